What follows belongs to an exercise in optimizing a design on an open flow for small area, a short achievable clock period and few clock cycles; a production flow would make more cautious choices. At most, simulation tests tie the RTL to the original design; equivalence was not proved. Runs are listed by start time; runs that overlapped did not see each other's results, and the first one shown may already differ from the original design. The series may have gaps, and a smaller design here may also do less where the tests do not look. Function not checked in run 2: the RTL went through the layout flow alone. Power figures rest on the tool's default switching activity, not on a simulated workload.

--- config.mk ---
export PLATFORM = sky130hd
export DESIGN_NAME = omd_fpu
export DESIGN_NICKNAME = omd_fpu
export VERILOG_FILES = /design/flow/design.v
export SDC_FILE = /design/flow/constraint.sdc
export NUM_CORES = 4
export LEC_CHECK = 0
export CAP_MARGIN = 20
export CORE_MARGIN = 2
export CORE_UTILIZATION = 35
export PLACE_DENSITY = 0.5
export SLEW_MARGIN = 20
--- constraint.sdc ---
create_clock -name core_clock -period 27.0 [get_ports {clk}]
set_input_delay 5.4000 -clock core_clock [delete_from_list [all_inputs] [get_ports {clk}]]
set_output_delay 5.4000 -clock core_clock [all_outputs]
set_load 0.01 [all_outputs]
--- design.v ---
module omd_round (
    input  wire               sign,
    input  wire signed [13:0] exp,
    input  wire        [54:0] sig,
    output wire        [63:0] result
);
    wire signed [13:0] bexp = exp + 14'sd1023;
    wire signed [13:0] rsh_s = 14'sd1 - bexp;
    wire        [6:0]  rsh = (bexp >= 14'sd1) ? 7'd0 :
                             (rsh_s > 14'sd60) ? 7'd60 : rsh_s[6:0];
    wire [109:0] ext = {sig, 55'd0} >> rsh;
    wire [54:0]  ssig = {ext[109:56], ext[55] | (|ext[54:0])};
    wire [10:0]  efield = (bexp >= 14'sd1) ? bexp[10:0] : 11'd0;
    wire [62:0]  pk = {efield, ssig[53:2]};
    wire lsb   = ssig[2];
    wire guard = ssig[1];
    wire stk   = ssig[0];
    wire inc   = guard & (stk | lsb);
    wire [62:0] rounded = pk + {62'd0, inc};
    wire ovf = (bexp >= 14'sd2047);
    assign result = ovf ? {sign, 11'h7ff, 52'd0} : {sign, rounded};
endmodule
module omd_fadd (
    input  wire [63:0] a,
    input  wire [63:0] b,
    input  wire        sub,
    output reg  [63:0] result
);
    localparam [63:0] QNAN = 64'h7ff8_0000_0000_0000;
    wire        sa = a[63];
    wire        sb = b[63] ^ sub;
    wire [10:0] ea = a[62:52];
    wire [10:0] eb = b[62:52];
    wire [51:0] fa = a[51:0];
    wire [51:0] fb = b[51:0];
    wire a_nan  = (ea == 11'h7ff) && (fa != 52'd0);
    wire b_nan  = (eb == 11'h7ff) && (fb != 52'd0);
    wire a_inf  = (ea == 11'h7ff) && (fa == 52'd0);
    wire b_inf  = (eb == 11'h7ff) && (fb == 52'd0);
    wire a_zero = (ea == 11'd0) && (fa == 52'd0);
    wire b_zero = (eb == 11'd0) && (fb == 52'd0);
    wire        swap = (b[62:0] > a[62:0]);
    wire        s_big = swap ? sb : sa;
    wire        s_sml = swap ? sa : sb;
    wire [10:0] e_big = swap ? eb : ea;
    wire [10:0] e_sml = swap ? ea : eb;
    wire [52:0] m_big = swap ? {eb != 11'd0, fb} : {ea != 11'd0, fa};
    wire [52:0] m_sml = swap ? {ea != 11'd0, fa} : {eb != 11'd0, fb};
    wire [10:0] x_big = (e_big == 11'd0) ? 11'd1 : e_big;
    wire [10:0] x_sml = (e_sml == 11'd0) ? 11'd1 : e_sml;
    wire [10:0] diff  = x_big - x_sml;
    wire [6:0]   dsh  = (diff > 11'd60) ? 7'd60 : diff[6:0];
    wire [111:0] bext = {m_sml, 3'b000, 56'd0} >> dsh;
    wire [55:0]  opa  = {m_big, 3'b000};
    wire [55:0]  opb  = {bext[111:57], bext[56] | (|bext[55:0])};
    wire        eff_sub = s_big ^ s_sml;
    wire [56:0] sum = eff_sub ? ({1'b0, opa} - {1'b0, opb}) : ({1'b0, opa} + {1'b0, opb});
    reg [6:0] lz;
    integer i;
    always @* begin
        lz = 7'd57;
        for (i = 0; i <= 56; i = i + 1)
            if (sum[i]) lz = 7'd56 - i[6:0];
    end
    wire [56:0] norm = sum << lz;
    wire signed [13:0] rexp = $signed({3'b000, x_big}) - 14'sd1023 + 14'sd1 - $signed({7'd0, lz});
    wire [54:0] rsig = {norm[56:3], |norm[2:0]};
    wire [63:0] rounded;
    omd_round u_round (
        .sign  (s_big),
        .exp   (rexp),
        .sig   (rsig),
        .result(rounded)
    );
    always @* begin
        if (a_nan || b_nan || (a_inf && b_inf && (sa != sb)))
            result = QNAN;
        else if (a_inf)
            result = {sa, 11'h7ff, 52'd0};
        else if (b_inf)
            result = {sb, 11'h7ff, 52'd0};
        else if (a_zero && b_zero)
            result = {sa & sb, 63'd0};
        else if (sum == 57'd0)
            result = 64'd0;
        else
            result = rounded;
    end
endmodule
module omd_fmul (
    input  wire        clk,
    input  wire        rst,
    input  wire        start,
    input  wire [63:0] a,
    input  wire [63:0] b,
    output reg         done,
    output reg  [63:0] result
);
    localparam [63:0] QNAN = 64'h7ff8_0000_0000_0000;
    localparam [1:0] S_IDLE = 2'd0,
                     S_RUN  = 2'd1,
                     S_FIN  = 2'd2;
    wire        sr = a[63] ^ b[63];
    wire [10:0] ea = a[62:52];
    wire [10:0] eb = b[62:52];
    wire [51:0] fa = a[51:0];
    wire [51:0] fb = b[51:0];
    wire a_nan  = (ea == 11'h7ff) && (fa != 52'd0);
    wire b_nan  = (eb == 11'h7ff) && (fb != 52'd0);
    wire a_inf  = (ea == 11'h7ff) && (fa == 52'd0);
    wire b_inf  = (eb == 11'h7ff) && (fb == 52'd0);
    wire a_zero = (ea == 11'd0) && (fa == 52'd0);
    wire b_zero = (eb == 11'd0) && (fb == 52'd0);
    wire [52:0] ma = {ea != 11'd0, fa};
    wire [52:0] mb = {eb != 11'd0, fb};
    wire [10:0] xa = (ea == 11'd0) ? 11'd1 : ea;
    wire [10:0] xb = (eb == 11'd0) ? 11'd1 : eb;
    reg  [1:0]         state;
    reg  [5:0]         count;
    reg  [52:0]        mcand;      
    reg  [52:0]        mplier;     
    reg  [52:0]        hi;         
    reg  [52:0]        lo;         
    reg                sign_r;
    reg  signed [13:0] exp_r;
    reg  [1:0]         special;    
    wire [53:0] psum = {1'b0, hi} + (mplier[0] ? {1'b0, mcand} : 54'd0);
    always @(posedge clk) begin
        if (rst) begin
            state <= S_IDLE;
            done  <= 1'b0;
        end else begin
            done <= 1'b0;
            case (state)
                S_IDLE: if (start) begin
                    mcand  <= ma;
                    mplier <= mb;
                    hi     <= 53'd0;
                    lo     <= 53'd0;
                    count  <= 6'd52;
                    sign_r <= sr;
                    exp_r  <= $signed({3'b000, xa}) + $signed({3'b000, xb}) - 14'sd2046 + 14'sd1;
                    if (a_nan || b_nan || (a_inf && b_zero) || (a_zero && b_inf))
                        special <= 2'd1;
                    else if (a_inf || b_inf)
                        special <= 2'd2;
                    else if (a_zero || b_zero)
                        special <= 2'd3;
                    else
                        special <= 2'd0;
                    state  <= S_RUN;
                end
                S_RUN: begin
                    hi     <= psum[53:1];
                    lo     <= {psum[0], lo[52:1]};
                    mplier <= {1'b0, mplier[52:1]};
                    count  <= count - 6'd1;
                    if (count == 6'd0)
                        state <= S_FIN;
                end
                S_FIN: begin
                    done  <= 1'b1;
                    state <= S_IDLE;
                end
                default: state <= S_IDLE;
            endcase
        end
    end
    wire [105:0] prod = {hi, lo};
    reg [6:0] lz;
    integer i;
    always @* begin
        lz = 7'd106;
        for (i = 0; i <= 105; i = i + 1)
            if (prod[i]) lz = 7'd105 - i[6:0];
    end
    wire [105:0] norm = prod << lz;
    wire signed [13:0] rexp = exp_r - $signed({7'd0, lz});
    wire [54:0] rsig = {norm[105:52], |norm[51:0]};
    wire [63:0] rounded;
    omd_round u_round (
        .sign  (sign_r),
        .exp   (rexp),
        .sig   (rsig),
        .result(rounded)
    );
    always @* begin
        case (special)
            2'd1:    result = QNAN;
            2'd2:    result = {sign_r, 11'h7ff, 52'd0};
            2'd3:    result = {sign_r, 63'd0};
            default: result = rounded;
        endcase
    end
endmodule
module omd_fdiv (
    input  wire        clk,
    input  wire        rst,
    input  wire        start,
    input  wire [63:0] a,
    input  wire [63:0] b,
    output reg         done,
    output wire [63:0] result
);
    localparam [63:0] QNAN = 64'h7ff8_0000_0000_0000;
    localparam [1:0] S_IDLE = 2'd0,
                     S_RUN  = 2'd1,
                     S_FIN  = 2'd2;
    wire        sr = a[63] ^ b[63];
    wire [10:0] ea = a[62:52];
    wire [10:0] eb = b[62:52];
    wire [51:0] fa = a[51:0];
    wire [51:0] fb = b[51:0];
    wire a_nan  = (ea == 11'h7ff) && (fa != 52'd0);
    wire b_nan  = (eb == 11'h7ff) && (fb != 52'd0);
    wire a_inf  = (ea == 11'h7ff) && (fa == 52'd0);
    wire b_inf  = (eb == 11'h7ff) && (fb == 52'd0);
    wire a_zero = (ea == 11'd0) && (fa == 52'd0);
    wire b_zero = (eb == 11'd0) && (fb == 52'd0);
    wire [52:0] ma = {ea != 11'd0, fa};
    wire [52:0] mb = {eb != 11'd0, fb};
    wire [10:0] xa = (ea == 11'd0) ? 11'd1 : ea;
    wire [10:0] xb = (eb == 11'd0) ? 11'd1 : eb;
    reg [5:0] lza, lzb;
    integer i;
    always @* begin
        lza = 6'd53;
        lzb = 6'd53;
        for (i = 0; i <= 52; i = i + 1) begin
            if (ma[i]) lza = 6'd52 - i[5:0];
            if (mb[i]) lzb = 6'd52 - i[5:0];
        end
    end
    wire [52:0] na = ma << lza;
    wire [52:0] nb = mb << lzb;
    wire signed [13:0] qexp = ($signed({3'b000, xa}) - $signed({8'd0, lza}))
                            - ($signed({3'b000, xb}) - $signed({8'd0, lzb}));
    reg  [1:0]         state;
    reg  [5:0]         count;
    reg  [54:0]        rem;
    reg  [52:0]        dvs;
    reg  [55:0]        quo;
    reg                sign_r;
    reg  signed [13:0] exp_r;
    reg  [1:0]         special;    
    wire [55:0] rdiff = {1'b0, rem} - {3'b000, dvs};
    wire        qbit  = ~rdiff[55];
    always @(posedge clk) begin
        if (rst) begin
            state <= S_IDLE;
            done  <= 1'b0;
        end else begin
            done <= 1'b0;
            case (state)
                S_IDLE: if (start) begin
                    rem     <= {2'b00, na};
                    dvs     <= nb;
                    quo     <= 56'd0;
                    count   <= 6'd55;
                    sign_r  <= sr;
                    exp_r   <= qexp;
                    if (a_nan || b_nan || (a_zero && b_zero) || (a_inf && b_inf))
                        special <= 2'd1;
                    else if (a_inf || b_zero)
                        special <= 2'd2;
                    else if (a_zero || b_inf)
                        special <= 2'd3;
                    else
                        special <= 2'd0;
                    state   <= S_RUN;
                end
                S_RUN: begin
                    quo <= {quo[54:0], qbit};
                    rem <= qbit ? {rdiff[53:0], 1'b0} : {rem[53:0], 1'b0};
                    count <= count - 6'd1;
                    if (count == 6'd0)
                        state <= S_FIN;
                end
                S_FIN: begin
                    done  <= 1'b1;
                    state <= S_IDLE;
                end
                default: state <= S_IDLE;
            endcase
        end
    end
    wire        sticky = (rem != 55'd0);
    wire [54:0] rsig = quo[55] ? {quo[55:2], (|quo[1:0]) | sticky} : {quo[54:1], quo[0] | sticky};
    wire signed [13:0] rexp = quo[55] ? exp_r : exp_r - 14'sd1;
    wire [63:0] rounded;
    omd_round u_round (
        .sign  (sign_r),
        .exp   (rexp),
        .sig   (rsig),
        .result(rounded)
    );
    assign result = (special == 2'd1) ? QNAN :
                    (special == 2'd2) ? {sign_r, 11'h7ff, 52'd0} :
                    (special == 2'd3) ? {sign_r, 63'd0} :
                    rounded;
endmodule
module omd_fpu (
    input  wire        clk,
    input  wire        rst,
    input  wire        in_valid,
    output wire        in_ready,
    input  wire [1:0]  op,
    input  wire [63:0] a,
    input  wire [63:0] b,
    output reg         out_valid,
    output reg  [63:0] result
);
    localparam [1:0] OP_ADD = 2'd0,
                     OP_SUB = 2'd1,
                     OP_MUL = 2'd2,
                     OP_DIV = 2'd3;
    localparam [1:0] S_IDLE = 2'd0,
                     S_EXEC = 2'd1,
                     S_WAIT = 2'd2;
    reg  [1:0]  state;
    reg  [1:0]  op_r;
    reg  [63:0] a_r;
    reg  [63:0] b_r;
    assign in_ready = (state == S_IDLE);
    wire [63:0] add_res;
    wire [63:0] mul_res;
    wire [63:0] div_res;
    wire        div_done;
    omd_fadd u_fadd (
        .a     (a_r),
        .b     (b_r),
        .sub   (op_r == OP_SUB),
        .result(add_res)
    );
    wire        mul_done;
    omd_fmul u_fmul (
        .clk   (clk),
        .rst   (rst),
        .start (state == S_EXEC && op_r == OP_MUL),
        .a     (a_r),
        .b     (b_r),
        .done  (mul_done),
        .result(mul_res)
    );
    omd_fdiv u_fdiv (
        .clk   (clk),
        .rst   (rst),
        .start (state == S_EXEC && op_r == OP_DIV),
        .a     (a_r),
        .b     (b_r),
        .done  (div_done),
        .result(div_res)
    );
    always @(posedge clk) begin
        if (rst) begin
            state     <= S_IDLE;
            out_valid <= 1'b0;
            result    <= 64'd0;
        end else begin
            out_valid <= 1'b0;
            case (state)
                S_IDLE: if (in_valid) begin
                    op_r  <= op;
                    a_r   <= a;
                    b_r   <= b;
                    state <= S_EXEC;
                end
                S_EXEC: begin
                    if (op_r == OP_MUL || op_r == OP_DIV) begin
                        state <= S_WAIT;
                    end else begin
                        result    <= add_res;
                        out_valid <= 1'b1;
                        state     <= S_IDLE;
                    end
                end
                S_WAIT: if (mul_done || div_done) begin
                    result    <= mul_done ? mul_res : div_res;
                    out_valid <= 1'b1;
                    state     <= S_IDLE;
                end
                default: state <= S_IDLE;
            endcase
        end
    end
endmodule
--- run.sh ---
#!/bin/bash
# synth_recipe.tcl (not shown) runs the flow's synth.tcl, then flattens the netlist and writes it again
# the make line also repeats each setting of config.mk as NAME=value (left out here)
make -C /OpenROAD-flow-scripts/flow DESIGN_CONFIG=/design/flow/config.mk WORK_HOME=/design/flow/orfs CLKGATE_MAP_FILE= SYNTH_SCRIPT=/design/flow/synth_recipe.tcl finish
==> results of run 1 <==
-- through the flow --
stage / std cells / cell area, um^2 / power (uW) / utilization / hold WS (ps)
detailed placement: 15868 / 100200 / 5978 / 0.3778 / 447.8
global placement: 15867 / 100100 / 6010 / 0.3777 / 446.5
floorplan: 12564 / 93240 / 3833 / - / 420.6
CTS: 16014 / 103100 / 7229 / 0.3888 / 456.3
global route: 16028 / 103200 / 7656 / 0.3894 / 486.1
finish: 16038 / 103300 / 7468 / 0.3895 / 453.2
-- worst register-to-register path: cells and delay by family, from the launching register on --
family,cells,cell delay [ps]
AO/OA/AOI/OAI,41,10980
XOR/XNOR,2,200
adder cells (fa/ha/maj),6,1980
buffers and inverters,10,1950
flip-flops,1,770
multiplexers,3,930
AND/OR/NAND/NOR,32,9020
-- registers in the layout, indices dropped and copies added, names as in the netlist, 14 cells and up --
register / flops
u_fmul.lo: 53
u_fmul.hi: 53
u_fdiv.dvs: 53
u_fdiv.quo: 56
u_fdiv.rem: 55
b_r: 64
u_fmul.mplier: 53
u_fdiv.exp_r: 14
a_r: 64
result: 64
u_fmul.mcand: 53
u_fmul.exp_r: 14
-- cell usage after synthesis (all sizes together) (141+ instances only) --
cell type  instances
nand3            329
and2             229
a31oi            149
nor2            1235
o211ai           251
xnor2            254
nor3             477
a211oi           267
inv              510
o22ai            224
nand4            158
buf              257
nor4             153
o21ai            783
nand2           1366
edfxtp           552
mux2i           1021
a21oi            872
ha               375
clkbuf           701
mux2             141
-- area by class of cell --
| cell class | count | share of cell area |
|---|---|---|
| sequential | 625 | 0.1747 |
| multi-input combinational | 10463 | 0.6756 |
| timing repair buffer | 741 | 0.05946 |
| tap | 3533 | 0.04281 |
| antenna | 12 | 0.0002908 |
| inverter | 518 | 0.01894 |
| clock inverter | 50 | 0.006919 |
| clock buffer | 96 | 0.02130 |
-- path summary, 6_finish.rpt --
path	start	to	slack, ps	depth (start not counted)
setup / recovery	a_r[36]	result[51]	1020	94
hold / removal	result[20]	result[20]	450	2
setup reg to reg	a_r[36]	result[51]	1020	94
hold reg to reg	result[20]	result[20]	450	2
-- timing repair --
item | 4_1_cts | 5_1_grt
setup buffers | 0 | 10
endpoints found under the setup margin | 0 | 60
gates resized for setup | 0 | 7
-- metal layers --
metal | vias up | share of wire
li1 | 47065 | -
met1 | 52473 | 0.40
met2 | 6423 | 0.43
met3 | 1543 | 0.096
met4 | 14 | 0.073
met5 | - | 0.00017
-- placed cells by master (no fill, tap or decap), types with 134 or more instances in the layout --
master and instances:
nor2_1 1218, o21ai_0 702, nor4_1 134, ha_1 372, edfxtp_1 552, nand4_1 155, nand3_1 322, mux2i_1 1017
nor3_1 463, clkdlybuf4s50_1 197, xor2_1 136, xnor2_1 253, inv_1 500, buf_4 532, and2_1 221, o22ai_1 221
mux2_2 137, nand2_1 1356, o211ai_1 243, a31oi_1 146, a21oi_1 856, a211oi_1 255
-- kinds of logic (layout without fill, tap and decap cells) --
family / Yosys count / after routing / share of synthesized area
compound gates: 3911 / 3911 / 0.2849
xor+xnor: 392 / 392 / 0.03714
fa+ha+maj: 383 / 383 / 0.05204
buf+inv: 1476 / 1405 / 0.06406
flops: 625 / 625 / 0.1935
mux: 1201 / 1201 / 0.1361
other cells: 1 / 13 / 0.00004022
simple gates: 4575 / 4575 / 0.2322
-- power breakdown --
part	internal (uW)	switching [uW]
combinational	1520	3540
clock	740	492
sequential	1100	74.7
==> summary.md, run 1 <==
| Metric | Value |
|---|---|
| DIE HEIGHT | `520.1 um` |
| Slowest CP cell | `a21oi_1` |
| First-pass GRT wire length | `762600 um` |
| GRT Util Overall | `0.3813` |
| Mapped Cells | `12564` |
| Max-cap violations | `0` |
| Most used cell along the critical path | `a21oi_1` |
| Leakage Power | `0.03914 uW` |
| Drt first pass iters | `27` |
| Fmax | `38.49 MHz` |
| Register area | `18040 um^2` |
| Final Cycle Share | `0.9622` |
| CP max FO | `35` |
| Layout cell share with drive strength beyond 1 | `0.09533` |
| Slew HR | `0.1399` |
| Syn Nets | `13080` |
| Grt met3 use | `0.08581` |
| CP Launch Type | `register` |
| Predominant post-synthesis flop cell | `edfxtp_1` |
| Pwr/cell area | `72.33 nW/um^2` |
| Post-synth top area cell | `edfxtp_1` |
| Slew Limit Fails | `0` |
| Seq cells post-synth | `625` |
| Vias per inst | `6.704` |
| Drt wl/cell | `33.75 um` |
| Initial antenna violation count | `22` |
| Worst-path clk slew | `70 ps` |
| # DRC | `0` |
| Boundary Pins | `199` |
| Clock sinks | `625` |
| Family with the most delay on the worst path | `compound AO/OA/AOI/OAI gates` |
| Routed vias | `107518` |
| Clock Skews | `61.34 ps` |
| Minimum clock period | `25980 ps` |
| DP Wirelength | `422200 um` |
| Final worst slack | `1021 ps` |
| Largest net degree at the start of global routing | `155` |
| Slew at the pin with the worst max-slew slack | `1277 ps` |
| Hold_buf cts | `0` |
| Worst hold-check path type | `reg -> reg` |
| Distinct cells, synth | `144` |
| Fin. Hold Viols | `0` |
| Number of global-route vias before repair | `101040` |
| Crit. End Element | `register` |
| Register area share after synthesis | `0.1935` |
| Fillers | `27836` |
| Worst EP arrival | `26660 ps` |
| WS Path Type | `reg -> reg` |
| Final WL | `541300 um` |
| Avg Cell Area, Syn | `7.421 um^2` |
| 1st-iter DRT viols | `15053` |
| Final setup TNS | `0 ps` |
| Top cells by area, synth | `edfxtp_1 (18%), mux2i_1 (11%), nand2_1 (5.5%), ha_1 (5.0%), nor2_1 (5.0%)` |
| Unrepaired setup endpoints after global routing | `no` |
| GR Overflow Total | `0` |
| Post-synth top area share | `0.1778` |
| Die X | `520.1 um` |
| Multi-input combinational cell area | `69760 um^2` |
| Initial Utilization | `0.3517` |
| Max incr delay on CP | `780 ps` |
| Standard-cell rows | `189` |
| Worst-skew pair later-pin latency | `840 ps` |
| Max clock buf depth | `4` |
| Global routing usage on met1 | `0.4881` |
| Worst path bufs/invs | `10` |
| Mapped Area | `93240 um^2` |
| Final count of negative-setup-slack endpoints | `0` |
| Total number of H-tree levels | `3` |
| TritonCTS clock tree | `built` |
| Max IR drop VDD | `57.75 uV` |
| Final ANT Viol Nets | `0` |
| IO buf count | `198` |
| Core area | `265100 um^2` |
| Yosys warnings | `4` |
| Routability congestion estimate | `1.065` |
| CTS Root Cell | `clkbuf_16` |
| Pre-CTS WS | `1272 ps` |
| Number of enable flip-flop cells after synthesis | `552` |
| Status | `complete, no violations` |
| Async SR Flop Fraction | `0` |
| Gr busiest metal | `met2` |
| Worst EP required | `27680 ps` |
| Met2 GRT Util | `0.5825` |
| Area grow syn2layout | `10.74%` |
| Nets | `12948` |
| Cts bufs inserted | `83` |
| Die ar. | `270500 um^2` |
Testbench counts, summed over its fixed seeds: cycles 78,059.
==> inputs of run 2 (changes only) <==
==> design.v (replaced) <==
module omd_round (
    input  wire               sign,
    input  wire signed [13:0] bexp,
    input  wire        [54:0] sig,
    output wire        [63:0] result
);
    wire        norm  = (bexp >= 14'sd1);
    wire [13:0] rsh_f = 14'd1 - bexp;
    wire [5:0]  rsh   = norm ? 6'd0 : ((|rsh_f[13:6]) ? 6'd63 : rsh_f[5:0]);
    wire [54:0] sh    = sig >> rsh;
    wire [54:0] lmask = ~({55{1'b1}} << rsh);
    wire        stk   = sh[0] | (|(sig & lmask));
    wire [10:0] efield = norm ? bexp[10:0] : 11'd0;
    wire [62:0] pk     = {efield, sh[53:2]};
    wire        inc    = sh[1] & (stk | sh[2]);
    wire [62:0] rounded = pk + {62'd0, inc};
    wire ovf = (bexp >= 14'sd2047);
    assign result = ovf ? {sign, 11'h7ff, 52'd0} : {sign, rounded};
endmodule
module omd_fpu (
    input  wire        clk,
    input  wire        rst,
    input  wire        in_valid,
    output wire        in_ready,
    input  wire [1:0]  op,
    input  wire [63:0] a,
    input  wire [63:0] b,
    output reg         out_valid,
    output reg  [63:0] result
);
    localparam [63:0] QNAN = 64'h7ff8_0000_0000_0000;
    reg               in_ready_r;
    reg               s0_v;
    reg  [1:0]        s0_op;
    reg  [63:0]       a_r, b_r;
    reg  signed [7:0] eadj;        
    reg               div_run;
    reg  [3:0]        div_cnt;
    reg  [2:0]        rext;        
    reg  [55:0]       quo;
    reg  [1:0]        div_spec;
    assign in_ready = in_ready_r;
    wire        sa = a_r[63];
    wire        sb = b_r[63] ^ (s0_op == 2'd1);
    wire [10:0] ea = a_r[62:52];
    wire [10:0] eb = b_r[62:52];
    wire [51:0] fa = a_r[51:0];
    wire [51:0] fb = b_r[51:0];
    wire a_ez = (ea == 11'd0), b_ez = (eb == 11'd0);
    wire a_em = (ea == 11'h7ff), b_em = (eb == 11'h7ff);
    wire a_fz = (fa == 52'd0), b_fz = (fb == 52'd0);
    wire a_nan = a_em & ~a_fz, b_nan = b_em & ~b_fz;
    wire a_inf = a_em & a_fz,  b_inf = b_em & b_fz;
    wire a_zero = a_ez & a_fz, b_zero = b_ez & b_fz;
    wire a_sub = a_ez & ~a_fz, b_sub = b_ez & ~b_fz;
    reg s1_v, s1_mul, s2_v, s2_mul;
    wire s1_mulq = s1_v & s1_mul;
    wire s2_mulq = s2_v & s2_mul;
    wire s0_is_add = ~s0_op[1];
    wire s0_is_mul = (s0_op == 2'd2);
    wire s0_is_div = (s0_op == 2'd3);
    wire any_sub   = a_sub | b_sub;
    wire norm_now  = s0_v & s0_op[1] & ~div_run & any_sub;
    wire mul_go    = s0_v & s0_is_mul & ~any_sub & ~s1_mulq & ~s2_mulq;
    wire s0_go     = (s0_v & s0_is_add) | mul_go;
    wire div_start = s0_v & s0_is_div & ~div_run & ~any_sub;
    wire div_fin   = div_run & (div_cnt == 4'd13);
    wire s0_free   = ~s0_v | s0_go | div_fin;
    wire in_a_sub = (a[62:52] == 11'd0) & (a[51:0] != 52'd0);
    wire in_b_sub = (b[62:52] == 11'd0) & (b[51:0] != 52'd0);
    wire accept   = in_valid & in_ready_r;
    wire rdy_acc  = ~op[1] | (~op[0] & ~in_a_sub & ~in_b_sub & ~mul_go & ~s1_mulq);
    wire rdy_hold = s0_is_mul ? (~any_sub & ~s1_mulq) : (div_run & (div_cnt == 4'd12));
    wire rdy_next = accept ? rdy_acc : (s0_free ? 1'b1 : rdy_hold);
    wire [54:0] rem0 = div_run ? {rext, fa} : {3'b001, fa};
    wire [52:0] dvs  = {1'b1, fb};
    wire [55:0] d0 = {1'b0, rem0} - {3'b000, dvs};
    wire        q0 = ~d0[55];
    wire [54:0] rem1 = q0 ? {d0[53:0], 1'b0} : {rem0[53:0], 1'b0};
    wire [55:0] d1 = {1'b0, rem1} - {3'b000, dvs};
    wire        q1 = ~d1[55];
    wire [54:0] rem2 = q1 ? {d1[53:0], 1'b0} : {rem1[53:0], 1'b0};
    wire [55:0] d2 = {1'b0, rem2} - {3'b000, dvs};
    wire        q2 = ~d2[55];
    wire [54:0] rem3 = q2 ? {d2[53:0], 1'b0} : {rem2[53:0], 1'b0};
    wire [55:0] d3 = {1'b0, rem3} - {3'b000, dvs};
    wire        q3 = ~d3[55];
    wire [54:0] rem4 = q3 ? {d3[53:0], 1'b0} : {rem3[53:0], 1'b0};
    wire [55:0] quo_fin = {quo[51:0], q0, q1, q2, q3};
    wire        div_stk = (rem4 != 55'd0);
    wire signed [13:0] div_e = $signed({3'b000, ea}) - $signed({3'b000, eb})
                             + {{6{eadj[7]}}, eadj} + 14'sd1022;
    always @(posedge clk) begin
        if (rst) begin
            in_ready_r <= 1'b1;
            s0_v       <= 1'b0;
            div_run    <= 1'b0;
        end else begin
            in_ready_r <= rdy_next;
            if (in_ready_r)
                s0_v <= in_valid;
            else if (s0_free)
                s0_v <= 1'b0;
            if (div_fin)
                div_run <= 1'b0;
            else if (div_start)
                div_run <= 1'b1;
        end
        if (in_ready_r) begin
            s0_op <= op;
            a_r   <= a;
            b_r   <= b;
            eadj  <= 8'sd0;
        end else if (norm_now) begin
            if (a_sub) begin
                a_r[51:0] <= {fa[50:0], 1'b0};
                if (fa[51]) a_r[62:52] <= 11'd1;
                eadj <= eadj - 8'sd1;
            end else begin
                b_r[51:0] <= {fb[50:0], 1'b0};
                if (fb[51]) b_r[62:52] <= 11'd1;
                eadj <= s0_is_mul ? eadj - 8'sd1 : eadj + 8'sd1;
            end
        end else if (div_start | div_run) begin
            a_r[51:0] <= rem4[51:0];
        end
        if (div_start | div_run) begin
            rext    <= rem4[54:52];
            quo     <= quo_fin;
            div_cnt <= div_run ? div_cnt + 4'd1 : 4'd1;
        end
        if (div_start) begin
            if (a_nan | b_nan | (a_zero & b_zero) | (a_inf & b_inf))
                div_spec <= 2'd1;
            else if (a_inf | b_zero)
                div_spec <= 2'd2;
            else if (a_zero | b_inf)
                div_spec <= 2'd3;
            else
                div_spec <= 2'd0;
        end
    end
    reg  [51:0] ma_r;
    reg  [35:0] mbh_r;
    reg  [52:0] macc_r;
    reg         mstk;
    wire        arr_sel = s1_mulq | s2_mulq;
    wire [52:0] mcand   = {1'b1, arr_sel ? ma_r : fa};
    wire [17:0] chunk   = arr_sel ? mbh_r[17:0] : fb[17:0];
    wire [52:0] addend  = arr_sel ? macc_r : 53'd0;
    wire [70:0] prod    = {18'd0, addend} + mcand * chunk;
    always @(posedge clk) begin
        if (mul_go) begin
            ma_r   <= fa;
            mbh_r  <= {2'b01, fb[51:18]};
            macc_r <= prod[70:18];
            mstk   <= |prod[17:0];
        end else if (s1_mulq) begin
            mbh_r  <= {18'd0, mbh_r[35:18]};
            macc_r <= prod[70:18];
            mstk   <= mstk | (|prod[17:0]);
        end
    end
    wire        swap = (b_r[62:0] > a_r[62:0]);
    wire [10:0] xa = a_ez ? 11'd1 : ea;
    wire [10:0] xb = b_ez ? 11'd1 : eb;
    wire [10:0] dab = xa - xb;
    wire [10:0] dba = xb - xa;
    wire [10:0] diff = swap ? dba : dab;
    wire [5:0]  dsh  = ((|diff[10:6]) || (diff[5:0] > 6'd60)) ? 6'd60 : diff[5:0];
    wire [52:0] ma = {~a_ez, fa};
    wire [52:0] mb = {~b_ez, fb};
    reg         add_nan, add_inf, add_zero, add_ssgn;
    always @* begin
        add_nan  = a_nan | b_nan | (a_inf & b_inf & (sa ^ sb));
        add_inf  = a_inf | b_inf;
        add_zero = a_zero & b_zero;
        add_ssgn = add_inf ? (a_inf ? sa : sb) : (sa & sb);
    end
    wire [1:0] add_spec = add_nan ? 2'd1 : add_inf ? 2'd2 : add_zero ? 2'd3 : 2'd0;
    wire       add_sign = (add_spec != 2'd0) ? add_ssgn : (swap ? sb : sa);
    wire [1:0] mul_spec = (a_nan | b_nan | (a_inf & b_zero) | (a_zero & b_inf)) ? 2'd1 :
                          (a_inf | b_inf) ? 2'd2 :
                          (a_zero | b_zero) ? 2'd3 : 2'd0;
    wire signed [13:0] mul_e = $signed({3'b000, xa}) + $signed({3'b000, xb})
                             + {{6{eadj[7]}}, eadj} - 14'sd1023;
    reg  [1:0]  s1_spec;
    reg         s1_sign, s1_esub;
    reg  [13:0] s1_e;
    reg  [5:0]  s1_dsh;
    reg  [52:0] s1_mbig, s1_msml;
    always @(posedge clk) begin
        if (rst) s1_v <= 1'b0;
        else     s1_v <= s0_go;
        s1_mul  <= s0_is_mul;
        s1_spec <= s0_is_mul ? mul_spec : add_spec;
        s1_sign <= s0_is_mul ? (a_r[63] ^ b_r[63]) : add_sign;
        s1_e    <= s0_is_mul ? mul_e : {3'b000, swap ? xb : xa};
        s1_esub <= sa ^ sb;
        s1_dsh  <= dsh;
        s1_mbig <= swap ? mb : ma;
        s1_msml <= swap ? ma : mb;
    end
    wire [54:0] al_in = {s1_msml, 2'b00};
    wire [54:0] al_sh = al_in >> s1_dsh;
    wire [54:0] al_lm = ~({55{1'b1}} << s1_dsh);
    wire        al_st = |(al_in & al_lm);
    wire [56:0] opa   = {1'b0, s1_mbig, 3'b000};
    wire [56:0] opb   = {1'b0, al_sh, al_st};
    wire [56:0] sum   = s1_esub ? (opa - opb) : (opa + opb);
    reg  [1:0]  s2_spec;
    reg         s2_sign;
    reg  [13:0] s2_e;
    reg  [56:0] s2_sum;
    always @(posedge clk) begin
        if (rst) s2_v <= 1'b0;
        else     s2_v <= s1_v;
        s2_mul  <= s1_mul;
        s2_spec <= s1_spec;
        s2_sign <= s1_sign;
        s2_e    <= s1_e;
        s2_sum  <= sum;
    end
    wire [63:0] n0 = {s2_sum, 7'd0};
    wire        z5 = (n0[63:32] == 32'd0);
    wire [63:0] n1 = z5 ? {n0[31:0], 32'd0} : n0;
    wire        z4 = (n1[63:48] == 16'd0);
    wire [63:0] n2 = z4 ? {n1[47:0], 16'd0} : n1;
    wire        z3 = (n2[63:56] == 8'd0);
    wire [63:0] n3 = z3 ? {n2[55:0], 8'd0} : n2;
    wire        z2 = (n3[63:60] == 4'd0);
    wire [63:0] n4 = z2 ? {n3[59:0], 4'd0} : n3;
    wire        z1 = (n4[63:62] == 2'd0);
    wire [63:0] n5 = z1 ? {n4[61:0], 2'd0} : n4;
    wire        z0 = ~n5[63];
    wire [63:0] n6 = z0 ? {n5[62:0], 1'd0} : n5;
    wire [5:0]  lz = {z5, z4, z3, z2, z1, z0};
    wire [54:0] add_sig = {n6[63:10], |n6[9:7]};
    wire        sum_zero = (s2_sum == 57'd0);
    reg         s3_v;
    reg  [1:0]  s3_spec;
    reg         s3_sign;
    reg  [13:0] s3_e;
    reg  [69:0] s3_f;
    reg         s3_stk;
    always @(posedge clk) begin
        if (rst) s3_v <= 1'b0;
        else     s3_v <= s2_v | div_fin;
        if (div_fin) begin
            s3_spec <= div_spec;
            s3_sign <= a_r[63] ^ b_r[63];
            s3_e    <= div_e;
            s3_f    <= {quo_fin, 14'd0};
            s3_stk  <= div_stk;
        end else if (s2_mul) begin
            s3_spec <= s2_spec;
            s3_sign <= s2_sign;
            s3_e    <= s2_e;
            s3_f    <= prod[69:0];
            s3_stk  <= mstk;
        end else begin
            s3_spec <= (s2_spec == 2'd0 && sum_zero) ? 2'd3 : s2_spec;
            s3_sign <= (s2_spec == 2'd0 && sum_zero) ? 1'b0 : s2_sign;
            s3_e    <= s2_e - {8'd0, lz};
            s3_f    <= {add_sig, 15'd0};
            s3_stk  <= 1'b0;
        end
    end
    wire        hi   = s3_f[69];
    wire [54:0] rsig = hi ? {s3_f[69:16], (|s3_f[15:0]) | s3_stk}
                          : {s3_f[68:15], (|s3_f[14:0]) | s3_stk};
    wire signed [13:0] rexp = s3_e + {13'd0, hi};
    wire [63:0] rounded;
    omd_round u_round (
        .sign  (s3_sign),
        .bexp  (rexp),
        .sig   (rsig),
        .result(rounded)
    );
    always @(posedge clk) begin
        if (rst) out_valid <= 1'b0;
        else     out_valid <= s3_v;
        case (s3_spec)
            2'd1:    result <= QNAN;
            2'd2:    result <= {s3_sign, 11'h7ff, 52'd0};
            2'd3:    result <= {s3_sign, 63'd0};
            default: result <= rounded;
        endcase
    end
endmodule
==> run 2 against run 1 <==
Net effect:
- via count shrank 13%
- area after synthesis grew 2.9%
- first-iteration DRC count shrank 30%
- flip-flop and latch count grew 80
- highest routed layer unchanged
==> summary.md, run 2 <==
| Metric | Value |
|---|---|
| Status | `complete, no violations` |
| Cts bufs inserted | `99 (+19%)` |
| Top cells by area, synth | `fa_1 (18%), edfxtp_1 (10%), ha_1 (8.4%), dfxtp_1 (7.8%), nand2_1 (7.1%)` |
| Post-synth top cells | `nand2_1 (1825), inv_1 (1237), nor2_1 (991), fa_1 (878), o21ai_0 (776)` |
| Predominant post-synthesis flop cell | `dfxtp_1` |
| Hold_buf cts | `0 (unchanged)` |
| Hold WS | `324.7 ps (-128.5 ps)` |
| Max Used Layer | `met5` |
| Die ar. | `278400 um^2 (+2.9%)` |
| CP Launch Point | `a_r[4]` |
| Initial Utilization | `0.3513 (-0.0003909)` |
| Worst hold-check path type | `reg -> reg` |
| Syn Nets | `13626 (+4.2%)` |
| Number of enable flip-flop cells after synthesis | `331 (-40%)` |
| Max reg flops | `70` |
| Mux share of post-synthesis cell area | `0.05287 (-0.08327)` |
| # DRC | `0 (unchanged)` |
| Drt first pass iters | `10 (-63%)` |
| Metal3 WL | `36920 um (-29%)` |
| Worst path bufs/invs | `9 (-1)` |
| WS Path Type | `reg -> reg` |
| Avg Cell Area, Syn | `8.015 um^2 (+8.0%)` |
| Worst Setup EP | `a_r[29]` |
| Fmax | `44.75 MHz (+16%)` |
| Final setup TNS | `0 ps (unchanged)` |
| Post-synth top area share | `0.1832 (+0.005382)` |
| Family with the most delay on the worst path | `compound AO/OA/AOI/OAI gates` |
| Fin. Hold Viols | `0 (unchanged)` |
| R2r worst-path depth | `58 (-38%)` |
| Register area share after synthesis | `0.1816 (-0.01186)` |
| Minimum clock period | `22350 ps (-3633 ps)` |
| Initial antenna violation count | `66 (+200%)` |
| IO buf count | `198 (unchanged)` |
| Unrepaired setup endpoints after global routing | `no` |
| Count leader, synth | `nand2_1` |
| Die X | `527.6 um (+1.4%)` |
| Clock sinks | `705 (+13%)` |
| XOR/XNOR Fraction of Synth Area | `0.04103 (+0.003887)` |
| Most frequent cells in the layout | `nand2_1 (1821), inv_1 (1235), nor2_1 (988), fa_1 (878), o21ai_0 (734)` |
| Slew at the pin with the worst max-slew slack | `1352 ps (+75.03 ps)` |
| Boundary Pins | `199 (unchanged)` |
| Slew HR | `0.08930 (-0.05055)` |
| Slowest CP cell | `o211ai_1` |
| TritonCTS clock tree | `built` |
| Reg-to-reg critical path endpoint | `a_r[29]` |
| WP depth | `58 (-38%)` |
| Compound-Gate Fraction of Synth Area | `0.1923 (-0.09260)` |
| GR Overflow Total | `0 (unchanged)` |
| Routability congestion estimate | `1.046 (-1.8%)` |
| Standard-cell rows | `192 (+1.6%)` |
| Main combinational cell family by area after synthesis | `adder cells` |
| Final Cycle Share | `0.8276 (-0.1346)` |
| Worst EP required | `27540 ps (-140 ps)` |
| Final count of negative-setup-slack endpoints | `0 (unchanged)` |
| Adder-Cell Fraction of Synth Area | `0.2671 (+0.2150)` |
| Beginning of the worst hold path | `s1_e[13]` |
| Setup Fix Bufs, Post-CTS | `0 (unchanged)` |
| Met1 WL | `205100 um (-6.5%)` |
| Total number of H-tree levels | `3 (unchanged)` |
| Final WL | `484100 um (-11%)` |
| Distinct cells, synth | `125 (-13%)` |
| CTS Root Cell | `clkbuf_16` |
| Worst EP arrival | `22880 ps (-3780 ps)` |
| Pre-CTS WS | `5315 ps (+4043 ps)` |
| Worst-skew pair later-pin latency | `860 ps (+20 ps)` |
| First-pass GRT wire length | `680100 um (-11%)` |
| Vias per inst | `5.927 (-12%)` |
| Simple-gate share of the synthesized area | `0.1876 (-0.04465)` |
| Core area | `273100 um^2 (+3.0%)` |
| Most used cell along the critical path | `o21ai_0` |
| GRT Util Overall | `0.3384 (-0.04289)` |
| Most flop-heavy register | `s3_f` |
| CP Launch Type | `register` |
| Slew Limit Fails | `0 (unchanged)` |
| Crit. End Element | `register` |
| Max incr delay on CP | `870 ps (+90 ps)` |
| Resize count post-CTS | `0 (unchanged)` |
| 1st-iter DRT viols | `10475 (-30%)` |
| Async SR Flop Fraction | `0 (unchanged)` |
| Drt wl/cell | `30.80 um (-8.7%)` |
| Worst-path clk slew | `60 ps (about the same)` |
| Nets | `13528 (+4.5%)` |
| Max-cap violations | `0 (unchanged)` |
| Seq cells post-synth | `705 (+13%)` |
| Most common cell after layout, fill and taps aside | `nand2_1` |
| CP max FO | `52 (+49%)` |
| Largest net degree at the start of global routing | `86 (-45%)` |
| Final ANT Viol Nets | `0 (unchanged)` |
| Routed vias | `93148 (-13%)` |
| Yosys warnings | `1 (-3)` |
| Number of global-route vias before repair | `90465 (-10%)` |
| Mapped Area | `95960 um^2 (+2.9%)` |
| Reg-to-reg slack, setup | `4650 ps (+3630 ps)` |
| Mapped Cells | `11973 (-4.7%)` |
| DP Wirelength | `392500 um (-7.0%)` |
| Max clock buf depth | `4 (unchanged)` |
| Final worst slack | `4654 ps (+3633 ps)` |
| Clock Skews | `79.98 ps (+18.63 ps)` |
| Metal2 WL | `213600 um (-7.5%)` |
| Layout cell share with drive strength beyond 1 | `0.06793 (-0.02740)` |
| Area grow syn2layout | `10.61%` |
| DIE HEIGHT | `527.6 um (+1.4%)` |
| R2r startpoint | `a_r[4]` |
| Post-synth top area cell | `fa_1` |
[run 2: cell count changes after synthesis, sizes merged, moves of 168 or more]
cell / before / now
mux2i: 1021 / 292
clkbuf: 701 / 533
nand2: 1366 / 1828
nor3: 477 / 184
edfxtp: 552 / 331
dfxtp: 73 / 374
nor2: 1235 / 992
inv: 510 / 1240
ha: 375 / 642
fa: 8 / 878
[run 2: layout make-up]
type	count	area, um^2
inverter	1251	4696
multi-input combinational	9337	71630
antenna	174	435.4
tap	3589	4491
fill	28170	167000
clock buffer	125	2765
clock inverter	54	570.5
timing repair buffer	481	4114
sequential	705	17450
[run 2: stage by stage]
| step | util | instances | instance area, um^2 |
|---|---|---|---|
| finish | 0.3886 | 15716 | 106100 |
| global route | 0.3884 | 15692 | 106100 |
| CTS | 0.3869 | 15541 | 105700 |
| detailed placement | 0.3747 | 15362 | 102400 |
| global placement | 0.3746 | 15358 | 102300 |
| floorplan | - | 11973 | 95960 |
[run 2: kinds of logic (layout without fill, tap and decap cells)]
| logic type | count (synthesis) | count (layout) |
|---|---|---|
| AND/OR/NAND/NOR | 4017 | 4017 |
| AO/OA/AOI/OAI | 2896 | 2896 |
| buffers and inverters | 1931 | 1911 |
| adder cells (fa/ha/maj) | 1522 | 1522 |
| flip-flops | 705 | 705 |
| multiplexers | 455 | 455 |
| XOR/XNOR | 447 | 447 |
| other | 0 | 174 |
[run 2: per-layer routing]
layer	global-route usage	vias up
met4	0.1771	14
met1	0.4559	46703
li1	-	41026
met2	0.5265	4594
met5	0	-
met3	0.04575	811
[run 2: worst min path at each step]
stage | end | depth (start not counted)
after floorplan | s2_e[0] | 0
after global placement | s2_e[3] | 0
after detailed placement | s2_spec[0] | 0
after CTS | s2_spec[0] | 0
after global routing | s2_e[13] | 0
final | s2_e[13] | 0
Power of run 2 is not shown: default switching activity piles up to over one toggle a cycle in this logic, so the estimate is an artifact.
==> inputs of run 3 (changes only) <==
--- a/design.v
+++ b/design.v
@@ -36,8 +36,10 @@
     reg  signed [7:0] eadj;        
     reg               div_run;
-    reg  [3:0]        div_cnt;
-    reg  [2:0]        rext;        
-    reg  [55:0]       quo;
+    reg  [4:0]        div_cnt;
+    reg  [56:0]       dwc;         
+    reg  [53:0]       dqp, dqn;    
     reg  [1:0]        div_spec;
+    reg               div_sign;
+    reg  [13:0]       div_e;
     assign in_ready = in_ready_r;
     wire        sa = a_r[63];
@@ -65,5 +67,6 @@
     wire s0_go     = (s0_v & s0_is_add) | mul_go;
     wire div_start = s0_v & s0_is_div & ~div_run & ~any_sub;
-    wire div_fin   = div_run & (div_cnt == 4'd13);
+    wire div_fin   = div_run & (div_cnt == 5'd18);
+    wire div_iter  = div_start | (div_run & ~div_fin);
     wire s0_free   = ~s0_v | s0_go | div_fin;
     wire in_a_sub = (a[62:52] == 11'd0) & (a[51:0] != 52'd0);
@@ -71,24 +74,61 @@
     wire accept   = in_valid & in_ready_r;
     wire rdy_acc  = ~op[1] | (~op[0] & ~in_a_sub & ~in_b_sub & ~mul_go & ~s1_mulq);
-    wire rdy_hold = s0_is_mul ? (~any_sub & ~s1_mulq) : (div_run & (div_cnt == 4'd12));
+    wire rdy_hold = s0_is_mul ? (~any_sub & ~s1_mulq) : (div_run & (div_cnt == 5'd17));
     wire rdy_next = accept ? rdy_acc : (s0_free ? 1'b1 : rdy_hold);
-    wire [54:0] rem0 = div_run ? {rext, fa} : {3'b001, fa};
-    wire [52:0] dvs  = {1'b1, fb};
-    wire [55:0] d0 = {1'b0, rem0} - {3'b000, dvs};
-    wire        q0 = ~d0[55];
-    wire [54:0] rem1 = q0 ? {d0[53:0], 1'b0} : {rem0[53:0], 1'b0};
-    wire [55:0] d1 = {1'b0, rem1} - {3'b000, dvs};
-    wire        q1 = ~d1[55];
-    wire [54:0] rem2 = q1 ? {d1[53:0], 1'b0} : {rem1[53:0], 1'b0};
-    wire [55:0] d2 = {1'b0, rem2} - {3'b000, dvs};
-    wire        q2 = ~d2[55];
-    wire [54:0] rem3 = q2 ? {d2[53:0], 1'b0} : {rem2[53:0], 1'b0};
-    wire [55:0] d3 = {1'b0, rem3} - {3'b000, dvs};
-    wire        q3 = ~d3[55];
-    wire [54:0] rem4 = q3 ? {d3[53:0], 1'b0} : {rem3[53:0], 1'b0};
-    wire [55:0] quo_fin = {quo[51:0], q0, q1, q2, q3};
-    wire        div_stk = (rem4 != 55'd0);
-    wire signed [13:0] div_e = $signed({3'b000, ea}) - $signed({3'b000, eb})
-                             + {{6{eadj[7]}}, eadj} + 14'sd1022;
+    wire [56:0] dD = {3'b000, 1'b1, fb, 1'b0};
+    wire [56:0] ws [0:3];
+    wire [56:0] wc [0:3];
+    wire [2:0]  qp, qn;
+    assign ws[0] = {div_run ? a_r[56:52] : 5'b00001, fa};
+    assign wc[0] = dwc;
+    genvar k;
+    generate
+        for (k = 0; k < 3; k = k + 1) begin : srt
+            wire [3:0]  yh  = ws[k][55:52] + wc[k][55:52];
+            wire        pos = ~yh[3];
+            wire        neg = yh[3] & ~(yh == 4'b1111);
+            wire [56:0] s2  = {ws[k][55:0], 1'b0};
+            wire [56:0] c2  = {wc[k][55:0], 1'b0};
+            wire [56:0] t   = pos ? ~dD : (neg ? dD : 57'd0);
+            wire [56:0] cy  = (s2 & c2) | (s2 & t) | (c2 & t);
+            assign ws[k+1] = s2 ^ c2 ^ t;
+            assign wc[k+1] = {cy[55:0], pos};
+            assign qp[2-k] = pos;
+            assign qn[2-k] = neg;
+        end
+    endgenerate
+    wire [56:0] wrs   = ws[1];
+    wire [56:0] wrc   = wc[1];
+    wire [56:0] wsum  = wrs + wrc;
+    wire        wneg  = wsum[56];
+    wire        wz0   = ((wrs ^ wrc) == {(wrs[55:0] | wrc[55:0]), 1'b0});
+    wire [56:0] zs    = wrs ^ wrc ^ dD;
+    wire [56:0] zc    = {((wrs[55:0] & wrc[55:0]) | (wrs[55:0] & dD[55:0]) | (wrc[55:0] & dD[55:0])), 1'b0};
+    wire        wz1   = ((zs ^ zc) == {(zs[55:0] | zc[55:0]), 1'b0});
+    wire [53:0] zq    = dqp - dqn;
+    wire [53:0] zq1   = zq - 54'd1;
+    wire        usez1 = qn[2] | (wneg & ~qp[2]);
+    wire [54:0] qfull = {usez1 ? zq1 : zq, qp[2] ^ qn[2] ^ wneg};
+    wire [55:0] quo_fin = {qfull, 1'b0};
+    wire        div_stk = wneg ? ~wz1 : ~wz0;
+    reg [63:0] a_nx, b_nx;
+    always @* begin
+        a_nx = a_r;
+        b_nx = b_r;
+        if (in_ready_r) begin
+            a_nx = a;
+            b_nx = b;
+        end else if (norm_now) begin
+            if (a_sub) begin
+                a_nx[51:0] = {fa[50:0], 1'b0};
+                if (fa[51]) a_nx[62:52] = 11'd1;
+            end else begin
+                b_nx[51:0] = {fb[50:0], 1'b0};
+                if (fb[51]) b_nx[62:52] = 11'd1;
+            end
+        end else if (div_iter) begin
+            a_nx[56:0] = ws[3];
+        end
+    end
     always @(posedge clk) begin
         if (rst) begin
@@ -107,26 +147,20 @@
                 div_run <= 1'b1;
         end
+        a_r <= a_nx;
+        b_r <= b_nx;
         if (in_ready_r) begin
             s0_op <= op;
-            a_r   <= a;
-            b_r   <= b;
             eadj  <= 8'sd0;
         end else if (norm_now) begin
-            if (a_sub) begin
-                a_r[51:0] <= {fa[50:0], 1'b0};
-                if (fa[51]) a_r[62:52] <= 11'd1;
+            if (a_sub)
                 eadj <= eadj - 8'sd1;
-            end else begin
-                b_r[51:0] <= {fb[50:0], 1'b0};
-                if (fb[51]) b_r[62:52] <= 11'd1;
+            else
                 eadj <= s0_is_mul ? eadj - 8'sd1 : eadj + 8'sd1;
-            end
-        end else if (div_start | div_run) begin
-            a_r[51:0] <= rem4[51:0];
         end
-        if (div_start | div_run) begin
-            rext    <= rem4[54:52];
-            quo     <= quo_fin;
-            div_cnt <= div_run ? div_cnt + 4'd1 : 4'd1;
+        dwc <= div_iter ? wc[3] : 57'd0;
+        if (div_iter) begin
+            dqp     <= {dqp[50:0], qp};
+            dqn     <= {dqn[50:0], qn};
+            div_cnt <= div_run ? div_cnt + 5'd1 : 5'd1;
         end
         if (div_start) begin
@@ -139,25 +173,69 @@
             else
                 div_spec <= 2'd0;
+            div_sign <= a_r[63] ^ b_r[63];
+            div_e    <= {3'b000, ea} - {3'b000, eb} + {{6{eadj[7]}}, eadj} + 14'd1022;
         end
     end
-    reg  [51:0] ma_r;
-    reg  [35:0] mbh_r;
-    reg  [52:0] macc_r;
+    reg  [51:0] ma_r;       
+    reg  [17:0] mch_r;      
+    reg         ylo_r;      
+    reg  [17:0] mbh_r;      
+    reg  [54:0] macc_r;
     reg         mstk;
-    wire        arr_sel = s1_mulq | s2_mulq;
-    wire [52:0] mcand   = {1'b1, arr_sel ? ma_r : fa};
-    wire [17:0] chunk   = arr_sel ? mbh_r[17:0] : fb[17:0];
-    wire [52:0] addend  = arr_sel ? macc_r : 53'd0;
-    wire [70:0] prod    = {18'd0, addend} + mcand * chunk;
+    wire        arr_busy_nx = mul_go | s1_mulq;
+    wire [52:0] mx  = {1'b1, ma_r};
+    wire [18:0] my  = {mch_r, ylo_r};
+    wire [54:0] accrow = {~macc_r[54], macc_r[53:0]};
+    localparam [72:0] BOOTH_K = -((73'd1 << 54) + (73'd1 << 54) + (73'd1 << 56) + (73'd1 << 58)
+                                 + (73'd1 << 60) + (73'd1 << 62) + (73'd1 << 64) + (73'd1 << 66)
+                                 + (73'd1 << 68) + (73'd1 << 70));
+    wire [72:0] brow [0:8];
+    wire [16:0] negrow;
+    genvar i;
+    generate
+        for (i = 0; i < 9; i = i + 1) begin : booth
+            wire [2:0]  bits = my[2*i+2:2*i];
+            wire        neg  = bits[2];
+            wire        one  = bits[1] ^ bits[0];
+            wire        two  = (bits == 3'b100) | (bits == 3'b011);
+            wire [53:0] mag  = one ? {1'b0, mx} : (two ? {mx, 1'b0} : 54'd0);
+            wire [53:0] ppx  = mag ^ {54{neg}};
+            assign brow[i] = {{(18-2*i){1'b0}}, ~neg, ppx, {(2*i){1'b0}}};
+            if (i < 8) begin : nb
+                assign negrow[2*i]   = neg;
+                assign negrow[2*i+1] = 1'b0;
+            end else begin : nl
+                assign negrow[16] = neg;
+            end
+        end
+    endgenerate
+    wire [72:0] prod = {18'd0, accrow} + brow[0] + brow[1] + brow[2] + brow[3] + brow[4]
+                     + brow[5] + brow[6] + brow[7] + brow[8] + {56'd0, negrow} + BOOTH_K;
     always @(posedge clk) begin
+        if (arr_busy_nx) begin
+            macc_r <= prod[72:18];
+            mstk   <= mstk | (|prod[17:0]);
+        end else begin
+            macc_r <= 55'd0;
+            mstk   <= 1'b0;
+        end
         if (mul_go) begin
-            ma_r   <= fa;
-            mbh_r  <= {2'b01, fb[51:18]};
-            macc_r <= prod[70:18];
-            mstk   <= |prod[17:0];
+            mch_r <= fb[35:18];
+            ylo_r <= fb[17];
+            mbh_r <= {2'b01, fb[51:36]};
         end else if (s1_mulq) begin
-            mbh_r  <= {18'd0, mbh_r[35:18]};
-            macc_r <= prod[70:18];
-            mstk   <= mstk | (|prod[17:0]);
+            mch_r <= mbh_r;
+            ylo_r <= mch_r[17];
+        end else begin
+            mch_r <= b_nx[17:0];
+            ylo_r <= 1'b0;
+        end
+        if (!arr_busy_nx) begin
+            if (in_ready_r)
+                ma_r <= a[51:0];
+            else if (norm_now & a_sub)
+                ma_r <= {fa[50:0], 1'b0};
+            else
+                ma_r <= fa;
         end
     end
@@ -171,4 +249,9 @@
     wire [52:0] ma = {~a_ez, fa};
     wire [52:0] mb = {~b_ez, fb};
+    wire [52:0] msml = swap ? ma : mb;
+    wire [54:0] al_in = {msml, 2'b00};
+    wire [54:0] al_lm = ~({55{1'b1}} << dsh);
+    wire        al_st = |(al_in & al_lm);
+    wire [54:0] al_c  = al_in >> {dsh[5:3], 3'b000};
     reg         add_nan, add_inf, add_zero, add_ssgn;
     always @* begin
@@ -183,11 +266,11 @@
                           (a_inf | b_inf) ? 2'd2 :
                           (a_zero | b_zero) ? 2'd3 : 2'd0;
-    wire signed [13:0] mul_e = $signed({3'b000, xa}) + $signed({3'b000, xb})
-                             + {{6{eadj[7]}}, eadj} - 14'sd1023;
+    wire [13:0] mul_e = {3'b000, xa} + {3'b000, xb} + {{6{eadj[7]}}, eadj} - 14'd1023;
     reg  [1:0]  s1_spec;
-    reg         s1_sign, s1_esub;
+    reg         s1_sign, s1_esub, s1_st;
     reg  [13:0] s1_e;
-    reg  [5:0]  s1_dsh;
-    reg  [52:0] s1_mbig, s1_msml;
+    reg  [2:0]  s1_dlo;
+    reg  [52:0] s1_mbig;
+    reg  [54:0] s1_msh;
     always @(posedge clk) begin
         if (rst) s1_v <= 1'b0;
@@ -198,14 +281,12 @@
         s1_e    <= s0_is_mul ? mul_e : {3'b000, swap ? xb : xa};
         s1_esub <= sa ^ sb;
-        s1_dsh  <= dsh;
+        s1_dlo  <= dsh[2:0];
+        s1_st   <= al_st;
         s1_mbig <= swap ? mb : ma;
-        s1_msml <= swap ? ma : mb;
+        s1_msh  <= al_c;
     end
-    wire [54:0] al_in = {s1_msml, 2'b00};
-    wire [54:0] al_sh = al_in >> s1_dsh;
-    wire [54:0] al_lm = ~({55{1'b1}} << s1_dsh);
-    wire        al_st = |(al_in & al_lm);
+    wire [54:0] al_sh = s1_msh >> s1_dlo;
     wire [56:0] opa   = {1'b0, s1_mbig, 3'b000};
-    wire [56:0] opb   = {1'b0, al_sh, al_st};
+    wire [56:0] opb   = {1'b0, al_sh, s1_st};
     wire [56:0] sum   = s1_esub ? (opa - opb) : (opa + opb);
     reg  [1:0]  s2_spec;
@@ -222,20 +303,21 @@
         s2_sum  <= sum;
     end
-    wire [63:0] n0 = {s2_sum, 7'd0};
-    wire        z5 = (n0[63:32] == 32'd0);
-    wire [63:0] n1 = z5 ? {n0[31:0], 32'd0} : n0;
-    wire        z4 = (n1[63:48] == 16'd0);
-    wire [63:0] n2 = z4 ? {n1[47:0], 16'd0} : n1;
-    wire        z3 = (n2[63:56] == 8'd0);
-    wire [63:0] n3 = z3 ? {n2[55:0], 8'd0} : n2;
-    wire        z2 = (n3[63:60] == 4'd0);
-    wire [63:0] n4 = z2 ? {n3[59:0], 4'd0} : n3;
-    wire        z1 = (n4[63:62] == 2'd0);
-    wire [63:0] n5 = z1 ? {n4[61:0], 2'd0} : n4;
-    wire        z0 = ~n5[63];
-    wire [63:0] n6 = z0 ? {n5[62:0], 1'd0} : n5;
-    wire [5:0]  lz = {z5, z4, z3, z2, z1, z0};
-    wire [54:0] add_sig = {n6[63:10], |n6[9:7]};
-    wire        sum_zero = (s2_sum == 57'd0);
+    wire [63:0] nv = {s2_sum, 7'd0};
+    wire [7:0]  bnz;
+    wire [2:0]  blz [0:7];
+    generate
+        for (i = 0; i < 8; i = i + 1) begin : lzb
+            wire [7:0] by = nv[8*i+7:8*i];
+            assign bnz[i] = |by;
+            assign blz[i] = by[7] ? 3'd0 : by[6] ? 3'd1 : by[5] ? 3'd2 : by[4] ? 3'd3 :
+                            by[3] ? 3'd4 : by[2] ? 3'd5 : by[1] ? 3'd6 : 3'd7;
+        end
+    endgenerate
+    wire [2:0] bsel = bnz[7] ? 3'd7 : bnz[6] ? 3'd6 : bnz[5] ? 3'd5 : bnz[4] ? 3'd4 :
+                      bnz[3] ? 3'd3 : bnz[2] ? 3'd2 : bnz[1] ? 3'd1 : 3'd0;
+    wire [5:0]  lz   = {~bsel, blz[bsel]};
+    wire [63:0] nrm  = nv << lz;
+    wire [54:0] add_sig = {nrm[63:10], |nrm[9:7]};
+    wire        sum_zero = ~(|bnz);
     reg         s3_v;
     reg  [1:0]  s3_spec;
@@ -249,5 +331,5 @@
         if (div_fin) begin
             s3_spec <= div_spec;
-            s3_sign <= a_r[63] ^ b_r[63];
+            s3_sign <= div_sign;
             s3_e    <= div_e;
             s3_f    <= {quo_fin, 14'd0};
@@ -270,5 +352,5 @@
     wire [54:0] rsig = hi ? {s3_f[69:16], (|s3_f[15:0]) | s3_stk}
                           : {s3_f[68:15], (|s3_f[14:0]) | s3_stk};
-    wire signed [13:0] rexp = s3_e + {13'd0, hi};
+    wire [13:0] rexp = s3_e + {13'd0, hi};
     wire [63:0] rounded;
     omd_round u_round (
==> run 3 against run 2 <==
Net effect:
- first-iteration DRC count decreased by 17%
- via count down 9.6%
- synthesized cell count is 8.2% lower
- clock skew about the same
- worst setup slack improved by 11000 ps
- design area fell by 2.2%
- routed wire length fell by 13%
- non-clock buffer count down 11
- fmax is 100% higher
- final cell count shrank 7.9%
- critical path type unchanged
- critical endpoint is now s3_f[67]
- highest routed layer unchanged
==> summary.md, run 3 <==
| Metric | Value |
|---|---|
| Status | `complete, no violations` |
| Slew HR | `0.1805 (+0.09121)` |
| Post-synth top cells | `inv_1 (1054), nor2_1 (1031), a21oi_1 (760), xnor2_1 (728), ha_1 (714)` |
| Seq cells post-synth | `831 (+18%)` |
| Final count of negative-setup-slack endpoints | `0 (unchanged)` |
| Vias per inst | `5.822 (-1.8%)` |
| Die X | `522.1 um (-1.0%)` |
| Worst hold-check path type | `reg -> reg` |
| Final ANT Viol Nets | `0 (unchanged)` |
| Fmax | `91.32 MHz (+100%)` |
| Post-synth top area cell | `fa_1` |
| TritonCTS clock tree | `built` |
| Cts bufs inserted | `106 (+7.1%)` |
| Routed vias | `84252 (-9.6%)` |
| Slew at the pin with the worst max-slew slack | `1225 ps (-126.7 ps)` |
| Nets | `12305 (-9.0%)` |
| WS Path Type | `reg -> reg` |
| Clock sinks | `831 (+18%)` |
| Worst-path clk slew | `70 ps (about the same)` |
| Max clock buf depth | `3 (-1)` |
| IO buf count | `198 (unchanged)` |
| Slew Limit Fails | `0 (unchanged)` |
| Register area share after synthesis | `0.2101 (+0.02849)` |
| Routability congestion estimate | `1.005 (-4.0%)` |
| Max incr delay on CP | `720 ps (-150 ps)` |
| 1st-iter DRT viols | `8725 (-17%)` |
| DP Wirelength | `332500 um (-15%)` |
| Unrepaired setup endpoints after global routing | `no` |
| Core area | `267400 um^2 (-2.1%)` |
| GR Overflow Total | `0 (unchanged)` |
| Yosys warnings | `1 (unchanged)` |
| CP Launch Type | `register` |
| Most frequent cells in the layout | `inv_1 (1053), nor2_1 (1023), a21oi_1 (752), xnor2_1 (715), ha_1 (705)` |
| GRT Util Overall | `0.3010 (-0.03738)` |
| Die ar. | `272600 um^2 (-2.1%)` |
| Worst-skew pair later-pin latency | `830 ps (-30 ps)` |
| Total number of H-tree levels | `3 (unchanged)` |
| Max-cap violations | `0 (unchanged)` |
| Area grow syn2layout | `10.48%` |
| Predominant post-synthesis flop cell | `dfxtp_1` |
| Worst EP required | `27600 ps (+60 ps)` |
| Drt first pass iters | `9 (-1)` |
| Slowest CP cell | `clkinv_1` |
| Standard-cell rows | `190 (-1.0%)` |
| Async SR Flop Fraction | `0 (unchanged)` |
| Max reg flops | `70 (unchanged)` |
| Avg Cell Area, Syn | `8.552 um^2 (+6.7%)` |
| Final WL | `420900 um (-13%)` |
| Clock Skews | `79.76 ps (-0.2205 ps)` |
| Distinct cells, synth | `115 (-8.0%)` |
| Number of global-route vias before repair | `82871 (-8.4%)` |
| Final setup TNS | `0 ps (unchanged)` |
| Initial Utilization | `0.3513 (about the same)` |
| Setup Fix Bufs, Post-CTS | `0 (unchanged)` |
| Mapped Area | `93960 um^2 (-2.1%)` |
| Most common cell after layout, fill and taps aside | `inv_1` |
| Count leader, synth | `inv_1` |
| CTS Root Cell | `clkbuf_16` |
| Syn Nets | `12476 (-8.4%)` |
| Post-synth top area share | `0.1368 (-0.04637)` |
| Final Cycle Share | `0.4056 (-0.4220)` |
| Top cells by area, synth | `fa_1 (14%), dfxtp_1 (11%), edfxtp_1 (9.9%), ha_1 (9.5%), xnor2_1 (6.8%)` |
| Resize count post-CTS | `0 (unchanged)` |
| CP max FO | `30 (-42%)` |
| Initial antenna violation count | `21 (-68%)` |
| Mapped Cells | `10987 (-8.2%)` |
| Layout cell share with drive strength beyond 1 | `0.07424 (+0.006311)` |
| DIE HEIGHT | `522.1 um (-1.0%)` |
| Most flop-heavy register | `s3_f` |
| First-pass GRT wire length | `602500 um (-11%)` |
| Hold_buf cts | `0 (unchanged)` |
| Crit. End Element | `register` |
| Number of enable flip-flop cells after synthesis | `310 (-6.3%)` |
| Worst EP arrival | `11550 ps (-11330 ps)` |
| Largest net degree at the start of global routing | `97 (+13%)` |
| Boundary Pins | `199 (unchanged)` |
| Minimum clock period | `10950 ps (-11390 ps)` |
| Drt wl/cell | `29.08 um (-5.6%)` |
| # DRC | `0 (unchanged)` |
| Fin. Hold Viols | `0 (unchanged)` |
-- run 3: per-stage QoR --
stage	util	cells	area [um^2]	worst slack [ps]	hold WS, ps
after floorplan	-	10987	93960	18300	309.6
after global placement	0.3735	14257	99880	16310	312.5
after detailed placement	0.3737	14258	99940	16140	313.6
after CTS	0.3879	14460	103700	16120	309.9
after global routing	0.3881	14464	103800	15530	308.9
final	0.3881	14472	103800	16050	315.4
-- run 3: final timing paths --
kind                            depth (start not counted)  startpoint  slack [ps]       end
worst max-delay path                                   30   mch_r[11]       16050  s3_f[67]
worst min-delay path                                    0     s1_sign         320   s2_sign
worst max register to register                         30   mch_r[11]       16050  s3_f[67]
worst min register to register                          0     s1_sign         320   s2_sign
-- run 3: worst max-delay path: cells and delay by family (launching register included) --
kind | cells | cell delay (ps)
AOI/OAI and AO/OA | 15 | 4490
adders and majority gates | 7 | 3240
DFF | 1 | 310
xor gates and xnor gates | 1 | 200
and+or+nand+nor | 2 | 720
buffers and inverters | 5 | 1730
-- run 3: layer usage --
metal,global-route usage,up-vias,share of wire
met5,0,-,0.00013
met4,0.1569,8,0.061
met3,0.04606,809,0.071
met2,0.4844,3691,0.45
met1,0.3891,41828,0.41
li1,-,37916,-
-- run 3: area by class of cell --
class | instances | area [um^2]
inverter | 1064 | 3996
clock inverter | 74 | 963.4
clock buffer | 128 | 2838
timing repair buffer | 470 | 4044
tap | 3552 | 4444
multi-input combinational | 8343 | 67730
sequential | 831 | 19760
fill | 27244 | 163600
antenna | 10 | 25.02
-- run 3: kinds of logic after synthesis --
family / Yosys count / synth area share
compound gates: 2698 / 0.1891
xor+xnor: 913 / 0.08541
fa+ha+maj: 1358 / 0.2321
buf+inv: 1813 / 0.07420
flops: 831 / 0.2101
mux: 571 / 0.06812
simple gates: 2803 / 0.1410
Testbench counts for the RTL of run 3, summed over its fixed seeds: cycles 6,008.
Power of run 3 is left out for the same reason.
==> inputs of run 4 (changes only) <==
--- a/design.v
+++ b/design.v
@@ -30,4 +30,8 @@
 );
     localparam [63:0] QNAN = 64'h7ff8_0000_0000_0000;
+    localparam integer DNS  = 4;
+    localparam integer DNIT = 14;
+    localparam integer DQW  = DNS * DNIT;
+    localparam integer DG   = DQW + 1;
     reg               in_ready_r;
     reg               s0_v;
@@ -38,5 +42,5 @@
     reg  [4:0]        div_cnt;
     reg  [56:0]       dwc;         
-    reg  [53:0]       dqp, dqn;    
+    reg  [DQW-1:0]    dqp, dqn;    
     reg  [1:0]        div_spec;
     reg               div_sign;
@@ -67,5 +71,5 @@
     wire s0_go     = (s0_v & s0_is_add) | mul_go;
     wire div_start = s0_v & s0_is_div & ~div_run & ~any_sub;
-    wire div_fin   = div_run & (div_cnt == 5'd18);
+    wire div_fin   = div_run & (div_cnt == DNIT);
     wire div_iter  = div_start | (div_run & ~div_fin);
     wire s0_free   = ~s0_v | s0_go | div_fin;
@@ -74,18 +78,37 @@
     wire accept   = in_valid & in_ready_r;
     wire rdy_acc  = ~op[1] | (~op[0] & ~in_a_sub & ~in_b_sub & ~mul_go & ~s1_mulq);
-    wire rdy_hold = s0_is_mul ? (~any_sub & ~s1_mulq) : (div_run & (div_cnt == 5'd17));
+    wire rdy_hold = s0_is_mul ? (~any_sub & ~s1_mulq) : (div_run & (div_cnt == DNIT - 1));
     wire rdy_next = accept ? rdy_acc : (s0_free ? 1'b1 : rdy_hold);
     wire [56:0] dD = {3'b000, 1'b1, fb, 1'b0};
-    wire [56:0] ws [0:3];
-    wire [56:0] wc [0:3];
-    wire [2:0]  qp, qn;
+    wire [56:0] ws [0:DNS];
+    wire [56:0] wc [0:DNS];
+    wire [DNS-1:0] qp, qn;
+    wire [DNS-1:0] qpos, qneg;
     assign ws[0] = {div_run ? a_r[56:52] : 5'b00001, fa};
     assign wc[0] = dwc;
-    genvar k;
+    genvar k, m;
     generate
-        for (k = 0; k < 3; k = k + 1) begin : srt
-            wire [3:0]  yh  = ws[k][55:52] + wc[k][55:52];
-            wire        pos = ~yh[3];
-            wire        neg = yh[3] & ~(yh == 4'b1111);
+        for (k = 0; k < DNS; k = k + 1) begin : srt
+            wire pos, neg;
+            if (k == 0) begin : dir
+                wire [3:0] yh = ws[0][55:52] + wc[0][55:52];
+                assign pos = ~yh[3];
+                assign neg = yh[3] & ~(yh == 4'b1111);
+            end else begin : spec
+                wire [2:0] cp, cn;
+                for (m = 0; m < 3; m = m + 1) begin : cand
+                    wire [4:0] tq = (m == 0) ? ~dD[55:51] : (m == 2) ? dD[55:51] : 5'd0;
+                    wire [3:0] sq = ws[k-1][54:51] ^ wc[k-1][54:51] ^ tq[4:1];
+                    wire [3:0] cq = (ws[k-1][53:50] & wc[k-1][53:50]) | (ws[k-1][53:50] & tq[3:0])
+                                  | (wc[k-1][53:50] & tq[3:0]);
+                    wire [3:0] yq = sq + cq;
+                    assign cp[m] = ~yq[3];
+                    assign cn[m] = yq[3] & ~(yq == 4'b1111);
+                end
+                assign pos = qpos[k-1] ? cp[0] : (qneg[k-1] ? cp[2] : cp[1]);
+                assign neg = qpos[k-1] ? cn[0] : (qneg[k-1] ? cn[2] : cn[1]);
+            end
+            assign qpos[k] = pos;
+            assign qneg[k] = neg;
             wire [56:0] s2  = {ws[k][55:0], 1'b0};
             wire [56:0] c2  = {wc[k][55:0], 1'b0};
@@ -94,6 +117,6 @@
             assign ws[k+1] = s2 ^ c2 ^ t;
             assign wc[k+1] = {cy[55:0], pos};
-            assign qp[2-k] = pos;
-            assign qn[2-k] = neg;
+            assign qp[DNS-1-k] = pos;
+            assign qn[DNS-1-k] = neg;
         end
     endgenerate
@@ -102,14 +125,25 @@
     wire [56:0] wsum  = wrs + wrc;
     wire        wneg  = wsum[56];
-    wire        wz0   = ((wrs ^ wrc) == {(wrs[55:0] | wrc[55:0]), 1'b0});
-    wire [56:0] zs    = wrs ^ wrc ^ dD;
-    wire [56:0] zc    = {((wrs[55:0] & wrc[55:0]) | (wrs[55:0] & dD[55:0]) | (wrc[55:0] & dD[55:0])), 1'b0};
-    wire        wz1   = ((zs ^ zc) == {(zs[55:0] | zc[55:0]), 1'b0});
-    wire [53:0] zq    = dqp - dqn;
-    wire [53:0] zq1   = zq - 54'd1;
-    wire        usez1 = qn[2] | (wneg & ~qp[2]);
-    wire [54:0] qfull = {usez1 ? zq1 : zq, qp[2] ^ qn[2] ^ wneg};
-    wire [55:0] quo_fin = {qfull, 1'b0};
-    wire        div_stk = wneg ? ~wz1 : ~wz0;
+    wire        wz0   = (wsum == 57'd0);
+    wire        wz1   = ((wsum ^ dD) == {(wsum[55:0] | dD[55:0]), 1'b0});
+    wire [DQW-1:0] zq    = dqp - dqn;
+    wire [DQW-1:0] zq1   = zq - {{(DQW-1){1'b0}}, 1'b1};
+    wire           usez1 = qneg[0] | (wneg & ~qpos[0]);
+    wire [DG-1:0]  qfull = {usez1 ? zq1 : zq, qpos[0] ^ qneg[0] ^ wneg};
+    wire           rem_nz = wneg ? ~wz1 : ~wz0;
+    wire [55:0]    quo_fin;
+    wire           div_stk;
+    generate
+        if (DG == 55) begin : q55
+            assign quo_fin = {qfull, 1'b0};
+            assign div_stk = rem_nz;
+        end else if (DG == 56) begin : q56
+            assign quo_fin = qfull;
+            assign div_stk = rem_nz;
+        end else begin : q57
+            assign quo_fin = qfull[56:1];
+            assign div_stk = rem_nz | qfull[0];
+        end
+    endgenerate
     reg [63:0] a_nx, b_nx;
     always @* begin
@@ -128,5 +162,5 @@
             end
         end else if (div_iter) begin
-            a_nx[56:0] = ws[3];
+            a_nx[56:0] = ws[DNS];
         end
     end
@@ -158,8 +192,8 @@
                 eadj <= s0_is_mul ? eadj - 8'sd1 : eadj + 8'sd1;
         end
-        dwc <= div_iter ? wc[3] : 57'd0;
+        dwc <= div_iter ? wc[DNS] : 57'd0;
         if (div_iter) begin
-            dqp     <= {dqp[50:0], qp};
-            dqn     <= {dqn[50:0], qn};
+            dqp     <= {dqp[DQW-1-DNS:0], qp};
+            dqn     <= {dqn[DQW-1-DNS:0], qn};
             div_cnt <= div_run ? div_cnt + 5'd1 : 5'd1;
         end
@@ -178,12 +212,12 @@
     end
     reg  [51:0] ma_r;       
-    reg  [17:0] mch_r;      
-    reg         ylo_r;      
     reg  [17:0] mbh_r;      
+    reg         y35_r;      
     reg  [54:0] macc_r;
     reg         mstk;
     wire        arr_busy_nx = mul_go | s1_mulq;
     wire [52:0] mx  = {1'b1, ma_r};
-    wire [18:0] my  = {mch_r, ylo_r};
+    wire [18:0] nmy = mul_go  ? {fb[35:17]} :
+                      s1_mulq ? {mbh_r, y35_r} : {b_nx[17:0], 1'b0};
     wire [54:0] accrow = {~macc_r[54], macc_r[53:0]};
     localparam [72:0] BOOTH_K = -((73'd1 << 54) + (73'd1 << 54) + (73'd1 << 56) + (73'd1 << 58)
@@ -195,8 +229,11 @@
     generate
         for (i = 0; i < 9; i = i + 1) begin : booth
-            wire [2:0]  bits = my[2*i+2:2*i];
-            wire        neg  = bits[2];
-            wire        one  = bits[1] ^ bits[0];
-            wire        two  = (bits == 3'b100) | (bits == 3'b011);
+            wire [2:0]  nb3  = nmy[2*i+2:2*i];
+            reg         neg, one, two;    
+            always @(posedge clk) begin
+                neg <= nb3[2];
+                one <= nb3[1] ^ nb3[0];
+                two <= (nb3 == 3'b100) | (nb3 == 3'b011);
+            end
             wire [53:0] mag  = one ? {1'b0, mx} : (two ? {mx, 1'b0} : 54'd0);
             wire [53:0] ppx  = mag ^ {54{neg}};
@@ -221,13 +258,6 @@
         end
         if (mul_go) begin
-            mch_r <= fb[35:18];
-            ylo_r <= fb[17];
             mbh_r <= {2'b01, fb[51:36]};
-        end else if (s1_mulq) begin
-            mch_r <= mbh_r;
-            ylo_r <= mch_r[17];
-        end else begin
-            mch_r <= b_nx[17:0];
-            ylo_r <= 1'b0;
+            y35_r <= fb[35];
         end
         if (!arr_busy_nx) begin
==> run 4 against run 3 <==
Net effect:
- first-iteration DRC count is 1.8% lower
- worst hold slack better by 9.6 ps
- largest cell class unchanged
- via count is 3.2% higher
==> summary.md, run 4 <==
| Metric | Value |
|---|---|
| R2r startpoint | `a_r[53]` |
| Worst EP arrival | `11780 ps (+230 ps)` |
| Number of enable flip-flop cells after synthesis | `315 (+1.6%)` |
| CTS Root Cell | `clkbuf_16` |
| Most common cell after layout, fill and taps aside | `inv_1` |
| Predominant post-synthesis flop cell | `dfxtp_1` |
| Minimum clock period | `11020 ps (+69.60 ps)` |
| IO buf count | `198 (unchanged)` |
| Clock Skews | `83.75 ps (+3.988 ps)` |
| Fillers | `27787 (+2.0%)` |
| Seq cells post-synth | `844 (+1.6%)` |
| GR Overflow Total | `0 (unchanged)` |
| Mapped Area | `96360 um^2 (+2.6%)` |
| DP Wirelength | `329200 um (-0.99%)` |
| Worst EP required | `27760 ps (+160 ps)` |
| Drt first pass iters | `6 (-3)` |
| Most frequent cells in the layout | `inv_1 (1196), nand2_1 (949), nor2_1 (763), a21oi_1 (730), ha_1 (696)` |
| Syn Nets | `12910 (+3.5%)` |
| Die ar. | `279500 um^2 (+2.5%)` |
| Status | `complete, no violations` |
| Post-synth top cells | `inv_1 (1200), nand2_1 (954), nor2_1 (768), a21oi_1 (736), ha_1 (696)` |
| Setup Fix Bufs, Post-CTS | `0 (unchanged)` |
| Max-cap violations | `0 (unchanged)` |
| Final ANT Viol Nets | `0 (unchanged)` |
| Final count of negative-setup-slack endpoints | `0 (unchanged)` |
| Layout cell share with drive strength beyond 1 | `0.06383 (-0.01041)` |
| Most flop-heavy register | `s3_f` |
| Cts bufs inserted | `111 (+4.7%)` |
| Avg Cell Area, Syn | `8.432 um^2 (-1.4%)` |
| Pre-CTS WS | `16230 ps (+95.70 ps)` |
| TritonCTS clock tree | `built` |
| Yosys warnings | `1 (unchanged)` |
| Vias per inst | `5.813 (-0.15%)` |
| Number of global-route vias before repair | `86152 (+4.0%)` |
| Nets | `12752 (+3.6%)` |
| 1st-iter DRT viols | `8568 (-1.8%)` |
| Reg-to-reg slack, setup | `15980 ps (-70 ps)` |
| Unrepaired setup endpoints after global routing | `no` |
| DIE HEIGHT | `528.7 um (+1.3%)` |
| Standard-cell rows | `192 (+1.1%)` |
| Total number of H-tree levels | `3 (unchanged)` |
| Fmax | `90.74 MHz (-0.63%)` |
| GRT Util Overall | `0.2920 (-0.008945)` |
| Resize count post-CTS | `0 (unchanged)` |
| Slew HR | `0.09443 (-0.08608)` |
| Worst Hold End | `s2_e[6]` |
| Boundary Pins | `199 (unchanged)` |
| WS Path Type | `reg -> reg` |
| # DRC | `0 (unchanged)` |
| Final worst slack | `15980 ps (-69.60 ps)` |
| Max incr delay on CP | `1010 ps (+290 ps)` |
| Routability congestion estimate | `0.9765 (-2.8%)` |
| Worst-path clk slew | `70 ps (about the same)` |
| Fin. Hold Viols | `0 (unchanged)` |
| Largest net degree at the start of global routing | `102 (+5.2%)` |
| Family with the most delay on the worst path | `compound AO/OA/AOI/OAI gates` |
| Slew at the pin with the worst max-slew slack | `1344 ps (+119.1 ps)` |
| Mapped Cells | `11427 (+4.0%)` |
| Post-synth top area cell | `fa_1` |
| Worst path bufs/invs | `3 (-2)` |
| Slowest CP cell | `nor4_1` |
| Max reg flops | `70 (unchanged)` |
| CP max FO | `43 (+43%)` |
| Die X | `528.7 um (+1.3%)` |
| WHS Path Cells | `0 (unchanged)` |
| Max clock buf depth | `4 (+1)` |
| CP Launch Type | `register` |
| Crit. End Element | `register` |
| Initial antenna violation count | `30 (+43%)` |
| First-pass GRT wire length | `606200 um (+0.62%)` |
| Top cells by area, synth | `fa_1 (14%), dfxtp_1 (11%), edfxtp_1 (9.8%), ha_1 (9.0%), xnor2_1 (5.9%)` |
| Routed vias | `86959 (+3.2%)` |
| Clock sinks | `844 (+1.6%)` |
| Slew Limit Fails | `0 (unchanged)` |
| Hold_buf cts | `0 (unchanged)` |
| Async SR Flop Fraction | `0 (unchanged)` |
| Distinct cells, synth | `113 (-1.7%)` |
| Core area | `273600 um^2 (+2.3%)` |
| Reg-to-reg critical path endpoint | `s3_stk` |
| Final WL | `419100 um (-0.42%)` |
| Count leader, synth | `inv_1` |
| Initial Utilization | `0.3522 (+0.0008424)` |
| Worst hold-check path type | `reg -> reg` |
| Worst-skew pair later-pin latency | `890 ps (+60 ps)` |
| Drt wl/cell | `28.02 um (-3.7%)` |
| Beginning of the worst hold path | `s1_e[6]` |
| Area grow syn2layout | `10.35%` |
| Post-synth top area share | `0.1359 (-0.0009155)` |
| Final Cycle Share | `0.4082 (+0.002578)` |
| Register area share after synthesis | `0.2081 (-0.002015)` |
| R2r worst-path depth | `35 (+17%)` |
| Final setup TNS | `0 ps (unchanged)` |
-- run 4: cell types whose count changed in the layout (fill, tap and decap cells not counted), moves of 67 or more --
cell / previous run / this run
mux2_2: 120 / 44
inv_1: 1053 / 1196
xor2_1: 180 / 273
mux2i_1: 399 / 564
nand2_1: 675 / 949
and2_1: 65 / 132
nor2_1: 1023 / 763
nor2b_1: 178 / 57
o21ai_0: 434 / 556
a22oi_1: 527 / 441
-- run 4: worst max path at each step --
stage	cells past startpoint	slack, ps	from	endpoint
3_5_place_dp	35	16230	a_r[53]	s3_stk
5_1_grt	34	15420	a_r[53]	s3_stk
4_1_cts	35	16180	a_r[53]	s3_stk
2_1_floorplan	27	18970	booth[4].neg	macc_r[54]
6_report	35	15980	a_r[53]	s3_stk
3_3_place_gp	30	16490	a_r[53]	s3_stk
-- run 4: cell type report --
class / instances / area (um^2) / area share
flip-flops and latches: 844 / 20100 / 0.1890
clock inverters: 45 / 553.0 / 0.005201
inverters: 1211 / 4549 / 0.04278
multi-input cells: 8601 / 69090 / 0.6497
repair buffers: 500 / 4282 / 0.04027
well taps: 3589 / 4491 / 0.04223
clock buffers: 157 / 3242 / 0.03049
diodes: 12 / 30.03 / 0.0002824
-- run 4: cell families (layout without fill, tap and decap cells) --
kind of cell               after synthesis  in the layout  share of synthesized area
adders and majority gates             1351           1351                     0.2264
AOI/OAI and AO/OA                     2833           2833                     0.1913
buffers and inverters                 1982           1913                    0.07843
other                                    0             12                          0
xor gates and xnor gates               927            927                    0.08426
muxes                                  647            647                    0.07272
DFF                                    844            844                     0.2081
and+or+nand+nor                       2843           2843                     0.1388
-- run 4: per-layer routing --
layer,global-route usage,part of all wire
met5,0.003636,0.00051
met4,0.1529,0.061
met3,0.04875,0.069
met2,0.4660,0.45
met1,0.3773,0.42
-- run 4: stage by stage --
stage | cells | hold WS [ps] | utilization | instance area (um^2)
final | 14959 | 325.0 | 0.3886 | 106300
after CTS | 14946 | 326.2 | 0.3884 | 106300
after detailed placement | 14744 | 312.1 | 0.3745 | 102500
after global routing | 14948 | 331.6 | 0.3885 | 106300
after floorplan | 11427 | 309.6 | - | 96360
after global placement | 14744 | 315.7 | 0.3745 | 102500
Testbench counts for the RTL of run 4, summed over its fixed seeds: cycles 5,660.
Power of run 4 is left out for the same reason.
==> inputs of run 5 (changes only) <==
--- a/config.mk
+++ b/config.mk
@@ -6,4 +6,5 @@
 export NUM_CORES = 4
 export LEC_CHECK = 0
+export ABC_AREA = 1
 export CAP_MARGIN = 20
 export CORE_MARGIN = 2
==> run 5 against run 4 <==
Net effect:
- still clean
- critical path depth is 4 higher
- clock skew is 31 ps higher
- flip-flop and latch count stayed put
- synthesized cell count is 22% higher
- register-to-register slack better by 1500 ps
- critical path type unchanged
==> summary.md, run 5 <==
| Metric | Value |
|---|---|
| IO buf count | `198 (unchanged)` |
| Avg Cell Area, Syn | `7.067 um^2 (-16%)` |
| Worst EP required | `27610 ps (-150 ps)` |
| Clock sinks | `844 (unchanged)` |
| Worst EP arrival | `10180 ps (-1600 ps)` |
| R2r startpoint | `div_run` |
| Final WL | `420100 um (+0.23%)` |
| Syn Nets | `15465 (+20%)` |
| # DRC | `0 (unchanged)` |
| Async SR Flop Fraction | `0 (unchanged)` |
| TritonCTS clock tree | `built` |
| Final count of negative-setup-slack endpoints | `0 (unchanged)` |
| DP Wirelength | `338300 um (+2.8%)` |
| Cts bufs inserted | `109 (-1.8%)` |
| Core area | `281600 um^2 (+2.9%)` |
| Initial Utilization | `0.3510 (-0.001188)` |
| Final ANT Viol Nets | `0 (unchanged)` |
| 1st-iter DRT viols | `9091 (+6.1%)` |
| Die ar. | `286600 um^2 (+2.5%)` |
| Most frequent cells in the layout | `nand2_1 (2736), inv_1 (2017), o21ai_0 (1136), nor2_1 (1007), nand3_1 (937)` |
| Layout cell share with drive strength beyond 1 | `0.04146 (-0.02237)` |
| Most common cell after layout, fill and taps aside | `nand2_1` |
| Max incr delay on CP | `570 ps (-440 ps)` |
| Routed vias | `95603 (+9.9%)` |
| Mux share of post-synthesis cell area | `0.003178 (-0.06954)` |
| Post-synth top cells | `nand2_1 (2755), inv_1 (2019), o21ai_0 (1145), nor2_1 (1015), nand3_1 (940)` |
| Top cells by area, synth | `fa_1 (13%), dfxtp_1 (11%), nand2_1 (10%), edfxtp_1 (9.6%), ha_1 (8.8%)` |
| Mapped Cells | `13982 (+22%)` |
| Register area share after synthesis | `0.2029 (-0.005180)` |
| WS Path Type | `reg -> reg` |
| Worst hold-check path type | `reg -> reg` |
| Most used cell along the critical path | `inv_1` |
| Max reg flops | `70 (unchanged)` |
| Most flop-heavy register | `s3_f` |
| Initial antenna violation count | `20 (-33%)` |
| Final Cycle Share | `0.3543 (-0.05384)` |
| XOR/XNOR Fraction of Synth Area | `0.07683 (-0.007428)` |
| Drt wl/cell | `23.81 um (-15%)` |
| Worst-skew pair later-pin latency | `900 ps (about the same)` |
| Hold_buf cts | `0 (unchanged)` |
| Unrepaired setup endpoints after global routing | `no` |
| Number of enable flip-flop cells after synthesis | `315 (unchanged)` |
| Beginning of the worst hold path | `s1_e[12]` |
| Max-cap violations | `0 (unchanged)` |
| Slew HR | `0.1469 (+0.05245)` |
| Standard-cell rows | `195 (+1.6%)` |
| Distinct cells, synth | `76 (-33%)` |
| Post-synth top area cell | `fa_1` |
| CTS Root Cell | `clkbuf_16` |
| Number of global-route vias before repair | `91339 (+6.0%)` |
| Post-synth top area share | `0.1325 (-0.003382)` |
| Post-Layout Inst Area | `107900 um^2 (+1.4%)` |
| Adder-Cell Fraction of Synth Area | `0.2206 (-0.005736)` |
| Seq cells post-synth | `844 (unchanged)` |
| Count leader, synth | `nand2_1` |
| Boundary Pins | `199 (unchanged)` |
| Predominant post-synthesis flop cell | `dfxtp_1` |
| DIE HEIGHT | `535.4 um (+1.3%)` |
| First-pass GRT wire length | `616900 um (+1.8%)` |
| Crit. End Element | `register` |
| Slew Limit Fails | `0 (unchanged)` |
| Minimum clock period | `9567 ps (-1454 ps)` |
| Simple-gate share of the synthesized area | `0.2277 (+0.08884)` |
| Final setup TNS | `0 ps (unchanged)` |
| Largest net degree at the start of global routing | `108 (+5.9%)` |
| Resize count post-CTS | `0 (unchanged)` |
| Total number of H-tree levels | `3 (unchanged)` |
| Post-DP Area | `104300 um^2 (+1.8%)` |
| Area grow syn2layout | `9.146%` |
| Drt first pass iters | `6 (unchanged)` |
| Vias per inst | `5.419 (-6.8%)` |
| CP Launch Type | `register` |
| CP max FO | `58 (+35%)` |
| Family with the most delay on the worst path | `buffers and inverters` |
| Nets | `15287 (+20%)` |
| Slowest CP cell | `fa_1` |
| Status | `complete, no violations` |
| GR Overflow Total | `0 (unchanged)` |
| Worst path bufs/invs | `14 (+11)` |
| Fmax | `104.5 MHz (+15%)` |
| Fin. Hold Viols | `0 (unchanged)` |
| Main combinational cell family by area after synthesis | `simple AND/OR/NAND/NOR gates` |
| GRT Util Overall | `0.2857 (-0.006326)` |
| Clock Skews | `115.2 ps (+31.46 ps)` |
| Routability congestion estimate | `0.9954 (+1.9%)` |
| Slew at the pin with the worst max-slew slack | `1266 ps (-77.85 ps)` |
| Max clock buf depth | `4 (unchanged)` |
| Worst-path clk slew | `60 ps (about the same)` |
| Yosys warnings | `1 (unchanged)` |
| CP Launch Point | `div_run` |
| Mapped Area | `98820 um^2 (+2.6%)` |
| Setup Fix Bufs, Post-CTS | `0 (unchanged)` |
| Die X | `535.4 um (+1.3%)` |
| Compound-Gate Fraction of Synth Area | `0.1609 (-0.03045)` |
run 5: final timing paths:
path	endpoint	slack, ps	depth (start not counted)
setup reg to reg	a_r[29]	17430	39
hold reg to reg	s2_e[12]	330	0
setup / recovery	a_r[29]	17430	39
hold / removal	s2_e[12]	330	0
run 5: layout make-up:
| cell class | instances | area [um^2] |
|---|---|---|
| inverter | 2159 | 8104 |
| antenna | 7 | 17.52 |
| multi-input combinational | 10334 | 68250 |
| sequential | 844 | 20070 |
| fill | 30391 | 173700 |
| tap | 3743 | 4683 |
| clock inverter | 51 | 525.5 |
| timing repair buffer | 356 | 3166 |
| clock buffer | 149 | 3040 |
run 5: kinds of logic (layout without fill, tap and decap cells):
family          count (synthesis)  after routing
flops                         844            844
simple gates                 5289           5289
xor+xnor                      866            866
buf+inv                      2804           2715
other cells                     0              7
compound gates               2798           2798
mux                            31             31
fa+ha+maj                    1350           1350
run 5: metal layers:
metal  share of wire  GRT usage  vias up
met4           0.055     0.1348        8
li1                -          -    45525
met5         0.00013          0        -
met1            0.44     0.3873    45685
met2            0.44     0.4493     3713
met3           0.068    0.03704      672
run 5: per-stage QoR:
stage / hold slack [ps] / std cells / utilization / setup WS, ps
global route: 335.6 / 17638 / 0.3830 / 16640
global placement: 312.4 / 17434 / 0.3703 / 17550
floorplan: 309.6 / 13982 / - / 17840
detailed placement: 312.1 / 17436 / 0.3703 / 17310
CTS: 326.5 / 17636 / 0.3830 / 17310
finish: 326.2 / 17643 / 0.3831 / 17430
Power of run 5 is left out for the same reason.
==> inputs of run 6 (changes only) <==
--- a/design.v
+++ b/design.v
@@ -42,5 +42,6 @@
     reg  [4:0]        div_cnt;
     reg  [56:0]       dwc;         
-    reg  [DQW-1:0]    dqp, dqn;    
+    reg  [DQW-1:0]    dqq, dqm;    
+    reg  [DNS-1:0]    dgp, dgn;    
     reg  [1:0]        div_spec;
     reg               div_sign;
@@ -127,8 +128,12 @@
     wire        wz0   = (wsum == 57'd0);
     wire        wz1   = ((wsum ^ dD) == {(wsum[55:0] | dD[55:0]), 1'b0});
-    wire [DQW-1:0] zq    = dqp - dqn;
-    wire [DQW-1:0] zq1   = zq - {{(DQW-1){1'b0}}, 1'b1};
+    wire [DNS+1:0] dval = {2'b00, dgp} - {2'b00, dgn};     
+    wire [DNS+1:0] dvm1 = dval - {{(DNS+1){1'b0}}, 1'b1};   
+    wire [DQW-1:0] dq_nx = dval[DNS+1] ? {dqm[DQW-1-DNS:0], dval[DNS-1:0]}
+                                       : {dqq[DQW-1-DNS:0], dval[DNS-1:0]};
+    wire [DQW-1:0] dm_nx = dvm1[DNS+1] ? {dqm[DQW-1-DNS:0], dvm1[DNS-1:0]}
+                                       : {dqq[DQW-1-DNS:0], dvm1[DNS-1:0]};
     wire           usez1 = qneg[0] | (wneg & ~qpos[0]);
-    wire [DG-1:0]  qfull = {usez1 ? zq1 : zq, qpos[0] ^ qneg[0] ^ wneg};
+    wire [DG-1:0]  qfull = {usez1 ? dm_nx : dq_nx, qpos[0] ^ qneg[0] ^ wneg};
     wire           rem_nz = wneg ? ~wz1 : ~wz0;
     wire [55:0]    quo_fin;
@@ -194,6 +199,8 @@
         dwc <= div_iter ? wc[DNS] : 57'd0;
         if (div_iter) begin
-            dqp     <= {dqp[DQW-1-DNS:0], qp};
-            dqn     <= {dqn[DQW-1-DNS:0], qn};
+            dgp     <= qp;
+            dgn     <= qn;
+            dqq     <= div_run ? dq_nx : {DQW{1'b0}};
+            dqm     <= div_run ? dm_nx : {DQW{1'b1}};
             div_cnt <= div_run ? div_cnt + 5'd1 : 5'd1;
         end
==> run 6 against run 5 <==
Net effect:
- clock skew fell by 22 ps
- synthesized cell count shrank 2.9%
- utilization grew 0.14 points
- critical endpoint is now a_r[27]
==> summary.md, run 6 <==
| Metric | Value |
|---|---|
| Largest net degree at the start of global routing | `212 (+96%)` |
| Max reg flops | `70 (unchanged)` |
| Post-synth top cells | `nand2_1 (2701), inv_1 (1937), o21ai_0 (1200), nor2_1 (982), nand3_1 (867)` |
| Max incr delay on CP | `880 ps (+310 ps)` |
| First-pass GRT wire length | `597900 um (-3.1%)` |
| Most common cell after layout, fill and taps aside | `nand2_1` |
| Hold_buf cts | `0 (unchanged)` |
| GR Overflow Total | `0 (unchanged)` |
| Predominant post-synthesis flop cell | `dfxtp_1` |
| Die ar. | `278700 um^2 (-2.8%)` |
| Post-synth top area cell | `fa_1` |
| Post-Layout Inst Area | `105100 um^2 (-2.5%)` |
| Yosys warnings | `1 (unchanged)` |
| Seq cells post-synth | `844 (unchanged)` |
| Total number of H-tree levels | `3 (unchanged)` |
| Max clock buf depth | `3 (-1)` |
| DP Wirelength | `321800 um (-4.9%)` |
| IO buf count | `198 (unchanged)` |
| Initial antenna violation count | `19 (-5.0%)` |
| Top cells by area, synth | `fa_1 (14%), dfxtp_1 (11%), nand2_1 (11%), edfxtp_1 (9.8%), ha_1 (8.4%)` |
| Area grow syn2layout | `9.416%` |
| Number of enable flip-flop cells after synthesis | `315 (unchanged)` |
| Worst-path clk slew | `60 ps (about the same)` |
| Vias per inst | `5.437 (+0.34%)` |
| Most used cell along the critical path | `o21ai_0` |
| Most flop-heavy register | `s3_f` |
| CP Launch Type | `register` |
| Layout cell share with drive strength beyond 1 | `0.04343 (+0.001973)` |
| Clock sinks | `844 (unchanged)` |
| DIE HEIGHT | `527.9 um (-1.4%)` |
| Count leader, synth | `nand2_1` |
| Die X | `527.9 um (-1.4%)` |
| Routed vias | `92779 (-3.0%)` |
| Unrepaired setup endpoints after global routing | `no` |
| Setup Fix Bufs, Post-CTS | `0 (unchanged)` |
| Post-synth top area share | `0.1363 (+0.003793)` |
| Worst EP arrival | `11050 ps (+870 ps)` |
| Final Cycle Share | `0.3892 (+0.03483)` |
| Clock Skews | `93.03 ps (-22.18 ps)` |
| Fin. Hold Viols | `0 (unchanged)` |
| Worst hold-check path type | `reg -> reg` |
| CTS Root Cell | `clkbuf_16` |
| Crit. End Element | `register` |
| Boundary Pins | `199 (unchanged)` |
| CP max FO | `55 (-5.2%)` |
| Async SR Flop Fraction | `0 (unchanged)` |
| Worst-skew pair later-pin latency | `840 ps (-60 ps)` |
| 1st-iter DRT viols | `8732 (-3.9%)` |
| Family with the most delay on the worst path | `buffers and inverters` |
| Register area share after synthesis | `0.2087 (+0.005808)` |
| Avg Cell Area, Syn | `7.079 um^2 (+0.16%)` |
| # DRC | `0 (unchanged)` |
| WS Path Type | `reg -> reg` |
| Distinct cells, synth | `78 (+2.6%)` |
| GRT Util Overall | `0.2840 (-0.001755)` |
| Cts bufs inserted | `106 (-2.8%)` |
| Drt first pass iters | `6 (unchanged)` |
| Final WL | `404300 um (-3.8%)` |
| Worst EP required | `27540 ps (-70 ps)` |
| Fmax | `95.17 MHz (-9.0%)` |
| Slowest CP cell | `dfxtp_1` |
| Worst path bufs/invs | `8 (-6)` |
| Routability congestion estimate | `1.009 (+1.4%)` |
| Slew HR | `0.1629 (+0.01599)` |
| Final count of negative-setup-slack endpoints | `0 (unchanged)` |
| Status | `complete, no violations` |
| Max-cap violations | `0 (unchanged)` |
| Number of global-route vias before repair | `89643 (-1.9%)` |
| Slew at the pin with the worst max-slew slack | `1243 ps (-23.73 ps)` |
| Slew Limit Fails | `0 (unchanged)` |
| Mapped Area | `96070 um^2 (-2.8%)` |
| Fillers | `29079 (-4.3%)` |
| Nets | `14807 (-3.1%)` |
| Most frequent cells in the layout | `nand2_1 (2685), inv_1 (1933), o21ai_0 (1194), nor2_1 (975), nand3_1 (867)` |
| Resize count post-CTS | `0 (unchanged)` |
| Initial Utilization | `0.3514 (+0.0004358)` |
| Final setup TNS | `0 ps (unchanged)` |
| Core area | `273400 um^2 (-2.9%)` |
| Minimum clock period | `10510 ps (+940.5 ps)` |
| Mapped Cells | `13571 (-2.9%)` |
| Drt wl/cell | `23.69 um (-0.50%)` |
| Standard-cell rows | `192 (-1.5%)` |
| Final ANT Viol Nets | `0 (unchanged)` |
| TritonCTS clock tree | `built` |
| Post-DP Area | `101400 um^2 (-2.7%)` |
| Syn Nets | `15003 (-3.0%)` |
[run 6: changes by cell type after synthesis, sizes merged, moves of 51 or more]
cell   change
o21ai     +51
a21oi     -63
nand2     -62
ha        -51
nand3     -82
inv       -94
[run 6: cell families (layout without fill, tap and decap cells)]
logic type | Yosys count | after routing | synth area share
AO/OA/AOI/OAI | 2760 | 2760 | 0.1631
XOR/XNOR | 781 | 781 | 0.07120
adder cells (fa/ha/maj) | 1299 | 1299 | 0.2203
buffers and inverters | 2746 | 2644 | 0.1084
flip-flops | 844 | 844 | 0.2087
multiplexers | 30 | 30 | 0.003178
other | 0 | 6 | 0
AND/OR/NAND/NOR | 5111 | 5111 | 0.2251
[run 6: cell type report]
class / count / area (um^2) / area share
multi-input combinational: 9981 / 65810 / 0.6261
sequential: 844 / 20070 / 0.1909
inverter: 2077 / 7797 / 0.07418
tap: 3589 / 4491 / 0.04272
timing repair buffer: 365 / 3246 / 0.03088
clock buffer: 152 / 3103 / 0.02952
clock inverter: 50 / 581.8 / 0.005535
antenna: 6 / 15.01 / 0.0001428
[run 6: worst paths after layout]
kind	slack (ps)	to	depth (start not counted)	from
setup / recovery	16490	a_r[27]	36	div_run
setup reg to reg	16490	a_r[27]	36	div_run
hold / removal	320	s2_e[7]	0	s1_e[7]
hold reg to reg	320	s2_e[7]	0	s1_e[7]
[run 6: routing by layer]
layer,up-vias,part of all wire,global-route usage
met5,-,0.00024,0
met4,14,0.049,0.1228
met1,44429,0.43,0.3796
met2,3517,0.45,0.4555
met3,685,0.069,0.04009
li1,44134,-,-
[run 6: through the flow]
stage          utilization  hold WS (ps)  worst slack (ps)  instances
2_1_floorplan            -         309.6             17880      13571
4_1_cts             0.3844         320.2             16650      17057
3_3_place_gp        0.3709         310.4             16920      16855
5_1_grt             0.3845         325.2             15870      17061
3_5_place_dp        0.3709         312.1             16670      16855
6_report            0.3845         321.7             16490      17064
Testbench counts for the RTL of run 6, summed over its fixed seeds: cycles 5,660.
Power of run 6 is left out for the same reason.
==> inputs of run 7 (changes only) <==
==> flow/run.sh (new file) <==
#!/bin/bash
# Own layout flow: the standard flow (standard.sh, all steps unchanged) run with a
# config that adds to the standard flow's config.mk a setup slack margin for the resizer's
# repair_timing steps, so that they size and buffer the longest paths below the
# clock period. The SDC, the clock period and every other setting stay the standard flow's.
# Gate cloning is left off so that no register is ever duplicated.
set -euo pipefail
work="$(pwd)"
{
  cat "$work/config.mk"
  echo "export SETUP_SLACK_MARGIN = 19"
  echo "export SKIP_GATE_CLONING = 1"
} > "$work/config_own.mk"
sed "s#DESIGN_CONFIG=[^ ]*#DESIGN_CONFIG=$work/config_own.mk#" "$work/standard.sh" > "$work/standard_own.sh"
bash "$work/standard_own.sh" > "$work/standard_own.log" 2>&1
==> standard.sh (new file) <==
#!/bin/bash
# synth_recipe.tcl (not shown) runs the flow's synth.tcl, then flattens the netlist and writes it again
# the make line also repeats each setting of config.mk as NAME=value (left out here)
make -C /OpenROAD-flow-scripts/flow DESIGN_CONFIG=/design/flow/config.mk WORK_HOME=/design/flow/orfs CLKGATE_MAP_FILE= SYNTH_SCRIPT=/design/flow/synth_recipe.tcl "${@:-finish}"
removed: run.sh
==> run 7 against run 6 <==
Net effect:
- clock skew increased by 1.3 ps
- synthesized cell count unchanged
- sequential share of layout area decreased by 0.10 points
- critical endpoint is now in_ready_r
==> summary.md, run 7 <==
| Metric | Value |
|---|---|
| Status | `complete, no violations` |
| Drt wl/cell | `23.86 um (+0.73%)` |
| Unrepaired setup endpoints after global routing | `yes` |
| Post-DP Area | `101400 um^2 (about the same)` |
| # DRC | `0 (unchanged)` |
| CP Launch Point | `a[0]` |
| Vias per inst | `5.444 (+0.12%)` |
| Async SR Flop Fraction | `0 (unchanged)` |
| Cts bufs inserted | `103 (-2.8%)` |
| Slew at the pin with the worst max-slew slack | `1231 ps (-11.51 ps)` |
| Post-synth top area cell | `fa_1` |
| Number of global-route vias before repair | `89751 (+0.12%)` |
| Beginning of the worst hold path | `s1_e[5]` |
| Max-cap violations | `0 (unchanged)` |
| Largest net degree at the start of global routing | `121 (-43%)` |
| Routability congestion estimate | `1.003 (-0.65%)` |
| Fmax | `127.3 MHz (+34%)` |
| Grt met3 use | `0.03926 (-0.0008289)` |
| R2r startpoint | `booth[6].one` |
| Worst-path clk slew | `60 ps (about the same)` |
| Minimum clock period | `7858 ps (-2650 ps)` |
| Predominant post-synthesis flop cell | `dfxtp_1` |
| Post-synth top cells | `nand2_1 (2701), inv_1 (1937), o21ai_0 (1200), nor2_1 (982), nand3_1 (867)` |
| First-pass GRT wire length | `602000 um (+0.69%)` |
| Placed Cells | `16862 (+0.042%)` |
| Gr busiest metal | `met2` |
| Worst EP required | `27740 ps (+200 ps)` |
| Max clock buf depth | `3 (unchanged)` |
| Die ar. | `278700 um^2 (unchanged)` |
| Nets | `14837 (+0.20%)` |
| Initial antenna violation count | `12 (-7)` |
| Met2 GRT Util | `0.4548 (-0.0007534)` |
| GRT Util Overall | `0.2868 (+0.002795)` |
| CP max FO | `2 (-96%)` |
| Layout cell share with drive strength beyond 1 | `0.04868 (+0.005252)` |
| Slew HR | `0.1706 (+0.007752)` |
| Clock sinks | `844 (unchanged)` |
| WHS Path Cells | `0 (unchanged)` |
| Max reg flops | `70 (unchanged)` |
| Final count of negative-setup-slack endpoints | `0 (unchanged)` |
| Most common cell after layout, fill and taps aside | `nand2_1` |
| Count leader, synth | `nand2_1` |
| Seq cells post-synth | `844 (unchanged)` |
| Worst hold-check path type | `reg -> reg` |
| Clock Skews | `94.37 ps (+1.338 ps)` |
| CTS Root Cell | `clkbuf_16` |
| Mapped Area | `96070 um^2 (unchanged)` |
| Worst-skew pair later-pin latency | `840 ps (about the same)` |
| Worst EP arrival | `8600 ps (-2450 ps)` |
| Final WL | `407900 um (+0.89%)` |
| Most frequent cells in the layout | `nand2_1 (2684), inv_1 (1930), o21ai_0 (1157), nor2_1 (974), nand3_1 (867)` |
| Core area | `273400 um^2 (unchanged)` |
| Fin. Hold Viols | `0 (unchanged)` |
| Yosys warnings | `1 (unchanged)` |
| GR Overflow Total | `0 (unchanged)` |
| Post-synth top area share | `0.1363 (unchanged)` |
| 1st-iter DRT viols | `8752 (+0.23%)` |
| Distinct cells, synth | `78 (unchanged)` |
| Final cell count without fillers | `17091 (+0.16%)` |
| Total number of H-tree levels | `3 (unchanged)` |
| Final ANT Viol Nets | `0 (unchanged)` |
| Global routing usage on met1 | `0.3823 (+0.002616)` |
| Hold WS | `327.5 ps (+5.862 ps)` |
| IO buf count | `198 (unchanged)` |
| Syn Nets | `15003 (unchanged)` |
| Avg Cell Area, Syn | `7.079 um^2 (unchanged)` |
| R2r worst-path depth | `33 (-8.3%)` |
| Final setup TNS | `0 ps (unchanged)` |
| Mapped Cells | `13571 (unchanged)` |
| Initial Utilization | `0.3514 (unchanged)` |
| Routed vias | `93040 (+0.28%)` |
| Standard-cell rows | `192 (unchanged)` |
| Final Cycle Share | `0.2910 (-0.09813)` |
| Top cells by area, synth | `fa_1 (14%), dfxtp_1 (11%), nand2_1 (11%), edfxtp_1 (9.8%), ha_1 (8.4%)` |
| Slew Limit Fails | `0 (unchanged)` |
| DIE HEIGHT | `527.9 um (unchanged)` |
| WS Path Type | `in -> reg` |
| Register area share after synthesis | `0.2087 (unchanged)` |
| TritonCTS clock tree | `built` |
| Crit. End Element | `register` |
| DP Wirelength | `323700 um (+0.56%)` |
| Most flop-heavy register | `s3_f` |
| Drt first pass iters | `6 (unchanged)` |
| Post-Layout Inst Area | `105700 um^2 (+0.57%)` |
| Area grow syn2layout | `10.04%` |
| Number of enable flip-flop cells after synthesis | `315 (unchanged)` |
| Die X | `527.9 um (unchanged)` |
| Boundary Pins | `199 (unchanged)` |
| CP Launch Type | `input port` |
## run 7: cell counts after synthesis
No cell type changed its count.
## run 7: path summary, 6_finish.rpt
kind                                    to  slack (ps)
worst max-delay path            in_ready_r       19140
worst min-delay path               s2_e[5]         330
worst max register to register    s3_f[60]       19290
worst min register to register     s2_e[5]         330
## run 7: cells by family after synthesis
family / count (synthesis) / synth area share
simple gates: 5111 / 0.2251
compound gates: 2760 / 0.1631
buf+inv: 2746 / 0.1084
fa+ha+maj: 1299 / 0.2203
flops: 844 / 0.2087
xor+xnor: 781 / 0.07120
mux: 30 / 0.003178
## run 7: worst max-delay path, cell delays in order
cell             delay [ps]
clkdlybuf4s50_1         750
nor4_1                  330
nand3_1                 200
nor2_1                  710
nand2_1                 340
a41oi_1                 450
nand3_1                 130
a21oi_1                 140
nor2_1                   50
nand2_1                  80
## run 7: area by class of cell
type	instances	area, um^2
Multi-Input combinational cell	9981	66000
Tap cell	3589	4491
Fill cell	29115	167700
Timing Repair Buffer	398	3665
Antenna cell	7	17.52
Clock inverter	65	714.4
Inverter	2077	7881
Sequential cell	844	20070
Clock buffer	130	2868
## run 7: metrics by stage
| stage | setup WS [ps] | utilization |
|---|---|---|
| 2_1_floorplan | 19990 | - |
| 3_3_place_gp | 17500 | 0.3711 |
| 3_5_place_dp | 17360 | 0.3711 |
| 4_1_cts | 19000 | 0.3849 |
| 5_1_grt | 18990 | 0.3866 |
| 6_report | 19140 | 0.3867 |
## run 7: repair_timing
action / 4_1_cts / 5_1_grt
setup buffers: 2 / 25
hold buffers: 0 / 0
resized for setup: 50 / 105
pin swaps: 1 / 4
endpoints found under the setup margin: 205 / 176
## run 7: layer usage
| metal | vias to the layer above | share of wire |
|---|---|---|
| met5 | - | 0.00018 |
| met3 | 732 | 0.069 |
| li1 | 44184 | - |
| met2 | 3524 | 0.44 |
| met1 | 44590 | 0.43 |
| met4 | 10 | 0.056 |
Power of run 7 is left out for the same reason.
==> inputs of run 8 (changes only) <==
--- a/design.v
+++ b/design.v
@@ -33,5 +33,5 @@
     localparam integer DNIT = 14;
     localparam integer DQW  = DNS * DNIT;
-    localparam integer DG   = DQW + 1;
+    localparam integer DG   = DQW;
     reg               in_ready_r;
     reg               s0_v;
@@ -75,6 +75,6 @@
     wire div_iter  = div_start | (div_run & ~div_fin);
     wire s0_free   = ~s0_v | s0_go | div_fin;
-    wire in_a_sub = (a[62:52] == 11'd0) & (a[51:0] != 52'd0);
-    wire in_b_sub = (b[62:52] == 11'd0) & (b[51:0] != 52'd0);
+    wire in_a_sub = (a[62:52] == 11'd0);
+    wire in_b_sub = (b[62:52] == 11'd0);
     wire accept   = in_valid & in_ready_r;
     wire rdy_acc  = ~op[1] | (~op[0] & ~in_a_sub & ~in_b_sub & ~mul_go & ~s1_mulq);
@@ -122,6 +122,6 @@
         end
     endgenerate
-    wire [56:0] wrs   = ws[1];
-    wire [56:0] wrc   = wc[1];
+    wire [56:0] wrs   = a_r[56:0];
+    wire [56:0] wrc   = dwc;
     wire [56:0] wsum  = wrs + wrc;
     wire        wneg  = wsum[56];
@@ -134,6 +134,5 @@
     wire [DQW-1:0] dm_nx = dvm1[DNS+1] ? {dqm[DQW-1-DNS:0], dvm1[DNS-1:0]}
                                        : {dqq[DQW-1-DNS:0], dvm1[DNS-1:0]};
-    wire           usez1 = qneg[0] | (wneg & ~qpos[0]);
-    wire [DG-1:0]  qfull = {usez1 ? dm_nx : dq_nx, qpos[0] ^ qneg[0] ^ wneg};
+    wire [DG-1:0]  qfull = wneg ? dm_nx : dq_nx;
     wire           rem_nz = wneg ? ~wz1 : ~wz0;
     wire [55:0]    quo_fin;
--- a/flow/run.sh
+++ b/flow/run.sh
@@ -4,11 +4,13 @@
 # repair_timing steps, so that they size and buffer the longest paths below the
 # clock period. The SDC, the clock period and every other setting stay the standard flow's.
-# Gate cloning is left off so that no register is ever duplicated.
+# Gate cloning and buffer removal are left off, so that no register is ever
+# duplicated and the port buffers stay.
 set -euo pipefail
 work="$(pwd)"
 {
   cat "$work/config.mk"
-  echo "export SETUP_SLACK_MARGIN = 19"
+  echo "export SETUP_SLACK_MARGIN = 21"
   echo "export SKIP_GATE_CLONING = 1"
+  echo "export SKIP_BUFFER_REMOVAL = 1"
 } > "$work/config_own.mk"
 sed "s#DESIGN_CONFIG=[^ ]*#DESIGN_CONFIG=$work/config_own.mk#" "$work/standard.sh" > "$work/standard_own.sh"
==> run 8 against run 7 <==
Net effect:
- fmax up 16%
- clock-buffer cell count up 13
- area after synthesis up 0.14%
- design area up 10%
- routed wire length up 11%
- global-route usage up 2.6 points
- worst hold slack about the same
- utilization up 4.0 points
- largest cell class unchanged
==> summary.md, run 8 <==
| Metric | Value |
|---|---|
| GRT Util Overall | `0.3130 (+0.02623)` |
| Most frequent cells in the layout | `nand2_1 (2544), inv_1 (1765), o21ai_0 (1048), nor2_1 (904), nand3_1 (850)` |
| First-pass GRT wire length | `647000 um (+7.5%)` |
| Die X | `528.3 um (about the same)` |
| Standard-cell rows | `192 (unchanged)` |
| Worst-skew pair later-pin latency | `820 ps (-20 ps)` |
| Fmax | `147.6 MHz (+16%)` |
| Routability congestion estimate | `1.004 (about the same)` |
| Post-synth top area share | `0.1353 (-0.001020)` |
| Hold_buf cts | `0 (unchanged)` |
| Core area | `273600 um^2 (about the same)` |
| Drt first pass iters | `7 (+1)` |
| Slowest CP cell | `fa_2` |
| Final worst slack | `20230 ps (+1084 ps)` |
| Largest net degree at the start of global routing | `112 (-7.4%)` |
| Grt met3 use | `0.05885 (+0.01959)` |
| Unrepaired setup endpoints after global routing | `yes` |
| 1st-iter DRT viols | `11687 (+34%)` |
| Count leader, synth | `nand2_1` |
| Status | `complete, no violations` |
| Post-DP Area | `102200 um^2 (+0.71%)` |
| Minimum clock period | `6774 ps (-1084 ps)` |
| Seq cells post-synth | `845 (+0.12%)` |
| Cts bufs inserted | `108 (+4.9%)` |
| Family with the most delay on the worst path | `adder cells` |
| CTS Root Cell | `clkbuf_16` |
| Nets | `15275 (+3.0%)` |
| IO buf count | `198 (unchanged)` |
| TritonCTS clock tree | `built` |
| Drt wl/cell | `25.85 um (+8.3%)` |
| # DRC | `0 (unchanged)` |
| Register area share after synthesis | `0.2086 (about the same)` |
| Worst EP required | `27630 ps (-110 ps)` |
| WS Path Type | `reg -> reg` |
| Initial Utilization | `0.3516 (about the same)` |
| Area grow syn2layout | `21.38%` |
| Worst-path clk slew | `70 ps (about the same)` |
| Vias per inst | `5.591 (+2.7%)` |
| DP Wirelength | `334600 um (+3.4%)` |
| Met2 GRT Util | `0.4824 (+0.02766)` |
| CP max FO | `4 (+2)` |
| Slew HR | `0.1119 (-0.05874)` |
| Final count of negative-setup-slack endpoints | `0 (unchanged)` |
| Syn Nets | `15004 (+0.0067%)` |
| CP Launch Type | `register` |
| Slew at the pin with the worst max-slew slack | `1318 ps (+87.19 ps)` |
| Die ar. | `279100 um^2 (+0.14%)` |
| Final ANT Viol Nets | `0 (unchanged)` |
| Initial antenna violation count | `26 (+14)` |
| Post-synth top cells | `nand2_1 (2710), inv_1 (1866), o21ai_0 (1207), nor2_1 (981), nand3_1 (883)` |
| Post-synth top area cell | `fa_1` |
| Final Cycle Share | `0.2509 (-0.04013)` |
| Final WL | `453300 um (+11%)` |
| Mapped Cells | `13573 (+0.015%)` |
| Post-Layout Inst Area | `116800 um^2 (+10%)` |
| Distinct cells, synth | `81 (+3.8%)` |
| Pre-CTS WS | `17550 ps (+185.5 ps)` |
| Most common cell after layout, fill and taps aside | `nand2_1` |
| Max clock buf depth | `3 (unchanged)` |
| Global routing usage on met1 | `0.4209 (+0.03863)` |
| Worst path bufs/invs | `12 (+11)` |
| GR Overflow Total | `0 (unchanged)` |
| Mapped Area | `96200 um^2 (+0.14%)` |
| Slew Limit Fails | `0 (unchanged)` |
| Total number of H-tree levels | `3 (unchanged)` |
| Worst EP arrival | `7400 ps (-1200 ps)` |
| Final setup TNS | `0 ps (unchanged)` |
| Max-cap violations | `0 (unchanged)` |
| Gr busiest metal | `met2` |
| Clock Skews | `87.51 ps (-6.863 ps)` |
| Clock sinks | `845 (+0.12%)` |
| Yosys warnings | `1 (unchanged)` |
| Async SR Flop Fraction | `0 (unchanged)` |
| Layout cell share with drive strength beyond 1 | `0.1580 (+0.1093)` |
| Max reg flops | `70 (unchanged)` |
| Crit. End Element | `register` |
| Number of global-route vias before repair | `93339 (+4.0%)` |
| Boundary Pins | `199 (unchanged)` |
| Max incr delay on CP | `560 ps (-190 ps)` |
| Number of enable flip-flop cells after synthesis | `315 (unchanged)` |
| Worst hold-check path type | `reg -> reg` |
| Top cells by area, synth | `fa_1 (14%), dfxtp_1 (11%), nand2_1 (11%), edfxtp_1 (9.8%), ha_1 (8.4%)` |
| Avg Cell Area, Syn | `7.088 um^2 (+0.12%)` |
| Routed vias | `98058 (+5.4%)` |
| Predominant post-synthesis flop cell | `dfxtp_1` |
| DIE HEIGHT | `528.3 um (about the same)` |
| Most flop-heavy register | `s3_f` |
| Fin. Hold Viols | `0 (unchanged)` |
==> run 8: changes by cell type in the layout (fill, tap and decap cells not counted), sizes merged, moves of 21 or more <==
| cell | previous run | this run |
|---|---|---|
| a21oi | 580 | 621 |
| buf | 197 | 719 |
| clkdlybuf4s50 | 198 | 99 |
| inv | 1975 | 1926 |
| nand2 | 2716 | 2743 |
| nand3 | 868 | 889 |
| nand4 | 148 | 126 |
| o21ai | 1213 | 1244 |
| o22ai | 524 | 493 |
==> run 8: worst reg2reg max path: cells and delay by family (launching register included) <==
kind	cells	cell delay, ps
AO/OA/AOI/OAI	5	790
XOR/XNOR	2	430
adder cells (fa/ha/maj)	6	2800
buffers and inverters	12	1010
flip-flops	1	350
AND/OR/NAND/NOR	14	1210
==> run 8: cell families after synthesis <==
| group | Yosys count | share of synthesized area |
|---|---|---|
| AO/OA/AOI/OAI | 2804 | 0.1650 |
| flip-flops | 845 | 0.2086 |
| buffers and inverters | 2708 | 0.1079 |
| XOR/XNOR | 774 | 0.07047 |
| multiplexers | 13 | 0.001392 |
| adder cells (fa/ha/maj) | 1298 | 0.2195 |
| AND/OR/NAND/NOR | 5131 | 0.2270 |
==> run 8: through the flow <==
step                instances  utilization  hold WS [ps]
floorplan               13573            -         309.6
global placement        16851       0.3734         312.9
detailed placement      16851       0.3734         314.3
CTS                     17340       0.4129         328.3
global route            17529       0.4267         333.0
finish                  17539       0.4267         328.0
==> run 8: worst paths after layout <==
kind	startpoint	endpoint	slack [ps]	cells after the start
worst max-delay path	booth[7].one	s3_f[54]	20230	39
worst min-delay path	s1_sign	s2_sign	330	0
worst max register to register	booth[7].one	s3_f[54]	20230	39
worst min register to register	s1_sign	s2_sign	330	0
==> run 8: area by class of cell <==
cell class	instances	area, um^2
diodes	10	25.02
clock buffers	143	3073
clock inverters	63	509.2
fillers	27940	156900
inverters	2032	7921
multi-input cells	10020	71260
flip-flops and latches	845	20190
well taps	3589	4491
repair buffers	837	9303
==> run 8: metal layers <==
| metal | up-vias | share of wire |
|---|---|---|
| met2 | 4903 | 0.43 |
| met1 | 47122 | 0.42 |
| li1 | 45102 | - |
| met3 | 927 | 0.095 |
| met4 | 4 | 0.058 |
| met5 | - | 0.000053 |
==> run 8: timing repair <==
action                                   CTS  global route
cloned                                     0             0
setup buffers                            283           188
resized for setup                       1418           561
pin swaps                                241           243
endpoints found under the setup margin   599           460
Testbench counts for the RTL of run 8, summed over its fixed seeds: cycles 5,660.
Power of run 8 is left out for the same reason.
==> inputs of run 9 (changes only) <==
--- a/design.v
+++ b/design.v
@@ -42,5 +42,5 @@
     reg  [4:0]        div_cnt;
     reg  [56:0]       dwc;         
-    reg  [DQW-1:0]    dqq, dqm;    
+    reg  [DQW-1:0]    dqq;         
     reg  [DNS-1:0]    dgp, dgn;    
     reg  [1:0]        div_spec;
@@ -61,4 +61,6 @@
     wire a_zero = a_ez & a_fz, b_zero = b_ez & b_fz;
     wire a_sub = a_ez & ~a_fz, b_sub = b_ez & ~b_fz;
+    reg  [56:0] s2_sum;
+    reg  [52:0] s1_mbig;
     reg s1_v, s1_mul, s2_v, s2_mul;
     wire s1_mulq = s1_v & s1_mul;
@@ -71,13 +73,14 @@
     wire mul_go    = s0_v & s0_is_mul & ~any_sub & ~s1_mulq & ~s2_mulq;
     wire s0_go     = (s0_v & s0_is_add) | mul_go;
-    wire div_start = s0_v & s0_is_div & ~div_run & ~any_sub;
-    wire div_fin   = div_run & (div_cnt == DNIT);
-    wire div_iter  = div_start | (div_run & ~div_fin);
-    wire s0_free   = ~s0_v | s0_go | div_fin;
+    reg  div_fin;       
+    wire div_start = s0_v & s0_is_div & ~div_run & ~div_fin & ~any_sub;
+    wire div_last  = div_run & (div_cnt == DNIT - 1);
+    wire div_iter  = div_start | div_run;
+    wire s0_free   = ~s0_v | s0_go | div_last;
     wire in_a_sub = (a[62:52] == 11'd0);
     wire in_b_sub = (b[62:52] == 11'd0);
     wire accept   = in_valid & in_ready_r;
     wire rdy_acc  = ~op[1] | (~op[0] & ~in_a_sub & ~in_b_sub & ~mul_go & ~s1_mulq);
-    wire rdy_hold = s0_is_mul ? (~any_sub & ~s1_mulq) : (div_run & (div_cnt == DNIT - 1));
+    wire rdy_hold = s0_is_mul ? (~any_sub & ~s1_mulq) : (div_run & (div_cnt == DNIT - 2));
     wire rdy_next = accept ? rdy_acc : (s0_free ? 1'b1 : rdy_hold);
     wire [56:0] dD = {3'b000, 1'b1, fb, 1'b0};
@@ -122,12 +125,14 @@
         end
     endgenerate
-    wire [56:0] wrs   = a_r[56:0];
+    wire [56:0] wrs   = s2_sum;
     wire [56:0] wrc   = dwc;
     wire [56:0] wsum  = wrs + wrc;
     wire        wneg  = wsum[56];
     wire        wz0   = (wsum == 57'd0);
-    wire        wz1   = ((wsum ^ dD) == {(wsum[55:0] | dD[55:0]), 1'b0});
+    wire [56:0] dDf   = {3'b000, s1_mbig, 1'b0};
+    wire        wz1   = ((wsum ^ dDf) == {(wsum[55:0] | dDf[55:0]), 1'b0});
     wire [DNS+1:0] dval = {2'b00, dgp} - {2'b00, dgn};     
     wire [DNS+1:0] dvm1 = dval - {{(DNS+1){1'b0}}, 1'b1};   
+    wire [DQW-1:0] dqm   = dqq - {{(DQW-1){1'b0}}, 1'b1};    
     wire [DQW-1:0] dq_nx = dval[DNS+1] ? {dqm[DQW-1-DNS:0], dval[DNS-1:0]}
                                        : {dqq[DQW-1-DNS:0], dval[DNS-1:0]};
@@ -174,4 +179,5 @@
             s0_v       <= 1'b0;
             div_run    <= 1'b0;
+            div_fin    <= 1'b0;
         end else begin
             in_ready_r <= rdy_next;
@@ -180,8 +186,9 @@
             else if (s0_free)
                 s0_v <= 1'b0;
-            if (div_fin)
+            if (div_last)
                 div_run <= 1'b0;
             else if (div_start)
                 div_run <= 1'b1;
+            div_fin <= div_last;
         end
         a_r <= a_nx;
@@ -201,5 +208,4 @@
             dgn     <= qn;
             dqq     <= div_run ? dq_nx : {DQW{1'b0}};
-            dqm     <= div_run ? dm_nx : {DQW{1'b1}};
             div_cnt <= div_run ? div_cnt + 5'd1 : 5'd1;
         end
@@ -307,5 +313,4 @@
     reg  [13:0] s1_e;
     reg  [2:0]  s1_dlo;
-    reg  [52:0] s1_mbig;
     reg  [54:0] s1_msh;
     always @(posedge clk) begin
@@ -319,5 +324,5 @@
         s1_dlo  <= dsh[2:0];
         s1_st   <= al_st;
-        s1_mbig <= swap ? mb : ma;
+        s1_mbig <= (swap | s0_is_div) ? mb : ma;    
         s1_msh  <= al_c;
     end
@@ -329,5 +334,4 @@
     reg         s2_sign;
     reg  [13:0] s2_e;
-    reg  [56:0] s2_sum;
     always @(posedge clk) begin
         if (rst) s2_v <= 1'b0;
@@ -337,5 +341,5 @@
         s2_sign <= s1_sign;
         s2_e    <= s1_e;
-        s2_sum  <= sum;
+        s2_sum  <= div_last ? ws[DNS] : sum;    
     end
     wire [63:0] nv = {s2_sum, 7'd0};
--- a/flow/run.sh
+++ b/flow/run.sh
@@ -10,5 +10,5 @@
 {
   cat "$work/config.mk"
-  echo "export SETUP_SLACK_MARGIN = 21"
+  echo "export SETUP_SLACK_MARGIN = 20.2"
   echo "export SKIP_GATE_CLONING = 1"
   echo "export SKIP_BUFFER_REMOVAL = 1"
==> run 9 against run 8 <==
Net effect:
- still clean on timing, DRC and antenna
- clock skew is 26 ps lower
- global-route usage increased by 1.9 points
- register-to-register slack got worse by 70 ps
- sequential share of layout area decreased by 0.60 points
- synthesized cell count increased by 1.5%
==> summary.md, run 9 <==
| Metric | Value |
|---|---|
| Pre-CTS WS | `18070 ps (+521.8 ps)` |
| Area grow syn2layout | `15.99%` |
| # DRC | `0 (unchanged)` |
| Seq cells post-synth | `794 (-6.0%)` |
| Syn Nets | `15212 (+1.4%)` |
| Minimum clock period | `6845 ps (+70.20 ps)` |
| Fin. Hold Viols | `0 (unchanged)` |
| Nets | `15271 (-0.026%)` |
| Largest net degree at the start of global routing | `101 (-9.8%)` |
| Core area | `273100 um^2 (-0.18%)` |
| CTS Root Cell | `clkbuf_16` |
| Routability congestion estimate | `1.018 (+1.5%)` |
| Slew Limit Fails | `0 (unchanged)` |
| Worst EP required | `27660 ps (+30 ps)` |
| Slew HR | `0.1200 (+0.008123)` |
| Worst-path clk slew | `70 ps (about the same)` |
| Initial antenna violation count | `47 (+81%)` |
| Count leader, synth | `nand2_1` |
| Final core occ | `0.4076 (-0.01914)` |
| Hold_buf cts | `0 (unchanged)` |
| Max incr delay on CP | `770 ps (+210 ps)` |
| GRT Util Overall | `0.3322 (+0.01924)` |
| Post-synth top area share | `0.1354 (about the same)` |
| Gr busiest metal | `met2` |
| CP Launch Type | `register` |
| 1st-iter DRT viols | `10716 (-8.3%)` |
| Most flop-heavy register | `s3_f` |
| Routed vias | `98296 (+0.24%)` |
| Grt met3 use | `0.05779 (-0.001054)` |
| Max reg flops | `70 (unchanged)` |
| Drt wl/cell | `27.43 um (+6.1%)` |
| Most used cell along the critical path | `nand2_1` |
| CP max FO | `6 (+2)` |
| Final count of negative-setup-slack endpoints | `0 (unchanged)` |
| Unrepaired setup endpoints after global routing | `yes` |
| Initial Utilization | `0.3514 (about the same)` |
| Die ar. | `278400 um^2 (-0.22%)` |
| Slew at the pin with the worst max-slew slack | `1306 ps (-12.06 ps)` |
| Crit-path cells | `ha_1 > inv_1 > o21ai_0 > a21oi_1 > o21ai_0 > nand2_1 > nand2_1 > nand2_1 > nand2_1 > a21oi_1 > o21ai_0 > a21oi_1 > o21ai_0 > xnor2_1 > ha_1 > xor2_1 > nand4_1 > or4_1 > nor3_1 > a41o_1 > nand2_1 > nand2_1 > nand2_1` |
| Worst hold-check path type | `reg -> reg` |
| Mapped Cells | `13777 (+1.5%)` |
| Worst EP arrival | `7500 ps (+100 ps)` |
| WS Path Type | `reg -> reg` |
| Register area share after synthesis | `0.1930 (-0.01559)` |
| Standard-cell rows | `192 (unchanged)` |
| Final ANT Viol Nets | `0 (unchanged)` |
| Yosys warnings | `1 (unchanged)` |
| IO buf count | `198 (unchanged)` |
| Final Cycle Share | `0.2535 (+0.002600)` |
| Post-synth top area cell | `fa_1` |
| Crit. End Element | `register` |
| Drt first pass iters | `9 (+2)` |
| Max clock buf depth | `3 (unchanged)` |
| Final setup TNS | `0 ps (unchanged)` |
| Placed Cells | `17074 (+1.3%)` |
| Async SR Flop Fraction | `0 (unchanged)` |
| Final WL | `481000 um (+6.1%)` |
| GR Overflow Total | `0 (unchanged)` |
| Avg Cell Area, Syn | `6.967 um^2 (-1.7%)` |
| Most common cell after layout, fill and taps aside | `nand2_1` |
| Worst-skew pair later-pin latency | `810 ps (about the same)` |
| Final cell count without fillers | `17538 (-0.0057%)` |
| DP Wirelength | `367400 um (+9.8%)` |
| DIE HEIGHT | `527.7 um (-0.11%)` |
| Vias per inst | `5.605 (+0.25%)` |
| Boundary Pins | `199 (unchanged)` |
| Clock Skews | `61.02 ps (-26.49 ps)` |
| Clock sinks | `794 (-6.0%)` |
| Final worst slack | `20160 ps (-70.20 ps)` |
| Met2 GRT Util | `0.5139 (+0.03144)` |
| Number of enable flip-flop cells after synthesis | `263 (-17%)` |
| Predominant post-synthesis flop cell | `dfxtp_1` |
| Most frequent cells in the layout | `nand2_1 (2627), inv_1 (2059), o21ai_0 (1123), nor2_1 (994), nand3_1 (851)` |
| Fmax | `146.1 MHz (-1.0%)` |
| First-pass GRT wire length | `676800 um (+4.6%)` |
| Mapped Area | `95980 um^2 (-0.23%)` |
| Layout cell share with drive strength beyond 1 | `0.09832 (-0.05971)` |
| Distinct cells, synth | `77 (-4.9%)` |
| Top cells by area, synth | `fa_1 (14%), dfxtp_1 (11%), nand2_1 (10%), ha_1 (8.5%), edfxtp_1 (8.2%)` |
| Number of global-route vias before repair | `93587 (+0.27%)` |
| Status | `complete, no violations` |
| Cts bufs inserted | `101 (-6.5%)` |
| Total number of H-tree levels | `3 (unchanged)` |
| Max-cap violations | `0 (unchanged)` |
| Post-synth top cells | `nand2_1 (2679), inv_1 (2090), o21ai_0 (1262), nor2_1 (1035), nand3_1 (866)` |
| TritonCTS clock tree | `built` |
| Die X | `527.7 um (-0.11%)` |
| Global routing usage on met1 | `0.4297 (+0.008763)` |
| Slowest CP cell | `o21ai_0` |
-- run 9: stage by stage --
step | hold WS [ps] | area, um^2
floorplan | 309.6 | 96000
global placement | 310.0 | 101400
detailed placement | 312.8 | 101400
CTS | 326.0 | 108200
global route | 331.9 | 111300
finish | 325.8 | 111300
-- run 9: logic make-up (layout without fill, tap and decap cells) --
family / Yosys count / in the layout / share of synthesized area
simple gates: 5088 / 5088 / 0.2250
flops: 794 / 794 / 0.1930
other cells: 0 / 25 / 0
mux: 24 / 24 / 0.002542
buf+inv: 2882 / 3029 / 0.1152
compound gates: 2867 / 2867 / 0.1690
fa+ha+maj: 1302 / 1302 / 0.2205
xor+xnor: 820 / 820 / 0.07482
-- run 9: final cells by class --
class / count / area (um^2)
fill: 28913 / 161800
multi-input combinational: 10101 / 69320
sequential: 794 / 18580
inverter: 2200 / 8474
timing repair buffer: 638 / 6909
tap: 3589 / 4491
clock buffer: 135 / 2904
clock inverter: 56 / 596.8
antenna: 25 / 62.56
-- run 9: critical path: cells and delay by family (launching register included) --
family          cells  cell delay (ps)
xor+xnor            2              340
simple gates       10             2230
flops               1              660
compound gates      8             2800
buf+inv             1               90
fa+ha+maj           2              580
-- run 9: timing repair --
action / 4_1_cts / 5_1_grt
gates resized for setup: 573 / 433
gates cloned: 0 / 0
setup endpoints to repair: 417 / 284
setup buffers: 119 / 127
pin swaps: 79 / 164
-- run 9: path summary, 6_finish.rpt --
path	start	to	slack, ps	depth (start not counted)
max	s2_sum[4]	s3_stk	20160	23
min reg2reg	s1_spec[1]	s2_spec[1]	330	0
max reg2reg	s2_sum[4]	s3_stk	20160	23
min	s1_spec[1]	s2_spec[1]	330	0
-- run 9: layer usage --
metal | wire length [um] | up-vias
li1 | - | 45164
met2 | 207200 | 4780
met1 | 194800 | 47212
met4 | 37690 | 16
met3 | 41200 | 1124
met5 | 125 | -
Testbench counts for the RTL of run 9, summed over its fixed seeds: cycles 5,577.
Power of run 9 is left out for the same reason.
==> inputs of run 10 (changes only) <==
--- a/design.v
+++ b/design.v
@@ -170,7 +170,7 @@
                 if (fb[51]) b_nx[62:52] = 11'd1;
             end
-        end else if (div_iter) begin
-            a_nx[56:0] = ws[DNS];
         end
+        if (div_iter & ~in_ready_r)
+            a_nx[56:0] = ws[DNS];
     end
     always @(posedge clk) begin
@@ -369,11 +369,5 @@
         if (rst) s3_v <= 1'b0;
         else     s3_v <= s2_v | div_fin;
-        if (div_fin) begin
-            s3_spec <= div_spec;
-            s3_sign <= div_sign;
-            s3_e    <= div_e;
-            s3_f    <= {quo_fin, 14'd0};
-            s3_stk  <= div_stk;
-        end else if (s2_mul) begin
+        if (s2_mul) begin
             s3_spec <= s2_spec;
             s3_sign <= s2_sign;
@@ -381,4 +375,10 @@
             s3_f    <= prod[69:0];
             s3_stk  <= mstk;
+        end else if (div_fin) begin
+            s3_spec <= div_spec;
+            s3_sign <= div_sign;
+            s3_e    <= div_e;
+            s3_f    <= {quo_fin, 14'd0};
+            s3_stk  <= div_stk;
         end else begin
             s3_spec <= (s2_spec == 2'd0 && sum_zero) ? 2'd3 : s2_spec;
==> run 10 against run 9 <==
Net effect:
- still clean on timing, DRC and antenna
- utilization shrank 0.46 points
- design area is essentially flat
- die area grew 1.2%
- sequential share of layout area is essentially flat
- critical endpoint is now booth[6].two
- highest routed layer unchanged
==> summary.md, run 10 <==
| Metric | Value |
|---|---|
| Status | `complete, no violations` |
| Minimum clock period | `6824 ps (-20.40 ps)` |
| Count leader, synth | `nand2_1` |
| GRT Util Overall | `0.3215 (-0.01076)` |
| Mapped Cells | `14091 (+2.3%)` |
| Worst hold-check path type | `reg -> reg` |
| Clock Skews | `68.16 ps (+7.139 ps)` |
| Seq cells post-synth | `794 (unchanged)` |
| GR Overflow Total | `0 (unchanged)` |
| Initial Utilization | `0.3518 (+0.0003519)` |
| Register area share after synthesis | `0.1907 (-0.002366)` |
| XOR/XNOR Fraction of Synth Area | `0.07310 (-0.001728)` |
| Routed vias | `99243 (+0.96%)` |
| Worst EP arrival | `7480 ps (-20 ps)` |
| Post-synth top cells | `nand2_1 (2833), inv_1 (2136), o21ai_0 (1249), nor2_1 (1085), nand3_1 (871)` |
| DP Wirelength | `349700 um (-4.8%)` |
| Most frequent cells in the layout | `nand2_1 (2770), inv_1 (2116), o21ai_0 (1174), nor2_1 (1070), nand3_1 (861)` |
| Worst EP required | `27660 ps (about the same)` |
| Max-cap violations | `0 (unchanged)` |
| Syn Nets | `15526 (+2.1%)` |
| Initial antenna violation count | `27 (-43%)` |
| CTS Root Cell | `clkbuf_16` |
| Cts bufs inserted | `103 (+2.0%)` |
| Most common cell after layout, fill and taps aside | `nand2_1` |
| Drt wl/cell | `26.30 um (-4.1%)` |
| Vias per inst | `5.548 (-1.0%)` |
| CP max FO | `14 (+8)` |
| # DRC | `0 (unchanged)` |
| Adder-Cell Fraction of Synth Area | `0.2178 (-0.002703)` |
| Post-DP Area | `102400 um^2 (+1.0%)` |
| Final setup TNS | `0 ps (unchanged)` |
| Yosys warnings | `1 (unchanged)` |
| Layout cell share with drive strength beyond 1 | `0.08290 (-0.01542)` |
| Distinct cells, synth | `69 (-10%)` |
| Die X | `530.9 um (+0.61%)` |
| Fillers | `29599 (+2.4%)` |
| Slew Limit Fails | `0 (unchanged)` |
| Top cells by area, synth | `fa_1 (13%), nand2_1 (11%), dfxtp_1 (11%), ha_1 (8.4%), inv_1 (8.3%)` |
| Crit. End Element | `register` |
| Fin. Hold Viols | `0 (unchanged)` |
| Compound-Gate Fraction of Synth Area | `0.1676 (-0.001376)` |
| Hold_buf cts | `0 (unchanged)` |
| Slew HR | `0.1295 (+0.009466)` |
| Final core occ | `0.4030 (-0.004552)` |
| Routability congestion estimate | `1.005 (-1.3%)` |
| Simple-gate share of the synthesized area | `0.2326 (+0.007607)` |
| First-pass GRT wire length | `663600 um (-2.0%)` |
| WS Path Type | `reg -> reg` |
| Worst-path clk slew | `60 ps (about the same)` |
| Worst-skew pair later-pin latency | `820 ps (about the same)` |
| Die ar. | `281900 um^2 (+1.2%)` |
| Final Cycle Share | `0.2527 (-0.0007556)` |
| Final WL | `470500 um (-2.2%)` |
| 1st-iter DRT viols | `11157 (+4.1%)` |
| Boundary Pins | `199 (unchanged)` |
| Mapped Area | `97170 um^2 (+1.2%)` |
| Number of global-route vias before repair | `93635 (+0.051%)` |
| CP Launch Type | `register` |
| Largest net degree at the start of global routing | `105 (+4.0%)` |
| Main combinational cell family by area after synthesis | `simple AND/OR/NAND/NOR gates` |
| Total number of H-tree levels | `3 (unchanged)` |
| Most flop-heavy register | `s3_f` |
| Slew at the pin with the worst max-slew slack | `1292 ps (-14.05 ps)` |
| Post-synth top area share | `0.1337 (-0.001659)` |
| Clock sinks | `794 (unchanged)` |
| Nets | `15509 (+1.6%)` |
| Post-Layout Inst Area | `111300 um^2 (about the same)` |
| Fmax | `146.5 MHz (+0.30%)` |
| Standard-cell rows | `193 (+0.52%)` |
| Avg Cell Area, Syn | `6.896 um^2 (-1.0%)` |
| Drt first pass iters | `8 (-1)` |
| DIE HEIGHT | `530.9 um (+0.61%)` |
| Number of enable flip-flop cells after synthesis | `263 (unchanged)` |
| Core area | `276300 um^2 (+1.1%)` |
| Unrepaired setup endpoints after global routing | `yes` |
| Async SR Flop Fraction | `0 (unchanged)` |
| Predominant post-synthesis flop cell | `dfxtp_1` |
| Mux share of post-synthesis cell area | `0.001185 (-0.001357)` |
| Max reg flops | `70 (unchanged)` |
| Final count of negative-setup-slack endpoints | `0 (unchanged)` |
| TritonCTS clock tree | `built` |
| Area grow syn2layout | `14.58%` |
| Final ANT Viol Nets | `0 (unchanged)` |
| Post-synth top area cell | `fa_1` |
| Max clock buf depth | `3 (unchanged)` |
| IO buf count | `198 (unchanged)` |
## run 10: changes by cell type in the layout (fill, tap and decap cells not counted), sizes merged, moves of 17 or more
cell,delta
clkdlybuf4s15,+58
a31oi,-21
inv,+61
nor2,+58
buf,-57
nand3,+17
nand4,+20
dlygate4sd2,-57
o22ai,+50
nand2,+171
or2,-47
## run 10: logic make-up after synthesis
kind of cell	Yosys count
AO/OA/AOI/OAI	2882
XOR/XNOR	811
adder cells (fa/ha/maj)	1302
buffers and inverters	2966
flip-flops	794
multiplexers	11
AND/OR/NAND/NOR	5325
## run 10: layer usage
metal | track usage | routed length [um] | up-vias
li1 | - | - | 45926
met1 | 0.4241 | 194500 | 47517
met2 | 0.4964 | 203000 | 4749
met3 | 0.05324 | 40010 | 1047
met4 | 0.1828 | 32930 | 4
met5 | 0 | 22 | -
## run 10: repair_timing
action / 4_1_cts / 5_1_grt
setup endpoints to repair: 399 / 298
pin swaps: 22 / 116
gates resized for setup: 410 / 360
setup buffers: 94 / 119
gates cloned: 0 / 0
## run 10: path summary, 6_finish.rpt
check                           startpoint            to  slack [ps]  cells after the start
worst max-delay path               b_r[20]  booth[6].two       20180                     20
worst min-delay path              s1_e[12]      s2_e[12]         320                      0
worst max register to register     b_r[20]  booth[6].two       20180                     20
worst min register to register    s1_e[12]      s2_e[12]         320                      0
## run 10: area by class of cell
class,instances,area (um^2),share of cell area
Multi-Input combinational cell,10331,69240,0.6218
Sequential cell,794,18570,0.1668
Inverter,2266,8700,0.07813
Timing Repair Buffer,578,6520,0.05856
Tap cell,3705,4636,0.04163
Clock buffer,141,3000,0.02695
Clock inverter,51,624.3,0.005607
Antenna cell,21,52.55,0.0004720
## run 10: through the flow
step,instances,setup WS (ps),hold WS [ps]
4_1_cts,17745,20070,307.2
3_5_place_dp,17459,17940,312.1
6_report,17887,20180,321.8
2_1_floorplan,14091,20210,309.6
5_1_grt,17872,20070,317.4
3_3_place_gp,17458,17990,311.0
## run 10: worst max-delay path, cell delays in order (launching register included)
cell	delay [ps]
edfxtp_1	560
inv_1	390
nand4_1	240
nor3_1	310
nand4_1	290
nor3_1	820
nand3_1	600
inv_1	190
o21ai_0	250
nand2_1	300
nor2_1	170
nand2_1	120
buf_4	240
inv_1	480
a21oi_1	900
nand2_1	110
a22oi_1	310
inv_1	80
ha_1	180
nand2_1	60
nand2_1	50
Testbench counts for the RTL of run 10, summed over its fixed seeds: cycles 5,577.
Power of run 10 is left out for the same reason.
==> inputs of run 11 (changes only) <==
--- a/flow/run.sh
+++ b/flow/run.sh
@@ -4,6 +4,7 @@
 # repair_timing steps, so that they size and buffer the longest paths below the
 # clock period. The SDC, the clock period and every other setting stay the standard flow's.
-# Gate cloning and buffer removal are left off, so that no register is ever
-# duplicated and the port buffers stay.
+# TNS_END_PERCENT 0 keeps the resizer on the worst path only, so that it does not
+# add area to paths that do not set the period. Gate cloning and buffer removal
+# are left off, so that no register is ever duplicated and the port buffers stay.
 set -euo pipefail
 work="$(pwd)"
@@ -11,4 +12,5 @@
   cat "$work/config.mk"
   echo "export SETUP_SLACK_MARGIN = 20.2"
+  echo "export TNS_END_PERCENT = 0"
   echo "export SKIP_GATE_CLONING = 1"
   echo "export SKIP_BUFFER_REMOVAL = 1"
==> run 11 against run 10 <==
Net effect:
- worst setup slack got worse by 200 ps
- die area did not move
- area after synthesis did not move
- sequential share of layout area rose by 0.33 points
- synthesized cell count did not move
- via count fell by 1.2%
- first-iteration DRC count fell by 1.9%
- fmax fell by 2.9%
==> summary.md, run 11 <==
| Metric | Value |
|---|---|
| Status | `complete, no violations` |
| Yosys warnings | `1 (unchanged)` |
| Clock Skews | `79.72 ps (+11.56 ps)` |
| Crit-path cells | `inv_1 > ha_1 > nand2_1 > nor2_1 > nand2_1 > inv_1 > o21ai_0 > o2111ai_1 > a21oi_1 > nand2_1 > nand2_4 > inv_1 > nand2_1 > nand2_1 > nor2_1 > nand3_1 > nor2_4 > buf_4 > inv_1 > buf_4 > o21ai_0 > o22ai_1` |
| Worst EP arrival | `7580 ps (+100 ps)` |
| WS Path Type | `reg -> reg` |
| Initial antenna violation count | `26 (-3.7%)` |
| GRT Util Overall | `0.3135 (-0.008017)` |
| Boundary Pins | `199 (unchanged)` |
| Cts bufs inserted | `105 (+1.9%)` |
| DP Wirelength | `345700 um (-1.1%)` |
| Unrepaired setup endpoints after global routing | `yes` |
| Final setup TNS | `0 ps (unchanged)` |
| Count leader, synth | `nand2_1` |
| Max-cap violations | `0 (unchanged)` |
| Slew at the pin with the worst max-slew slack | `1252 ps (-39.89 ps)` |
| CP max FO | `60 (+46)` |
| Standard-cell rows | `193 (unchanged)` |
| Final WL | `458700 um (-2.5%)` |
| Top cells by area, synth | `fa_1 (13%), nand2_1 (11%), dfxtp_1 (11%), ha_1 (8.4%), inv_1 (8.3%)` |
| Number of global-route vias before repair | `92927 (-0.76%)` |
| Distinct cells, synth | `69 (unchanged)` |
| Total number of H-tree levels | `3 (unchanged)` |
| Largest net degree at the start of global routing | `106 (+0.95%)` |
| 1st-iter DRT viols | `10941 (-1.9%)` |
| CTS Root Cell | `clkbuf_16` |
| Avg Cell Area, Syn | `6.896 um^2 (unchanged)` |
| Most used cell along the critical path | `nand2_1` |
| Number of enable flip-flop cells after synthesis | `263 (unchanged)` |
| Worst-skew pair later-pin latency | `800 ps (-20 ps)` |
| Routability congestion estimate | `0.9901 (-1.5%)` |
| Slew HR | `0.1563 (+0.02687)` |
| Post-Layout Inst Area | `109200 um^2 (-2.0%)` |
| Die X | `530.9 um (unchanged)` |
| Predominant post-synthesis flop cell | `dfxtp_1` |
| Mapped Cells | `14091 (unchanged)` |
| Vias per inst | `5.511 (-0.67%)` |
| Routed vias | `98052 (-1.2%)` |
| First-pass GRT wire length | `650500 um (-2.0%)` |
| Async SR Flop Fraction | `0 (unchanged)` |
| Die ar. | `281900 um^2 (unchanged)` |
| CP Launch Type | `register` |
| Max incr delay on CP | `900 ps (about the same)` |
| Hold WS | `319.4 ps (-2.351 ps)` |
| Final Cycle Share | `0.2603 (+0.007526)` |
| Drt wl/cell | `25.78 um (-2.0%)` |
| Seq cells post-synth | `794 (unchanged)` |
| Most flop-heavy register | `s3_f` |
| Layout cell share with drive strength beyond 1 | `0.06290 (-0.02000)` |
| Most common cell after layout, fill and taps aside | `nand2_1` |
| Core area | `276300 um^2 (unchanged)` |
| IO buf count | `198 (unchanged)` |
| Final count of negative-setup-slack endpoints | `0 (unchanged)` |
| Post-synth top cells | `nand2_1 (2833), inv_1 (2136), o21ai_0 (1249), nor2_1 (1085), nand3_1 (871)` |
| Worst EP required | `27550 ps (-110 ps)` |
| Register area share after synthesis | `0.1907 (unchanged)` |
| Post-synth top area share | `0.1337 (unchanged)` |
| TritonCTS clock tree | `built` |
| # DRC | `0 (unchanged)` |
| Mapped Area | `97170 um^2 (unchanged)` |
| Slew Limit Fails | `0 (unchanged)` |
| Fmax | `142.3 MHz (-2.9%)` |
| Drt first pass iters | `6 (-2)` |
| Worst-path clk slew | `60 ps (about the same)` |
| Max clock buf depth | `3 (unchanged)` |
| Post-DP Area | `102400 um^2 (about the same)` |
| Nets | `15414 (-0.61%)` |
| GR Overflow Total | `0 (unchanged)` |
| Syn Nets | `15526 (unchanged)` |
| DIE HEIGHT | `530.9 um (unchanged)` |
| Worst hold-check path type | `reg -> reg` |
| Post-synth top area cell | `fa_1` |
| Area grow syn2layout | `12.32%` |
| Clock sinks | `794 (unchanged)` |
| Minimum clock period | `7027 ps (+203.2 ps)` |
| Fin. Hold Viols | `0 (unchanged)` |
| Slowest CP cell | `o21ai_0` |
| Crit. End Element | `register` |
| Initial Utilization | `0.3518 (unchanged)` |
| Most frequent cells in the layout | `nand2_1 (2799), inv_1 (2125), o21ai_0 (1215), nor2_1 (1074), nand3_1 (868)` |
| Final ANT Viol Nets | `0 (unchanged)` |
| Max reg flops | `70 (unchanged)` |
run 11: cell counts after synthesis:
Identical to the previous run, type by type.
run 11: cells by family (layout without fill, tap and decap cells):
kind of cell	after synthesis	after routing	synth area share
AO/OA/AOI/OAI	2882	2882	0.1676
flip-flops	794	794	0.1907
AND/OR/NAND/NOR	5325	5325	0.2326
XOR/XNOR	811	811	0.07310
buffers and inverters	2966	2944	0.1171
multiplexers	11	11	0.001185
adder cells (fa/ha/maj)	1302	1302	0.2178
other	0	17	0
run 11: final timing paths:
| path | start | end | slack, ps | cells past startpoint |
|---|---|---|---|---|
| setup / recovery | a_r[55] | s1_msh[23] | 19970 | 22 |
| hold / removal | s1_spec[0] | s2_spec[0] | 320 | 0 |
| setup reg to reg | a_r[55] | s1_msh[23] | 19970 | 22 |
| hold reg to reg | s1_spec[0] | s2_spec[0] | 320 | 0 |
run 11: per-layer routing:
layer | vias to the layer above | global-route usage | routed length (um)
met5 | - | 0 | 48
met4 | 8 | 0.1755 | 31860
met3 | 965 | 0.05145 | 39770
met2 | 4609 | 0.4867 | 198400
met1 | 46748 | 0.4127 | 188600
li1 | 45722 | - | -
run 11: layout make-up:
cell class | instances | area [um^2]
timing repair buffer | 481 | 5224
fill | 29674 | 167100
tap | 3705 | 4636
clock buffer | 135 | 2843
sequential | 794 | 18570
inverter | 2266 | 8641
multi-input combinational | 10331 | 68230
clock inverter | 62 | 970.9
antenna | 17 | 42.54
run 11: repair_timing:
| item | in CTS | in global routing |
|---|---|---|
| gates cloned | 0 | 0 |
| setup buffers | 57 | 64 |
| resized for setup | 192 | 165 |
| setup endpoints to repair | 426 | 425 |
| hold buffers | 0 | 0 |
| pin swaps | 13 | 29 |
run 11: stage by stage:
step             util  std cells  setup slack [ps]
2_1_floorplan       -      14091             19940
4_1_cts        0.3898      17710             19930
3_3_place_gp   0.3706      17456             18010
3_5_place_dp   0.3706      17456             17960
5_1_grt        0.3950      17778             19840
6_report       0.3951      17791             19970
run 11: critical path: cells and delay by family (launching register included):
| family | cells | cell delay (ps) |
|---|---|---|
| simple gates | 10 | 1970 |
| flops | 1 | 650 |
| compound gates | 5 | 2030 |
| fa+ha+maj | 1 | 630 |
| buf+inv | 6 | 1390 |
Power of run 11 is left out for the same reason.
==> inputs of run 12 (changes only) <==
--- a/flow/run.sh
+++ b/flow/run.sh
@@ -11,5 +11,5 @@
 {
   cat "$work/config.mk"
-  echo "export SETUP_SLACK_MARGIN = 20.2"
+  echo "export SETUP_SLACK_MARGIN = 20.6"
   echo "export TNS_END_PERCENT = 0"
   echo "export SKIP_GATE_CLONING = 1"
==> run 12 against run 11 <==
Net effect:
- global-route usage is 0.68 points higher
- clock-buffer cell count did not move
- design area is 2.3% higher
- area after synthesis unchanged
- non-clock buffer count increased by 132
- register-to-register slack gained 330 ps
- utilization is 0.92 points higher
- critical path depth shrank 13
- flip-flop and latch count unchanged
- sequential share of layout area down 0.38 points
- highest routed layer unchanged
- via count increased by 1.4%
- worst hold slack improved by 1.5 ps
==> summary.md, run 12 <==
| Metric | Value |
|---|---|
| Max-cap violations | `0 (unchanged)` |
| DP Wirelength | `345700 um (unchanged)` |
| Most flop-heavy register | `s3_f` |
| Predominant post-synthesis flop cell | `dfxtp_1` |
| Hold_buf cts | `0 (unchanged)` |
| Final ANT Viol Nets | `0 (unchanged)` |
| Reg-to-reg slack, setup | `20300 ps (+330 ps)` |
| Beginning of the worst hold path | `s1_sign` |
| Core area | `276300 um^2 (unchanged)` |
| Max reg flops | `70 (unchanged)` |
| # DRC | `0 (unchanged)` |
| Most frequent cells in the layout | `nand2_1 (2769), inv_1 (2115), o21ai_0 (1169), nor2_1 (1067), nand3_1 (858)` |
| Initial antenna violation count | `28 (+7.7%)` |
| CP Launch Type | `input port` |
| Yosys warnings | `1 (unchanged)` |
| Seq cells post-synth | `794 (unchanged)` |
| Pre-CTS WS | `17960 ps (unchanged)` |
| Async SR Flop Fraction | `0 (unchanged)` |
| Die ar. | `281900 um^2 (unchanged)` |
| Syn Nets | `15526 (unchanged)` |
| CTS Root Cell | `clkbuf_16` |
| Final count of negative-setup-slack endpoints | `0 (unchanged)` |
| Slew at the pin with the worst max-slew slack | `1299 ps (+46.93 ps)` |
| CP Launch Point | `b[2]` |
| Crit-path cells | `clkdlybuf4s50_1 > o22ai_1 > a21oi_1 > nand2_1 > a22oi_1 > inv_1 > ha_1 > nand2_1 > nand2_1` |
| WHS Path Cells | `0 (unchanged)` |
| Clock Skews | `75.60 ps (-4.122 ps)` |
| Drt first pass iters | `7 (+1)` |
| Clock sinks | `794 (unchanged)` |
| Slowest CP cell | `clkdlybuf4s50_1` |
| Count leader, synth | `nand2_1` |
| Final worst slack | `20250 ps (+275.8 ps)` |
| CP max FO | `2 (-97%)` |
| Worst EP arrival | `7440 ps (-140 ps)` |
| Register area share after synthesis | `0.1907 (unchanged)` |
| Avg Cell Area, Syn | `6.896 um^2 (unchanged)` |
| Mapped Cells | `14091 (unchanged)` |
| Fin. Hold Viols | `0 (unchanged)` |
| Status | `complete, no violations` |
| Standard-cell rows | `193 (unchanged)` |
| Routed vias | `99383 (+1.4%)` |
| Worst hold-check path type | `reg -> reg` |
| Routability congestion estimate | `0.9901 (unchanged)` |
| Worst-skew pair later-pin latency | `800 ps (about the same)` |
| Largest net degree at the start of global routing | `106 (unchanged)` |
| Crit. End Element | `register` |
| Final Cycle Share | `0.2501 (-0.01021)` |
| GR Overflow Total | `0 (unchanged)` |
| Layout cell share with drive strength beyond 1 | `0.09063 (+0.02772)` |
| Final setup TNS | `0 ps (unchanged)` |
| Minimum clock period | `6752 ps (-275.8 ps)` |
| R2r startpoint | `b_r[20]` |
| Worst-path clk slew | `70 ps (about the same)` |
| TritonCTS clock tree | `built` |
| Final WL | `470000 um (+2.5%)` |
| Post-synth top cells | `nand2_1 (2833), inv_1 (2136), o21ai_0 (1249), nor2_1 (1085), nand3_1 (871)` |
| Post-synth top area cell | `fa_1` |
| 1st-iter DRT viols | `11793 (+7.8%)` |
| Boundary Pins | `199 (unchanged)` |
| Slew Limit Fails | `0 (unchanged)` |
| Vias per inst | `5.547 (+0.64%)` |
| Initial Utilization | `0.3518 (unchanged)` |
| R2r worst-path depth | `18 (-18%)` |
| Cts bufs inserted | `105 (unchanged)` |
| Fmax | `148.1 MHz (+4.1%)` |
| DIE HEIGHT | `530.9 um (unchanged)` |
| Nets | `15546 (+0.86%)` |
| Most used cell along the critical path | `nand2_1` |
| Most common cell after layout, fill and taps aside | `nand2_1` |
| Final core occ | `0.4043 (+0.009158)` |
| Die X | `530.9 um (unchanged)` |
| Distinct cells, synth | `69 (unchanged)` |
| Number of global-route vias before repair | `93844 (+0.99%)` |
| GRT Util Overall | `0.3203 (+0.006792)` |
| IO buf count | `198 (unchanged)` |
| Area grow syn2layout | `14.93%` |
| Max clock buf depth | `3 (unchanged)` |
| Top cells by area, synth | `fa_1 (13%), nand2_1 (11%), dfxtp_1 (11%), ha_1 (8.4%), inv_1 (8.3%)` |
| Number of enable flip-flop cells after synthesis | `263 (unchanged)` |
| First-pass GRT wire length | `662300 um (+1.8%)` |
| Slew HR | `0.1247 (-0.03162)` |
| Max incr delay on CP | `620 ps (-280 ps)` |
| Mapped Area | `97170 um^2 (unchanged)` |
| WS Path Type | `in -> reg` |
| Drt wl/cell | `26.23 um (+1.7%)` |
| Worst EP required | `27690 ps (+140 ps)` |
| Total number of H-tree levels | `3 (unchanged)` |
| Post-synth top area share | `0.1337 (unchanged)` |
| Unrepaired setup endpoints after global routing | `yes` |
-- run 12: worst max-delay path, delay by kind of cell --
kind / cells / cell delay, ps
buf+inv: 2 / 700
fa+ha+maj: 1 / 180
simple gates: 3 / 240
compound gates: 3 / 920
-- run 12: per-layer routing --
| metal | vias up | part of all wire | track usage |
|---|---|---|---|
| li1 | 45997 | - | - |
| met1 | 47379 | 0.41 | 0.4236 |
| met2 | 4937 | 0.43 | 0.4977 |
| met3 | 1052 | 0.086 | 0.04864 |
| met4 | 18 | 0.072 | 0.1791 |
| met5 | - | 0.00040 | 0.001880 |
-- run 12: cells by family after synthesis --
kind of cell | Yosys count | share of synthesized area
adder cells (fa/ha/maj) | 1302 | 0.2178
multiplexers | 11 | 0.001185
XOR/XNOR | 811 | 0.07310
AND/OR/NAND/NOR | 5325 | 0.2326
buffers and inverters | 2966 | 0.1171
AO/OA/AOI/OAI | 2882 | 0.1676
flip-flops | 794 | 0.1907
-- run 12: final cells by class --
class                           instances  area [um^2]
Inverter                             2266         8646
Timing Repair Buffer                  613         6618
Antenna cell                           11        27.53
Clock inverter                         62        970.9
Tap cell                             3705         4636
Multi-Input combinational cell      10331        69360
Sequential cell                       794        18580
Clock buffer                          135         2843
Fill cell                           29415       164600
-- run 12: worst paths after layout --
kind                  end
min               s2_sign
max          booth[1].two
min reg2reg       s2_sign
max reg2reg       a_r[54]
-- run 12: metrics by stage --
step / hold slack (ps) / cell area, um^2 / instances
floorplan: 309.6 / 97180 / 14091
global placement: 310.3 / 102400 / 17456
detailed placement: 312.1 / 102400 / 17456
CTS: 319.4 / 109300 / 17797
global route: 322.8 / 111700 / 17910
finish: 320.9 / 111700 / 17917
-- run 12: what timing repair did --
item,4_1_cts,5_1_grt
setup buffers,144,109
setup endpoints to repair,527,451
pin swaps,38,138
gates resized for setup,598,323
Power of run 12 is left out for the same reason.
==> inputs of run 13 (changes only) <==
--- a/flow/run.sh
+++ b/flow/run.sh
@@ -4,7 +4,6 @@
 # repair_timing steps, so that they size and buffer the longest paths below the
 # clock period. The SDC, the clock period and every other setting stay the standard flow's.
-# TNS_END_PERCENT 0 keeps the resizer on the worst path only, so that it does not
-# add area to paths that do not set the period. Gate cloning and buffer removal
-# are left off, so that no register is ever duplicated and the port buffers stay.
+# Gate cloning and buffer removal are left off, so that no register is ever
+# duplicated and the port buffers stay.
 set -euo pipefail
 work="$(pwd)"
@@ -12,5 +11,4 @@
   cat "$work/config.mk"
   echo "export SETUP_SLACK_MARGIN = 20.6"
-  echo "export TNS_END_PERCENT = 0"
   echo "export SKIP_GATE_CLONING = 1"
   echo "export SKIP_BUFFER_REMOVAL = 1"
==> run 13 against run 12 <==
Net effect:
- sequential share of layout area shrank 0.67 points
- clock skew shrank 4.4 ps
- area after synthesis is the same
- largest cell class unchanged
- first-iteration DRC count shrank 3.0%
- still clean
- fmax grew 0.92%
- final cell count grew 1.0%
- worst setup slack gained 61 ps
==> summary.md, run 13 <==
| Metric | Value |
|---|---|
| Final worst slack | `20310 ps (+61.30 ps)` |
| Family with the most delay on the worst path | `adder cells` |
| Clock sinks | `794 (unchanged)` |
| Beginning of the worst hold path | `s1_spec[0]` |
| Boundary Pins | `199 (unchanged)` |
| Slowest CP cell | `fa_1` |
| Count leader, synth | `nand2_1` |
| Slew Limit Fails | `0 (unchanged)` |
| Register area share after synthesis | `0.1907 (unchanged)` |
| Post-DP Area | `102400 um^2 (about the same)` |
| # DRC | `0 (unchanged)` |
| Nets | `15737 (+1.2%)` |
| Async SR Flop Fraction | `0 (unchanged)` |
| GR Overflow Total | `0 (unchanged)` |
| Avg Cell Area, Syn | `6.896 um^2 (unchanged)` |
| Top cells by area, synth | `fa_1 (13%), nand2_1 (11%), dfxtp_1 (11%), ha_1 (8.4%), inv_1 (8.3%)` |
| Final Cycle Share | `0.2478 (-0.002270)` |
| Number of global-route vias before repair | `95572 (+1.8%)` |
| Initial antenna violation count | `31 (+11%)` |
| Final WL | `477400 um (+1.6%)` |
| 1st-iter DRT viols | `11435 (-3.0%)` |
| Cts bufs inserted | `105 (unchanged)` |
| Fillers | `28917 (-1.7%)` |
| Post-synth top area share | `0.1337 (unchanged)` |
| Area grow syn2layout | `20.10%` |
| Max incr delay on CP | `500 ps (-120 ps)` |
| Worst-skew pair later-pin latency | `800 ps (about the same)` |
| Worst EP required | `27670 ps (-20 ps)` |
| Layout cell share with drive strength beyond 1 | `0.1366 (+0.04593)` |
| Post-synth top cells | `nand2_1 (2833), inv_1 (2136), o21ai_0 (1249), nor2_1 (1085), nand3_1 (871)` |
| Core area | `276300 um^2 (unchanged)` |
| Total number of H-tree levels | `3 (unchanged)` |
| Max clock buf depth | `3 (unchanged)` |
| Crit. End Element | `register` |
| Max reg flops | `70 (unchanged)` |
| Worst hold-check path type | `reg -> reg` |
| Clock Skews | `71.24 ps (-4.364 ps)` |
| Worst path bufs/invs | `7 (+5)` |
| Hold_buf cts | `0 (unchanged)` |
| Standard-cell rows | `193 (unchanged)` |
| Final setup TNS | `0 ps (unchanged)` |
| Max-cap violations | `0 (unchanged)` |
| Distinct cells, synth | `69 (unchanged)` |
| Status | `complete, no violations` |
| Multi-input combinational cell area | `71960 um^2 (+3.8%)` |
| Slew at the pin with the worst max-slew slack | `1382 ps (+83.21 ps)` |
| Routability congestion estimate | `1.005 (+1.5%)` |
| Most used cell along the critical path | `nand2_2` |
| Predominant post-synthesis flop cell | `dfxtp_1` |
| CTS Root Cell | `clkbuf_16` |
| Seq cells post-synth | `794 (unchanged)` |
| Routed vias | `101143 (+1.8%)` |
| Final ANT Viol Nets | `0 (unchanged)` |
| GRT Util Overall | `0.3270 (+0.006739)` |
| TritonCTS clock tree | `built` |
| First-pass GRT wire length | `674800 um (+1.9%)` |
| Minimum clock period | `6690 ps (-61.30 ps)` |
| WS Path Type | `reg -> reg` |
| Final count of negative-setup-slack endpoints | `0 (unchanged)` |
| Number of enable flip-flop cells after synthesis | `263 (unchanged)` |
| CP Launch Point | `booth[0].one` |
| Mapped Cells | `14091 (unchanged)` |
| Post-synth top area cell | `fa_1` |
| Pre-CTS WS | `18430 ps (+469.9 ps)` |
| Yosys warnings | `1 (unchanged)` |
| Largest net degree at the start of global routing | `106 (unchanged)` |
| Fmax | `149.5 MHz (+0.92%)` |
| Vias per inst | `5.587 (+0.73%)` |
| Fin. Hold Viols | `0 (unchanged)` |
| Post-Layout Inst Area | `116700 um^2 (+4.5%)` |
| Syn Nets | `15526 (unchanged)` |
| R2r startpoint | `booth[0].one` |
| Most flop-heavy register | `s3_f` |
| Slew HR | `0.06867 (-0.05606)` |
| Die X | `530.9 um (unchanged)` |
| CP max FO | `8 (+6)` |
| Mapped Area | `97170 um^2 (unchanged)` |
| Unrepaired setup endpoints after global routing | `yes` |
| DP Wirelength | `346600 um (+0.25%)` |
| Placed Cells | `17457 (+0.0057%)` |
| DIE HEIGHT | `530.9 um (unchanged)` |
| IO buf count | `198 (unchanged)` |
| Register area | `18630 um^2 (+0.26%)` |
| Final cell count without fillers | `18102 (+1.0%)` |
| Initial Utilization | `0.3518 (unchanged)` |
| CP Launch Type | `register` |
| Most common cell after layout, fill and taps aside | `nand2_1` |
| Die ar. | `281900 um^2 (unchanged)` |
| Worst-path clk slew | `60 ps (about the same)` |
| Drt wl/cell | `26.37 um (+0.54%)` |
| Most frequent cells in the layout | `nand2_1 (2701), inv_1 (2043), o21ai_0 (1099), nor2_1 (1025), nand3_1 (853)` |
| Worst EP arrival | `7360 ps (-80 ps)` |
| Drt first pass iters | `9 (+2)` |
==> run 13: cell counts after synthesis <==
Identical to the previous run, type by type.
==> run 13: cell type report <==
cell class	count	share of cell area
inverter	2266	0.07450
tap	3705	0.03972
clock buffer	137	0.02568
timing repair buffer	804	0.07783
clock inverter	58	0.005896
multi-input combinational	10331	0.6166
sequential	794	0.1596
antenna	7	0.0001501
==> run 13: final timing paths <==
kind / cells after the start / end / slack [ps]
max: 42 / s3_f[61] / 20310
min: 0 / s2_spec[0] / 320
max reg2reg: 42 / s3_f[61] / 20310
min reg2reg: 0 / s2_spec[0] / 320
==> run 13: metal layers <==
| layer | global-route usage | vias to the layer above | share of wire |
|---|---|---|---|
| li1 | - | 46351 | - |
| met1 | 0.4235 | 48469 | 0.40 |
| met2 | 0.5027 | 5143 | 0.43 |
| met3 | 0.06645 | 1156 | 0.094 |
| met4 | 0.1914 | 24 | 0.075 |
| met5 | 0 | - | 0.00099 |
==> run 13: cells by family (layout without fill, tap and decap cells) <==
kind of cell             after synthesis  count (layout)  synth area share
multiplexers                          11              11          0.001185
adder cells (fa/ha/maj)             1302            1302            0.2178
buffers and inverters               2966            3265            0.1171
flip-flops                           794             794            0.1907
XOR/XNOR                             811             811           0.07310
AND/OR/NAND/NOR                     5325            5325            0.2326
other                                  0               7                 0
AO/OA/AOI/OAI                       2882            2882            0.1676
==> run 13: worst reg2reg max path: cells and delay by family, from the launching register on <==
| family | cells | cell delay (ps) |
|---|---|---|
| XOR/XNOR | 2 | 420 |
| adder cells (fa/ha/maj) | 6 | 2230 |
| flip-flops | 1 | 350 |
| buffers and inverters | 7 | 720 |
| AO/OA/AOI/OAI | 5 | 790 |
| AND/OR/NAND/NOR | 22 | 2060 |
==> run 13: through the flow <==
step,utilization,hold slack [ps]
global placement,0.3708,310.6
global route,0.4224,324.9
CTS,0.4071,322.0
finish,0.4225,322.5
detailed placement,0.3708,312.1
floorplan,-,309.6
==> run 13: timing repair <==
action | 4_1_cts | 5_1_grt
pin swaps | 197 | 272
setup endpoints to repair | 557 | 408
gates resized for setup | 985 | 770
setup buffers | 306 | 137
Power of run 13 is left out for the same reason.

afterwards: timing with drivers on the ports:
The results above use ideal ports. As a check the final layouts listed here were re-extracted and re-timed, cells and wires unchanged.
Step 1 sets driving cells, clkbuf_16 on the clock port and buf_2 on the other inputs (assumed; they add their load-dependent delay and slew).
Step 2 moves the port delays by t, midway between the first and last clock arrival at a register: inputs arrive t later, outputs are due t later. That takes back most of the time a late clock gives input paths.
a / b / c = no drivers / after step 1 / after step 2; a / b = the first two.
run	t (ns)	setup slack, ns	worst register clock-pin slew, ns	worst slew at a driven data input, ns
run 1	0.897	1.021 / 1.021 / 1.021	0.07 / 0.07	0.11
run 2	0.924	4.654 / 4.654 / 4.654	0.07 / 0.07	0.13
run 3	0.890	16.049 / 16.049 / 16.049	0.08 / 0.08	0.04
run 4	0.951	15.979 / 15.979 / 15.979	0.07 / 0.07	0.06
run 5	0.944	17.433 / 17.433 / 17.433	0.07 / 0.07	0.06
run 6	0.899	16.493 / 16.493 / 16.493	0.07 / 0.07	0.07
run 7	0.897	19.142 / 19.213 / 18.315	0.07 / 0.07	0.08
run 8	0.890	20.226 / 20.225 / 20.082	0.08 / 0.08	0.17
run 9	0.871	20.156 / 20.062 / 19.302	0.07 / 0.07	0.20
run 10	0.889	20.176 / 20.158 / 19.404	0.08 / 0.08	0.08
run 11	0.861	19.973 / 19.898 / 19.192	0.07 / 0.07	0.07
run 12	0.860	20.248 / 20.242 / 19.460	0.07 / 0.07	0.07
run 13	0.862	20.310 / 20.262 / 19.767	0.07 / 0.07	0.05
After both steps every run listed still meets setup and hold. For run 9, which loses most, drivers alone change the setup slack by -0.094 ns; drivers and shift together by -0.854 ns.
